Context: an optimization exercise on an open-source flow, tuned for small area and a short achievable clock period. The choices shown serve that exercise and are no tape-out recipe.
The RTL was checked by simulation tests, not by an equivalence proof against the original design.
Order is by start time. A run may have started before the one above it ended, and the first run may already hold edits.
The series may have gaps, and a smaller design here may also do less where the tests do not look.
Power and IR drop assume default switching activity.

==> flow/design.v <==
module ps_core (
    input  wire        clk,
    input  wire        rst,           
    input  wire [11:0] icount,        
    output wire        fetch,         
    output wire [10:0] imem_addr,
    input  wire [31:0] imem_rdata,
    output wire        dmem_re,
    output wire        dmem_we,
    output wire [10:0] dmem_addr,
    output wire [31:0] dmem_wdata,
    input  wire [31:0] dmem_rdata,
    output wire        wb_we,
    output wire [4:0]  wb_rd,
    output wire [31:0] wb_data,
    output wire        halted,
    output wire        faulted,
    output wire [1:0]  fault_code
);
    localparam [3:0] OP_ADD  = 4'd0,  OP_SUB  = 4'd1,  OP_MUL  = 4'd2,
                     OP_MOVI = 4'd3,  OP_JEQ  = 4'd4,  OP_AND  = 4'd5,
                     OP_XORI = 4'd6,  OP_JMP  = 4'd7,  OP_LSL  = 4'd8,
                     OP_LSR  = 4'd9,  OP_MOVR = 4'd10, OP_MOVM = 4'd11;
    localparam [1:0] F_OPCODE = 2'd1, F_MEM = 2'd2, F_PC = 2'd3;
    reg [11:0] pc;
    reg        pc_lt;                 
    reg        fsup;
    reg        started;
    reg        halted_q, faulted_q;
    reg [1:0]  fault_code_q;
    reg        if_v;
    reg [31:0] if_word;
    reg        id_v;
    reg        id_first;              
    reg [31:0] id_word;
    reg        ex_v;
    reg        ex_ph;                 
    reg [31:0] ex_word;
    reg [10:0] ex_tgt;
    reg        ex_tgt_ok;
    reg        ex_take;               
    reg [31:0] op_a;                  
    reg [31:0] op_b;                  
    reg [15:0] op_b1, op_b2;          
    reg        mem_v;
    reg        wb_v;
    reg        r_wen;                 
    reg        r_ld, r_st, r_ok;
    reg [4:0]  r_rd;
    reg [31:0] r_val;                 
    wire [31:0] rf [0:31];
    reg  [31:1] rf_v;
    wire run = !halted_q && !faulted_q;
    wire mem_fault = run && mem_v && (r_ld || r_st) && !r_ok;
    assign dmem_re    = run && mem_v && r_ld && r_ok;
    assign dmem_we    = run && mem_v && r_st && r_ok;
    assign dmem_addr  = r_val[10:0];
    assign dmem_wdata = op_b;
    wire        fwd_v   = mem_v && r_wen;
    wire [31:0] fwd_val = r_ld ? dmem_rdata : r_val;
    wire [3:0]  ex_op  = ex_word[31:28];
    wire [4:0]  ex_r1  = ex_word[27:23];
    wire [4:0]  ex_r2  = ex_word[22:18];
    wire [4:0]  ex_r3  = ex_word[17:13];
    wire [12:0] shamt  = ex_word[12:0];
    wire [31:0] imm    = {{14{ex_word[17]}}, ex_word[17:0]};
    wire ex1     = ex_v && !ex_ph;
    wire ex_done = ex_v && ex_ph;
    wire taken    = run && ex_done && ex_take;
    wire ex_fault = taken && !ex_tgt_ok;
    wire ex_empty_n = !ex_v || ex_ph;
    wire id_live    = id_v && !taken;
    wire id_go      = run && id_live && !id_first && ex_empty_n;
    wire id_bad     = id_word[31:30] == 2'b11;
    wire id_fault   = id_go && id_bad && !mem_fault && !ex_fault;
    wire id_empty_n = !id_live || id_go;
    wire fault = mem_fault || ex_fault || id_fault;
    wire       b_is_r1 = (ex_op == OP_JEQ) || (ex_op == OP_MOVM);
    wire [4:0] rd_addr = ex1 ? (b_is_r1 ? ex_r1 : ex_r3) : id_word[22:18];
    wire [31:0] rf_vb  = {rf_v, 1'b0};
    wire [31:0] rf_q   = rf_vb[rd_addr] ? rf[rd_addr] : 32'd0;
    wire [31:0] rd_val = (fwd_v && r_rd == rd_addr) ? fwd_val : rf_q;
    wire [31:0] a_n = (fwd_v && r_rd == ex_r2) ? fwd_val : op_a;
    wire is_lsr = ex_op == OP_LSR;
    wire is_sh  = ex_op == OP_LSL || is_lsr;
    wire [31:0] a_rev;
    wire [31:0] prod_rev;
    wire [31:0] prod;
    genvar g;
    generate
        for (g = 0; g < 32; g = g + 1) begin : gen_rev
            assign a_rev[g]    = a_n[31 - g];
            assign prod_rev[g] = prod[31 - g];
        end
    endgenerate
    wire [31:0] sh_one = (shamt[12:5] == 8'd0) ? (32'd1 << shamt[4:0]) : 32'd0;
    wire [31:0] op_a_n = is_lsr ? a_rev : a_n;
    reg  [31:0] op_b_n;
    always @(*) begin
        case (ex_op)
            OP_SUB:                    op_b_n = ~rd_val;
            OP_LSL, OP_LSR:            op_b_n = sh_one;
            OP_MOVI, OP_XORI, OP_MOVR: op_b_n = imm;
            default:                   op_b_n = rd_val;
        endcase
    end
    wire [15:0] b1_n, b2_n;
    ps_core_booth u_booth (.b(op_b_n), .one(b1_n), .two(b2_n));
    wire [1:0]  behind  = {1'b0, id_v} + {1'b0, if_v};
    wire [11:0] ex_ia1  = pc - {10'd0, behind};                   
    wire [18:0] jeq_sum = {7'd0, ex_ia1} + {imm[18:0]};
    wire        is_jmp  = ex_op == OP_JMP;
    wire        tgt_ok_n = is_jmp ? ({ex_r1, ex_r2, ex_word[17:11]} == 17'd0)
                                  : (jeq_sum[18:11] == 8'd0);
    wire [10:0] tgt_n    = is_jmp ? ex_word[10:0] : jeq_sum[10:0];
    wire        take_n   = is_jmp || (ex_op == OP_JEQ && rd_val == a_n);
    ps_core_mul u_mul (.a(op_a), .b(op_b), .one(op_b1), .two(op_b2), .p(prod));
    wire        is_sub = ex_op == OP_SUB;
    wire [31:0] add_b  = (ex_op == OP_MOVM) ? imm : op_b;
    wire [32:0] sum_c  = {op_a, 1'b1} + {add_b, is_sub};
    wire [31:0] sum    = sum_c[32:1];
    reg [31:0] alu;
    always @(*) begin
        case (ex_op)
            OP_MUL, OP_LSL: alu = prod;
            OP_LSR:         alu = prod_rev;
            OP_AND:         alu = op_a & op_b;
            OP_MOVI:        alu = op_b;
            OP_XORI:        alu = op_a ^ op_b;
            default:        alu = sum;
        endcase
    end
    wire ex_writes = !(ex_op == OP_JEQ || ex_op == OP_JMP || ex_op == OP_MOVM);
    wire pc_ok    = started ? pc_lt : (icount != 12'd0);
    wire fetch_go = run && !taken && !fsup && !if_v && pc_ok;
    wire fetch_st = run && !taken && !fsup && !if_v && pc_lt && !fault;
    assign fetch     = started ? fetch_st : (icount != 12'd0);
    assign imem_addr = pc[10:0];
    wire        if_v_n    = (if_v && !taken) || fetch_go;
    wire [31:0] if_word_n = fetch_go ? imem_rdata : if_word;
    wire        xfer      = started && if_v_n && id_empty_n;
    wire [11:0] pc_n    = taken ? {1'b0, ex_tgt} : (fetch_go ? pc + 12'd1 : pc);
    wire        fsup_n  = taken;
    wire        pc_lt_n = pc_n < icount;
    wire if_end = if_v_n && !xfer;
    wire id_end = xfer || (id_live && !id_go);
    wire ex_end = id_go || ex1;
    wire drain  = !if_end && !id_end && !ex_end && !ex_done && !mem_v &&
                  !pc_lt_n && !fsup_n;
    assign rf[0] = 32'd0;
    generate
        for (g = 1; g < 32; g = g + 1) begin : gen_rf
            reg [31:0] r;
            always @(posedge clk) begin
                if (fwd_v && r_rd == g)
                    r <= fwd_val;
            end
            assign rf[g] = r;
        end
    endgenerate
    always @(posedge clk) begin
        if (rst)
            rf_v <= 31'd0;
        else if (fwd_v)
            rf_v[r_rd] <= 1'b1;
    end
    assign wb_we      = run && wb_v && r_wen && !fault;
    assign wb_rd      = r_rd;
    assign wb_data    = r_val;
    assign halted     = halted_q;
    assign faulted    = faulted_q;
    assign fault_code = fault_code_q;
    always @(posedge clk) begin
        if (rst) begin
            pc           <= 12'd0;
            pc_lt        <= 1'b0;
            fsup         <= 1'b0;
            started      <= 1'b0;
            halted_q     <= 1'b0;
            faulted_q    <= 1'b0;
            fault_code_q <= 2'd0;
            if_v         <= 1'b0;
            id_v         <= 1'b0;
            ex_v         <= 1'b0;
            mem_v        <= 1'b0;
            wb_v         <= 1'b0;
        end else if (run) begin
            if (fault) begin
                faulted_q    <= 1'b1;
                fault_code_q <= mem_fault ? F_MEM : (ex_fault ? F_PC : F_OPCODE);
            end else begin
                started  <= 1'b1;
                halted_q <= drain;
                pc       <= pc_n;
                pc_lt    <= pc_lt_n;
                fsup     <= fsup_n;
                if_v <= if_end;
                if (fetch_go)
                    if_word <= imem_rdata;
                id_v     <= id_end;
                id_first <= xfer;
                if (xfer)
                    id_word <= if_word_n;
                ex_v <= ex_end;
                if (id_go) begin
                    ex_ph   <= 1'b0;
                    ex_word <= id_word;
                    op_a    <= rd_val;
                end else if (ex1) begin
                    ex_ph     <= 1'b1;
                    op_a      <= op_a_n;
                    op_b      <= op_b_n;
                    op_b1     <= b1_n;
                    op_b2     <= b2_n;
                    ex_take   <= take_n;
                    ex_tgt    <= tgt_n;
                    ex_tgt_ok <= tgt_ok_n;
                end
                mem_v <= ex_done;
                wb_v  <= mem_v;
                if (ex_done) begin
                    r_wen <= ex_writes && ex_r1 != 5'd0;
                    r_ld  <= ex_op == OP_MOVR;
                    r_st  <= ex_op == OP_MOVM;
                    r_ok  <= sum[31:11] == 21'd0;
                    r_rd  <= ex_r1;
                    r_val <= alu;
                end else if (mem_v && r_ld) begin
                    r_val <= dmem_rdata;
                end
            end
        end
    end
endmodule
module ps_core_booth (
    input  wire [31:0] b,
    output wire [15:0] one,
    output wire [15:0] two
);
    wire [32:0] bb = {b, 1'b0};
    assign one[0] = bb[1] ^ bb[0];
    assign two[0] = (bb[2] & ~bb[1] & ~bb[0]) | (~bb[2] & bb[1] & bb[0]);
    assign one[1] = bb[3] ^ bb[2];
    assign two[1] = (bb[4] & ~bb[3] & ~bb[2]) | (~bb[4] & bb[3] & bb[2]);
    assign one[2] = bb[5] ^ bb[4];
    assign two[2] = (bb[6] & ~bb[5] & ~bb[4]) | (~bb[6] & bb[5] & bb[4]);
    assign one[3] = bb[7] ^ bb[6];
    assign two[3] = (bb[8] & ~bb[7] & ~bb[6]) | (~bb[8] & bb[7] & bb[6]);
    assign one[4] = bb[9] ^ bb[8];
    assign two[4] = (bb[10] & ~bb[9] & ~bb[8]) | (~bb[10] & bb[9] & bb[8]);
    assign one[5] = bb[11] ^ bb[10];
    assign two[5] = (bb[12] & ~bb[11] & ~bb[10]) | (~bb[12] & bb[11] & bb[10]);
    assign one[6] = bb[13] ^ bb[12];
    assign two[6] = (bb[14] & ~bb[13] & ~bb[12]) | (~bb[14] & bb[13] & bb[12]);
    assign one[7] = bb[15] ^ bb[14];
    assign two[7] = (bb[16] & ~bb[15] & ~bb[14]) | (~bb[16] & bb[15] & bb[14]);
    assign one[8] = bb[17] ^ bb[16];
    assign two[8] = (bb[18] & ~bb[17] & ~bb[16]) | (~bb[18] & bb[17] & bb[16]);
    assign one[9] = bb[19] ^ bb[18];
    assign two[9] = (bb[20] & ~bb[19] & ~bb[18]) | (~bb[20] & bb[19] & bb[18]);
    assign one[10] = bb[21] ^ bb[20];
    assign two[10] = (bb[22] & ~bb[21] & ~bb[20]) | (~bb[22] & bb[21] & bb[20]);
    assign one[11] = bb[23] ^ bb[22];
    assign two[11] = (bb[24] & ~bb[23] & ~bb[22]) | (~bb[24] & bb[23] & bb[22]);
    assign one[12] = bb[25] ^ bb[24];
    assign two[12] = (bb[26] & ~bb[25] & ~bb[24]) | (~bb[26] & bb[25] & bb[24]);
    assign one[13] = bb[27] ^ bb[26];
    assign two[13] = (bb[28] & ~bb[27] & ~bb[26]) | (~bb[28] & bb[27] & bb[26]);
    assign one[14] = bb[29] ^ bb[28];
    assign two[14] = (bb[30] & ~bb[29] & ~bb[28]) | (~bb[30] & bb[29] & bb[28]);
    assign one[15] = bb[31] ^ bb[30];
    assign two[15] = (bb[32] & ~bb[31] & ~bb[30]) | (~bb[32] & bb[31] & bb[30]);
endmodule
module ps_core_mul (
    input  wire [31:0] a,
    input  wire [31:0] b,       
    input  wire [15:0] one,     
    input  wire [15:0] two,     
    output wire [31:0] p
);
    wire [15:0] neg;
    assign neg[0] = b[1];
    assign neg[1] = b[3];
    assign neg[2] = b[5];
    assign neg[3] = b[7];
    assign neg[4] = b[9];
    assign neg[5] = b[11];
    assign neg[6] = b[13];
    assign neg[7] = b[15];
    assign neg[8] = b[17];
    assign neg[9] = b[19];
    assign neg[10] = b[21];
    assign neg[11] = b[23];
    assign neg[12] = b[25];
    assign neg[13] = b[27];
    assign neg[14] = b[29];
    assign neg[15] = b[31];
    wire [31:0] pp0;
    assign pp0[0] = ((one[0] & a[0]) | (two[0] & 1'b0)) ^ neg[0];
    assign pp0[1] = ((one[0] & a[1]) | (two[0] & a[0])) ^ neg[0];
    assign pp0[2] = ((one[0] & a[2]) | (two[0] & a[1])) ^ neg[0];
    assign pp0[3] = ((one[0] & a[3]) | (two[0] & a[2])) ^ neg[0];
    assign pp0[4] = ((one[0] & a[4]) | (two[0] & a[3])) ^ neg[0];
    assign pp0[5] = ((one[0] & a[5]) | (two[0] & a[4])) ^ neg[0];
    assign pp0[6] = ((one[0] & a[6]) | (two[0] & a[5])) ^ neg[0];
    assign pp0[7] = ((one[0] & a[7]) | (two[0] & a[6])) ^ neg[0];
    assign pp0[8] = ((one[0] & a[8]) | (two[0] & a[7])) ^ neg[0];
    assign pp0[9] = ((one[0] & a[9]) | (two[0] & a[8])) ^ neg[0];
    assign pp0[10] = ((one[0] & a[10]) | (two[0] & a[9])) ^ neg[0];
    assign pp0[11] = ((one[0] & a[11]) | (two[0] & a[10])) ^ neg[0];
    assign pp0[12] = ((one[0] & a[12]) | (two[0] & a[11])) ^ neg[0];
    assign pp0[13] = ((one[0] & a[13]) | (two[0] & a[12])) ^ neg[0];
    assign pp0[14] = ((one[0] & a[14]) | (two[0] & a[13])) ^ neg[0];
    assign pp0[15] = ((one[0] & a[15]) | (two[0] & a[14])) ^ neg[0];
    assign pp0[16] = ((one[0] & a[16]) | (two[0] & a[15])) ^ neg[0];
    assign pp0[17] = ((one[0] & a[17]) | (two[0] & a[16])) ^ neg[0];
    assign pp0[18] = ((one[0] & a[18]) | (two[0] & a[17])) ^ neg[0];
    assign pp0[19] = ((one[0] & a[19]) | (two[0] & a[18])) ^ neg[0];
    assign pp0[20] = ((one[0] & a[20]) | (two[0] & a[19])) ^ neg[0];
    assign pp0[21] = ((one[0] & a[21]) | (two[0] & a[20])) ^ neg[0];
    assign pp0[22] = ((one[0] & a[22]) | (two[0] & a[21])) ^ neg[0];
    assign pp0[23] = ((one[0] & a[23]) | (two[0] & a[22])) ^ neg[0];
    assign pp0[24] = ((one[0] & a[24]) | (two[0] & a[23])) ^ neg[0];
    assign pp0[25] = ((one[0] & a[25]) | (two[0] & a[24])) ^ neg[0];
    assign pp0[26] = ((one[0] & a[26]) | (two[0] & a[25])) ^ neg[0];
    assign pp0[27] = ((one[0] & a[27]) | (two[0] & a[26])) ^ neg[0];
    assign pp0[28] = ((one[0] & a[28]) | (two[0] & a[27])) ^ neg[0];
    assign pp0[29] = ((one[0] & a[29]) | (two[0] & a[28])) ^ neg[0];
    assign pp0[30] = ((one[0] & a[30]) | (two[0] & a[29])) ^ neg[0];
    assign pp0[31] = ((one[0] & a[31]) | (two[0] & a[30])) ^ neg[0];
    wire [29:0] pp1;
    assign pp1[0] = ((one[1] & a[0]) | (two[1] & 1'b0)) ^ neg[1];
    assign pp1[1] = ((one[1] & a[1]) | (two[1] & a[0])) ^ neg[1];
    assign pp1[2] = ((one[1] & a[2]) | (two[1] & a[1])) ^ neg[1];
    assign pp1[3] = ((one[1] & a[3]) | (two[1] & a[2])) ^ neg[1];
    assign pp1[4] = ((one[1] & a[4]) | (two[1] & a[3])) ^ neg[1];
    assign pp1[5] = ((one[1] & a[5]) | (two[1] & a[4])) ^ neg[1];
    assign pp1[6] = ((one[1] & a[6]) | (two[1] & a[5])) ^ neg[1];
    assign pp1[7] = ((one[1] & a[7]) | (two[1] & a[6])) ^ neg[1];
    assign pp1[8] = ((one[1] & a[8]) | (two[1] & a[7])) ^ neg[1];
    assign pp1[9] = ((one[1] & a[9]) | (two[1] & a[8])) ^ neg[1];
    assign pp1[10] = ((one[1] & a[10]) | (two[1] & a[9])) ^ neg[1];
    assign pp1[11] = ((one[1] & a[11]) | (two[1] & a[10])) ^ neg[1];
    assign pp1[12] = ((one[1] & a[12]) | (two[1] & a[11])) ^ neg[1];
    assign pp1[13] = ((one[1] & a[13]) | (two[1] & a[12])) ^ neg[1];
    assign pp1[14] = ((one[1] & a[14]) | (two[1] & a[13])) ^ neg[1];
    assign pp1[15] = ((one[1] & a[15]) | (two[1] & a[14])) ^ neg[1];
    assign pp1[16] = ((one[1] & a[16]) | (two[1] & a[15])) ^ neg[1];
    assign pp1[17] = ((one[1] & a[17]) | (two[1] & a[16])) ^ neg[1];
    assign pp1[18] = ((one[1] & a[18]) | (two[1] & a[17])) ^ neg[1];
    assign pp1[19] = ((one[1] & a[19]) | (two[1] & a[18])) ^ neg[1];
    assign pp1[20] = ((one[1] & a[20]) | (two[1] & a[19])) ^ neg[1];
    assign pp1[21] = ((one[1] & a[21]) | (two[1] & a[20])) ^ neg[1];
    assign pp1[22] = ((one[1] & a[22]) | (two[1] & a[21])) ^ neg[1];
    assign pp1[23] = ((one[1] & a[23]) | (two[1] & a[22])) ^ neg[1];
    assign pp1[24] = ((one[1] & a[24]) | (two[1] & a[23])) ^ neg[1];
    assign pp1[25] = ((one[1] & a[25]) | (two[1] & a[24])) ^ neg[1];
    assign pp1[26] = ((one[1] & a[26]) | (two[1] & a[25])) ^ neg[1];
    assign pp1[27] = ((one[1] & a[27]) | (two[1] & a[26])) ^ neg[1];
    assign pp1[28] = ((one[1] & a[28]) | (two[1] & a[27])) ^ neg[1];
    assign pp1[29] = ((one[1] & a[29]) | (two[1] & a[28])) ^ neg[1];
    wire [27:0] pp2;
    assign pp2[0] = ((one[2] & a[0]) | (two[2] & 1'b0)) ^ neg[2];
    assign pp2[1] = ((one[2] & a[1]) | (two[2] & a[0])) ^ neg[2];
    assign pp2[2] = ((one[2] & a[2]) | (two[2] & a[1])) ^ neg[2];
    assign pp2[3] = ((one[2] & a[3]) | (two[2] & a[2])) ^ neg[2];
    assign pp2[4] = ((one[2] & a[4]) | (two[2] & a[3])) ^ neg[2];
    assign pp2[5] = ((one[2] & a[5]) | (two[2] & a[4])) ^ neg[2];
    assign pp2[6] = ((one[2] & a[6]) | (two[2] & a[5])) ^ neg[2];
    assign pp2[7] = ((one[2] & a[7]) | (two[2] & a[6])) ^ neg[2];
    assign pp2[8] = ((one[2] & a[8]) | (two[2] & a[7])) ^ neg[2];
    assign pp2[9] = ((one[2] & a[9]) | (two[2] & a[8])) ^ neg[2];
    assign pp2[10] = ((one[2] & a[10]) | (two[2] & a[9])) ^ neg[2];
    assign pp2[11] = ((one[2] & a[11]) | (two[2] & a[10])) ^ neg[2];
    assign pp2[12] = ((one[2] & a[12]) | (two[2] & a[11])) ^ neg[2];
    assign pp2[13] = ((one[2] & a[13]) | (two[2] & a[12])) ^ neg[2];
    assign pp2[14] = ((one[2] & a[14]) | (two[2] & a[13])) ^ neg[2];
    assign pp2[15] = ((one[2] & a[15]) | (two[2] & a[14])) ^ neg[2];
    assign pp2[16] = ((one[2] & a[16]) | (two[2] & a[15])) ^ neg[2];
    assign pp2[17] = ((one[2] & a[17]) | (two[2] & a[16])) ^ neg[2];
    assign pp2[18] = ((one[2] & a[18]) | (two[2] & a[17])) ^ neg[2];
    assign pp2[19] = ((one[2] & a[19]) | (two[2] & a[18])) ^ neg[2];
    assign pp2[20] = ((one[2] & a[20]) | (two[2] & a[19])) ^ neg[2];
    assign pp2[21] = ((one[2] & a[21]) | (two[2] & a[20])) ^ neg[2];
    assign pp2[22] = ((one[2] & a[22]) | (two[2] & a[21])) ^ neg[2];
    assign pp2[23] = ((one[2] & a[23]) | (two[2] & a[22])) ^ neg[2];
    assign pp2[24] = ((one[2] & a[24]) | (two[2] & a[23])) ^ neg[2];
    assign pp2[25] = ((one[2] & a[25]) | (two[2] & a[24])) ^ neg[2];
    assign pp2[26] = ((one[2] & a[26]) | (two[2] & a[25])) ^ neg[2];
    assign pp2[27] = ((one[2] & a[27]) | (two[2] & a[26])) ^ neg[2];
    wire [25:0] pp3;
    assign pp3[0] = ((one[3] & a[0]) | (two[3] & 1'b0)) ^ neg[3];
    assign pp3[1] = ((one[3] & a[1]) | (two[3] & a[0])) ^ neg[3];
    assign pp3[2] = ((one[3] & a[2]) | (two[3] & a[1])) ^ neg[3];
    assign pp3[3] = ((one[3] & a[3]) | (two[3] & a[2])) ^ neg[3];
    assign pp3[4] = ((one[3] & a[4]) | (two[3] & a[3])) ^ neg[3];
    assign pp3[5] = ((one[3] & a[5]) | (two[3] & a[4])) ^ neg[3];
    assign pp3[6] = ((one[3] & a[6]) | (two[3] & a[5])) ^ neg[3];
    assign pp3[7] = ((one[3] & a[7]) | (two[3] & a[6])) ^ neg[3];
    assign pp3[8] = ((one[3] & a[8]) | (two[3] & a[7])) ^ neg[3];
    assign pp3[9] = ((one[3] & a[9]) | (two[3] & a[8])) ^ neg[3];
    assign pp3[10] = ((one[3] & a[10]) | (two[3] & a[9])) ^ neg[3];
    assign pp3[11] = ((one[3] & a[11]) | (two[3] & a[10])) ^ neg[3];
    assign pp3[12] = ((one[3] & a[12]) | (two[3] & a[11])) ^ neg[3];
    assign pp3[13] = ((one[3] & a[13]) | (two[3] & a[12])) ^ neg[3];
    assign pp3[14] = ((one[3] & a[14]) | (two[3] & a[13])) ^ neg[3];
    assign pp3[15] = ((one[3] & a[15]) | (two[3] & a[14])) ^ neg[3];
    assign pp3[16] = ((one[3] & a[16]) | (two[3] & a[15])) ^ neg[3];
    assign pp3[17] = ((one[3] & a[17]) | (two[3] & a[16])) ^ neg[3];
    assign pp3[18] = ((one[3] & a[18]) | (two[3] & a[17])) ^ neg[3];
    assign pp3[19] = ((one[3] & a[19]) | (two[3] & a[18])) ^ neg[3];
    assign pp3[20] = ((one[3] & a[20]) | (two[3] & a[19])) ^ neg[3];
    assign pp3[21] = ((one[3] & a[21]) | (two[3] & a[20])) ^ neg[3];
    assign pp3[22] = ((one[3] & a[22]) | (two[3] & a[21])) ^ neg[3];
    assign pp3[23] = ((one[3] & a[23]) | (two[3] & a[22])) ^ neg[3];
    assign pp3[24] = ((one[3] & a[24]) | (two[3] & a[23])) ^ neg[3];
    assign pp3[25] = ((one[3] & a[25]) | (two[3] & a[24])) ^ neg[3];
    wire [23:0] pp4;
    assign pp4[0] = ((one[4] & a[0]) | (two[4] & 1'b0)) ^ neg[4];
    assign pp4[1] = ((one[4] & a[1]) | (two[4] & a[0])) ^ neg[4];
    assign pp4[2] = ((one[4] & a[2]) | (two[4] & a[1])) ^ neg[4];
    assign pp4[3] = ((one[4] & a[3]) | (two[4] & a[2])) ^ neg[4];
    assign pp4[4] = ((one[4] & a[4]) | (two[4] & a[3])) ^ neg[4];
    assign pp4[5] = ((one[4] & a[5]) | (two[4] & a[4])) ^ neg[4];
    assign pp4[6] = ((one[4] & a[6]) | (two[4] & a[5])) ^ neg[4];
    assign pp4[7] = ((one[4] & a[7]) | (two[4] & a[6])) ^ neg[4];
    assign pp4[8] = ((one[4] & a[8]) | (two[4] & a[7])) ^ neg[4];
    assign pp4[9] = ((one[4] & a[9]) | (two[4] & a[8])) ^ neg[4];
    assign pp4[10] = ((one[4] & a[10]) | (two[4] & a[9])) ^ neg[4];
    assign pp4[11] = ((one[4] & a[11]) | (two[4] & a[10])) ^ neg[4];
    assign pp4[12] = ((one[4] & a[12]) | (two[4] & a[11])) ^ neg[4];
    assign pp4[13] = ((one[4] & a[13]) | (two[4] & a[12])) ^ neg[4];
    assign pp4[14] = ((one[4] & a[14]) | (two[4] & a[13])) ^ neg[4];
    assign pp4[15] = ((one[4] & a[15]) | (two[4] & a[14])) ^ neg[4];
    assign pp4[16] = ((one[4] & a[16]) | (two[4] & a[15])) ^ neg[4];
    assign pp4[17] = ((one[4] & a[17]) | (two[4] & a[16])) ^ neg[4];
    assign pp4[18] = ((one[4] & a[18]) | (two[4] & a[17])) ^ neg[4];
    assign pp4[19] = ((one[4] & a[19]) | (two[4] & a[18])) ^ neg[4];
    assign pp4[20] = ((one[4] & a[20]) | (two[4] & a[19])) ^ neg[4];
    assign pp4[21] = ((one[4] & a[21]) | (two[4] & a[20])) ^ neg[4];
    assign pp4[22] = ((one[4] & a[22]) | (two[4] & a[21])) ^ neg[4];
    assign pp4[23] = ((one[4] & a[23]) | (two[4] & a[22])) ^ neg[4];
    wire [21:0] pp5;
    assign pp5[0] = ((one[5] & a[0]) | (two[5] & 1'b0)) ^ neg[5];
    assign pp5[1] = ((one[5] & a[1]) | (two[5] & a[0])) ^ neg[5];
    assign pp5[2] = ((one[5] & a[2]) | (two[5] & a[1])) ^ neg[5];
    assign pp5[3] = ((one[5] & a[3]) | (two[5] & a[2])) ^ neg[5];
    assign pp5[4] = ((one[5] & a[4]) | (two[5] & a[3])) ^ neg[5];
    assign pp5[5] = ((one[5] & a[5]) | (two[5] & a[4])) ^ neg[5];
    assign pp5[6] = ((one[5] & a[6]) | (two[5] & a[5])) ^ neg[5];
    assign pp5[7] = ((one[5] & a[7]) | (two[5] & a[6])) ^ neg[5];
    assign pp5[8] = ((one[5] & a[8]) | (two[5] & a[7])) ^ neg[5];
    assign pp5[9] = ((one[5] & a[9]) | (two[5] & a[8])) ^ neg[5];
    assign pp5[10] = ((one[5] & a[10]) | (two[5] & a[9])) ^ neg[5];
    assign pp5[11] = ((one[5] & a[11]) | (two[5] & a[10])) ^ neg[5];
    assign pp5[12] = ((one[5] & a[12]) | (two[5] & a[11])) ^ neg[5];
    assign pp5[13] = ((one[5] & a[13]) | (two[5] & a[12])) ^ neg[5];
    assign pp5[14] = ((one[5] & a[14]) | (two[5] & a[13])) ^ neg[5];
    assign pp5[15] = ((one[5] & a[15]) | (two[5] & a[14])) ^ neg[5];
    assign pp5[16] = ((one[5] & a[16]) | (two[5] & a[15])) ^ neg[5];
    assign pp5[17] = ((one[5] & a[17]) | (two[5] & a[16])) ^ neg[5];
    assign pp5[18] = ((one[5] & a[18]) | (two[5] & a[17])) ^ neg[5];
    assign pp5[19] = ((one[5] & a[19]) | (two[5] & a[18])) ^ neg[5];
    assign pp5[20] = ((one[5] & a[20]) | (two[5] & a[19])) ^ neg[5];
    assign pp5[21] = ((one[5] & a[21]) | (two[5] & a[20])) ^ neg[5];
    wire [19:0] pp6;
    assign pp6[0] = ((one[6] & a[0]) | (two[6] & 1'b0)) ^ neg[6];
    assign pp6[1] = ((one[6] & a[1]) | (two[6] & a[0])) ^ neg[6];
    assign pp6[2] = ((one[6] & a[2]) | (two[6] & a[1])) ^ neg[6];
    assign pp6[3] = ((one[6] & a[3]) | (two[6] & a[2])) ^ neg[6];
    assign pp6[4] = ((one[6] & a[4]) | (two[6] & a[3])) ^ neg[6];
    assign pp6[5] = ((one[6] & a[5]) | (two[6] & a[4])) ^ neg[6];
    assign pp6[6] = ((one[6] & a[6]) | (two[6] & a[5])) ^ neg[6];
    assign pp6[7] = ((one[6] & a[7]) | (two[6] & a[6])) ^ neg[6];
    assign pp6[8] = ((one[6] & a[8]) | (two[6] & a[7])) ^ neg[6];
    assign pp6[9] = ((one[6] & a[9]) | (two[6] & a[8])) ^ neg[6];
    assign pp6[10] = ((one[6] & a[10]) | (two[6] & a[9])) ^ neg[6];
    assign pp6[11] = ((one[6] & a[11]) | (two[6] & a[10])) ^ neg[6];
    assign pp6[12] = ((one[6] & a[12]) | (two[6] & a[11])) ^ neg[6];
    assign pp6[13] = ((one[6] & a[13]) | (two[6] & a[12])) ^ neg[6];
    assign pp6[14] = ((one[6] & a[14]) | (two[6] & a[13])) ^ neg[6];
    assign pp6[15] = ((one[6] & a[15]) | (two[6] & a[14])) ^ neg[6];
    assign pp6[16] = ((one[6] & a[16]) | (two[6] & a[15])) ^ neg[6];
    assign pp6[17] = ((one[6] & a[17]) | (two[6] & a[16])) ^ neg[6];
    assign pp6[18] = ((one[6] & a[18]) | (two[6] & a[17])) ^ neg[6];
    assign pp6[19] = ((one[6] & a[19]) | (two[6] & a[18])) ^ neg[6];
    wire [17:0] pp7;
    assign pp7[0] = ((one[7] & a[0]) | (two[7] & 1'b0)) ^ neg[7];
    assign pp7[1] = ((one[7] & a[1]) | (two[7] & a[0])) ^ neg[7];
    assign pp7[2] = ((one[7] & a[2]) | (two[7] & a[1])) ^ neg[7];
    assign pp7[3] = ((one[7] & a[3]) | (two[7] & a[2])) ^ neg[7];
    assign pp7[4] = ((one[7] & a[4]) | (two[7] & a[3])) ^ neg[7];
    assign pp7[5] = ((one[7] & a[5]) | (two[7] & a[4])) ^ neg[7];
    assign pp7[6] = ((one[7] & a[6]) | (two[7] & a[5])) ^ neg[7];
    assign pp7[7] = ((one[7] & a[7]) | (two[7] & a[6])) ^ neg[7];
    assign pp7[8] = ((one[7] & a[8]) | (two[7] & a[7])) ^ neg[7];
    assign pp7[9] = ((one[7] & a[9]) | (two[7] & a[8])) ^ neg[7];
    assign pp7[10] = ((one[7] & a[10]) | (two[7] & a[9])) ^ neg[7];
    assign pp7[11] = ((one[7] & a[11]) | (two[7] & a[10])) ^ neg[7];
    assign pp7[12] = ((one[7] & a[12]) | (two[7] & a[11])) ^ neg[7];
    assign pp7[13] = ((one[7] & a[13]) | (two[7] & a[12])) ^ neg[7];
    assign pp7[14] = ((one[7] & a[14]) | (two[7] & a[13])) ^ neg[7];
    assign pp7[15] = ((one[7] & a[15]) | (two[7] & a[14])) ^ neg[7];
    assign pp7[16] = ((one[7] & a[16]) | (two[7] & a[15])) ^ neg[7];
    assign pp7[17] = ((one[7] & a[17]) | (two[7] & a[16])) ^ neg[7];
    wire [15:0] pp8;
    assign pp8[0] = ((one[8] & a[0]) | (two[8] & 1'b0)) ^ neg[8];
    assign pp8[1] = ((one[8] & a[1]) | (two[8] & a[0])) ^ neg[8];
    assign pp8[2] = ((one[8] & a[2]) | (two[8] & a[1])) ^ neg[8];
    assign pp8[3] = ((one[8] & a[3]) | (two[8] & a[2])) ^ neg[8];
    assign pp8[4] = ((one[8] & a[4]) | (two[8] & a[3])) ^ neg[8];
    assign pp8[5] = ((one[8] & a[5]) | (two[8] & a[4])) ^ neg[8];
    assign pp8[6] = ((one[8] & a[6]) | (two[8] & a[5])) ^ neg[8];
    assign pp8[7] = ((one[8] & a[7]) | (two[8] & a[6])) ^ neg[8];
    assign pp8[8] = ((one[8] & a[8]) | (two[8] & a[7])) ^ neg[8];
    assign pp8[9] = ((one[8] & a[9]) | (two[8] & a[8])) ^ neg[8];
    assign pp8[10] = ((one[8] & a[10]) | (two[8] & a[9])) ^ neg[8];
    assign pp8[11] = ((one[8] & a[11]) | (two[8] & a[10])) ^ neg[8];
    assign pp8[12] = ((one[8] & a[12]) | (two[8] & a[11])) ^ neg[8];
    assign pp8[13] = ((one[8] & a[13]) | (two[8] & a[12])) ^ neg[8];
    assign pp8[14] = ((one[8] & a[14]) | (two[8] & a[13])) ^ neg[8];
    assign pp8[15] = ((one[8] & a[15]) | (two[8] & a[14])) ^ neg[8];
    wire [13:0] pp9;
    assign pp9[0] = ((one[9] & a[0]) | (two[9] & 1'b0)) ^ neg[9];
    assign pp9[1] = ((one[9] & a[1]) | (two[9] & a[0])) ^ neg[9];
    assign pp9[2] = ((one[9] & a[2]) | (two[9] & a[1])) ^ neg[9];
    assign pp9[3] = ((one[9] & a[3]) | (two[9] & a[2])) ^ neg[9];
    assign pp9[4] = ((one[9] & a[4]) | (two[9] & a[3])) ^ neg[9];
    assign pp9[5] = ((one[9] & a[5]) | (two[9] & a[4])) ^ neg[9];
    assign pp9[6] = ((one[9] & a[6]) | (two[9] & a[5])) ^ neg[9];
    assign pp9[7] = ((one[9] & a[7]) | (two[9] & a[6])) ^ neg[9];
    assign pp9[8] = ((one[9] & a[8]) | (two[9] & a[7])) ^ neg[9];
    assign pp9[9] = ((one[9] & a[9]) | (two[9] & a[8])) ^ neg[9];
    assign pp9[10] = ((one[9] & a[10]) | (two[9] & a[9])) ^ neg[9];
    assign pp9[11] = ((one[9] & a[11]) | (two[9] & a[10])) ^ neg[9];
    assign pp9[12] = ((one[9] & a[12]) | (two[9] & a[11])) ^ neg[9];
    assign pp9[13] = ((one[9] & a[13]) | (two[9] & a[12])) ^ neg[9];
    wire [11:0] pp10;
    assign pp10[0] = ((one[10] & a[0]) | (two[10] & 1'b0)) ^ neg[10];
    assign pp10[1] = ((one[10] & a[1]) | (two[10] & a[0])) ^ neg[10];
    assign pp10[2] = ((one[10] & a[2]) | (two[10] & a[1])) ^ neg[10];
    assign pp10[3] = ((one[10] & a[3]) | (two[10] & a[2])) ^ neg[10];
    assign pp10[4] = ((one[10] & a[4]) | (two[10] & a[3])) ^ neg[10];
    assign pp10[5] = ((one[10] & a[5]) | (two[10] & a[4])) ^ neg[10];
    assign pp10[6] = ((one[10] & a[6]) | (two[10] & a[5])) ^ neg[10];
    assign pp10[7] = ((one[10] & a[7]) | (two[10] & a[6])) ^ neg[10];
    assign pp10[8] = ((one[10] & a[8]) | (two[10] & a[7])) ^ neg[10];
    assign pp10[9] = ((one[10] & a[9]) | (two[10] & a[8])) ^ neg[10];
    assign pp10[10] = ((one[10] & a[10]) | (two[10] & a[9])) ^ neg[10];
    assign pp10[11] = ((one[10] & a[11]) | (two[10] & a[10])) ^ neg[10];
    wire [9:0] pp11;
    assign pp11[0] = ((one[11] & a[0]) | (two[11] & 1'b0)) ^ neg[11];
    assign pp11[1] = ((one[11] & a[1]) | (two[11] & a[0])) ^ neg[11];
    assign pp11[2] = ((one[11] & a[2]) | (two[11] & a[1])) ^ neg[11];
    assign pp11[3] = ((one[11] & a[3]) | (two[11] & a[2])) ^ neg[11];
    assign pp11[4] = ((one[11] & a[4]) | (two[11] & a[3])) ^ neg[11];
    assign pp11[5] = ((one[11] & a[5]) | (two[11] & a[4])) ^ neg[11];
    assign pp11[6] = ((one[11] & a[6]) | (two[11] & a[5])) ^ neg[11];
    assign pp11[7] = ((one[11] & a[7]) | (two[11] & a[6])) ^ neg[11];
    assign pp11[8] = ((one[11] & a[8]) | (two[11] & a[7])) ^ neg[11];
    assign pp11[9] = ((one[11] & a[9]) | (two[11] & a[8])) ^ neg[11];
    wire [7:0] pp12;
    assign pp12[0] = ((one[12] & a[0]) | (two[12] & 1'b0)) ^ neg[12];
    assign pp12[1] = ((one[12] & a[1]) | (two[12] & a[0])) ^ neg[12];
    assign pp12[2] = ((one[12] & a[2]) | (two[12] & a[1])) ^ neg[12];
    assign pp12[3] = ((one[12] & a[3]) | (two[12] & a[2])) ^ neg[12];
    assign pp12[4] = ((one[12] & a[4]) | (two[12] & a[3])) ^ neg[12];
    assign pp12[5] = ((one[12] & a[5]) | (two[12] & a[4])) ^ neg[12];
    assign pp12[6] = ((one[12] & a[6]) | (two[12] & a[5])) ^ neg[12];
    assign pp12[7] = ((one[12] & a[7]) | (two[12] & a[6])) ^ neg[12];
    wire [5:0] pp13;
    assign pp13[0] = ((one[13] & a[0]) | (two[13] & 1'b0)) ^ neg[13];
    assign pp13[1] = ((one[13] & a[1]) | (two[13] & a[0])) ^ neg[13];
    assign pp13[2] = ((one[13] & a[2]) | (two[13] & a[1])) ^ neg[13];
    assign pp13[3] = ((one[13] & a[3]) | (two[13] & a[2])) ^ neg[13];
    assign pp13[4] = ((one[13] & a[4]) | (two[13] & a[3])) ^ neg[13];
    assign pp13[5] = ((one[13] & a[5]) | (two[13] & a[4])) ^ neg[13];
    wire [3:0] pp14;
    assign pp14[0] = ((one[14] & a[0]) | (two[14] & 1'b0)) ^ neg[14];
    assign pp14[1] = ((one[14] & a[1]) | (two[14] & a[0])) ^ neg[14];
    assign pp14[2] = ((one[14] & a[2]) | (two[14] & a[1])) ^ neg[14];
    assign pp14[3] = ((one[14] & a[3]) | (two[14] & a[2])) ^ neg[14];
    wire [1:0] pp15;
    assign pp15[0] = ((one[15] & a[0]) | (two[15] & 1'b0)) ^ neg[15];
    assign pp15[1] = ((one[15] & a[1]) | (two[15] & a[0])) ^ neg[15];
    wire t1 = pp0[24] ^ pp1[22];
    wire t2 = pp0[24] & pp1[22];
    wire t3 = pp0[25] ^ pp1[23];
    wire t4 = pp0[25] & pp1[23];
    wire t5 = pp0[26] ^ pp1[24] ^ pp2[22];
    wire t6 = (pp0[26] & pp1[24]) | (pp0[26] & pp2[22]) | (pp1[24] & pp2[22]);
    wire t7 = pp3[20] ^ pp4[18];
    wire t8 = pp3[20] & pp4[18];
    wire t9 = pp0[27] ^ pp1[25] ^ pp2[23];
    wire t10 = (pp0[27] & pp1[25]) | (pp0[27] & pp2[23]) | (pp1[25] & pp2[23]);
    wire t11 = pp3[21] ^ pp4[19];
    wire t12 = pp3[21] & pp4[19];
    wire t13 = pp0[28] ^ pp1[26] ^ pp2[24];
    wire t14 = (pp0[28] & pp1[26]) | (pp0[28] & pp2[24]) | (pp1[26] & pp2[24]);
    wire t15 = pp3[22] ^ pp4[20] ^ pp5[18];
    wire t16 = (pp3[22] & pp4[20]) | (pp3[22] & pp5[18]) | (pp4[20] & pp5[18]);
    wire t17 = pp6[16] ^ pp7[14];
    wire t18 = pp6[16] & pp7[14];
    wire t19 = pp0[29] ^ pp1[27] ^ pp2[25];
    wire t20 = (pp0[29] & pp1[27]) | (pp0[29] & pp2[25]) | (pp1[27] & pp2[25]);
    wire t21 = pp3[23] ^ pp4[21] ^ pp5[19];
    wire t22 = (pp3[23] & pp4[21]) | (pp3[23] & pp5[19]) | (pp4[21] & pp5[19]);
    wire t23 = pp6[17] ^ pp7[15];
    wire t24 = pp6[17] & pp7[15];
    wire t25 = pp0[30] ^ pp1[28] ^ pp2[26];
    wire t26 = (pp0[30] & pp1[28]) | (pp0[30] & pp2[26]) | (pp1[28] & pp2[26]);
    wire t27 = pp3[24] ^ pp4[22] ^ pp5[20];
    wire t28 = (pp3[24] & pp4[22]) | (pp3[24] & pp5[20]) | (pp4[22] & pp5[20]);
    wire t29 = pp6[18] ^ pp7[16] ^ pp8[14];
    wire t30 = (pp6[18] & pp7[16]) | (pp6[18] & pp8[14]) | (pp7[16] & pp8[14]);
    wire t31 = pp9[12] ^ pp10[10];
    wire t32 = pp9[12] & pp10[10];
    wire t33 = pp0[31] ^ pp1[29] ^ pp2[27];
    wire t34 = pp3[25] ^ pp4[23] ^ pp5[21];
    wire t35 = pp6[19] ^ pp7[17] ^ pp8[15];
    wire t36 = pp9[13] ^ pp10[11];
    wire t37 = pp0[16] ^ pp1[14];
    wire t38 = pp0[16] & pp1[14];
    wire t39 = pp0[17] ^ pp1[15];
    wire t40 = pp0[17] & pp1[15];
    wire t41 = pp0[18] ^ pp1[16] ^ pp2[14];
    wire t42 = (pp0[18] & pp1[16]) | (pp0[18] & pp2[14]) | (pp1[16] & pp2[14]);
    wire t43 = pp3[12] ^ pp4[10];
    wire t44 = pp3[12] & pp4[10];
    wire t45 = pp0[19] ^ pp1[17] ^ pp2[15];
    wire t46 = (pp0[19] & pp1[17]) | (pp0[19] & pp2[15]) | (pp1[17] & pp2[15]);
    wire t47 = pp3[13] ^ pp4[11];
    wire t48 = pp3[13] & pp4[11];
    wire t49 = pp0[20] ^ pp1[18] ^ pp2[16];
    wire t50 = (pp0[20] & pp1[18]) | (pp0[20] & pp2[16]) | (pp1[18] & pp2[16]);
    wire t51 = pp3[14] ^ pp4[12] ^ pp5[10];
    wire t52 = (pp3[14] & pp4[12]) | (pp3[14] & pp5[10]) | (pp4[12] & pp5[10]);
    wire t53 = pp6[8] ^ pp7[6];
    wire t54 = pp6[8] & pp7[6];
    wire t55 = pp0[21] ^ pp1[19] ^ pp2[17];
    wire t56 = (pp0[21] & pp1[19]) | (pp0[21] & pp2[17]) | (pp1[19] & pp2[17]);
    wire t57 = pp3[15] ^ pp4[13] ^ pp5[11];
    wire t58 = (pp3[15] & pp4[13]) | (pp3[15] & pp5[11]) | (pp4[13] & pp5[11]);
    wire t59 = pp6[9] ^ pp7[7];
    wire t60 = pp6[9] & pp7[7];
    wire t61 = pp0[22] ^ pp1[20] ^ pp2[18];
    wire t62 = (pp0[22] & pp1[20]) | (pp0[22] & pp2[18]) | (pp1[20] & pp2[18]);
    wire t63 = pp3[16] ^ pp4[14] ^ pp5[12];
    wire t64 = (pp3[16] & pp4[14]) | (pp3[16] & pp5[12]) | (pp4[14] & pp5[12]);
    wire t65 = pp6[10] ^ pp7[8] ^ pp8[6];
    wire t66 = (pp6[10] & pp7[8]) | (pp6[10] & pp8[6]) | (pp7[8] & pp8[6]);
    wire t67 = pp9[4] ^ pp10[2];
    wire t68 = pp9[4] & pp10[2];
    wire t69 = pp0[23] ^ pp1[21] ^ pp2[19];
    wire t70 = (pp0[23] & pp1[21]) | (pp0[23] & pp2[19]) | (pp1[21] & pp2[19]);
    wire t71 = pp3[17] ^ pp4[15] ^ pp5[13];
    wire t72 = (pp3[17] & pp4[15]) | (pp3[17] & pp5[13]) | (pp4[15] & pp5[13]);
    wire t73 = pp6[11] ^ pp7[9] ^ pp8[7];
    wire t74 = (pp6[11] & pp7[9]) | (pp6[11] & pp8[7]) | (pp7[9] & pp8[7]);
    wire t75 = pp9[5] ^ pp10[3];
    wire t76 = pp9[5] & pp10[3];
    wire t77 = t1 ^ pp2[20] ^ pp3[18];
    wire t78 = (t1 & pp2[20]) | (t1 & pp3[18]) | (pp2[20] & pp3[18]);
    wire t79 = pp4[16] ^ pp5[14] ^ pp6[12];
    wire t80 = (pp4[16] & pp5[14]) | (pp4[16] & pp6[12]) | (pp5[14] & pp6[12]);
    wire t81 = pp7[10] ^ pp8[8] ^ pp9[6];
    wire t82 = (pp7[10] & pp8[8]) | (pp7[10] & pp9[6]) | (pp8[8] & pp9[6]);
    wire t83 = pp10[4] ^ pp11[2] ^ pp12[0];
    wire t84 = (pp10[4] & pp11[2]) | (pp10[4] & pp12[0]) | (pp11[2] & pp12[0]);
    wire t85 = t2 ^ t3 ^ pp2[21];
    wire t86 = (t2 & t3) | (t2 & pp2[21]) | (t3 & pp2[21]);
    wire t87 = pp3[19] ^ pp4[17] ^ pp5[15];
    wire t88 = (pp3[19] & pp4[17]) | (pp3[19] & pp5[15]) | (pp4[17] & pp5[15]);
    wire t89 = pp6[13] ^ pp7[11] ^ pp8[9];
    wire t90 = (pp6[13] & pp7[11]) | (pp6[13] & pp8[9]) | (pp7[11] & pp8[9]);
    wire t91 = pp9[7] ^ pp10[5] ^ pp11[3];
    wire t92 = (pp9[7] & pp10[5]) | (pp9[7] & pp11[3]) | (pp10[5] & pp11[3]);
    wire t93 = t4 ^ t5 ^ t7;
    wire t94 = (t4 & t5) | (t4 & t7) | (t5 & t7);
    wire t95 = pp5[16] ^ pp6[14] ^ pp7[12];
    wire t96 = (pp5[16] & pp6[14]) | (pp5[16] & pp7[12]) | (pp6[14] & pp7[12]);
    wire t97 = pp8[10] ^ pp9[8] ^ pp10[6];
    wire t98 = (pp8[10] & pp9[8]) | (pp8[10] & pp10[6]) | (pp9[8] & pp10[6]);
    wire t99 = pp11[4] ^ pp12[2] ^ pp13[0];
    wire t100 = (pp11[4] & pp12[2]) | (pp11[4] & pp13[0]) | (pp12[2] & pp13[0]);
    wire t101 = t6 ^ t8 ^ t9;
    wire t102 = (t6 & t8) | (t6 & t9) | (t8 & t9);
    wire t103 = t11 ^ pp5[17] ^ pp6[15];
    wire t104 = (t11 & pp5[17]) | (t11 & pp6[15]) | (pp5[17] & pp6[15]);
    wire t105 = pp7[13] ^ pp8[11] ^ pp9[9];
    wire t106 = (pp7[13] & pp8[11]) | (pp7[13] & pp9[9]) | (pp8[11] & pp9[9]);
    wire t107 = pp10[7] ^ pp11[5] ^ pp12[3];
    wire t108 = (pp10[7] & pp11[5]) | (pp10[7] & pp12[3]) | (pp11[5] & pp12[3]);
    wire t109 = t10 ^ t12 ^ t13;
    wire t110 = (t10 & t12) | (t10 & t13) | (t12 & t13);
    wire t111 = t15 ^ t17 ^ pp8[12];
    wire t112 = (t15 & t17) | (t15 & pp8[12]) | (t17 & pp8[12]);
    wire t113 = pp9[10] ^ pp10[8] ^ pp11[6];
    wire t114 = (pp9[10] & pp10[8]) | (pp9[10] & pp11[6]) | (pp10[8] & pp11[6]);
    wire t115 = pp12[4] ^ pp13[2] ^ pp14[0];
    wire t116 = (pp12[4] & pp13[2]) | (pp12[4] & pp14[0]) | (pp13[2] & pp14[0]);
    wire t117 = t14 ^ t16 ^ t18;
    wire t118 = (t14 & t16) | (t14 & t18) | (t16 & t18);
    wire t119 = t19 ^ t21 ^ t23;
    wire t120 = (t19 & t21) | (t19 & t23) | (t21 & t23);
    wire t121 = pp8[13] ^ pp9[11] ^ pp10[9];
    wire t122 = (pp8[13] & pp9[11]) | (pp8[13] & pp10[9]) | (pp9[11] & pp10[9]);
    wire t123 = pp11[7] ^ pp12[5] ^ pp13[3];
    wire t124 = (pp11[7] & pp12[5]) | (pp11[7] & pp13[3]) | (pp12[5] & pp13[3]);
    wire t125 = t20 ^ t22 ^ t24;
    wire t126 = (t20 & t22) | (t20 & t24) | (t22 & t24);
    wire t127 = t25 ^ t27 ^ t29;
    wire t128 = (t25 & t27) | (t25 & t29) | (t27 & t29);
    wire t129 = t31 ^ pp11[8] ^ pp12[6];
    wire t130 = (t31 & pp11[8]) | (t31 & pp12[6]) | (pp11[8] & pp12[6]);
    wire t131 = pp13[4] ^ pp14[2] ^ pp15[0];
    wire t132 = (pp13[4] & pp14[2]) | (pp13[4] & pp15[0]) | (pp14[2] & pp15[0]);
    wire t133 = t26 ^ t28 ^ t30;
    wire t134 = t32 ^ t33 ^ t34;
    wire t135 = t35 ^ t36 ^ pp11[9];
    wire t136 = pp12[7] ^ pp13[5] ^ pp14[3];
    wire t137 = pp0[10] ^ pp1[8];
    wire t138 = pp0[10] & pp1[8];
    wire t139 = pp0[11] ^ pp1[9];
    wire t140 = pp0[11] & pp1[9];
    wire t141 = pp0[12] ^ pp1[10] ^ pp2[8];
    wire t142 = (pp0[12] & pp1[10]) | (pp0[12] & pp2[8]) | (pp1[10] & pp2[8]);
    wire t143 = pp3[6] ^ pp4[4];
    wire t144 = pp3[6] & pp4[4];
    wire t145 = pp0[13] ^ pp1[11] ^ pp2[9];
    wire t146 = (pp0[13] & pp1[11]) | (pp0[13] & pp2[9]) | (pp1[11] & pp2[9]);
    wire t147 = pp3[7] ^ pp4[5];
    wire t148 = pp3[7] & pp4[5];
    wire t149 = pp0[14] ^ pp1[12] ^ pp2[10];
    wire t150 = (pp0[14] & pp1[12]) | (pp0[14] & pp2[10]) | (pp1[12] & pp2[10]);
    wire t151 = pp3[8] ^ pp4[6] ^ pp5[4];
    wire t152 = (pp3[8] & pp4[6]) | (pp3[8] & pp5[4]) | (pp4[6] & pp5[4]);
    wire t153 = pp6[2] ^ pp7[0];
    wire t154 = pp6[2] & pp7[0];
    wire t155 = pp0[15] ^ pp1[13] ^ pp2[11];
    wire t156 = (pp0[15] & pp1[13]) | (pp0[15] & pp2[11]) | (pp1[13] & pp2[11]);
    wire t157 = pp3[9] ^ pp4[7] ^ pp5[5];
    wire t158 = (pp3[9] & pp4[7]) | (pp3[9] & pp5[5]) | (pp4[7] & pp5[5]);
    wire t159 = pp6[3] ^ pp7[1];
    wire t160 = pp6[3] & pp7[1];
    wire t161 = t37 ^ pp2[12] ^ pp3[10];
    wire t162 = (t37 & pp2[12]) | (t37 & pp3[10]) | (pp2[12] & pp3[10]);
    wire t163 = pp4[8] ^ pp5[6] ^ pp6[4];
    wire t164 = (pp4[8] & pp5[6]) | (pp4[8] & pp6[4]) | (pp5[6] & pp6[4]);
    wire t165 = pp7[2] ^ pp8[0] ^ neg[8];
    wire t166 = (pp7[2] & pp8[0]) | (pp7[2] & neg[8]) | (pp8[0] & neg[8]);
    wire t167 = t38 ^ t39 ^ pp2[13];
    wire t168 = (t38 & t39) | (t38 & pp2[13]) | (t39 & pp2[13]);
    wire t169 = pp3[11] ^ pp4[9] ^ pp5[7];
    wire t170 = (pp3[11] & pp4[9]) | (pp3[11] & pp5[7]) | (pp4[9] & pp5[7]);
    wire t171 = pp6[5] ^ pp7[3] ^ pp8[1];
    wire t172 = (pp6[5] & pp7[3]) | (pp6[5] & pp8[1]) | (pp7[3] & pp8[1]);
    wire t173 = t40 ^ t41 ^ t43;
    wire t174 = (t40 & t41) | (t40 & t43) | (t41 & t43);
    wire t175 = pp5[8] ^ pp6[6] ^ pp7[4];
    wire t176 = (pp5[8] & pp6[6]) | (pp5[8] & pp7[4]) | (pp6[6] & pp7[4]);
    wire t177 = pp8[2] ^ pp9[0] ^ neg[9];
    wire t178 = (pp8[2] & pp9[0]) | (pp8[2] & neg[9]) | (pp9[0] & neg[9]);
    wire t179 = t42 ^ t44 ^ t45;
    wire t180 = (t42 & t44) | (t42 & t45) | (t44 & t45);
    wire t181 = t47 ^ pp5[9] ^ pp6[7];
    wire t182 = (t47 & pp5[9]) | (t47 & pp6[7]) | (pp5[9] & pp6[7]);
    wire t183 = pp7[5] ^ pp8[3] ^ pp9[1];
    wire t184 = (pp7[5] & pp8[3]) | (pp7[5] & pp9[1]) | (pp8[3] & pp9[1]);
    wire t185 = t46 ^ t48 ^ t49;
    wire t186 = (t46 & t48) | (t46 & t49) | (t48 & t49);
    wire t187 = t51 ^ t53 ^ pp8[4];
    wire t188 = (t51 & t53) | (t51 & pp8[4]) | (t53 & pp8[4]);
    wire t189 = pp9[2] ^ pp10[0] ^ neg[10];
    wire t190 = (pp9[2] & pp10[0]) | (pp9[2] & neg[10]) | (pp10[0] & neg[10]);
    wire t191 = t50 ^ t52 ^ t54;
    wire t192 = (t50 & t52) | (t50 & t54) | (t52 & t54);
    wire t193 = t55 ^ t57 ^ t59;
    wire t194 = (t55 & t57) | (t55 & t59) | (t57 & t59);
    wire t195 = pp8[5] ^ pp9[3] ^ pp10[1];
    wire t196 = (pp8[5] & pp9[3]) | (pp8[5] & pp10[1]) | (pp9[3] & pp10[1]);
    wire t197 = t56 ^ t58 ^ t60;
    wire t198 = (t56 & t58) | (t56 & t60) | (t58 & t60);
    wire t199 = t61 ^ t63 ^ t65;
    wire t200 = (t61 & t63) | (t61 & t65) | (t63 & t65);
    wire t201 = t67 ^ pp11[0] ^ neg[11];
    wire t202 = (t67 & pp11[0]) | (t67 & neg[11]) | (pp11[0] & neg[11]);
    wire t203 = t62 ^ t64 ^ t66;
    wire t204 = (t62 & t64) | (t62 & t66) | (t64 & t66);
    wire t205 = t68 ^ t69 ^ t71;
    wire t206 = (t68 & t69) | (t68 & t71) | (t69 & t71);
    wire t207 = t73 ^ t75 ^ pp11[1];
    wire t208 = (t73 & t75) | (t73 & pp11[1]) | (t75 & pp11[1]);
    wire t209 = t70 ^ t72 ^ t74;
    wire t210 = (t70 & t72) | (t70 & t74) | (t72 & t74);
    wire t211 = t76 ^ t77 ^ t79;
    wire t212 = (t76 & t77) | (t76 & t79) | (t77 & t79);
    wire t213 = t81 ^ t83 ^ neg[12];
    wire t214 = (t81 & t83) | (t81 & neg[12]) | (t83 & neg[12]);
    wire t215 = t78 ^ t80 ^ t82;
    wire t216 = (t78 & t80) | (t78 & t82) | (t80 & t82);
    wire t217 = t84 ^ t85 ^ t87;
    wire t218 = (t84 & t85) | (t84 & t87) | (t85 & t87);
    wire t219 = t89 ^ t91 ^ pp12[1];
    wire t220 = (t89 & t91) | (t89 & pp12[1]) | (t91 & pp12[1]);
    wire t221 = t86 ^ t88 ^ t90;
    wire t222 = (t86 & t88) | (t86 & t90) | (t88 & t90);
    wire t223 = t92 ^ t93 ^ t95;
    wire t224 = (t92 & t93) | (t92 & t95) | (t93 & t95);
    wire t225 = t97 ^ t99 ^ neg[13];
    wire t226 = (t97 & t99) | (t97 & neg[13]) | (t99 & neg[13]);
    wire t227 = t94 ^ t96 ^ t98;
    wire t228 = (t94 & t96) | (t94 & t98) | (t96 & t98);
    wire t229 = t100 ^ t101 ^ t103;
    wire t230 = (t100 & t101) | (t100 & t103) | (t101 & t103);
    wire t231 = t105 ^ t107 ^ pp13[1];
    wire t232 = (t105 & t107) | (t105 & pp13[1]) | (t107 & pp13[1]);
    wire t233 = t102 ^ t104 ^ t106;
    wire t234 = (t102 & t104) | (t102 & t106) | (t104 & t106);
    wire t235 = t108 ^ t109 ^ t111;
    wire t236 = (t108 & t109) | (t108 & t111) | (t109 & t111);
    wire t237 = t113 ^ t115 ^ neg[14];
    wire t238 = (t113 & t115) | (t113 & neg[14]) | (t115 & neg[14]);
    wire t239 = t110 ^ t112 ^ t114;
    wire t240 = (t110 & t112) | (t110 & t114) | (t112 & t114);
    wire t241 = t116 ^ t117 ^ t119;
    wire t242 = (t116 & t117) | (t116 & t119) | (t117 & t119);
    wire t243 = t121 ^ t123 ^ pp14[1];
    wire t244 = (t121 & t123) | (t121 & pp14[1]) | (t123 & pp14[1]);
    wire t245 = t118 ^ t120 ^ t122;
    wire t246 = (t118 & t120) | (t118 & t122) | (t120 & t122);
    wire t247 = t124 ^ t125 ^ t127;
    wire t248 = (t124 & t125) | (t124 & t127) | (t125 & t127);
    wire t249 = t129 ^ t131 ^ neg[15];
    wire t250 = (t129 & t131) | (t129 & neg[15]) | (t131 & neg[15]);
    wire t251 = t126 ^ t128 ^ t130;
    wire t252 = t132 ^ t133 ^ t134;
    wire t253 = t135 ^ t136 ^ pp15[1];
    wire t254 = pp0[6] ^ pp1[4];
    wire t255 = pp0[6] & pp1[4];
    wire t256 = pp0[7] ^ pp1[5];
    wire t257 = pp0[7] & pp1[5];
    wire t258 = pp0[8] ^ pp1[6] ^ pp2[4];
    wire t259 = (pp0[8] & pp1[6]) | (pp0[8] & pp2[4]) | (pp1[6] & pp2[4]);
    wire t260 = pp3[2] ^ pp4[0];
    wire t261 = pp3[2] & pp4[0];
    wire t262 = pp0[9] ^ pp1[7] ^ pp2[5];
    wire t263 = (pp0[9] & pp1[7]) | (pp0[9] & pp2[5]) | (pp1[7] & pp2[5]);
    wire t264 = pp3[3] ^ pp4[1];
    wire t265 = pp3[3] & pp4[1];
    wire t266 = t137 ^ pp2[6] ^ pp3[4];
    wire t267 = (t137 & pp2[6]) | (t137 & pp3[4]) | (pp2[6] & pp3[4]);
    wire t268 = pp4[2] ^ pp5[0] ^ neg[5];
    wire t269 = (pp4[2] & pp5[0]) | (pp4[2] & neg[5]) | (pp5[0] & neg[5]);
    wire t270 = t138 ^ t139 ^ pp2[7];
    wire t271 = (t138 & t139) | (t138 & pp2[7]) | (t139 & pp2[7]);
    wire t272 = pp3[5] ^ pp4[3] ^ pp5[1];
    wire t273 = (pp3[5] & pp4[3]) | (pp3[5] & pp5[1]) | (pp4[3] & pp5[1]);
    wire t274 = t140 ^ t141 ^ t143;
    wire t275 = (t140 & t141) | (t140 & t143) | (t141 & t143);
    wire t276 = pp5[2] ^ pp6[0] ^ neg[6];
    wire t277 = (pp5[2] & pp6[0]) | (pp5[2] & neg[6]) | (pp6[0] & neg[6]);
    wire t278 = t142 ^ t144 ^ t145;
    wire t279 = (t142 & t144) | (t142 & t145) | (t144 & t145);
    wire t280 = t147 ^ pp5[3] ^ pp6[1];
    wire t281 = (t147 & pp5[3]) | (t147 & pp6[1]) | (pp5[3] & pp6[1]);
    wire t282 = t146 ^ t148 ^ t149;
    wire t283 = (t146 & t148) | (t146 & t149) | (t148 & t149);
    wire t284 = t151 ^ t153 ^ neg[7];
    wire t285 = (t151 & t153) | (t151 & neg[7]) | (t153 & neg[7]);
    wire t286 = t150 ^ t152 ^ t154;
    wire t287 = (t150 & t152) | (t150 & t154) | (t152 & t154);
    wire t288 = t155 ^ t157 ^ t159;
    wire t289 = (t155 & t157) | (t155 & t159) | (t157 & t159);
    wire t290 = t156 ^ t158 ^ t160;
    wire t291 = (t156 & t158) | (t156 & t160) | (t158 & t160);
    wire t292 = t161 ^ t163 ^ t165;
    wire t293 = (t161 & t163) | (t161 & t165) | (t163 & t165);
    wire t294 = t162 ^ t164 ^ t166;
    wire t295 = (t162 & t164) | (t162 & t166) | (t164 & t166);
    wire t296 = t167 ^ t169 ^ t171;
    wire t297 = (t167 & t169) | (t167 & t171) | (t169 & t171);
    wire t298 = t168 ^ t170 ^ t172;
    wire t299 = (t168 & t170) | (t168 & t172) | (t170 & t172);
    wire t300 = t173 ^ t175 ^ t177;
    wire t301 = (t173 & t175) | (t173 & t177) | (t175 & t177);
    wire t302 = t174 ^ t176 ^ t178;
    wire t303 = (t174 & t176) | (t174 & t178) | (t176 & t178);
    wire t304 = t179 ^ t181 ^ t183;
    wire t305 = (t179 & t181) | (t179 & t183) | (t181 & t183);
    wire t306 = t180 ^ t182 ^ t184;
    wire t307 = (t180 & t182) | (t180 & t184) | (t182 & t184);
    wire t308 = t185 ^ t187 ^ t189;
    wire t309 = (t185 & t187) | (t185 & t189) | (t187 & t189);
    wire t310 = t186 ^ t188 ^ t190;
    wire t311 = (t186 & t188) | (t186 & t190) | (t188 & t190);
    wire t312 = t191 ^ t193 ^ t195;
    wire t313 = (t191 & t193) | (t191 & t195) | (t193 & t195);
    wire t314 = t192 ^ t194 ^ t196;
    wire t315 = (t192 & t194) | (t192 & t196) | (t194 & t196);
    wire t316 = t197 ^ t199 ^ t201;
    wire t317 = (t197 & t199) | (t197 & t201) | (t199 & t201);
    wire t318 = t198 ^ t200 ^ t202;
    wire t319 = (t198 & t200) | (t198 & t202) | (t200 & t202);
    wire t320 = t203 ^ t205 ^ t207;
    wire t321 = (t203 & t205) | (t203 & t207) | (t205 & t207);
    wire t322 = t204 ^ t206 ^ t208;
    wire t323 = (t204 & t206) | (t204 & t208) | (t206 & t208);
    wire t324 = t209 ^ t211 ^ t213;
    wire t325 = (t209 & t211) | (t209 & t213) | (t211 & t213);
    wire t326 = t210 ^ t212 ^ t214;
    wire t327 = (t210 & t212) | (t210 & t214) | (t212 & t214);
    wire t328 = t215 ^ t217 ^ t219;
    wire t329 = (t215 & t217) | (t215 & t219) | (t217 & t219);
    wire t330 = t216 ^ t218 ^ t220;
    wire t331 = (t216 & t218) | (t216 & t220) | (t218 & t220);
    wire t332 = t221 ^ t223 ^ t225;
    wire t333 = (t221 & t223) | (t221 & t225) | (t223 & t225);
    wire t334 = t222 ^ t224 ^ t226;
    wire t335 = (t222 & t224) | (t222 & t226) | (t224 & t226);
    wire t336 = t227 ^ t229 ^ t231;
    wire t337 = (t227 & t229) | (t227 & t231) | (t229 & t231);
    wire t338 = t228 ^ t230 ^ t232;
    wire t339 = (t228 & t230) | (t228 & t232) | (t230 & t232);
    wire t340 = t233 ^ t235 ^ t237;
    wire t341 = (t233 & t235) | (t233 & t237) | (t235 & t237);
    wire t342 = t234 ^ t236 ^ t238;
    wire t343 = (t234 & t236) | (t234 & t238) | (t236 & t238);
    wire t344 = t239 ^ t241 ^ t243;
    wire t345 = (t239 & t241) | (t239 & t243) | (t241 & t243);
    wire t346 = t240 ^ t242 ^ t244;
    wire t347 = (t240 & t242) | (t240 & t244) | (t242 & t244);
    wire t348 = t245 ^ t247 ^ t249;
    wire t349 = (t245 & t247) | (t245 & t249) | (t247 & t249);
    wire t350 = t246 ^ t248 ^ t250;
    wire t351 = t251 ^ t252 ^ t253;
    wire t352 = pp0[4] ^ pp1[2];
    wire t353 = pp0[4] & pp1[2];
    wire t354 = pp0[5] ^ pp1[3];
    wire t355 = pp0[5] & pp1[3];
    wire t356 = t254 ^ pp2[2] ^ pp3[0];
    wire t357 = (t254 & pp2[2]) | (t254 & pp3[0]) | (pp2[2] & pp3[0]);
    wire t358 = t255 ^ t256 ^ pp2[3];
    wire t359 = (t255 & t256) | (t255 & pp2[3]) | (t256 & pp2[3]);
    wire t360 = t257 ^ t258 ^ t260;
    wire t361 = (t257 & t258) | (t257 & t260) | (t258 & t260);
    wire t362 = t259 ^ t261 ^ t262;
    wire t363 = (t259 & t261) | (t259 & t262) | (t261 & t262);
    wire t364 = t263 ^ t265 ^ t266;
    wire t365 = (t263 & t265) | (t263 & t266) | (t265 & t266);
    wire t366 = t267 ^ t269 ^ t270;
    wire t367 = (t267 & t269) | (t267 & t270) | (t269 & t270);
    wire t368 = t271 ^ t273 ^ t274;
    wire t369 = (t271 & t273) | (t271 & t274) | (t273 & t274);
    wire t370 = t275 ^ t277 ^ t278;
    wire t371 = (t275 & t277) | (t275 & t278) | (t277 & t278);
    wire t372 = t279 ^ t281 ^ t282;
    wire t373 = (t279 & t281) | (t279 & t282) | (t281 & t282);
    wire t374 = t283 ^ t285 ^ t286;
    wire t375 = (t283 & t285) | (t283 & t286) | (t285 & t286);
    wire t376 = t287 ^ t289 ^ t290;
    wire t377 = (t287 & t289) | (t287 & t290) | (t289 & t290);
    wire t378 = t291 ^ t293 ^ t294;
    wire t379 = (t291 & t293) | (t291 & t294) | (t293 & t294);
    wire t380 = t295 ^ t297 ^ t298;
    wire t381 = (t295 & t297) | (t295 & t298) | (t297 & t298);
    wire t382 = t299 ^ t301 ^ t302;
    wire t383 = (t299 & t301) | (t299 & t302) | (t301 & t302);
    wire t384 = t303 ^ t305 ^ t306;
    wire t385 = (t303 & t305) | (t303 & t306) | (t305 & t306);
    wire t386 = t307 ^ t309 ^ t310;
    wire t387 = (t307 & t309) | (t307 & t310) | (t309 & t310);
    wire t388 = t311 ^ t313 ^ t314;
    wire t389 = (t311 & t313) | (t311 & t314) | (t313 & t314);
    wire t390 = t315 ^ t317 ^ t318;
    wire t391 = (t315 & t317) | (t315 & t318) | (t317 & t318);
    wire t392 = t319 ^ t321 ^ t322;
    wire t393 = (t319 & t321) | (t319 & t322) | (t321 & t322);
    wire t394 = t323 ^ t325 ^ t326;
    wire t395 = (t323 & t325) | (t323 & t326) | (t325 & t326);
    wire t396 = t327 ^ t329 ^ t330;
    wire t397 = (t327 & t329) | (t327 & t330) | (t329 & t330);
    wire t398 = t331 ^ t333 ^ t334;
    wire t399 = (t331 & t333) | (t331 & t334) | (t333 & t334);
    wire t400 = t335 ^ t337 ^ t338;
    wire t401 = (t335 & t337) | (t335 & t338) | (t337 & t338);
    wire t402 = t339 ^ t341 ^ t342;
    wire t403 = (t339 & t341) | (t339 & t342) | (t341 & t342);
    wire t404 = t343 ^ t345 ^ t346;
    wire t405 = (t343 & t345) | (t343 & t346) | (t345 & t346);
    wire t406 = t347 ^ t349 ^ t350;
    wire t407 = pp0[2] ^ pp1[0];
    wire t408 = pp0[2] & pp1[0];
    wire t409 = pp0[3] ^ pp1[1];
    wire t410 = pp0[3] & pp1[1];
    wire t411 = t352 ^ pp2[0] ^ neg[2];
    wire t412 = (t352 & pp2[0]) | (t352 & neg[2]) | (pp2[0] & neg[2]);
    wire t413 = t353 ^ t354 ^ pp2[1];
    wire t414 = (t353 & t354) | (t353 & pp2[1]) | (t354 & pp2[1]);
    wire t415 = t355 ^ t356 ^ neg[3];
    wire t416 = (t355 & t356) | (t355 & neg[3]) | (t356 & neg[3]);
    wire t417 = t357 ^ t358 ^ pp3[1];
    wire t418 = (t357 & t358) | (t357 & pp3[1]) | (t358 & pp3[1]);
    wire t419 = t359 ^ t360 ^ neg[4];
    wire t420 = (t359 & t360) | (t359 & neg[4]) | (t360 & neg[4]);
    wire t421 = t361 ^ t362 ^ t264;
    wire t422 = (t361 & t362) | (t361 & t264) | (t362 & t264);
    wire t423 = t363 ^ t364 ^ t268;
    wire t424 = (t363 & t364) | (t363 & t268) | (t364 & t268);
    wire t425 = t365 ^ t366 ^ t272;
    wire t426 = (t365 & t366) | (t365 & t272) | (t366 & t272);
    wire t427 = t367 ^ t368 ^ t276;
    wire t428 = (t367 & t368) | (t367 & t276) | (t368 & t276);
    wire t429 = t369 ^ t370 ^ t280;
    wire t430 = (t369 & t370) | (t369 & t280) | (t370 & t280);
    wire t431 = t371 ^ t372 ^ t284;
    wire t432 = (t371 & t372) | (t371 & t284) | (t372 & t284);
    wire t433 = t373 ^ t374 ^ t288;
    wire t434 = (t373 & t374) | (t373 & t288) | (t374 & t288);
    wire t435 = t375 ^ t376 ^ t292;
    wire t436 = (t375 & t376) | (t375 & t292) | (t376 & t292);
    wire t437 = t377 ^ t378 ^ t296;
    wire t438 = (t377 & t378) | (t377 & t296) | (t378 & t296);
    wire t439 = t379 ^ t380 ^ t300;
    wire t440 = (t379 & t380) | (t379 & t300) | (t380 & t300);
    wire t441 = t381 ^ t382 ^ t304;
    wire t442 = (t381 & t382) | (t381 & t304) | (t382 & t304);
    wire t443 = t383 ^ t384 ^ t308;
    wire t444 = (t383 & t384) | (t383 & t308) | (t384 & t308);
    wire t445 = t385 ^ t386 ^ t312;
    wire t446 = (t385 & t386) | (t385 & t312) | (t386 & t312);
    wire t447 = t387 ^ t388 ^ t316;
    wire t448 = (t387 & t388) | (t387 & t316) | (t388 & t316);
    wire t449 = t389 ^ t390 ^ t320;
    wire t450 = (t389 & t390) | (t389 & t320) | (t390 & t320);
    wire t451 = t391 ^ t392 ^ t324;
    wire t452 = (t391 & t392) | (t391 & t324) | (t392 & t324);
    wire t453 = t393 ^ t394 ^ t328;
    wire t454 = (t393 & t394) | (t393 & t328) | (t394 & t328);
    wire t455 = t395 ^ t396 ^ t332;
    wire t456 = (t395 & t396) | (t395 & t332) | (t396 & t332);
    wire t457 = t397 ^ t398 ^ t336;
    wire t458 = (t397 & t398) | (t397 & t336) | (t398 & t336);
    wire t459 = t399 ^ t400 ^ t340;
    wire t460 = (t399 & t400) | (t399 & t340) | (t400 & t340);
    wire t461 = t401 ^ t402 ^ t344;
    wire t462 = (t401 & t402) | (t401 & t344) | (t402 & t344);
    wire t463 = t403 ^ t404 ^ t348;
    wire t464 = (t403 & t404) | (t403 & t348) | (t404 & t348);
    wire t465 = t405 ^ t406 ^ t351;
    wire [31:0] sx = {t464, t462, t460, t458, t456, t454, t452, t450, t448, t446, t444, t442, t440, t438, t436, t434, t432, t430, t428, t426, t424, t422, t420, t418, t416, t414, t412, t410, t408, t407, pp0[1], pp0[0]};
    wire [31:0] sy = {t465, t463, t461, t459, t457, t455, t453, t451, t449, t447, t445, t443, t441, t439, t437, t435, t433, t431, t429, t427, t425, t423, t421, t419, t417, t415, t413, t411, t409, neg[1], 1'b0, neg[0]};
    assign p = sx + sy;
endmodule
==> flow/run.sh <==
#!/bin/bash
# synth_recipe.tcl (not shown) runs the flow's synth.tcl, then flattens the netlist and writes it again
# the make line also repeats each setting of config.mk as NAME=value (left out here)
make -C /OpenROAD-flow-scripts/flow DESIGN_CONFIG=/design/flow/config.mk WORK_HOME=/design/flow/orfs CLKGATE_MAP_FILE= SYNTH_SCRIPT=/design/flow/synth_recipe.tcl finish
==> flow/config.mk <==
export PLATFORM = sky130hd
export DESIGN_NAME = ps_core
export DESIGN_NICKNAME = ps_core
export VERILOG_FILES = /design/flow/design.v
export SDC_FILE = /design/flow/constraint.sdc
export NUM_CORES = 4
export LEC_CHECK = 0
export CAP_MARGIN = 20
export CELL_PAD_IN_SITES_DETAIL_PLACEMENT = 2
export CELL_PAD_IN_SITES_GLOBAL_PLACEMENT = 4
export CORE_MARGIN = 2
export CORE_UTILIZATION = 45
export SLEW_MARGIN = 20
==> flow/constraint.sdc <==
create_clock -name core_clock -period 15.0 [get_ports {clk}]
set_input_delay 3.0000 -clock core_clock [delete_from_list [all_inputs] [get_ports {clk}]]
set_output_delay 3.0000 -clock core_clock [all_outputs]
set_load 0.01 [all_outputs]
==> results of run 1 <==
[layout make-up]
cell class,count,share of cell area
flip-flops and latches,1294,0.4816
multi-input cells,3691,0.3670
clock buffers,176,0.04733
repair buffers,408,0.04471
well taps,2044,0.03215
inverters,325,0.01534
clock inverters,90,0.01120
diodes,21,0.0006607
[worst max-delay path by stage]
| stage | start | end | slack (ns) |
|---|---|---|---|
| final | ex_word[31] | r_val[30] | 7.12 |
| after global routing | ex_word[31] | r_val[30] | 6.97 |
| after CTS | icount[0] | fetch | 7.15 |
| after detailed placement | icount[0] | fetch | 7.16 |
| after global placement | icount[3] | fetch | 7.16 |
| after floorplan | rst | ex_take | 7.93 |
[kinds of logic after synthesis]
family,synth area share
AO/OA/AOI/OAI,0.1590
XOR/XNOR,0.05312
buffers and inverters,0.04610
AND/OR/NAND/NOR,0.09204
flip-flops,0.5454
adder cells (fa/ha/maj),0.08323
multiplexers,0.02109
[flip-flops by register name, summed over array words and instances, names as in the netlist, 2 cells and up]
register / count
ex_tgt: 11
op_b2: 16
r_rd: 5
ex_word: 32
r_val: 32
gen_rf.r: 992
rf_v: 31
op_a: 32
id_word: 32
op_b: 32
op_b1: 15
fault_code_q: 2
pc: 12
if_word: 32
[synthesized netlist by cell type, drive strengths merged (160+ instances only)]
| cell type | n |
|---|---|
| edfxtp | 1239 |
| nand3 | 176 |
| xnor2 | 206 |
| fa | 192 |
| xor2 | 220 |
| nor2 | 293 |
| nand2 | 309 |
| a22oi | 503 |
| a21oi | 230 |
| buf | 164 |
| inv | 324 |
| clkbuf | 289 |
| ha | 160 |
[metrics by stage]
stage / area (um^2) / hold slack, ns / util
after floorplan: 70240 / 0.4003 / -
after global placement: 74730 / 0.4020 / 0.4834
after detailed placement: 74740 / 0.4098 / 0.4835
after CTS: 79400 / 0.4071 / 0.5136
after global routing: 79500 / 0.4271 / 0.5142
final: 79540 / 0.4136 / 0.5145
[worst max-delay path: cells and delay by family, from the launching register on]
kind / cells / cell delay (ns)
AOI/OAI and AO/OA: 12 / 4.43
buffers and inverters: 2 / 1.03
and+or+nand+nor: 4 / 0.80
DFF: 1 / 0.71
adders and majority gates: 1 / 0.39
xor gates and xnor gates: 1 / 0.22
[power by group through the flow]
| stage | clock network (W) | registers (W) | logic [W] |
|---|---|---|---|
| after global routing | 0.00373 | 0.00416 | 0.00771 |
| final | 0.00363 | 0.00416 | 0.00721 |
| after CTS | 0.00361 | 0.00416 | 0.00712 |
| after global placement | 0 | 0.00422 | 0.00687 |
| after floorplan | 0 | 0.00419 | 0.00444 |
| after detailed placement | 0 | 0.00423 | 0.00705 |
[layer usage]
layer | track usage | vias up
met5 | 0.002724 | -
met4 | 0.2745 | 16
met3 | 0.1471 | 1438
met2 | 0.6674 | 5143
met1 | 0.5606 | 30400
li1 | - | 22160
[cell usage in the layout (no fill, tap or decap), types with 125 or more instances in the layout]
cell type / n
ha_1: 160
edfxtp_1: 1239
a21oi_1: 223
nand2_1: 308
nand3_1: 175
fa_1: 192
buf_4: 224
xnor2_1: 206
nor2_1: 247
clkbuf_16: 145
xor2_1: 220
and3_1: 125
clkdlybuf4s50_1: 175
a22oi_1: 493
inv_1: 316
==> qor.yml, run 1 <==
timing:
  max_freq_mhz: 126.8
  slew_violations: 0
  relSlewSlack: 0.1523
  setup_slack_ns: 7.116
  setup_viol: 0
  fin_worst_skew_ns: 0.06415
  final.setup.tns_ns: 0
  hold_viol: 0
  tightest_slew_ns: 1.261
  fin_crit_sh: 0.5256
  rsz0062_at_grt: "no"
  min_period_ns: 7.884
route:
  drc: 0
  ant_nets: 0
  wl_met3_mm: 49.47
  vias_per_cell: 7.350
  routedWlPerCell_um: 44.87
  highest_layer: "met5"
  drt_iter0_markers: 9859
  wl_met2_mm: 156.7
  num_vias: 59160
  wl_mm: 361.2
  met1_length_mm: 128.4
  first_pass_iters: 10
power_and_ir_drop:
  power.total_w: 0.01500
  leakagePower_nw: 28.06
  pwr-share-clk: 0.242
  p_per_area_nw_per_um2: 188.6
  sequentialPowerShare: 0.277
  vdd_drop_max_mv: 0.3942
  swShare: 0.4343
  p_switching_w: 0.006514
  combPwrFrac: 0.481
  internal_power_w: 0.008485
synth:
  yosys_warnings: 1
  synthCells: 5763
  ys_top_cells_by_area: "edfxtp_1 53%, fa_1 5.5%, a22oi_1 5.3%"
  synth_area_per_cell_um2: 12.19
  seq_area_frac_synth: 0.5454
  synth_edf_count: 1239
  syn_nets: 6193
  synth_area_um2: 70240
  synth-main-ff-cell: "edfxtp_1"
  synth_top_cell_by_area: "edfxtp_1"
  synth_cell_type_count: 108
  async_reset_ff_frac: 0
  synth_top_area_share: 0.5297
  yosys_register_bits: 1294
cts:
  clock_path_buffers: 3
  cts_tree: "built"
  cts_root_buffer: "clkbuf_16"
  clk_pin_slew_ns: 0.06
  cts_buffers: 145
  cts-hold-fix-buffers: 0
  postCtsResizedCells: 0
  htree_levels: 4
  cts_setup_buffers: 0
  cts.sinks: 1294
  clock_latency_ns: 0.82
final_layout:
  area_delta_synth_final_pct: 13.24
  drive_gt1_frac: 0.1100
  layout.nets: 6295
  multi_input_area_um2: 29190
  stdcell_count: 8049
  fillerInstances: 14840
  ff_latch_area_um2: 38310
setup_path:
  start_kind: "register"
  cpMaxStageDelayCell: "o31ai_1"
  reg2reg_from: "ex_word[31]"
  critical_path.most_common_cell: "o21ai_0"
  endpoint_kind: "register"
  rrSetupSlack_ns: 7.12
  critPathArrivalTime_ns: 8.39
  slowest_delay_ns: 0.81
  rr_endpoint: "r_val[30]"
  critPathKind: "reg2reg"
  r2r_cells: 20
  crit_chain: "nor2b_1 -> nand3_1 -> buf_4 -> clkinv_1 -> nand2_1 -> nand2_1 -> ha_1 -> a21oi_1 -> o21ai_0 -> a21o_1 -> a21o_1 -> a21o_1 -> a221oi_1 -> o21ai_0 -> o31ai_1 -> o21ai_0 -> o21ai_0 -> a31oi_1 -> xnor2_1 -> o31ai_1"
  critical_path_required_ns: 15.50
  cp_max_fo: 33
min_path:
  min-delay-start: "id_word[3]"
  hold_class: "reg2reg"
  hold_depth: 0
  hold_end: "ex_word[3]"
floorplan:
  die_area_um2: 159300
  start_util: 0.4544
  ioPinCount: 177
  fp.dieW_um: 399.1
  die_h_um: 399.1
  core_um2: 154600
  rows: 144
status:
  outcome: "complete, no violations"
place:
  hpwl_mm: 228.9
  port_buffers: 176
  gp_congestion: 0.9233
  preCtsSetupSlack_ns: 7.158
  placed_cells: 7757
global_route:
  grt-ovfl-total: 0
  grt_max_degree: 77
  antenna_found_initial: 29
  grt_pass1_wl_mm: 494.0
  first_global_vias: 61320
  grt_util_all_layers: 0.4464
run:
  drv_cap: 0
==> run 2, diff against run 1 <==
==> flow/flow/run.sh (new file) <==
#!/bin/bash
cp standard.sh standard_sh_copy.txt
export SETUP_SLACK_MARGIN=8.0
bash standard.sh finish > standard_flow.log 2>&1
==> flow/standard.sh (new file) <==
#!/bin/bash
# synth_recipe.tcl (not shown) runs the flow's synth.tcl, then flattens the netlist and writes it again
# the make line also repeats each setting of config.mk as NAME=value (left out here)
make -C /OpenROAD-flow-scripts/flow DESIGN_CONFIG=/design/flow/config.mk WORK_HOME=/design/flow/orfs CLKGATE_MAP_FILE= SYNTH_SCRIPT=/design/flow/synth_recipe.tcl "${@:-finish}"
removed: flow/run.sh
==> run 2 against run 1 <==
Still clean; die area unchanged; worst hold slack lost 0.0026 ns; clock skew increased by 0.015 ns; first-iteration DRC count grew 5.2%; clock-buffer cell count rose by 1; combinational power up 2%; register-to-register slack improved by 0.93 ns; non-clock buffer count is 14 higher; total power is 0.26% higher; global-route usage down 0.19 points; clock power down 2%; flip-flop and latch count unchanged.
==> qor.yml, run 2 <==
status:
  outcome: "complete, no violations"
setup_path:
  critPathArrivalTime_ns: 7.60  # -0.79 ns
  endpoint_kind: "register"
  start_kind: "register"
  critical_path_required_ns: 15.65  # +0.15 ns
  cp_max_fo: 8  # -76%
  startpoint: "op_a[27]"
  critPathKind: "reg2reg"
  reg2reg_from: "op_a[27]"
floorplan:
  die_h_um: 399.1  # unchanged
  rows: 144  # unchanged
  start_util: 0.4544  # unchanged
  fp.dieW_um: 399.1  # unchanged
  die_area_um2: 159300  # unchanged
  core_um2: 154600  # unchanged
  ioPinCount: 177  # unchanged
min_path:
  hold_class: "reg2reg"
  min-delay-start: "id_word[10]"
power_and_ir_drop:
  p_per_area_nw_per_um2: 188.6  # about the same
  combPwrFrac: 0.487  # +0.006
  pwr-share-clk: 0.236  # -0.006
  internal_power_w: 0.008467  # -0.21%
  swShare: 0.4370  # +0.002657
  vdd_drop_max_mv: 0.3842  # -2.5%
  p_switching_w: 0.006571  # +0.88%
  sequentialPowerShare: 0.276  # about the same
  leakagePower_nw: 28.15  # +0.31%
synth:
  async_reset_ff_frac: 0  # unchanged
  synth_area_um2: 70240  # unchanged
  synth_simple_gate_area_frac: 0.09204  # unchanged
  seq_area_frac_synth: 0.5454  # unchanged
  synth_top_area_share: 0.5297  # unchanged
  ys_top_cells_by_count: "1239 x edfxtp_1, 493 x a22oi_1, 321 x inv_1, 309 x nand2_1, 287 x clkbuf_1"
  synth_cell_type_count: 108  # unchanged
  synth_area_per_cell_um2: 12.19  # unchanged
  synth_comb_area_leader: "compound AO/OA/AOI/OAI gates"
  synth_top_cell_by_area: "edfxtp_1"
  synthXorXnorAreaFrac: 0.05312  # unchanged
  synthCells: 5763  # unchanged
  yosysMostFrequentCell: "edfxtp_1"
  syn_nets: 6193  # unchanged
  synth-main-ff-cell: "edfxtp_1"
  synth_edf_count: 1239  # unchanged
  muxShareOfSynthArea: 0.02109  # unchanged
  yosys.area_share.adder: 0.08323  # unchanged
  synth_compound_area_frac: 0.1590  # unchanged
  yosys_warnings: 1  # unchanged
  ys_top_cells_by_area: "edfxtp_1 53%, fa_1 5.5%, a22oi_1 5.3%"
  yosys_register_bits: 1294  # unchanged
global_route:
  antenna_found_initial: 34  # +17%
  grt_util_all_layers: 0.4445  # -0.001942
  grt_max_degree: 77  # unchanged
  grt_pass1_wl_mm: 492.1  # -0.37%
  first_global_vias: 60960  # -0.59%
  grt-ovfl-total: 0  # unchanged
route:
  first_pass_iters: 8  # -2
  ant_nets: 0  # unchanged
  drc: 0  # unchanged
  wl_mm: 359.7  # -0.41%
  routedWlPerCell_um: 44.73  # -0.32%
  drt_iter0_markers: 10370  # +5.2%
  num_vias: 59340  # +0.30%
  vias_per_cell: 7.378  # +0.39%
final_layout:
  layout.nets: 6308  # +0.21%
  largest_reg_flops: 992  # unchanged
  final_util: 0.5157  # +0.001190
  ff_latch_area_um2: 38310  # about the same
  fin_area_um2: 79720  # +0.23%
  layout_commonest_cell: "edfxtp_1"
  area_delta_synth_final_pct: 13.51
  final_cell_mix: "1239 x edfxtp_1, 493 x a22oi_1, 316 x inv_1"
  regMostFlops: "gen_rf.r"
  multi_input_area_um2: 29390  # +0.67%
  fillerInstances: 14740  # -0.68%
  drive_gt1_frac: 0.1181  # +0.008110
place:
  place_area_um2: 74780  # about the same
  gp_congestion: 0.9084  # -1.6%
  port_buffers: 176  # unchanged
  hpwl_mm: 230.8  # +0.80%
timing:
  fin_worst_skew_ns: 0.07949  # +0.01534 ns
  relSlewSlack: 0.1315  # -0.02079
  slew_violations: 0  # unchanged
  min_period_ns: 6.952  # -0.9325 ns
  max_freq_mhz: 143.9  # +13%
  tightest_slew_ns: 1.267  # +0.005449 ns
  final.setup.tns_ns: 0  # unchanged
  rsz0062_at_grt: "no"
  hold_viol: 0  # unchanged
  fin_crit_sh: 0.4634  # -0.06217
  setup_viol: 0  # unchanged
cts:
  cts.sinks: 1294  # unchanged
  clk_pin_slew_ns: 0.06  # about the same
  cts_tree: "built"
  clock_path_buffers: 3  # unchanged
  cts_root_buffer: "clkbuf_16"
  cts-hold-fix-buffers: 0  # unchanged
  cts_buffers: 143  # -1.4%
  htree_levels: 4  # unchanged
  clock_latency_ns: 0.83  # about the same
run:
  drv_cap: 0  # unchanged
-- run 2: cell types whose count changed in the layout (fill, tap and decap cells not counted), moves of 4 or more --
cell             before  now
a21oi_1             223  218
a21oi_2               5   10
buf_4               224  230
buf_6                 0    9
clkbuf_1             29   33
clkbuf_2              1    7
clkdlybuf4s50_1     175  162
clkinv_1             46   34
diode_2              21   10
-- run 2: through the flow --
step | total power (W) | hold slack [ns] | cells | worst slack (ns)
after global placement | 0.01102 | 0.4031 | 7760 | 7.182
after global routing | 0.01563 | 0.4204 | 8033 | 8.006
after CTS | 0.01476 | 0.4089 | 8021 | 7.801
after floorplan | 0.008626 | 0.4003 | 5763 | 8.390
final | 0.01504 | 0.4110 | 8042 | 8.048
after detailed placement | 0.01122 | 0.4089 | 7760 | 7.225
-- run 2: path summary, 6_finish.rpt --
check | slack [ns] | to | depth (start not counted)
setup / recovery | 8.05 | r_val[31] | 20
hold / removal | 0.41 | ex_word[10] | 0
setup reg to reg | 8.05 | r_val[31] | 20
hold reg to reg | 0.41 | ex_word[10] | 0
-- run 2: what timing repair did --
| action | CTS | global route |
|---|---|---|
| pin swaps | 5 | 7 |
| endpoints found under the hold margin | 0 | 0 |
| gates resized for setup | 35 | 48 |
| cloned | 1 | 0 |
| endpoints found under the setup margin | 22 | 27 |
| setup buffers | 5 | 8 |
-- run 2: per-layer routing --
layer | share of wire | track usage
met5 | 0.00040 | 0
met4 | 0.067 | 0.2403
met3 | 0.14 | 0.1429
met2 | 0.44 | 0.6723
met1 | 0.36 | 0.5673
-- run 2: power groups by stage --
stage	Sequential (W)	Combinational [W]	Clock, W
2_1_floorplan	0.00419	0.00444	0
3_3_place_gp	0.00423	0.00680	0
3_5_place_dp	0.00423	0.00698	0
4_1_cts	0.00416	0.00706	0.00354
5_1_grt	0.00416	0.00782	0.00365
6_report	0.00416	0.00733	0.00356
-- run 2: final cells by class --
class                           count  share of cell area
Clock buffer                      177             0.04675
Clock inverter                     78             0.01041
Sequential cell                  1294              0.4805
Inverter                          325             0.01532
Timing Repair Buffer              422             0.04600
Antenna cell                       10           0.0003139
Multi-Input combinational cell   3692              0.3686
Tap cell                         2044             0.03208
-- run 2: kinds of logic after synthesis --
family                     Yosys count
AOI/OAI and AO/OA                 1494
muxes                              139
DFF                               1294
buffers and inverters              778
xor gates and xnor gates           426
and+or+nand+nor                   1280
adders and majority gates          352
-- run 2: worst max-delay path: stages, from the launching register on --
cell	delay, ns
edfxtp_1	0.97
a22oi_1	0.23
xor2_1	0.21
fa_1	0.55
fa_1	0.51
inv_1	0.05
fa_1	0.53
inv_1	0.05
fa_1	0.42
fa_1	0.49
fa_1	0.42
xor2_1	0.16
xnor2_1	0.21
xnor2_1	0.18
xnor2_1	0.12
xnor2_1	0.29
xnor2_2	0.17
xnor2_1	0.46
a21oi_2	0.17
mux2i_2	0.37
mux2_2	0.26
==> run 3, diff against run 2 <==
--- a/flow/design.v
+++ b/flow/design.v
@@ -76,6 +76,5 @@
     wire id_empty_n = !id_live || id_go;
     wire fault = mem_fault || ex_fault || id_fault;
-    wire       b_is_r1 = (ex_op == OP_JEQ) || (ex_op == OP_MOVM);
-    wire [4:0] rd_addr = ex1 ? (b_is_r1 ? ex_r1 : ex_r3) : id_word[22:18];
+    reg  [4:0] rd_addr;
     wire [31:0] rf_vb  = {rf_v, 1'b0};
     wire [31:0] rf_q   = rf_vb[rd_addr] ? rf[rd_addr] : 32'd0;
@@ -143,4 +142,8 @@
     wire        fsup_n  = taken;
     wire        pc_lt_n = pc_n < icount;
+    wire [3:0] id_op    = id_word[31:28];
+    wire       id_b_r1  = (id_op == OP_JEQ) || (id_op == OP_MOVM);
+    wire [4:0] rd_addr_n = id_go ? (id_b_r1 ? id_word[27:23] : id_word[17:13])
+                                 : (xfer ? if_word_n[22:18] : id_word[22:18]);
     wire if_end = if_v_n && !xfer;
     wire id_end = xfer || (id_live && !id_go);
@@ -199,22 +202,11 @@
                     if_word <= imem_rdata;
                 id_v     <= id_end;
-                id_first <= xfer;
                 if (xfer)
                     id_word <= if_word_n;
                 ex_v <= ex_end;
-                if (id_go) begin
-                    ex_ph   <= 1'b0;
+                if (id_go)
                     ex_word <= id_word;
-                    op_a    <= rd_val;
-                end else if (ex1) begin
-                    ex_ph     <= 1'b1;
-                    op_a      <= op_a_n;
-                    op_b      <= op_b_n;
-                    op_b1     <= b1_n;
-                    op_b2     <= b2_n;
-                    ex_take   <= take_n;
-                    ex_tgt    <= tgt_n;
-                    ex_tgt_ok <= tgt_ok_n;
-                end
+                if (ex1)
+                    op_b <= op_b_n;
                 mem_v <= ex_done;
                 wb_v  <= mem_v;
@@ -225,11 +217,20 @@
                     r_ok  <= sum[31:11] == 21'd0;
                     r_rd  <= ex_r1;
-                    r_val <= alu;
-                end else if (mem_v && r_ld) begin
-                    r_val <= dmem_rdata;
                 end
             end
         end
     end
+    always @(posedge clk) begin
+        id_first  <= xfer;
+        rd_addr   <= rd_addr_n;
+        ex_ph     <= ex1;
+        op_a      <= ex1 ? op_a_n : rd_val;
+        op_b1     <= b1_n;
+        op_b2     <= b2_n;
+        ex_take   <= take_n;
+        ex_tgt    <= tgt_n;
+        ex_tgt_ok <= tgt_ok_n;
+        r_val     <= ex_done ? alu : fwd_val;
+    end
 endmodule
 module ps_core_booth (
==> flow/flow/run.sh (replaced) <==
#!/bin/bash
cp standard.sh standard_sh_copy.txt
export SETUP_SLACK_MARGIN=8.5
export BUFFER_PORTS_ARGS="-buffer_cell sky130_fd_sc_hd__buf_2"
bash standard.sh finish > standard_flow.log 2>&1
==> run 3 against run 2 <==
Final area decreased by 3.2%; first-iteration DRC count decreased by 17%; largest cell class unchanged; sequential share of layout area increased by 0.38 points; non-clock buffer count decreased by 1; register-to-register slack improved by 0.47 ns; highest routed layer unchanged; clock-buffer cell count increased by 26.
==> qor.yml, run 3 <==
place:
  hpwl_mm: 217.6  # -5.7%
  preCtsSetupSlack_ns: 7.787  # +0.5623 ns
  gp_congestion: 0.9501  # +4.6%
  port_buffers: 176  # unchanged
final_layout:
  regMostFlops: "gen_rf.r"
  largest_reg_flops: 992  # unchanged
  drive_gt1_frac: 0.1512  # +0.03317
  fillerInstances: 14420  # -2.1%
  area_delta_synth_final_pct: 14.01
  final_cell_mix: "1129 x edfxtp_1, 573 x a22oi_1, 336 x nand2_1"
  layout.nets: 6173  # -2.1%
  layout_commonest_cell: "edfxtp_1"
cts:
  cts_buffers: 147  # +2.8%
  cts-hold-fix-buffers: 0  # unchanged
  htree_levels: 4  # unchanged
  clock_latency_ns: 0.83  # about the same
  clk_pin_slew_ns: 0.07  # about the same
  clock_path_buffers: 3  # unchanged
  cts.sinks: 1300  # +0.46%
  cts_root_buffer: "clkbuf_16"
  cts_tree: "built"
synth:
  ys_top_cells_by_count: "1129 x edfxtp_1, 576 x a22oi_1, 338 x nand2_1, 311 x inv_1, 280 x clkbuf_1"
  synth_area_um2: 67680  # -3.6%
  syn_nets: 6012  # -2.9%
  synthCells: 5582  # -3.1%
  yosys_register_bits: 1300  # +0.46%
  synth_top_cell_by_area: "edfxtp_1"
  ys_top_cells_by_area: "edfxtp_1 50%, a22oi_1 6.4%, fa_1 5.7%"
  synth_top_area_share: 0.5009  # -0.02877
  synth_cell_type_count: 93  # -14%
  synth-main-ff-cell: "edfxtp_1"
  seq_area_frac_synth: 0.5515  # +0.006135
  yosys_warnings: 1  # unchanged
  yosysMostFrequentCell: "edfxtp_1"
  synth_edf_count: 1129  # -8.9%
  async_reset_ff_frac: 0  # unchanged
  synth_area_per_cell_um2: 12.12  # -0.52%
floorplan:
  die_area_um2: 153500  # -3.6%
  die_h_um: 391.8  # -1.8%
  core_um2: 149600  # -3.2%
  start_util: 0.4524  # -0.001958
  ioPinCount: 177  # unchanged
  fp.dieW_um: 391.8  # -1.8%
  rows: 142  # -1.4%
setup_path:
  start_kind: "input pin"
  crit_chain: "buf_6 -> nor4_4 -> a31oi_4 -> a31o_2 -> buf_6"
  critical_path.most_common_cell: "buf_6"
  rrSetupSlack_ns: 8.52  # +0.47 ns
  cpMaxStageDelayCell: "nor4_4"
  startpoint: "icount[2]"
  critPathArrivalTime_ns: 3.95  # -3.65 ns
  slowest_delay_ns: 0.33  # -0.64 ns
  crit_family: "compound AO/OA/AOI/OAI gates"
  critical_path_required_ns: 12.00  # -3.65 ns
  cp_max_fo: 2  # -6
  reg2reg_from: "rd_addr[3]"
  endpoint_kind: "output port"
  critPathBufInv: 2  # unchanged
  critPathKind: "in2out"
global_route:
  grt_pass1_wl_mm: 472.4  # -4.0%
  grt_max_degree: 62  # -19%
  grt-ovfl-total: 0  # unchanged
  first_global_vias: 57880  # -5.0%
  grt_util_all_layers: 0.4426  # -0.001895
  antenna_found_initial: 26  # -24%
timing:
  rsz0062_at_grt: "yes"
  fin_crit_sh: 0.4631  # about the same
  max_freq_mhz: 144.0  # about the same
  tightest_slew_ns: 1.239  # -0.02800 ns
  slew_violations: 0  # unchanged
  hold_viol: 0  # unchanged
  setup_slack_ns: 8.053  # +0.004890 ns
  relSlewSlack: 0.1680  # +0.03647
  fin_worst_skew_ns: 0.05418  # -0.02530 ns
  final.setup.tns_ns: 0  # unchanged
  min_period_ns: 6.947  # -0.004890 ns
  setup_viol: 0  # unchanged
run:
  drv_cap: 0  # unchanged
route:
  first_pass_iters: 7  # -1
  ant_nets: 0  # unchanged
  wl_mm: 345.8  # -3.9%
  vias_per_cell: 7.124  # -3.4%
  routedWlPerCell_um: 43.82  # -2.0%
  drt_iter0_markers: 8634  # -17%
  num_vias: 56220  # -5.2%
  drc: 0  # unchanged
min_path:
  hold_class: "reg2reg"
  min-delay-start: "id_word[0]"
status:
  outcome: "complete, no violations"
## run 3: changes by cell type in the layout (fill, tap and decap cells not counted), moves of 18 or more
cell             before   now
nand2_1             308   336
a222oi_1             61    10
a22oi_1             493   573
and3_1              125   143
a21oi_1             218   253
nor2_1              244   200
buf_4               230   204
nand3_1             173   149
dfxtp_1              54   155
edfxtp_1           1239  1129
clkdlybuf4s50_1     162     0
a31oi_1              46    24
buf_2                 1   169
## run 3: per-stage QoR
| stage | cells | util | hold slack, ns | cell area, um^2 |
|---|---|---|---|---|
| after floorplan | 5582 | - | 0.4003 | 67710 |
| after global placement | 7587 | 0.4779 | 0.4128 | 71500 |
| after detailed placement | 7587 | 0.4779 | 0.4234 | 71500 |
| after CTS | 7863 | 0.5120 | 0.4389 | 76600 |
| after global routing | 7881 | 0.5156 | 0.4536 | 77130 |
| final | 7892 | 0.5158 | 0.4382 | 77160 |
## run 3: worst register-to-register path: stages, from the launching register on
cell and delay, ns:
dfxtp_1 0.38, buf_4 0.50, nand2b_1 0.85, nor2_4 0.32, buf_4 0.39, a2111oi_2 0.47
nand3_1 0.18, nor4_2 0.89, o22ai_1 0.39, a2111oi_2 0.50, a31oi_1 0.21, or4_1 0.57
or4_1 0.59, o21ai_1 0.17
## run 3: cell families (layout without fill, tap and decap cells)
| kind of cell | count (synthesis) | after routing | share of synthesized area |
|---|---|---|---|
| xor gates and xnor gates | 417 | 417 | 0.05397 |
| muxes | 132 | 132 | 0.02194 |
| other | 0 | 11 | 0 |
| AOI/OAI and AO/OA | 1406 | 1406 | 0.1489 |
| adders and majority gates | 352 | 352 | 0.08637 |
| and+or+nand+nor | 1254 | 1254 | 0.09344 |
| DFF | 1300 | 1300 | 0.5515 |
| buffers and inverters | 721 | 1004 | 0.04387 |
## run 3: worst paths after layout
| check | end | depth (start not counted) |
|---|---|---|
| setup / recovery | fetch | 5 |
| hold / removal | ex_word[0] | 0 |
| setup reg to reg | ex_take | 13 |
| hold reg to reg | ex_word[0] | 0 |
## run 3: timing repair
action,CTS,global route
hold endpoints to repair,0,0
gates resized for setup,69,73
setup buffers,5,11
setup endpoints to repair,31,29
pin swaps,4,14
cloned,0,1
## run 3: area by class of cell
class                           instances  area [um^2]  area share
Antenna cell                           11        27.53   0.0003568
Clock buffer                          203         4021     0.05212
Clock inverter                         68        777.0     0.01007
Inverter                              312         1174     0.01521
Multi-Input combinational cell       3561        28180      0.3652
Sequential cell                      1300        37370      0.4843
Tap cell                             2016         2522     0.03269
Timing Repair Buffer                  421         3089     0.04004
## run 3: per-layer routing
metal,wire length (um),GRT usage,share of wire,vias up
met5,112,0,0.00032,-
met4,20840,0.2262,0.060,16
met3,42360,0.1208,0.12,1143
met2,154100,0.6761,0.45,4311
met1,128400,0.5778,0.37,29440
li1,-,-,-,21310
Power of run 3 is left out: the tool's default activity adds up to more than one toggle a clock period on the data nets, which glitch-free logic cannot reach.
==> run 4, diff against run 3 <==
--- a/flow/config.mk
+++ b/flow/config.mk
@@ -10,4 +10,5 @@
 export CELL_PAD_IN_SITES_GLOBAL_PLACEMENT = 4
 export CORE_MARGIN = 2
-export CORE_UTILIZATION = 45
+export CORE_UTILIZATION = 55
+export CTS_BUF_LIST = sky130_fd_sc_hd__clkbuf_8
 export SLEW_MARGIN = 20
==> run 4 against run 3 <==
The run now fails in 3_1_place_gp_skip_io; area after synthesis stayed put; synthesized cell count stayed put.
==> qor.yml, run 4 <==
synth:
  async_reset_ff_frac: 0  # unchanged
  synth_area_um2: 67680  # unchanged
  yosys_register_bits: 1300  # unchanged
  ys_top_cells_by_area: "edfxtp_1 50%, a22oi_1 6.4%, fa_1 5.7%"
  synth_cell_type_count: 93  # unchanged
  seq_area_frac_synth: 0.5515  # unchanged
  yosys_warnings: 1  # unchanged
  syn_nets: 6012  # unchanged
  synthCells: 5582  # unchanged
  synth-main-ff-cell: "edfxtp_1"
  synth_top_area_share: 0.5009  # unchanged
  synth_area_per_cell_um2: 12.12  # unchanged
  yosysMostFrequentCell: "edfxtp_1"
  synth_top_cell_by_area: "edfxtp_1"
  synth_edf_count: 1129  # unchanged
  ys_top_cells_by_count: "1129 x edfxtp_1, 576 x a22oi_1, 338 x nand2_1, 311 x inv_1, 280 x clkbuf_1"
floorplan:
  start_util: 0.5553  # +0.1029
  fp.dieW_um: 354.8  # -9.4%
  rows: 128  # -9.9%
  die_h_um: 354.8  # -9.4%
status:
  stop_stage: "3_1_place_gp_skip_io"
  stop_error: "[ERROR GPL-0301] Utilization 112.756 % exceeds 100%."
  outcome: "did not finish"
## run 4: cell counts after synthesis
Identical to the previous run, type by type.
## run 4: cells by family after synthesis
| logic type | synth area share |
|---|---|
| multiplexers | 0.02194 |
| flip-flops | 0.5515 |
| buffers and inverters | 0.04387 |
| adder cells (fa/ha/maj) | 0.08637 |
| AO/OA/AOI/OAI | 0.1489 |
| AND/OR/NAND/NOR | 0.09344 |
| XOR/XNOR | 0.05397 |
==> run 5, diff against run 4 <==
==> flow/flow/run.sh (replaced) <==
#!/bin/bash
cp standard.sh standard_sh_copy.txt
export SETUP_SLACK_MARGIN=8.05
export BUFFER_PORTS_ARGS="-buffer_cell sky130_fd_sc_hd__buf_2"
bash standard.sh finish > standard_flow.log 2>&1
--- a/flow/config.mk
+++ b/flow/config.mk
@@ -10,5 +10,5 @@
 export CELL_PAD_IN_SITES_GLOBAL_PLACEMENT = 4
 export CORE_MARGIN = 2
-export CORE_UTILIZATION = 55
+export CORE_UTILIZATION = 45
 export CTS_BUF_LIST = sky130_fd_sc_hd__clkbuf_8
 export SLEW_MARGIN = 20
==> run 5 against run 4 <==
Area after synthesis unchanged; now clean on timing, DRC and antenna; synthesized cell count unchanged.
==> qor.yml, run 5 <==
status:
  outcome: "complete, no violations"
cts:
  cts.sinks: 1300
  cts_root_buffer: "clkbuf_8"
  htree_levels: 4
  clock_path_buffers: 3
  clock_latency_ns: 1.02
  cts_tree: "built"
  cts-hold-fix-buffers: 0
  clk_pin_slew_ns: 0.06
  cts_buffers: 217
floorplan:
  die_h_um: 391.8  # +10%
  fp.dieW_um: 391.8  # +10%
  core_um2: 149600
  ioPinCount: 177
  die_area_um2: 153500
  start_util: 0.4524  # -0.1029
  rows: 142  # +11%
timing:
  rsz0062_at_grt: "yes"
  max_freq_mhz: 143.7
  relSlewSlack: 0.1550
  hold_viol: 0
  slew_violations: 0
  fin_crit_sh: 0.4638
  fin_worst_skew_ns: 0.08122
  tightest_slew_ns: 1.232
  setup_viol: 0
  min_period_ns: 6.957
  final.setup.tns_ns: 0
final_layout:
  layout_commonest_cell: "edfxtp_1"
  layout.nets: 6222
  regMostFlops: "gen_rf.r"
  area_delta_synth_final_pct: 12.38
  fin_area_um2: 76060
  final_util: 0.5084
  drive_gt1_frac: 0.1531
  fillerInstances: 14670
  final_cell_mix: "1129 x edfxtp_1, 576 x a22oi_1, 378 x inv_1"
  multi_input_area_um2: 28050
  ff_latch_area_um2: 37350
  stdcell_count: 8000
  largest_reg_flops: 992
synth:
  yosysMostFrequentCell: "edfxtp_1"
  synth_edf_count: 1129  # unchanged
  synth_top_area_share: 0.5009  # unchanged
  yosys_register_bits: 1300  # unchanged
  synth-main-ff-cell: "edfxtp_1"
  yosys_warnings: 1  # unchanged
  ys_top_cells_by_count: "1129 x edfxtp_1, 576 x a22oi_1, 338 x nand2_1, 311 x inv_1, 280 x clkbuf_1"
  synthCells: 5582  # unchanged
  async_reset_ff_frac: 0  # unchanged
  seq_area_frac_synth: 0.5515  # unchanged
  syn_nets: 6012  # unchanged
  synth_top_cell_by_area: "edfxtp_1"
  synth_area_per_cell_um2: 12.12  # unchanged
  ys_top_cells_by_area: "edfxtp_1 50%, a22oi_1 6.4%, fa_1 5.7%"
  synth_area_um2: 67680  # unchanged
  synth_cell_type_count: 93  # unchanged
route:
  num_vias: 56310
  first_pass_iters: 7
  ant_nets: 0
  vias_per_cell: 7.038
  drt_iter0_markers: 8254
  drc: 0
  routedWlPerCell_um: 42.62
  wl_mm: 341.0
place:
  hpwl_mm: 217.8
  port_buffers: 176
  placed_cells: 7583
  place_area_um2: 71420
  gp_congestion: 0.9438
global_route:
  grt-ovfl-total: 0
  antenna_found_initial: 27
  first_global_vias: 58470
  grt_util_all_layers: 0.4389
  grt_max_degree: 62
  grt_pass1_wl_mm: 469.2
setup_path:
  critical_path_required_ns: 12.00
  critPathArrivalTime_ns: 3.96
  cp_max_fo: 2
  start_kind: "input pin"
  endpoint_kind: "output port"
  critPathKind: "in2out"
min_path:
  hold_class: "reg2reg"
run:
  drv_cap: 0
==> run 5: cell counts after synthesis <==
Identical to the previous run, type by type.
==> run 5: area by class of cell <==
class / instances / share of cell area
flip-flops and latches: 1300 / 0.4911
multi-input cells: 3561 / 0.3687
clock buffers: 230 / 0.04162
repair buffers: 400 / 0.03593
well taps: 2016 / 0.03316
inverters: 312 / 0.01540
clock inverters: 168 / 0.01359
diodes: 13 / 0.0004277
==> run 5: path summary, 6_finish.rpt <==
path / start / endpoint / slack, ns / cells past startpoint
worst max register to register: op_a[20] / r_val[30] / 8.16 / 22
worst min register to register: id_word[3] / ex_word[3] / 0.43 / 0
worst min-delay path: id_word[3] / ex_word[3] / 0.43 / 0
worst max-delay path: icount[8] / fetch / 8.04 / 5
==> run 5: logic make-up (layout without fill, tap and decap cells) <==
| logic type | after synthesis | count (layout) | synth area share |
|---|---|---|---|
| flops | 1300 | 1300 | 0.5515 |
| compound gates | 1406 | 1406 | 0.1489 |
| fa+ha+maj | 352 | 352 | 0.08637 |
| xor+xnor | 417 | 417 | 0.05397 |
| other cells | 0 | 13 | 0 |
| buf+inv | 721 | 1110 | 0.04387 |
| mux | 132 | 132 | 0.02194 |
| simple gates | 1254 | 1254 | 0.09344 |
==> run 5: timing repair <==
action	CTS	global route
gates resized for setup	26	44
endpoints found under the hold margin	0	0
endpoints found under the setup margin	14	17
setup buffers	3	0
pin swaps	5	4
==> run 5: worst max-delay path: stages <==
cell and delay (ns):
buf_6 0.10, nor4_4 0.33, a31oi_4 0.16, a31o_2 0.25
buf_6 0.12
==> run 5: metal layers <==
metal	up-vias	global-route usage	wire (um)
met4	18	0.2215	20430
li1	21430	-	-
met2	4422	0.6668	150700
met1	29280	0.5733	127000
met5	-	0	160
met3	1156	0.1261	42680
==> run 5: stage by stage <==
step	hold slack, ns	worst slack (ns)
4_1_cts	0.4289	8.051
3_3_place_gp	0.4048	7.284
5_1_grt	0.4326	8.013
6_report	0.4269	8.043
2_1_floorplan	0.4003	8.390
3_5_place_dp	0.4147	7.726
Power of run 5 is left out for the same reason.
==> run 6, diff against run 5 <==
--- a/flow/config.mk
+++ b/flow/config.mk
@@ -7,8 +7,9 @@
 export LEC_CHECK = 0
 export CAP_MARGIN = 20
-export CELL_PAD_IN_SITES_DETAIL_PLACEMENT = 2
-export CELL_PAD_IN_SITES_GLOBAL_PLACEMENT = 4
+export CELL_PAD_IN_SITES_DETAIL_PLACEMENT = 1
+export CELL_PAD_IN_SITES_GLOBAL_PLACEMENT = 2
 export CORE_MARGIN = 2
-export CORE_UTILIZATION = 45
+export CORE_UTILIZATION = 50
 export CTS_BUF_LIST = sky130_fd_sc_hd__clkbuf_8
+export CTS_CLUSTER_SIZE = 20
 export SLEW_MARGIN = 20
==> run 6 against run 5 <==
Still clean on timing, DRC and antenna; flip-flop and latch count unchanged; global-route usage down 2.8 points; worst hold slack worse by 0.011 ns; maximum frequency down 0.34%; clock-buffer cell count down 1.
==> qor.yml, run 6 <==
floorplan:
  die_h_um: 371.9  # -5.1%
  ioPinCount: 177  # unchanged
  die_area_um2: 138300  # -9.9%
  core_um2: 134000  # -10%
  start_util: 0.5052  # +0.05281
  fp.dieW_um: 371.9  # -5.1%
  rows: 134  # -5.6%
setup_path:
  cp_max_fo: 2  # unchanged
  endpoint_kind: "output port"
  critical_path_required_ns: 12.00  # about the same
  start_kind: "input pin"
  critPathKind: "in2out"
  critPathArrivalTime_ns: 3.98  # +0.02 ns
  reg2reg_from: "op_a[14]"
  r2r_cells: 22  # unchanged
  rr_endpoint: "r_val[21]"
  rrSetupSlack_ns: 8.26  # +0.10 ns
synth:
  synth_edf_count: 1129  # unchanged
  seq_area_frac_synth: 0.5515  # unchanged
  synthCells: 5582  # unchanged
  yosysMostFrequentCell: "edfxtp_1"
  yosys_warnings: 1  # unchanged
  yosys_register_bits: 1300  # unchanged
  synth_top_area_share: 0.5009  # unchanged
  synth_cell_type_count: 93  # unchanged
  synth_area_per_cell_um2: 12.12  # unchanged
  syn_nets: 6012  # unchanged
  synth_area_um2: 67680  # unchanged
  async_reset_ff_frac: 0  # unchanged
  synth_top_cell_by_area: "edfxtp_1"
  ys_top_cells_by_count: "1129 x edfxtp_1, 576 x a22oi_1, 338 x nand2_1, 311 x inv_1, 280 x clkbuf_1"
  ys_top_cells_by_area: "edfxtp_1 50%, a22oi_1 6.4%, fa_1 5.7%"
  synth-main-ff-cell: "edfxtp_1"
final_layout:
  largest_reg_flops: 992  # unchanged
  layout.nets: 6208  # -0.23%
  drive_gt1_frac: 0.1505  # -0.002561
  area_delta_synth_final_pct: 11.77
  fillerInstances: 13660  # -6.9%
  regMostFlops: "gen_rf.r"
  layout_commonest_cell: "edfxtp_1"
  final_cell_mix: "1129 x edfxtp_1, 576 x a22oi_1, 366 x inv_1"
min_path:
  hold_end: "ex_word[0]"
  hold_depth: 0  # unchanged
  hold_class: "reg2reg"
  min-delay-start: "id_word[0]"
timing:
  slew_violations: 0  # unchanged
  final.setup.tns_ns: 0  # unchanged
  max_freq_mhz: 143.3  # -0.34%
  tightest_slew_ns: 1.297  # +0.06432 ns
  rsz0062_at_grt: "yes"
  fin_crit_sh: 0.4654  # +0.001571
  relSlewSlack: 0.1335  # -0.02156
  setup_viol: 0  # unchanged
  hold_viol: 0  # unchanged
  min_period_ns: 6.981  # +0.02356 ns
  fin_worst_skew_ns: 0.1044  # +0.02313 ns
place:
  hpwl_mm: 182.2  # -16%
  port_buffers: 176  # unchanged
  gp_congestion: 0.9324  # -1.2%
global_route:
  grt_max_degree: 68  # +9.7%
  grt-ovfl-total: 0  # unchanged
  grt_pass1_wl_mm: 399.9  # -15%
  grt_util_all_layers: 0.4110  # -0.02792
  first_global_vias: 52720  # -9.8%
  antenna_found_initial: 20  # -26%
route:
  first_pass_iters: 6  # -1
  drt_iter0_markers: 8241  # -0.16%
  wl_mm: 286.1  # -16%
  ant_nets: 0  # unchanged
  vias_per_cell: 6.858  # -2.6%
  routedWlPerCell_um: 37.02  # -13%
  drc: 0  # unchanged
  num_vias: 53000  # -5.9%
cts:
  clock_latency_ns: 0.99  # -0.03 ns
  cts.sinks: 1300  # unchanged
  clk_pin_slew_ns: 0.07  # about the same
  cts_tree: "built"
  cts_buffers: 215  # -0.92%
  clock_path_buffers: 3  # unchanged
  htree_levels: 4  # unchanged
  cts_root_buffer: "clkbuf_8"
run:
  drv_cap: 0  # unchanged
status:
  outcome: "complete, no violations"
run 6: cell type report:
class | instances | area (um^2) | area share
tap | 1768 | 2212 | 0.02924
clock inverter | 163 | 1142 | 0.01510
sequential | 1300 | 37340 | 0.4937
inverter | 312 | 1174 | 0.01552
multi-input combinational | 3561 | 27990 | 0.3700
clock buffer | 229 | 3152 | 0.04167
antenna | 6 | 15.01 | 0.0001985
timing repair buffer | 388 | 2619 | 0.03462
run 6: worst max-delay path, cell delays in order:
cell and delay, ns:
buf_2 0.12, nor4_4 0.37, a31oi_4 0.14, a31o_4 0.24
buf_6 0.12
run 6: worst max-delay path by stage:
| stage | end | startpoint | cells after the start |
|---|---|---|---|
| finish | fetch | icount[2] | 5 |
| CTS | fetch | icount[10] | 5 |
| floorplan | fetch | icount[4] | 3 |
| global route | r_val[30] | op_b[3] | 23 |
| detailed placement | fetch | icount[7] | 5 |
| global placement | r_val[30] | op_a[15] | 22 |
run 6: cell families after synthesis:
logic type	after synthesis	share of synthesized area
compound gates	1406	0.1489
xor+xnor	417	0.05397
fa+ha+maj	352	0.08637
buf+inv	721	0.04387
flops	1300	0.5515
mux	132	0.02194
simple gates	1254	0.09344
run 6: timing repair:
action | CTS | global route
endpoints found under the setup margin | 3 | 23
pin swaps | 2 | 3
setup buffers | 0 | 1
hold buffers | 0 | 0
gates resized for setup | 12 | 34
run 6: per-stage QoR:
| step | cell area (um^2) | util | cells | worst slack [ns] | hold WS (ns) |
|---|---|---|---|---|---|
| after global routing | 75630 | 0.5646 | 7724 | 7.973 | 0.4212 |
| final | 75640 | 0.5647 | 7727 | 8.019 | 0.4156 |
| after detailed placement | 71030 | 0.5302 | 7322 | 7.667 | 0.4062 |
| after CTS | 75400 | 0.5628 | 7714 | 7.959 | 0.4179 |
| after floorplan | 67680 | - | 5582 | 8.390 | 0.4003 |
| after global placement | 71000 | 0.5300 | 7320 | 7.491 | 0.4028 |
run 6: routing by layer:
layer | global-route usage | wire, um
met2 | 0.6083 | 123400
met4 | 0.1432 | 11240
met3 | 0.1056 | 38200
met5 | 0 | 109
met1 | 0.5869 | 113100
Power of run 6 is left out for the same reason.
==> run 7, diff against run 6 <==
==> flow/flow/run.sh (replaced) <==
#!/bin/bash
cp standard.sh standard_sh_copy.txt
export SETUP_SLACK_MARGIN=8.05
export BUFFER_PORTS_ARGS="-buffer_cell sky130_fd_sc_hd__buf_2"
export CTS_ARGS="-sink_clustering_enable -repair_clock_nets -sink_clustering_size 20 -sink_clustering_max_diameter 120 -buf_list sky130_fd_sc_hd__clkbuf_16 -dont_use_dummy_load"
bash standard.sh finish > standard_flow.log 2>&1
==> flow/config.mk (replaced) <==
export PLATFORM = sky130hd
export DESIGN_NAME = ps_core
export DESIGN_NICKNAME = ps_core
export VERILOG_FILES = /design/flow/design.v
export SDC_FILE = /design/flow/constraint.sdc
export NUM_CORES = 4
export LEC_CHECK = 0
export CAP_MARGIN = 20
export CELL_PAD_IN_SITES_DETAIL_PLACEMENT = 2
export CELL_PAD_IN_SITES_GLOBAL_PLACEMENT = 4
export CORE_MARGIN = 2
export CORE_UTILIZATION = 45
export SLEW_MARGIN = 20
==> run 7 against run 6 <==
Utilization is 7.2 points lower; still clean; register-to-register slack got worse by 0.08 ns; critical endpoint unchanged; largest cell class unchanged; highest routed layer unchanged; worst hold slack improved by 0.016 ns.
==> qor.yml, run 7 <==
status:
  outcome: "complete, no violations"
route:
  met1_length_mm: 124.7  # +10%
  wl_met2_mm: 146.3  # +19%
  num_vias: 54470  # +2.8%
  drc: 0  # unchanged
  first_pass_iters: 9  # +3
  highest_layer: "met5"
  routedWlPerCell_um: 43.06  # +16%
  ant_nets: 0  # unchanged
  wl_met3_mm: 39.64  # +3.8%
  vias_per_cell: 7.102  # +3.5%
  drt_iter0_markers: 7692  # -6.7%
  wl_mm: 330.3  # +15%
timing:
  setup_slack_ns: 8.045  # +0.02565 ns
  final.setup.tns_ns: 0  # unchanged
  rsz0062_at_grt: "yes"
  max_freq_mhz: 143.8  # +0.37%
  relSlewSlack: 0.2006  # +0.06710
  slew_violations: 0  # unchanged
  hold_viol: 0  # unchanged
  tightest_slew_ns: 1.199  # -0.09738 ns
  setup_viol: 0  # unchanged
  fin_crit_sh: 0.4637  # -0.001710
  min_period_ns: 6.955  # -0.02565 ns
  fin_worst_skew_ns: 0.06108  # -0.04327 ns
synth:
  ys_top_cells_by_count: "1129 x edfxtp_1, 576 x a22oi_1, 338 x nand2_1, 311 x inv_1, 280 x clkbuf_1"
  synth_edf_count: 1129  # unchanged
  synth_area_per_cell_um2: 12.12  # unchanged
  yosys_register_bits: 1300  # unchanged
  synth_cell_type_count: 93  # unchanged
  synth_area_um2: 67680  # unchanged
  yosysMostFrequentCell: "edfxtp_1"
  seq_area_frac_synth: 0.5515  # unchanged
  yosys_warnings: 1  # unchanged
  syn_nets: 6012  # unchanged
  ys_top_cells_by_area: "edfxtp_1 50%, a22oi_1 6.4%, fa_1 5.7%"
  async_reset_ff_frac: 0  # unchanged
  synth_top_area_share: 0.5009  # unchanged
  synth-main-ff-cell: "edfxtp_1"
  synthCells: 5582  # unchanged
  synth_top_cell_by_area: "edfxtp_1"
cts:
  clk_pin_slew_ns: 0.08  # about the same
  cts_buffers: 76  # -65%
  cts_root_buffer: "clkbuf_16"
  htree_levels: 3  # -1
  clock_latency_ns: 0.73  # -0.26 ns
  clock_path_buffers: 3  # unchanged
  cts_tree: "built"
  cts.sinks: 1300  # unchanged
  cts-hold-fix-buffers: 0  # unchanged
global_route:
  grt_pass1_wl_mm: 452.7  # +13%
  grt_util_all_layers: 0.4241  # +0.01307
  antenna_found_initial: 33  # +65%
  grt-ovfl-total: 0  # unchanged
  first_global_vias: 56030  # +6.3%
  grt_max_degree: 62  # -8.8%
final_layout:
  regMostFlops: "gen_rf.r"
  final_cell_mix: "1129 x edfxtp_1, 576 x a22oi_1, 336 x nand2_1"
  largest_reg_flops: 992  # unchanged
  layout_commonest_cell: "edfxtp_1"
  layout.nets: 6079  # -2.1%
  area_delta_synth_final_pct: 8.821
  drive_gt1_frac: 0.1273  # -0.02319
  fin_area_um2: 73650  # -2.6%
place:
  preCtsSetupSlack_ns: 7.726  # +0.05880 ns
  gp_congestion: 0.9438  # +1.2%
  port_buffers: 176  # unchanged
  hpwl_mm: 217.8  # +20%
  place_area_um2: 71420  # +0.56%
setup_path:
  reg2reg_from: "op_a[24]"
  rr_endpoint: "r_val[30]"
  r2r_cells: 24  # +9.1%
  endpoint_kind: "output port"
  cp_max_fo: 2  # unchanged
  rrSetupSlack_ns: 8.18  # -0.08 ns
  critPathArrivalTime_ns: 3.95  # -0.03 ns
  endpoint: "fetch"
  startpoint: "icount[8]"
  critPathKind: "in2out"
  start_kind: "input pin"
  critical_path_required_ns: 12.00  # about the same
floorplan:
  ioPinCount: 177  # unchanged
  die_area_um2: 153500  # +11%
  rows: 142  # +6.0%
  die_h_um: 391.8  # +5.4%
  fp.dieW_um: 391.8  # +5.4%
  start_util: 0.4524  # -0.05281
  core_um2: 149600  # +12%
min_path:
  hold_class: "reg2reg"
run:
  drv_cap: 0  # unchanged
-- run 7: timing repair --
action / in CTS / in global routing
setup endpoints to repair: 12 / 19
setup buffers: 3 / 0
cloned: 0 / 0
gates resized for setup: 23 / 31
pin swaps: 5 / 4
-- run 7: layout make-up --
type / instances / area [um^2]
clock buffer: 76 / 1902
fill: 14730 / 75950
sequential: 1300 / 37350
timing repair buffer: 398 / 2646
inverter: 312 / 1171
tap: 2016 / 2522
antenna: 7 / 17.52
multi-input combinational: 3561 / 28040
-- run 7: stage by stage --
stage / hold WS (ns) / util / std cells
global placement: 0.4048 / 0.4774 / 7582
global route: 0.4379 / 0.4922 / 7665
floorplan: 0.4003 / - / 5582
detailed placement: 0.4147 / 0.4774 / 7583
finish: 0.4318 / 0.4923 / 7670
CTS: 0.4350 / 0.4910 / 7662
-- run 7: metal layers --
metal / vias to the layer above / global-route usage
met5: - / 0.004147
met4: 18 / 0.2023
met3: 1042 / 0.1121
met2: 3919 / 0.6465
met1: 28510 / 0.5627
li1: 20980 / -
-- run 7: worst min path at each step --
stage / from / end / slack (ns) / cells past startpoint
floorplan: id_word[0] / ex_word[0] / 0.40 / 0
global placement: id_word[2] / ex_word[2] / 0.40 / 0
detailed placement: id_word[3] / ex_word[3] / 0.41 / 0
CTS: id_word[3] / ex_word[3] / 0.44 / 0
global route: id_word[3] / ex_word[3] / 0.44 / 0
finish: id_word[3] / ex_word[3] / 0.43 / 0
-- run 7: cell families (layout without fill, tap and decap cells) --
kind of cell,count (synthesis),after routing,share of synthesized area
XOR/XNOR,417,417,0.05397
AND/OR/NAND/NOR,1254,1254,0.09344
multiplexers,132,132,0.02194
other,0,7,0
buffers and inverters,721,786,0.04387
adder cells (fa/ha/maj),352,352,0.08637
AO/OA/AOI/OAI,1406,1406,0.1489
flip-flops,1300,1300,0.5515
-- run 7: critical path: stages --
cell and delay, ns:
buf_6 0.10, nor4_4 0.33, a31oi_4 0.15, a31o_2 0.25
buf_6 0.12
Power of run 7 is left out for the same reason.
==> run 8, diff against run 7 <==
==> flow/flow/run.sh (replaced) <==
#!/bin/bash
cp standard.sh standard_sh_copy.txt
export SETUP_SLACK_MARGIN=8.05
export BUFFER_PORTS_ARGS="-buffer_cell sky130_fd_sc_hd__buf_1"
export CTS_ARGS="-sink_clustering_enable -repair_clock_nets -sink_clustering_size 20 -sink_clustering_max_diameter 120 -buf_list sky130_fd_sc_hd__clkbuf_16 -dont_use_dummy_load"
bash standard.sh finish > standard_flow.log 2>&1
--- a/flow/config.mk
+++ b/flow/config.mk
@@ -6,8 +6,8 @@
 export NUM_CORES = 4
 export LEC_CHECK = 0
-export CAP_MARGIN = 20
+export CAP_MARGIN = 10
 export CELL_PAD_IN_SITES_DETAIL_PLACEMENT = 2
 export CELL_PAD_IN_SITES_GLOBAL_PLACEMENT = 4
 export CORE_MARGIN = 2
 export CORE_UTILIZATION = 45
-export SLEW_MARGIN = 20
+export SLEW_MARGIN = 10
==> run 8 against run 7 <==
Still clean; clock-buffer cell count up 1; non-clock buffer count up 1; global-route usage down 0.070 points; highest routed layer unchanged.
==> qor.yml, run 8 <==
min_path:
  hold_class: "reg2reg"
  hold_depth: 0  # unchanged
  hold_end: "ex_word[6]"
  min-delay-start: "id_word[6]"
synth:
  yosys_register_bits: 1300  # unchanged
  synth_top_cell_by_area: "edfxtp_1"
  synth_area_um2: 67680  # unchanged
  synthCells: 5582  # unchanged
  seq_area_frac_synth: 0.5515  # unchanged
  async_reset_ff_frac: 0  # unchanged
  syn_nets: 6012  # unchanged
  ys_top_cells_by_count: "1129 x edfxtp_1, 576 x a22oi_1, 338 x nand2_1, 311 x inv_1, 280 x clkbuf_1"
  synth_cell_type_count: 93  # unchanged
  yosysMostFrequentCell: "edfxtp_1"
  synth_edf_count: 1129  # unchanged
  synth_top_area_share: 0.5009  # unchanged
  synth-main-ff-cell: "edfxtp_1"
  ys_top_cells_by_area: "edfxtp_1 50%, a22oi_1 6.4%, fa_1 5.7%"
  yosys_warnings: 1  # unchanged
  synth_area_per_cell_um2: 12.12  # unchanged
setup_path:
  critPathArrivalTime_ns: 7.59  # +3.64 ns
  endpoint_kind: "register"
  slowest_delay_ns: 0.99  # +0.66 ns
  cpMaxStageDelayCell: "nor4_2"
  cp_max_fo: 33  # +31
  rrSetupSlack_ns: 7.99  # -0.19 ns
  crit_family: "simple AND/OR/NAND/NOR gates"
  start_kind: "register"
  critPathBufInv: 2  # unchanged
  rr_endpoint: "ex_take"
  crit_chain: "buf_4 -> nand2b_1 -> nor2_4 -> buf_4 -> a2111oi_0 -> nand3_1 -> nor4_2 -> o22ai_1 -> a2111oi_2 -> a31oi_1 -> or4_1 -> or4_1 -> o21ai_1"
  r2r_cells: 13  # -46%
  reg2reg_from: "rd_addr[3]"
  critPathKind: "reg2reg"
  critical_path_required_ns: 15.58  # +3.58 ns
final_layout:
  layout.nets: 6081  # +0.033%
  stdcell_count: 7670  # unchanged
  largest_reg_flops: 992  # unchanged
  fillerInstances: 14730  # -0.061%
  ff_latch_area_um2: 37350  # about the same
  layout_commonest_cell: "edfxtp_1"
  multi_input_area_um2: 28000  # -0.14%
  area_delta_synth_final_pct: 8.480
  final_cell_mix: "1129 x edfxtp_1, 576 x a22oi_1, 336 x nand2_1"
  final_util: 0.4908  # -0.001539
  drive_gt1_frac: 0.09577  # -0.03156
  regMostFlops: "gen_rf.r"
cts:
  clock_path_buffers: 3  # unchanged
  cts-hold-fix-buffers: 0  # unchanged
  cts_buffers: 77  # +1.3%
  htree_levels: 3  # unchanged
  clk_pin_slew_ns: 0.09  # about the same
  clock_latency_ns: 0.75  # +0.02 ns
  cts.sinks: 1300  # unchanged
  cts_tree: "built"
  cts_root_buffer: "clkbuf_16"
floorplan:
  start_util: 0.4524  # unchanged
  core_um2: 149600  # unchanged
  die_h_um: 391.8  # unchanged
  fp.dieW_um: 391.8  # unchanged
  die_area_um2: 153500  # unchanged
  ioPinCount: 177  # unchanged
  rows: 142  # unchanged
place:
  placed_cells: 7582  # -0.013%
  preCtsSetupSlack_ns: 7.580  # -0.1458 ns
  hpwl_mm: 217.0  # -0.34%
  gp_congestion: 0.9392  # -0.49%
  port_buffers: 176  # unchanged
route:
  ant_nets: 0  # unchanged
  wl_mm: 329.0  # -0.38%
  first_pass_iters: 6  # -3
  num_vias: 54130  # -0.63%
  vias_per_cell: 7.057  # -0.63%
  drc: 0  # unchanged
  drt_iter0_markers: 7830  # +1.8%
  routedWlPerCell_um: 42.90  # -0.38%
timing:
  max_freq_mhz: 142.8  # -0.72%
  setup_slack_ns: 7.995  # -0.05014 ns
  hold_viol: 0  # unchanged
  tightest_slew_ns: 1.332  # +0.1329 ns
  final.setup.tns_ns: 0  # unchanged
  rsz0062_at_grt: "yes"
  slew_violations: 0  # unchanged
  setup_viol: 0  # unchanged
  fin_crit_sh: 0.4670  # +0.003343
  min_period_ns: 7.005  # +0.05014 ns
  relSlewSlack: 0.08657  # -0.1140
  fin_worst_skew_ns: 0.1368  # +0.07571 ns
global_route:
  antenna_found_initial: 19  # -42%
  use_met1: 0.5623  # about the same
  grt_pass1_wl_mm: 451.7  # -0.21%
  first_global_vias: 56330  # +0.54%
  grt-ovfl-total: 0  # unchanged
  grt_util_all_layers: 0.4234  # -0.0007046
  top_usage_layer: "met2"
  globalRouteMet2Util: 0.6588  # +0.01237
  gr-usage-met3: 0.1010  # -0.01119
  grt_max_degree: 62  # unchanged
status:
  outcome: "complete, no violations"
run:
  drv_cap: 0  # unchanged
-- run 8: cell counts after synthesis --
No cell type changed its count.
-- run 8: repair_timing --
item,in CTS,in global routing
gates resized for setup,37,22
setup endpoints to repair,16,16
cloned,0,0
setup buffers,5,1
pin swaps,4,4
-- run 8: cell type report --
cell class,count,area share
clock buffer,77,0.02625
inverter,312,0.01595
tap,2016,0.03436
antenna,5,0.0001704
sequential,1300,0.5087
multi-input combinational,3561,0.3814
timing repair buffer,399,0.03313
-- run 8: logic make-up after synthesis --
| group | after synthesis | share of synthesized area |
|---|---|---|
| flip-flops | 1300 | 0.5515 |
| XOR/XNOR | 417 | 0.05397 |
| AND/OR/NAND/NOR | 1254 | 0.09344 |
| multiplexers | 132 | 0.02194 |
| adder cells (fa/ha/maj) | 352 | 0.08637 |
| AO/OA/AOI/OAI | 1406 | 0.1489 |
| buffers and inverters | 721 | 0.04387 |
-- run 8: worst max path at each step --
stage                from        end  cells past startpoint
3_5_place_dp      op_b[3]  r_val[31]                     20
6_report       rd_addr[3]    ex_take                     13
3_3_place_gp      op_b[3]  r_val[31]                     20
2_1_floorplan   icount[4]      fetch                      3
5_1_grt         icount[5]      fetch                      5
4_1_cts         icount[6]      fetch                      5
-- run 8: layer usage --
metal	wire length, um	up-vias
met5	162	-
met4	17540	24
met3	37990	938
met2	148000	3788
met1	125300	28380
li1	-	21000
-- run 8: per-stage QoR --
stage | hold slack (ns) | cell area (um^2)
floorplan | 0.4003 | 67680
global placement | 0.4045 | 71210
detailed placement | 0.4152 | 71210
CTS | 0.4223 | 73310
global route | 0.4332 | 73400
finish | 0.4236 | 73420
Power of run 8 is left out for the same reason.
==> run 9, diff against run 8 <==
--- a/flow/design.v
+++ b/flow/design.v
@@ -50,5 +50,4 @@
     reg [31:0] r_val;                 
     wire [31:0] rf [0:31];
-    reg  [31:1] rf_v;
     wire run = !halted_q && !faulted_q;
     wire mem_fault = run && mem_v && (r_ld || r_st) && !r_ok;
@@ -77,6 +76,5 @@
     wire fault = mem_fault || ex_fault || id_fault;
     reg  [4:0] rd_addr;
-    wire [31:0] rf_vb  = {rf_v, 1'b0};
-    wire [31:0] rf_q   = rf_vb[rd_addr] ? rf[rd_addr] : 32'd0;
+    wire [31:0] rf_q   = rf[rd_addr];
     wire [31:0] rd_val = (fwd_v && r_rd == rd_addr) ? fwd_val : rf_q;
     wire [31:0] a_n = (fwd_v && r_rd == ex_r2) ? fwd_val : op_a;
@@ -151,4 +149,5 @@
     wire drain  = !if_end && !id_end && !ex_end && !ex_done && !mem_v &&
                   !pc_lt_n && !fsup_n;
+    wire [31:0] w_val = rst ? 32'd0 : fwd_val;
     assign rf[0] = 32'd0;
     generate
@@ -156,16 +155,10 @@
             reg [31:0] r;
             always @(posedge clk) begin
-                if (fwd_v && r_rd == g)
-                    r <= fwd_val;
+                if (rst || (fwd_v && r_rd == g))
+                    r <= w_val;
             end
             assign rf[g] = r;
         end
     endgenerate
-    always @(posedge clk) begin
-        if (rst)
-            rf_v <= 31'd0;
-        else if (fwd_v)
-            rf_v[r_rd] <= 1'b1;
-    end
     assign wb_we      = run && wb_v && r_wen && !fault;
     assign wb_rd      = r_rd;
==> flow/flow/run.sh (replaced) <==
#!/bin/bash
cp standard.sh standard_sh_copy.txt
export SETUP_SLACK_MARGIN=8.05
export BUFFER_PORTS_ARGS="-buffer_cell sky130_fd_sc_hd__buf_2"
export CTS_ARGS="-sink_clustering_enable -repair_clock_nets -sink_clustering_size 20 -sink_clustering_max_diameter 120 -buf_list sky130_fd_sc_hd__clkbuf_16 -dont_use_dummy_load"
bash standard.sh finish > standard_flow.log 2>&1
--- a/flow/config.mk
+++ b/flow/config.mk
@@ -6,8 +6,8 @@
 export NUM_CORES = 4
 export LEC_CHECK = 0
-export CAP_MARGIN = 10
+export CAP_MARGIN = 20
 export CELL_PAD_IN_SITES_DETAIL_PLACEMENT = 2
 export CELL_PAD_IN_SITES_GLOBAL_PLACEMENT = 4
 export CORE_MARGIN = 2
 export CORE_UTILIZATION = 45
-export SLEW_MARGIN = 10
+export SLEW_MARGIN = 20
==> run 9 against run 8 <==
Still clean on timing, DRC and antenna; final area fell by 1.8%; maximum frequency up 1.2%; synthesized cell count unchanged; first-iteration DRC count increased by 2.0%; via count grew 0.88%; utilization up 0.39 points; register-to-register slack improved by 0.24 ns; sequential share of layout area up 0.059 points; cell count is 1.4% lower; critical path depth is 8 lower; non-clock buffer count rose by 5; critical path type is now in2out; critical endpoint is now fetch.
==> qor.yml, run 9 <==
place:
  gp_congestion: 0.9196  # -2.1%
  placed_cells: 7475  # -1.4%
  hpwl_mm: 216.9  # about the same
  port_buffers: 176  # unchanged
synth:
  ys_top_cells_by_area: "edfxtp_1 51%, a22oi_1 6.8%, fa_1 5.8%"
  yosys_warnings: 1  # unchanged
  seq_area_frac_synth: 0.5551  # +0.003545
  synth_top_area_share: 0.5127  # +0.01174
  synth_area_per_cell_um2: 11.85  # -2.3%
  synth_compound_area_frac: 0.1461  # -0.002735
  async_reset_ff_frac: 0  # unchanged
  ys_top_cells_by_count: "1129 x edfxtp_1, 599 x a22oi_1, 445 x nand2_1, 317 x clkbuf_1, 284 x inv_1"
  synth_comb_area_leader: "compound AO/OA/AOI/OAI gates"
  muxShareOfSynthArea: 0.01438  # -0.007565
  yosys.area_share.adder: 0.08613  # -0.0002456
  yosysMostFrequentCell: "edfxtp_1"
  synth-main-ff-cell: "edfxtp_1"
  synth_area_um2: 66130  # -2.3%
  synth_top_cell_by_area: "edfxtp_1"
  synthCells: 5582  # unchanged
  synth_simple_gate_area_frac: 0.1015  # +0.008094
  synth_cell_type_count: 92  # -1.1%
  syn_nets: 6000  # -0.20%
  synth_edf_count: 1129  # unchanged
  synthXorXnorAreaFrac: 0.05430  # +0.0003380
  yosys_register_bits: 1269  # -2.4%
timing:
  relSlewSlack: 0.1612  # +0.07458
  min_period_ns: 6.923  # -0.08233 ns
  setup_viol: 0  # unchanged
  fin_worst_skew_ns: 0.08681  # -0.04998 ns
  rsz0062_at_grt: "yes"
  fin_crit_sh: 0.4615  # -0.005489
  tightest_slew_ns: 1.248  # -0.08416 ns
  hold_viol: 0  # unchanged
  final.setup.tns_ns: 0  # unchanged
  max_freq_mhz: 144.5  # +1.2%
  fin_hold_ws_ns: 0.4289  # +0.005367 ns
  slew_violations: 0  # unchanged
floorplan:
  start_util: 0.4537  # +0.001341
  ioPinCount: 177  # unchanged
  die_h_um: 387.3  # -1.1%
  core_um2: 145700  # -2.6%
  fp.dieW_um: 387.3  # -1.1%
  rows: 140  # -1.4%
  die_area_um2: 150000  # -2.3%
cts:
  cts_buffers: 75  # -2.6%
  cts_tree: "built"
  clock_latency_ns: 0.73  # -0.02 ns
  cts-hold-fix-buffers: 0  # unchanged
  cts_root_buffer: "clkbuf_16"
  htree_levels: 3  # unchanged
  cts.sinks: 1269  # -2.4%
  clock_path_buffers: 3  # unchanged
  clk_pin_slew_ns: 0.09  # about the same
final_layout:
  layout.nets: 6058  # -0.38%
  final_cell_mix: "1129 x edfxtp_1, 599 x a22oi_1, 443 x nand2_1"
  final_util: 0.4947  # +0.003945
  layout_commonest_cell: "edfxtp_1"
  fillerInstances: 14280  # -3.0%
  stdcell_count: 7566  # -1.4%
  drive_gt1_frac: 0.1151  # +0.01934
  regMostFlops: "gen_rf.r"
  area_delta_synth_final_pct: 9.029
  largest_reg_flops: 992  # unchanged
global_route:
  antenna_found_initial: 21  # +2
  grt_pass1_wl_mm: 456.2  # +1.0%
  grt_max_degree: 68  # +9.7%
  grt_util_all_layers: 0.4336  # +0.01024
  first_global_vias: 56630  # +0.53%
  grt-ovfl-total: 0  # unchanged
run:
  drv_cap: 0  # unchanged
setup_path:
  critPathKind: "in2out"
  cp_max_fo: 2  # -94%
  start_kind: "input pin"
  endpoint_kind: "output port"
  critical_path_required_ns: 12.00  # -3.58 ns
  critPathArrivalTime_ns: 3.92  # -3.67 ns
status:
  outcome: "complete, no violations"
route:
  vias_per_cell: 7.217  # +2.3%
  drc: 0  # unchanged
  drt_iter0_markers: 7983  # +2.0%
  ant_nets: 0  # unchanged
  first_pass_iters: 6  # unchanged
  num_vias: 54610  # +0.88%
  wl_mm: 333.1  # +1.3%
  routedWlPerCell_um: 44.03  # +2.6%
min_path:
  hold_class: "reg2reg"
-- run 9: changes by cell type after synthesis, moves of 21 or more --
cell,previous run,this run
inv_1,311,284
nand2_1,338,445
nand4_1,78,99
mux2_2,61,24
xor2_1,219,164
dfxtp_1,171,140
nand3_1,149,241
xnor2_1,198,246
a22oi_1,576,599
and3_1,143,77
o21ai_0,106,76
clkbuf_1,280,317
-- run 9: stage by stage --
step / worst slack (ns) / instance area (um^2)
after floorplan: 8.364 / 66130
after detailed placement: 7.395 / 69830
final: 8.077 / 72100
after global routing: 8.023 / 72070
after CTS: 8.056 / 71810
after global placement: 7.631 / 69820
-- run 9: area by class of cell --
| cell class | instances | area [um^2] | area share |
|---|---|---|---|
| antenna | 11 | 27.53 | 0.0003818 |
| inverter | 287 | 1087 | 0.01508 |
| sequential | 1269 | 36720 | 0.5093 |
| tap | 1917 | 2399 | 0.03327 |
| clock buffer | 75 | 1877 | 0.02603 |
| timing repair buffer | 404 | 2695 | 0.03738 |
| multi-input combinational | 3603 | 27290 | 0.3785 |
-- run 9: worst max-delay path: stages --
cell and delay, ns:
buf_8 0.10, nor4_4 0.30, a31oi_2 0.16, a31o_2 0.25, buf_6 0.12
-- run 9: final timing paths --
kind	cells after the start	slack (ns)	from	to
worst max-delay path	5	8.08	icount[10]	fetch
worst min-delay path	0	0.43	id_word[11]	ex_word[11]
worst max register to register	22	8.23	op_a[11]	r_val[31]
worst min register to register	0	0.43	id_word[11]	ex_word[11]
-- run 9: logic make-up (layout without fill, tap and decap cells) --
logic type | after synthesis | in the layout
mux | 92 | 92
buf+inv | 710 | 766
xor+xnor | 410 | 410
simple gates | 1390 | 1390
other cells | 0 | 11
flops | 1269 | 1269
fa+ha+maj | 340 | 340
compound gates | 1371 | 1371
-- run 9: per-layer routing --
| metal | wire length [um] | GRT usage | vias up |
|---|---|---|---|
| li1 | - | - | 20890 |
| met5 | 138 | 0 | - |
| met4 | 21320 | 0.2338 | 20 |
| met1 | 123500 | 0.5629 | 28390 |
| met3 | 39850 | 0.1163 | 1110 |
| met2 | 148300 | 0.6628 | 4203 |
-- run 9: repair_timing --
action                     in CTS  in global routing
gates cloned                    0                  0
resized for setup              18                 37
pin swaps                       2                  4
setup buffers                   3                  1
setup endpoints to repair      27                 20
hold endpoints to repair        0                  0
Power of run 9 is left out for the same reason.
==> run 10, diff against run 9 <==
==> flow/design.v (replaced) <==
module ps_core (
    input  wire        clk,
    input  wire        rst,           
    input  wire [11:0] icount,        
    output wire        fetch,         
    output wire [10:0] imem_addr,
    input  wire [31:0] imem_rdata,
    output wire        dmem_re,
    output wire        dmem_we,
    output wire [10:0] dmem_addr,
    output wire [31:0] dmem_wdata,
    input  wire [31:0] dmem_rdata,
    output wire        wb_we,
    output wire [4:0]  wb_rd,
    output wire [31:0] wb_data,
    output wire        halted,
    output wire        faulted,
    output wire [1:0]  fault_code
);
    localparam [3:0] OP_ADD  = 4'd0,  OP_SUB  = 4'd1,  OP_MUL  = 4'd2,
                     OP_MOVI = 4'd3,  OP_JEQ  = 4'd4,  OP_AND  = 4'd5,
                     OP_XORI = 4'd6,  OP_JMP  = 4'd7,  OP_LSL  = 4'd8,
                     OP_LSR  = 4'd9,  OP_MOVR = 4'd10, OP_MOVM = 4'd11;
    localparam [1:0] F_OPCODE = 2'd1, F_MEM = 2'd2, F_PC = 2'd3;
    reg [11:0] pc;
    reg        pc_lt;                 
    reg        fsup;
    reg        started;
    reg        halted_q, faulted_q;
    reg [1:0]  fault_code_q;
    reg        if_v;
    reg [31:0] if_word;
    reg        id_v;
    reg        id_first;              
    reg [31:0] id_word;
    reg        ex_v;
    reg        ex_ph;                 
    reg [31:0] ex_word;
    reg [10:0] ex_tgt;
    reg        ex_tgt_ok;
    reg        ex_take;               
    reg [31:0] op_a;                  
    reg [31:0] op_b;                  
    reg [15:0] op_b1, op_b2;          
    reg        mem_v;
    reg        wb_v;
    reg        r_wen;                 
    reg        r_ld, r_st, r_ok;
    reg [4:0]  r_rd;
    reg [31:0] r_val;                 
    wire [31:0] rf [0:31];
    wire run = !halted_q && !faulted_q;
    wire mem_fault = run && mem_v && (r_ld || r_st) && !r_ok;
    assign dmem_re    = run && mem_v && r_ld && r_ok;
    assign dmem_we    = run && mem_v && r_st && r_ok;
    assign dmem_addr  = r_val[10:0];
    assign dmem_wdata = op_b;
    wire        fwd_v   = mem_v && r_wen;
    wire [31:0] fwd_val = r_ld ? dmem_rdata : r_val;
    wire [3:0]  ex_op  = ex_word[31:28];
    wire [4:0]  ex_r1  = ex_word[27:23];
    wire [4:0]  ex_r2  = ex_word[22:18];
    wire [4:0]  ex_r3  = ex_word[17:13];
    wire [12:0] shamt  = ex_word[12:0];
    wire [31:0] imm    = {{14{ex_word[17]}}, ex_word[17:0]};
    wire ex1     = ex_v && !ex_ph;
    wire ex_done = ex_v && ex_ph;
    wire taken    = run && ex_done && ex_take;
    wire ex_fault = taken && !ex_tgt_ok;
    wire ex_empty_n = !ex_v || ex_ph;
    wire id_live    = id_v && !taken;
    wire id_go      = run && id_live && !id_first && ex_empty_n;
    wire id_bad     = id_word[31:30] == 2'b11;
    wire id_fault   = id_go && id_bad && !mem_fault && !ex_fault;
    wire id_empty_n = !id_live || id_go;
    wire fault = mem_fault || ex_fault || id_fault;
    reg  [4:0] rd_addr;
    wire [31:0] rf_q   = rf[rd_addr];
    wire [31:0] rd_val = (fwd_v && r_rd == rd_addr) ? fwd_val : rf_q;
    wire [31:0] a_n = (fwd_v && r_rd == ex_r2) ? fwd_val : op_a;
    wire is_lsr = ex_op == OP_LSR;
    wire is_sh  = ex_op == OP_LSL || is_lsr;
    wire [31:0] a_rev;
    wire [31:0] prod_rev;
    wire [31:0] prod;
    genvar g;
    generate
        for (g = 0; g < 32; g = g + 1) begin : gen_rev
            assign a_rev[g]    = a_n[31 - g];
            assign prod_rev[g] = prod[31 - g];
        end
    endgenerate
    wire [31:0] sh_one = (shamt[12:5] == 8'd0) ? (32'd1 << shamt[4:0]) : 32'd0;
    wire [31:0] op_a_n = is_lsr ? a_rev : a_n;
    reg  [31:0] op_b_n;
    always @(*) begin
        case (ex_op)
            OP_SUB:                    op_b_n = ~rd_val;
            OP_LSL, OP_LSR:            op_b_n = sh_one;
            OP_MOVI, OP_XORI, OP_MOVR: op_b_n = imm;
            default:                   op_b_n = rd_val;
        endcase
    end
    wire [15:0] b1_n, b2_n;
    wire [32:0] bth_bb = {op_b_n, 1'b0};
    assign b1_n[0] = bth_bb[1] ^ bth_bb[0];
    assign b2_n[0] = (bth_bb[2] & ~bth_bb[1] & ~bth_bb[0]) | (~bth_bb[2] & bth_bb[1] & bth_bb[0]);
    assign b1_n[1] = bth_bb[3] ^ bth_bb[2];
    assign b2_n[1] = (bth_bb[4] & ~bth_bb[3] & ~bth_bb[2]) | (~bth_bb[4] & bth_bb[3] & bth_bb[2]);
    assign b1_n[2] = bth_bb[5] ^ bth_bb[4];
    assign b2_n[2] = (bth_bb[6] & ~bth_bb[5] & ~bth_bb[4]) | (~bth_bb[6] & bth_bb[5] & bth_bb[4]);
    assign b1_n[3] = bth_bb[7] ^ bth_bb[6];
    assign b2_n[3] = (bth_bb[8] & ~bth_bb[7] & ~bth_bb[6]) | (~bth_bb[8] & bth_bb[7] & bth_bb[6]);
    assign b1_n[4] = bth_bb[9] ^ bth_bb[8];
    assign b2_n[4] = (bth_bb[10] & ~bth_bb[9] & ~bth_bb[8]) | (~bth_bb[10] & bth_bb[9] & bth_bb[8]);
    assign b1_n[5] = bth_bb[11] ^ bth_bb[10];
    assign b2_n[5] = (bth_bb[12] & ~bth_bb[11] & ~bth_bb[10]) | (~bth_bb[12] & bth_bb[11] & bth_bb[10]);
    assign b1_n[6] = bth_bb[13] ^ bth_bb[12];
    assign b2_n[6] = (bth_bb[14] & ~bth_bb[13] & ~bth_bb[12]) | (~bth_bb[14] & bth_bb[13] & bth_bb[12]);
    assign b1_n[7] = bth_bb[15] ^ bth_bb[14];
    assign b2_n[7] = (bth_bb[16] & ~bth_bb[15] & ~bth_bb[14]) | (~bth_bb[16] & bth_bb[15] & bth_bb[14]);
    assign b1_n[8] = bth_bb[17] ^ bth_bb[16];
    assign b2_n[8] = (bth_bb[18] & ~bth_bb[17] & ~bth_bb[16]) | (~bth_bb[18] & bth_bb[17] & bth_bb[16]);
    assign b1_n[9] = bth_bb[19] ^ bth_bb[18];
    assign b2_n[9] = (bth_bb[20] & ~bth_bb[19] & ~bth_bb[18]) | (~bth_bb[20] & bth_bb[19] & bth_bb[18]);
    assign b1_n[10] = bth_bb[21] ^ bth_bb[20];
    assign b2_n[10] = (bth_bb[22] & ~bth_bb[21] & ~bth_bb[20]) | (~bth_bb[22] & bth_bb[21] & bth_bb[20]);
    assign b1_n[11] = bth_bb[23] ^ bth_bb[22];
    assign b2_n[11] = (bth_bb[24] & ~bth_bb[23] & ~bth_bb[22]) | (~bth_bb[24] & bth_bb[23] & bth_bb[22]);
    assign b1_n[12] = bth_bb[25] ^ bth_bb[24];
    assign b2_n[12] = (bth_bb[26] & ~bth_bb[25] & ~bth_bb[24]) | (~bth_bb[26] & bth_bb[25] & bth_bb[24]);
    assign b1_n[13] = bth_bb[27] ^ bth_bb[26];
    assign b2_n[13] = (bth_bb[28] & ~bth_bb[27] & ~bth_bb[26]) | (~bth_bb[28] & bth_bb[27] & bth_bb[26]);
    assign b1_n[14] = bth_bb[29] ^ bth_bb[28];
    assign b2_n[14] = (bth_bb[30] & ~bth_bb[29] & ~bth_bb[28]) | (~bth_bb[30] & bth_bb[29] & bth_bb[28]);
    assign b1_n[15] = bth_bb[31] ^ bth_bb[30];
    assign b2_n[15] = (bth_bb[32] & ~bth_bb[31] & ~bth_bb[30]) | (~bth_bb[32] & bth_bb[31] & bth_bb[30]);
    wire [1:0]  behind  = {1'b0, id_v} + {1'b0, if_v};
    wire [11:0] ex_ia1  = pc - {10'd0, behind};                   
    wire [18:0] jeq_sum = {7'd0, ex_ia1} + {imm[18:0]};
    wire        is_jmp  = ex_op == OP_JMP;
    wire        tgt_ok_n = is_jmp ? ({ex_r1, ex_r2, ex_word[17:11]} == 17'd0)
                                  : (jeq_sum[18:11] == 8'd0);
    wire [10:0] tgt_n    = is_jmp ? ex_word[10:0] : jeq_sum[10:0];
    wire        take_n   = is_jmp || (ex_op == OP_JEQ && rd_val == a_n);
    wire [15:0] mul_neg;
    assign mul_neg[0] = op_b[1];
    assign mul_neg[1] = op_b[3];
    assign mul_neg[2] = op_b[5];
    assign mul_neg[3] = op_b[7];
    assign mul_neg[4] = op_b[9];
    assign mul_neg[5] = op_b[11];
    assign mul_neg[6] = op_b[13];
    assign mul_neg[7] = op_b[15];
    assign mul_neg[8] = op_b[17];
    assign mul_neg[9] = op_b[19];
    assign mul_neg[10] = op_b[21];
    assign mul_neg[11] = op_b[23];
    assign mul_neg[12] = op_b[25];
    assign mul_neg[13] = op_b[27];
    assign mul_neg[14] = op_b[29];
    assign mul_neg[15] = op_b[31];
    wire [31:0] mul_pp0;
    assign mul_pp0[0] = ((op_b1[0] & op_a[0]) | (op_b2[0] & 1'b0)) ^ mul_neg[0];
    assign mul_pp0[1] = ((op_b1[0] & op_a[1]) | (op_b2[0] & op_a[0])) ^ mul_neg[0];
    assign mul_pp0[2] = ((op_b1[0] & op_a[2]) | (op_b2[0] & op_a[1])) ^ mul_neg[0];
    assign mul_pp0[3] = ((op_b1[0] & op_a[3]) | (op_b2[0] & op_a[2])) ^ mul_neg[0];
    assign mul_pp0[4] = ((op_b1[0] & op_a[4]) | (op_b2[0] & op_a[3])) ^ mul_neg[0];
    assign mul_pp0[5] = ((op_b1[0] & op_a[5]) | (op_b2[0] & op_a[4])) ^ mul_neg[0];
    assign mul_pp0[6] = ((op_b1[0] & op_a[6]) | (op_b2[0] & op_a[5])) ^ mul_neg[0];
    assign mul_pp0[7] = ((op_b1[0] & op_a[7]) | (op_b2[0] & op_a[6])) ^ mul_neg[0];
    assign mul_pp0[8] = ((op_b1[0] & op_a[8]) | (op_b2[0] & op_a[7])) ^ mul_neg[0];
    assign mul_pp0[9] = ((op_b1[0] & op_a[9]) | (op_b2[0] & op_a[8])) ^ mul_neg[0];
    assign mul_pp0[10] = ((op_b1[0] & op_a[10]) | (op_b2[0] & op_a[9])) ^ mul_neg[0];
    assign mul_pp0[11] = ((op_b1[0] & op_a[11]) | (op_b2[0] & op_a[10])) ^ mul_neg[0];
    assign mul_pp0[12] = ((op_b1[0] & op_a[12]) | (op_b2[0] & op_a[11])) ^ mul_neg[0];
    assign mul_pp0[13] = ((op_b1[0] & op_a[13]) | (op_b2[0] & op_a[12])) ^ mul_neg[0];
    assign mul_pp0[14] = ((op_b1[0] & op_a[14]) | (op_b2[0] & op_a[13])) ^ mul_neg[0];
    assign mul_pp0[15] = ((op_b1[0] & op_a[15]) | (op_b2[0] & op_a[14])) ^ mul_neg[0];
    assign mul_pp0[16] = ((op_b1[0] & op_a[16]) | (op_b2[0] & op_a[15])) ^ mul_neg[0];
    assign mul_pp0[17] = ((op_b1[0] & op_a[17]) | (op_b2[0] & op_a[16])) ^ mul_neg[0];
    assign mul_pp0[18] = ((op_b1[0] & op_a[18]) | (op_b2[0] & op_a[17])) ^ mul_neg[0];
    assign mul_pp0[19] = ((op_b1[0] & op_a[19]) | (op_b2[0] & op_a[18])) ^ mul_neg[0];
    assign mul_pp0[20] = ((op_b1[0] & op_a[20]) | (op_b2[0] & op_a[19])) ^ mul_neg[0];
    assign mul_pp0[21] = ((op_b1[0] & op_a[21]) | (op_b2[0] & op_a[20])) ^ mul_neg[0];
    assign mul_pp0[22] = ((op_b1[0] & op_a[22]) | (op_b2[0] & op_a[21])) ^ mul_neg[0];
    assign mul_pp0[23] = ((op_b1[0] & op_a[23]) | (op_b2[0] & op_a[22])) ^ mul_neg[0];
    assign mul_pp0[24] = ((op_b1[0] & op_a[24]) | (op_b2[0] & op_a[23])) ^ mul_neg[0];
    assign mul_pp0[25] = ((op_b1[0] & op_a[25]) | (op_b2[0] & op_a[24])) ^ mul_neg[0];
    assign mul_pp0[26] = ((op_b1[0] & op_a[26]) | (op_b2[0] & op_a[25])) ^ mul_neg[0];
    assign mul_pp0[27] = ((op_b1[0] & op_a[27]) | (op_b2[0] & op_a[26])) ^ mul_neg[0];
    assign mul_pp0[28] = ((op_b1[0] & op_a[28]) | (op_b2[0] & op_a[27])) ^ mul_neg[0];
    assign mul_pp0[29] = ((op_b1[0] & op_a[29]) | (op_b2[0] & op_a[28])) ^ mul_neg[0];
    assign mul_pp0[30] = ((op_b1[0] & op_a[30]) | (op_b2[0] & op_a[29])) ^ mul_neg[0];
    assign mul_pp0[31] = ((op_b1[0] & op_a[31]) | (op_b2[0] & op_a[30])) ^ mul_neg[0];
    wire [29:0] mul_pp1;
    assign mul_pp1[0] = ((op_b1[1] & op_a[0]) | (op_b2[1] & 1'b0)) ^ mul_neg[1];
    assign mul_pp1[1] = ((op_b1[1] & op_a[1]) | (op_b2[1] & op_a[0])) ^ mul_neg[1];
    assign mul_pp1[2] = ((op_b1[1] & op_a[2]) | (op_b2[1] & op_a[1])) ^ mul_neg[1];
    assign mul_pp1[3] = ((op_b1[1] & op_a[3]) | (op_b2[1] & op_a[2])) ^ mul_neg[1];
    assign mul_pp1[4] = ((op_b1[1] & op_a[4]) | (op_b2[1] & op_a[3])) ^ mul_neg[1];
    assign mul_pp1[5] = ((op_b1[1] & op_a[5]) | (op_b2[1] & op_a[4])) ^ mul_neg[1];
    assign mul_pp1[6] = ((op_b1[1] & op_a[6]) | (op_b2[1] & op_a[5])) ^ mul_neg[1];
    assign mul_pp1[7] = ((op_b1[1] & op_a[7]) | (op_b2[1] & op_a[6])) ^ mul_neg[1];
    assign mul_pp1[8] = ((op_b1[1] & op_a[8]) | (op_b2[1] & op_a[7])) ^ mul_neg[1];
    assign mul_pp1[9] = ((op_b1[1] & op_a[9]) | (op_b2[1] & op_a[8])) ^ mul_neg[1];
    assign mul_pp1[10] = ((op_b1[1] & op_a[10]) | (op_b2[1] & op_a[9])) ^ mul_neg[1];
    assign mul_pp1[11] = ((op_b1[1] & op_a[11]) | (op_b2[1] & op_a[10])) ^ mul_neg[1];
    assign mul_pp1[12] = ((op_b1[1] & op_a[12]) | (op_b2[1] & op_a[11])) ^ mul_neg[1];
    assign mul_pp1[13] = ((op_b1[1] & op_a[13]) | (op_b2[1] & op_a[12])) ^ mul_neg[1];
    assign mul_pp1[14] = ((op_b1[1] & op_a[14]) | (op_b2[1] & op_a[13])) ^ mul_neg[1];
    assign mul_pp1[15] = ((op_b1[1] & op_a[15]) | (op_b2[1] & op_a[14])) ^ mul_neg[1];
    assign mul_pp1[16] = ((op_b1[1] & op_a[16]) | (op_b2[1] & op_a[15])) ^ mul_neg[1];
    assign mul_pp1[17] = ((op_b1[1] & op_a[17]) | (op_b2[1] & op_a[16])) ^ mul_neg[1];
    assign mul_pp1[18] = ((op_b1[1] & op_a[18]) | (op_b2[1] & op_a[17])) ^ mul_neg[1];
    assign mul_pp1[19] = ((op_b1[1] & op_a[19]) | (op_b2[1] & op_a[18])) ^ mul_neg[1];
    assign mul_pp1[20] = ((op_b1[1] & op_a[20]) | (op_b2[1] & op_a[19])) ^ mul_neg[1];
    assign mul_pp1[21] = ((op_b1[1] & op_a[21]) | (op_b2[1] & op_a[20])) ^ mul_neg[1];
    assign mul_pp1[22] = ((op_b1[1] & op_a[22]) | (op_b2[1] & op_a[21])) ^ mul_neg[1];
    assign mul_pp1[23] = ((op_b1[1] & op_a[23]) | (op_b2[1] & op_a[22])) ^ mul_neg[1];
    assign mul_pp1[24] = ((op_b1[1] & op_a[24]) | (op_b2[1] & op_a[23])) ^ mul_neg[1];
    assign mul_pp1[25] = ((op_b1[1] & op_a[25]) | (op_b2[1] & op_a[24])) ^ mul_neg[1];
    assign mul_pp1[26] = ((op_b1[1] & op_a[26]) | (op_b2[1] & op_a[25])) ^ mul_neg[1];
    assign mul_pp1[27] = ((op_b1[1] & op_a[27]) | (op_b2[1] & op_a[26])) ^ mul_neg[1];
    assign mul_pp1[28] = ((op_b1[1] & op_a[28]) | (op_b2[1] & op_a[27])) ^ mul_neg[1];
    assign mul_pp1[29] = ((op_b1[1] & op_a[29]) | (op_b2[1] & op_a[28])) ^ mul_neg[1];
    wire [27:0] mul_pp2;
    assign mul_pp2[0] = ((op_b1[2] & op_a[0]) | (op_b2[2] & 1'b0)) ^ mul_neg[2];
    assign mul_pp2[1] = ((op_b1[2] & op_a[1]) | (op_b2[2] & op_a[0])) ^ mul_neg[2];
    assign mul_pp2[2] = ((op_b1[2] & op_a[2]) | (op_b2[2] & op_a[1])) ^ mul_neg[2];
    assign mul_pp2[3] = ((op_b1[2] & op_a[3]) | (op_b2[2] & op_a[2])) ^ mul_neg[2];
    assign mul_pp2[4] = ((op_b1[2] & op_a[4]) | (op_b2[2] & op_a[3])) ^ mul_neg[2];
    assign mul_pp2[5] = ((op_b1[2] & op_a[5]) | (op_b2[2] & op_a[4])) ^ mul_neg[2];
    assign mul_pp2[6] = ((op_b1[2] & op_a[6]) | (op_b2[2] & op_a[5])) ^ mul_neg[2];
    assign mul_pp2[7] = ((op_b1[2] & op_a[7]) | (op_b2[2] & op_a[6])) ^ mul_neg[2];
    assign mul_pp2[8] = ((op_b1[2] & op_a[8]) | (op_b2[2] & op_a[7])) ^ mul_neg[2];
    assign mul_pp2[9] = ((op_b1[2] & op_a[9]) | (op_b2[2] & op_a[8])) ^ mul_neg[2];
    assign mul_pp2[10] = ((op_b1[2] & op_a[10]) | (op_b2[2] & op_a[9])) ^ mul_neg[2];
    assign mul_pp2[11] = ((op_b1[2] & op_a[11]) | (op_b2[2] & op_a[10])) ^ mul_neg[2];
    assign mul_pp2[12] = ((op_b1[2] & op_a[12]) | (op_b2[2] & op_a[11])) ^ mul_neg[2];
    assign mul_pp2[13] = ((op_b1[2] & op_a[13]) | (op_b2[2] & op_a[12])) ^ mul_neg[2];
    assign mul_pp2[14] = ((op_b1[2] & op_a[14]) | (op_b2[2] & op_a[13])) ^ mul_neg[2];
    assign mul_pp2[15] = ((op_b1[2] & op_a[15]) | (op_b2[2] & op_a[14])) ^ mul_neg[2];
    assign mul_pp2[16] = ((op_b1[2] & op_a[16]) | (op_b2[2] & op_a[15])) ^ mul_neg[2];
    assign mul_pp2[17] = ((op_b1[2] & op_a[17]) | (op_b2[2] & op_a[16])) ^ mul_neg[2];
    assign mul_pp2[18] = ((op_b1[2] & op_a[18]) | (op_b2[2] & op_a[17])) ^ mul_neg[2];
    assign mul_pp2[19] = ((op_b1[2] & op_a[19]) | (op_b2[2] & op_a[18])) ^ mul_neg[2];
    assign mul_pp2[20] = ((op_b1[2] & op_a[20]) | (op_b2[2] & op_a[19])) ^ mul_neg[2];
    assign mul_pp2[21] = ((op_b1[2] & op_a[21]) | (op_b2[2] & op_a[20])) ^ mul_neg[2];
    assign mul_pp2[22] = ((op_b1[2] & op_a[22]) | (op_b2[2] & op_a[21])) ^ mul_neg[2];
    assign mul_pp2[23] = ((op_b1[2] & op_a[23]) | (op_b2[2] & op_a[22])) ^ mul_neg[2];
    assign mul_pp2[24] = ((op_b1[2] & op_a[24]) | (op_b2[2] & op_a[23])) ^ mul_neg[2];
    assign mul_pp2[25] = ((op_b1[2] & op_a[25]) | (op_b2[2] & op_a[24])) ^ mul_neg[2];
    assign mul_pp2[26] = ((op_b1[2] & op_a[26]) | (op_b2[2] & op_a[25])) ^ mul_neg[2];
    assign mul_pp2[27] = ((op_b1[2] & op_a[27]) | (op_b2[2] & op_a[26])) ^ mul_neg[2];
    wire [25:0] mul_pp3;
    assign mul_pp3[0] = ((op_b1[3] & op_a[0]) | (op_b2[3] & 1'b0)) ^ mul_neg[3];
    assign mul_pp3[1] = ((op_b1[3] & op_a[1]) | (op_b2[3] & op_a[0])) ^ mul_neg[3];
    assign mul_pp3[2] = ((op_b1[3] & op_a[2]) | (op_b2[3] & op_a[1])) ^ mul_neg[3];
    assign mul_pp3[3] = ((op_b1[3] & op_a[3]) | (op_b2[3] & op_a[2])) ^ mul_neg[3];
    assign mul_pp3[4] = ((op_b1[3] & op_a[4]) | (op_b2[3] & op_a[3])) ^ mul_neg[3];
    assign mul_pp3[5] = ((op_b1[3] & op_a[5]) | (op_b2[3] & op_a[4])) ^ mul_neg[3];
    assign mul_pp3[6] = ((op_b1[3] & op_a[6]) | (op_b2[3] & op_a[5])) ^ mul_neg[3];
    assign mul_pp3[7] = ((op_b1[3] & op_a[7]) | (op_b2[3] & op_a[6])) ^ mul_neg[3];
    assign mul_pp3[8] = ((op_b1[3] & op_a[8]) | (op_b2[3] & op_a[7])) ^ mul_neg[3];
    assign mul_pp3[9] = ((op_b1[3] & op_a[9]) | (op_b2[3] & op_a[8])) ^ mul_neg[3];
    assign mul_pp3[10] = ((op_b1[3] & op_a[10]) | (op_b2[3] & op_a[9])) ^ mul_neg[3];
    assign mul_pp3[11] = ((op_b1[3] & op_a[11]) | (op_b2[3] & op_a[10])) ^ mul_neg[3];
    assign mul_pp3[12] = ((op_b1[3] & op_a[12]) | (op_b2[3] & op_a[11])) ^ mul_neg[3];
    assign mul_pp3[13] = ((op_b1[3] & op_a[13]) | (op_b2[3] & op_a[12])) ^ mul_neg[3];
    assign mul_pp3[14] = ((op_b1[3] & op_a[14]) | (op_b2[3] & op_a[13])) ^ mul_neg[3];
    assign mul_pp3[15] = ((op_b1[3] & op_a[15]) | (op_b2[3] & op_a[14])) ^ mul_neg[3];
    assign mul_pp3[16] = ((op_b1[3] & op_a[16]) | (op_b2[3] & op_a[15])) ^ mul_neg[3];
    assign mul_pp3[17] = ((op_b1[3] & op_a[17]) | (op_b2[3] & op_a[16])) ^ mul_neg[3];
    assign mul_pp3[18] = ((op_b1[3] & op_a[18]) | (op_b2[3] & op_a[17])) ^ mul_neg[3];
    assign mul_pp3[19] = ((op_b1[3] & op_a[19]) | (op_b2[3] & op_a[18])) ^ mul_neg[3];
    assign mul_pp3[20] = ((op_b1[3] & op_a[20]) | (op_b2[3] & op_a[19])) ^ mul_neg[3];
    assign mul_pp3[21] = ((op_b1[3] & op_a[21]) | (op_b2[3] & op_a[20])) ^ mul_neg[3];
    assign mul_pp3[22] = ((op_b1[3] & op_a[22]) | (op_b2[3] & op_a[21])) ^ mul_neg[3];
    assign mul_pp3[23] = ((op_b1[3] & op_a[23]) | (op_b2[3] & op_a[22])) ^ mul_neg[3];
    assign mul_pp3[24] = ((op_b1[3] & op_a[24]) | (op_b2[3] & op_a[23])) ^ mul_neg[3];
    assign mul_pp3[25] = ((op_b1[3] & op_a[25]) | (op_b2[3] & op_a[24])) ^ mul_neg[3];
    wire [23:0] mul_pp4;
    assign mul_pp4[0] = ((op_b1[4] & op_a[0]) | (op_b2[4] & 1'b0)) ^ mul_neg[4];
    assign mul_pp4[1] = ((op_b1[4] & op_a[1]) | (op_b2[4] & op_a[0])) ^ mul_neg[4];
    assign mul_pp4[2] = ((op_b1[4] & op_a[2]) | (op_b2[4] & op_a[1])) ^ mul_neg[4];
    assign mul_pp4[3] = ((op_b1[4] & op_a[3]) | (op_b2[4] & op_a[2])) ^ mul_neg[4];
    assign mul_pp4[4] = ((op_b1[4] & op_a[4]) | (op_b2[4] & op_a[3])) ^ mul_neg[4];
    assign mul_pp4[5] = ((op_b1[4] & op_a[5]) | (op_b2[4] & op_a[4])) ^ mul_neg[4];
    assign mul_pp4[6] = ((op_b1[4] & op_a[6]) | (op_b2[4] & op_a[5])) ^ mul_neg[4];
    assign mul_pp4[7] = ((op_b1[4] & op_a[7]) | (op_b2[4] & op_a[6])) ^ mul_neg[4];
    assign mul_pp4[8] = ((op_b1[4] & op_a[8]) | (op_b2[4] & op_a[7])) ^ mul_neg[4];
    assign mul_pp4[9] = ((op_b1[4] & op_a[9]) | (op_b2[4] & op_a[8])) ^ mul_neg[4];
    assign mul_pp4[10] = ((op_b1[4] & op_a[10]) | (op_b2[4] & op_a[9])) ^ mul_neg[4];
    assign mul_pp4[11] = ((op_b1[4] & op_a[11]) | (op_b2[4] & op_a[10])) ^ mul_neg[4];
    assign mul_pp4[12] = ((op_b1[4] & op_a[12]) | (op_b2[4] & op_a[11])) ^ mul_neg[4];
    assign mul_pp4[13] = ((op_b1[4] & op_a[13]) | (op_b2[4] & op_a[12])) ^ mul_neg[4];
    assign mul_pp4[14] = ((op_b1[4] & op_a[14]) | (op_b2[4] & op_a[13])) ^ mul_neg[4];
    assign mul_pp4[15] = ((op_b1[4] & op_a[15]) | (op_b2[4] & op_a[14])) ^ mul_neg[4];
    assign mul_pp4[16] = ((op_b1[4] & op_a[16]) | (op_b2[4] & op_a[15])) ^ mul_neg[4];
    assign mul_pp4[17] = ((op_b1[4] & op_a[17]) | (op_b2[4] & op_a[16])) ^ mul_neg[4];
    assign mul_pp4[18] = ((op_b1[4] & op_a[18]) | (op_b2[4] & op_a[17])) ^ mul_neg[4];
    assign mul_pp4[19] = ((op_b1[4] & op_a[19]) | (op_b2[4] & op_a[18])) ^ mul_neg[4];
    assign mul_pp4[20] = ((op_b1[4] & op_a[20]) | (op_b2[4] & op_a[19])) ^ mul_neg[4];
    assign mul_pp4[21] = ((op_b1[4] & op_a[21]) | (op_b2[4] & op_a[20])) ^ mul_neg[4];
    assign mul_pp4[22] = ((op_b1[4] & op_a[22]) | (op_b2[4] & op_a[21])) ^ mul_neg[4];
    assign mul_pp4[23] = ((op_b1[4] & op_a[23]) | (op_b2[4] & op_a[22])) ^ mul_neg[4];
    wire [21:0] mul_pp5;
    assign mul_pp5[0] = ((op_b1[5] & op_a[0]) | (op_b2[5] & 1'b0)) ^ mul_neg[5];
    assign mul_pp5[1] = ((op_b1[5] & op_a[1]) | (op_b2[5] & op_a[0])) ^ mul_neg[5];
    assign mul_pp5[2] = ((op_b1[5] & op_a[2]) | (op_b2[5] & op_a[1])) ^ mul_neg[5];
    assign mul_pp5[3] = ((op_b1[5] & op_a[3]) | (op_b2[5] & op_a[2])) ^ mul_neg[5];
    assign mul_pp5[4] = ((op_b1[5] & op_a[4]) | (op_b2[5] & op_a[3])) ^ mul_neg[5];
    assign mul_pp5[5] = ((op_b1[5] & op_a[5]) | (op_b2[5] & op_a[4])) ^ mul_neg[5];
    assign mul_pp5[6] = ((op_b1[5] & op_a[6]) | (op_b2[5] & op_a[5])) ^ mul_neg[5];
    assign mul_pp5[7] = ((op_b1[5] & op_a[7]) | (op_b2[5] & op_a[6])) ^ mul_neg[5];
    assign mul_pp5[8] = ((op_b1[5] & op_a[8]) | (op_b2[5] & op_a[7])) ^ mul_neg[5];
    assign mul_pp5[9] = ((op_b1[5] & op_a[9]) | (op_b2[5] & op_a[8])) ^ mul_neg[5];
    assign mul_pp5[10] = ((op_b1[5] & op_a[10]) | (op_b2[5] & op_a[9])) ^ mul_neg[5];
    assign mul_pp5[11] = ((op_b1[5] & op_a[11]) | (op_b2[5] & op_a[10])) ^ mul_neg[5];
    assign mul_pp5[12] = ((op_b1[5] & op_a[12]) | (op_b2[5] & op_a[11])) ^ mul_neg[5];
    assign mul_pp5[13] = ((op_b1[5] & op_a[13]) | (op_b2[5] & op_a[12])) ^ mul_neg[5];
    assign mul_pp5[14] = ((op_b1[5] & op_a[14]) | (op_b2[5] & op_a[13])) ^ mul_neg[5];
    assign mul_pp5[15] = ((op_b1[5] & op_a[15]) | (op_b2[5] & op_a[14])) ^ mul_neg[5];
    assign mul_pp5[16] = ((op_b1[5] & op_a[16]) | (op_b2[5] & op_a[15])) ^ mul_neg[5];
    assign mul_pp5[17] = ((op_b1[5] & op_a[17]) | (op_b2[5] & op_a[16])) ^ mul_neg[5];
    assign mul_pp5[18] = ((op_b1[5] & op_a[18]) | (op_b2[5] & op_a[17])) ^ mul_neg[5];
    assign mul_pp5[19] = ((op_b1[5] & op_a[19]) | (op_b2[5] & op_a[18])) ^ mul_neg[5];
    assign mul_pp5[20] = ((op_b1[5] & op_a[20]) | (op_b2[5] & op_a[19])) ^ mul_neg[5];
    assign mul_pp5[21] = ((op_b1[5] & op_a[21]) | (op_b2[5] & op_a[20])) ^ mul_neg[5];
    wire [19:0] mul_pp6;
    assign mul_pp6[0] = ((op_b1[6] & op_a[0]) | (op_b2[6] & 1'b0)) ^ mul_neg[6];
    assign mul_pp6[1] = ((op_b1[6] & op_a[1]) | (op_b2[6] & op_a[0])) ^ mul_neg[6];
    assign mul_pp6[2] = ((op_b1[6] & op_a[2]) | (op_b2[6] & op_a[1])) ^ mul_neg[6];
    assign mul_pp6[3] = ((op_b1[6] & op_a[3]) | (op_b2[6] & op_a[2])) ^ mul_neg[6];
    assign mul_pp6[4] = ((op_b1[6] & op_a[4]) | (op_b2[6] & op_a[3])) ^ mul_neg[6];
    assign mul_pp6[5] = ((op_b1[6] & op_a[5]) | (op_b2[6] & op_a[4])) ^ mul_neg[6];
    assign mul_pp6[6] = ((op_b1[6] & op_a[6]) | (op_b2[6] & op_a[5])) ^ mul_neg[6];
    assign mul_pp6[7] = ((op_b1[6] & op_a[7]) | (op_b2[6] & op_a[6])) ^ mul_neg[6];
    assign mul_pp6[8] = ((op_b1[6] & op_a[8]) | (op_b2[6] & op_a[7])) ^ mul_neg[6];
    assign mul_pp6[9] = ((op_b1[6] & op_a[9]) | (op_b2[6] & op_a[8])) ^ mul_neg[6];
    assign mul_pp6[10] = ((op_b1[6] & op_a[10]) | (op_b2[6] & op_a[9])) ^ mul_neg[6];
    assign mul_pp6[11] = ((op_b1[6] & op_a[11]) | (op_b2[6] & op_a[10])) ^ mul_neg[6];
    assign mul_pp6[12] = ((op_b1[6] & op_a[12]) | (op_b2[6] & op_a[11])) ^ mul_neg[6];
    assign mul_pp6[13] = ((op_b1[6] & op_a[13]) | (op_b2[6] & op_a[12])) ^ mul_neg[6];
    assign mul_pp6[14] = ((op_b1[6] & op_a[14]) | (op_b2[6] & op_a[13])) ^ mul_neg[6];
    assign mul_pp6[15] = ((op_b1[6] & op_a[15]) | (op_b2[6] & op_a[14])) ^ mul_neg[6];
    assign mul_pp6[16] = ((op_b1[6] & op_a[16]) | (op_b2[6] & op_a[15])) ^ mul_neg[6];
    assign mul_pp6[17] = ((op_b1[6] & op_a[17]) | (op_b2[6] & op_a[16])) ^ mul_neg[6];
    assign mul_pp6[18] = ((op_b1[6] & op_a[18]) | (op_b2[6] & op_a[17])) ^ mul_neg[6];
    assign mul_pp6[19] = ((op_b1[6] & op_a[19]) | (op_b2[6] & op_a[18])) ^ mul_neg[6];
    wire [17:0] mul_pp7;
    assign mul_pp7[0] = ((op_b1[7] & op_a[0]) | (op_b2[7] & 1'b0)) ^ mul_neg[7];
    assign mul_pp7[1] = ((op_b1[7] & op_a[1]) | (op_b2[7] & op_a[0])) ^ mul_neg[7];
    assign mul_pp7[2] = ((op_b1[7] & op_a[2]) | (op_b2[7] & op_a[1])) ^ mul_neg[7];
    assign mul_pp7[3] = ((op_b1[7] & op_a[3]) | (op_b2[7] & op_a[2])) ^ mul_neg[7];
    assign mul_pp7[4] = ((op_b1[7] & op_a[4]) | (op_b2[7] & op_a[3])) ^ mul_neg[7];
    assign mul_pp7[5] = ((op_b1[7] & op_a[5]) | (op_b2[7] & op_a[4])) ^ mul_neg[7];
    assign mul_pp7[6] = ((op_b1[7] & op_a[6]) | (op_b2[7] & op_a[5])) ^ mul_neg[7];
    assign mul_pp7[7] = ((op_b1[7] & op_a[7]) | (op_b2[7] & op_a[6])) ^ mul_neg[7];
    assign mul_pp7[8] = ((op_b1[7] & op_a[8]) | (op_b2[7] & op_a[7])) ^ mul_neg[7];
    assign mul_pp7[9] = ((op_b1[7] & op_a[9]) | (op_b2[7] & op_a[8])) ^ mul_neg[7];
    assign mul_pp7[10] = ((op_b1[7] & op_a[10]) | (op_b2[7] & op_a[9])) ^ mul_neg[7];
    assign mul_pp7[11] = ((op_b1[7] & op_a[11]) | (op_b2[7] & op_a[10])) ^ mul_neg[7];
    assign mul_pp7[12] = ((op_b1[7] & op_a[12]) | (op_b2[7] & op_a[11])) ^ mul_neg[7];
    assign mul_pp7[13] = ((op_b1[7] & op_a[13]) | (op_b2[7] & op_a[12])) ^ mul_neg[7];
    assign mul_pp7[14] = ((op_b1[7] & op_a[14]) | (op_b2[7] & op_a[13])) ^ mul_neg[7];
    assign mul_pp7[15] = ((op_b1[7] & op_a[15]) | (op_b2[7] & op_a[14])) ^ mul_neg[7];
    assign mul_pp7[16] = ((op_b1[7] & op_a[16]) | (op_b2[7] & op_a[15])) ^ mul_neg[7];
    assign mul_pp7[17] = ((op_b1[7] & op_a[17]) | (op_b2[7] & op_a[16])) ^ mul_neg[7];
    wire [15:0] mul_pp8;
    assign mul_pp8[0] = ((op_b1[8] & op_a[0]) | (op_b2[8] & 1'b0)) ^ mul_neg[8];
    assign mul_pp8[1] = ((op_b1[8] & op_a[1]) | (op_b2[8] & op_a[0])) ^ mul_neg[8];
    assign mul_pp8[2] = ((op_b1[8] & op_a[2]) | (op_b2[8] & op_a[1])) ^ mul_neg[8];
    assign mul_pp8[3] = ((op_b1[8] & op_a[3]) | (op_b2[8] & op_a[2])) ^ mul_neg[8];
    assign mul_pp8[4] = ((op_b1[8] & op_a[4]) | (op_b2[8] & op_a[3])) ^ mul_neg[8];
    assign mul_pp8[5] = ((op_b1[8] & op_a[5]) | (op_b2[8] & op_a[4])) ^ mul_neg[8];
    assign mul_pp8[6] = ((op_b1[8] & op_a[6]) | (op_b2[8] & op_a[5])) ^ mul_neg[8];
    assign mul_pp8[7] = ((op_b1[8] & op_a[7]) | (op_b2[8] & op_a[6])) ^ mul_neg[8];
    assign mul_pp8[8] = ((op_b1[8] & op_a[8]) | (op_b2[8] & op_a[7])) ^ mul_neg[8];
    assign mul_pp8[9] = ((op_b1[8] & op_a[9]) | (op_b2[8] & op_a[8])) ^ mul_neg[8];
    assign mul_pp8[10] = ((op_b1[8] & op_a[10]) | (op_b2[8] & op_a[9])) ^ mul_neg[8];
    assign mul_pp8[11] = ((op_b1[8] & op_a[11]) | (op_b2[8] & op_a[10])) ^ mul_neg[8];
    assign mul_pp8[12] = ((op_b1[8] & op_a[12]) | (op_b2[8] & op_a[11])) ^ mul_neg[8];
    assign mul_pp8[13] = ((op_b1[8] & op_a[13]) | (op_b2[8] & op_a[12])) ^ mul_neg[8];
    assign mul_pp8[14] = ((op_b1[8] & op_a[14]) | (op_b2[8] & op_a[13])) ^ mul_neg[8];
    assign mul_pp8[15] = ((op_b1[8] & op_a[15]) | (op_b2[8] & op_a[14])) ^ mul_neg[8];
    wire [13:0] mul_pp9;
    assign mul_pp9[0] = ((op_b1[9] & op_a[0]) | (op_b2[9] & 1'b0)) ^ mul_neg[9];
    assign mul_pp9[1] = ((op_b1[9] & op_a[1]) | (op_b2[9] & op_a[0])) ^ mul_neg[9];
    assign mul_pp9[2] = ((op_b1[9] & op_a[2]) | (op_b2[9] & op_a[1])) ^ mul_neg[9];
    assign mul_pp9[3] = ((op_b1[9] & op_a[3]) | (op_b2[9] & op_a[2])) ^ mul_neg[9];
    assign mul_pp9[4] = ((op_b1[9] & op_a[4]) | (op_b2[9] & op_a[3])) ^ mul_neg[9];
    assign mul_pp9[5] = ((op_b1[9] & op_a[5]) | (op_b2[9] & op_a[4])) ^ mul_neg[9];
    assign mul_pp9[6] = ((op_b1[9] & op_a[6]) | (op_b2[9] & op_a[5])) ^ mul_neg[9];
    assign mul_pp9[7] = ((op_b1[9] & op_a[7]) | (op_b2[9] & op_a[6])) ^ mul_neg[9];
    assign mul_pp9[8] = ((op_b1[9] & op_a[8]) | (op_b2[9] & op_a[7])) ^ mul_neg[9];
    assign mul_pp9[9] = ((op_b1[9] & op_a[9]) | (op_b2[9] & op_a[8])) ^ mul_neg[9];
    assign mul_pp9[10] = ((op_b1[9] & op_a[10]) | (op_b2[9] & op_a[9])) ^ mul_neg[9];
    assign mul_pp9[11] = ((op_b1[9] & op_a[11]) | (op_b2[9] & op_a[10])) ^ mul_neg[9];
    assign mul_pp9[12] = ((op_b1[9] & op_a[12]) | (op_b2[9] & op_a[11])) ^ mul_neg[9];
    assign mul_pp9[13] = ((op_b1[9] & op_a[13]) | (op_b2[9] & op_a[12])) ^ mul_neg[9];
    wire [11:0] mul_pp10;
    assign mul_pp10[0] = ((op_b1[10] & op_a[0]) | (op_b2[10] & 1'b0)) ^ mul_neg[10];
    assign mul_pp10[1] = ((op_b1[10] & op_a[1]) | (op_b2[10] & op_a[0])) ^ mul_neg[10];
    assign mul_pp10[2] = ((op_b1[10] & op_a[2]) | (op_b2[10] & op_a[1])) ^ mul_neg[10];
    assign mul_pp10[3] = ((op_b1[10] & op_a[3]) | (op_b2[10] & op_a[2])) ^ mul_neg[10];
    assign mul_pp10[4] = ((op_b1[10] & op_a[4]) | (op_b2[10] & op_a[3])) ^ mul_neg[10];
    assign mul_pp10[5] = ((op_b1[10] & op_a[5]) | (op_b2[10] & op_a[4])) ^ mul_neg[10];
    assign mul_pp10[6] = ((op_b1[10] & op_a[6]) | (op_b2[10] & op_a[5])) ^ mul_neg[10];
    assign mul_pp10[7] = ((op_b1[10] & op_a[7]) | (op_b2[10] & op_a[6])) ^ mul_neg[10];
    assign mul_pp10[8] = ((op_b1[10] & op_a[8]) | (op_b2[10] & op_a[7])) ^ mul_neg[10];
    assign mul_pp10[9] = ((op_b1[10] & op_a[9]) | (op_b2[10] & op_a[8])) ^ mul_neg[10];
    assign mul_pp10[10] = ((op_b1[10] & op_a[10]) | (op_b2[10] & op_a[9])) ^ mul_neg[10];
    assign mul_pp10[11] = ((op_b1[10] & op_a[11]) | (op_b2[10] & op_a[10])) ^ mul_neg[10];
    wire [9:0] mul_pp11;
    assign mul_pp11[0] = ((op_b1[11] & op_a[0]) | (op_b2[11] & 1'b0)) ^ mul_neg[11];
    assign mul_pp11[1] = ((op_b1[11] & op_a[1]) | (op_b2[11] & op_a[0])) ^ mul_neg[11];
    assign mul_pp11[2] = ((op_b1[11] & op_a[2]) | (op_b2[11] & op_a[1])) ^ mul_neg[11];
    assign mul_pp11[3] = ((op_b1[11] & op_a[3]) | (op_b2[11] & op_a[2])) ^ mul_neg[11];
    assign mul_pp11[4] = ((op_b1[11] & op_a[4]) | (op_b2[11] & op_a[3])) ^ mul_neg[11];
    assign mul_pp11[5] = ((op_b1[11] & op_a[5]) | (op_b2[11] & op_a[4])) ^ mul_neg[11];
    assign mul_pp11[6] = ((op_b1[11] & op_a[6]) | (op_b2[11] & op_a[5])) ^ mul_neg[11];
    assign mul_pp11[7] = ((op_b1[11] & op_a[7]) | (op_b2[11] & op_a[6])) ^ mul_neg[11];
    assign mul_pp11[8] = ((op_b1[11] & op_a[8]) | (op_b2[11] & op_a[7])) ^ mul_neg[11];
    assign mul_pp11[9] = ((op_b1[11] & op_a[9]) | (op_b2[11] & op_a[8])) ^ mul_neg[11];
    wire [7:0] mul_pp12;
    assign mul_pp12[0] = ((op_b1[12] & op_a[0]) | (op_b2[12] & 1'b0)) ^ mul_neg[12];
    assign mul_pp12[1] = ((op_b1[12] & op_a[1]) | (op_b2[12] & op_a[0])) ^ mul_neg[12];
    assign mul_pp12[2] = ((op_b1[12] & op_a[2]) | (op_b2[12] & op_a[1])) ^ mul_neg[12];
    assign mul_pp12[3] = ((op_b1[12] & op_a[3]) | (op_b2[12] & op_a[2])) ^ mul_neg[12];
    assign mul_pp12[4] = ((op_b1[12] & op_a[4]) | (op_b2[12] & op_a[3])) ^ mul_neg[12];
    assign mul_pp12[5] = ((op_b1[12] & op_a[5]) | (op_b2[12] & op_a[4])) ^ mul_neg[12];
    assign mul_pp12[6] = ((op_b1[12] & op_a[6]) | (op_b2[12] & op_a[5])) ^ mul_neg[12];
    assign mul_pp12[7] = ((op_b1[12] & op_a[7]) | (op_b2[12] & op_a[6])) ^ mul_neg[12];
    wire [5:0] mul_pp13;
    assign mul_pp13[0] = ((op_b1[13] & op_a[0]) | (op_b2[13] & 1'b0)) ^ mul_neg[13];
    assign mul_pp13[1] = ((op_b1[13] & op_a[1]) | (op_b2[13] & op_a[0])) ^ mul_neg[13];
    assign mul_pp13[2] = ((op_b1[13] & op_a[2]) | (op_b2[13] & op_a[1])) ^ mul_neg[13];
    assign mul_pp13[3] = ((op_b1[13] & op_a[3]) | (op_b2[13] & op_a[2])) ^ mul_neg[13];
    assign mul_pp13[4] = ((op_b1[13] & op_a[4]) | (op_b2[13] & op_a[3])) ^ mul_neg[13];
    assign mul_pp13[5] = ((op_b1[13] & op_a[5]) | (op_b2[13] & op_a[4])) ^ mul_neg[13];
    wire [3:0] mul_pp14;
    assign mul_pp14[0] = ((op_b1[14] & op_a[0]) | (op_b2[14] & 1'b0)) ^ mul_neg[14];
    assign mul_pp14[1] = ((op_b1[14] & op_a[1]) | (op_b2[14] & op_a[0])) ^ mul_neg[14];
    assign mul_pp14[2] = ((op_b1[14] & op_a[2]) | (op_b2[14] & op_a[1])) ^ mul_neg[14];
    assign mul_pp14[3] = ((op_b1[14] & op_a[3]) | (op_b2[14] & op_a[2])) ^ mul_neg[14];
    wire [1:0] mul_pp15;
    assign mul_pp15[0] = ((op_b1[15] & op_a[0]) | (op_b2[15] & 1'b0)) ^ mul_neg[15];
    assign mul_pp15[1] = ((op_b1[15] & op_a[1]) | (op_b2[15] & op_a[0])) ^ mul_neg[15];
    wire mul_t1 = mul_pp0[24] ^ mul_pp1[22];
    wire mul_t2 = mul_pp0[24] & mul_pp1[22];
    wire mul_t3 = mul_pp0[25] ^ mul_pp1[23];
    wire mul_t4 = mul_pp0[25] & mul_pp1[23];
    wire mul_t5 = mul_pp0[26] ^ mul_pp1[24] ^ mul_pp2[22];
    wire mul_t6 = (mul_pp0[26] & mul_pp1[24]) | (mul_pp0[26] & mul_pp2[22]) | (mul_pp1[24] & mul_pp2[22]);
    wire mul_t7 = mul_pp3[20] ^ mul_pp4[18];
    wire mul_t8 = mul_pp3[20] & mul_pp4[18];
    wire mul_t9 = mul_pp0[27] ^ mul_pp1[25] ^ mul_pp2[23];
    wire mul_t10 = (mul_pp0[27] & mul_pp1[25]) | (mul_pp0[27] & mul_pp2[23]) | (mul_pp1[25] & mul_pp2[23]);
    wire mul_t11 = mul_pp3[21] ^ mul_pp4[19];
    wire mul_t12 = mul_pp3[21] & mul_pp4[19];
    wire mul_t13 = mul_pp0[28] ^ mul_pp1[26] ^ mul_pp2[24];
    wire mul_t14 = (mul_pp0[28] & mul_pp1[26]) | (mul_pp0[28] & mul_pp2[24]) | (mul_pp1[26] & mul_pp2[24]);
    wire mul_t15 = mul_pp3[22] ^ mul_pp4[20] ^ mul_pp5[18];
    wire mul_t16 = (mul_pp3[22] & mul_pp4[20]) | (mul_pp3[22] & mul_pp5[18]) | (mul_pp4[20] & mul_pp5[18]);
    wire mul_t17 = mul_pp6[16] ^ mul_pp7[14];
    wire mul_t18 = mul_pp6[16] & mul_pp7[14];
    wire mul_t19 = mul_pp0[29] ^ mul_pp1[27] ^ mul_pp2[25];
    wire mul_t20 = (mul_pp0[29] & mul_pp1[27]) | (mul_pp0[29] & mul_pp2[25]) | (mul_pp1[27] & mul_pp2[25]);
    wire mul_t21 = mul_pp3[23] ^ mul_pp4[21] ^ mul_pp5[19];
    wire mul_t22 = (mul_pp3[23] & mul_pp4[21]) | (mul_pp3[23] & mul_pp5[19]) | (mul_pp4[21] & mul_pp5[19]);
    wire mul_t23 = mul_pp6[17] ^ mul_pp7[15];
    wire mul_t24 = mul_pp6[17] & mul_pp7[15];
    wire mul_t25 = mul_pp0[30] ^ mul_pp1[28] ^ mul_pp2[26];
    wire mul_t26 = (mul_pp0[30] & mul_pp1[28]) | (mul_pp0[30] & mul_pp2[26]) | (mul_pp1[28] & mul_pp2[26]);
    wire mul_t27 = mul_pp3[24] ^ mul_pp4[22] ^ mul_pp5[20];
    wire mul_t28 = (mul_pp3[24] & mul_pp4[22]) | (mul_pp3[24] & mul_pp5[20]) | (mul_pp4[22] & mul_pp5[20]);
    wire mul_t29 = mul_pp6[18] ^ mul_pp7[16] ^ mul_pp8[14];
    wire mul_t30 = (mul_pp6[18] & mul_pp7[16]) | (mul_pp6[18] & mul_pp8[14]) | (mul_pp7[16] & mul_pp8[14]);
    wire mul_t31 = mul_pp9[12] ^ mul_pp10[10];
    wire mul_t32 = mul_pp9[12] & mul_pp10[10];
    wire mul_t33 = mul_pp0[31] ^ mul_pp1[29] ^ mul_pp2[27];
    wire mul_t34 = mul_pp3[25] ^ mul_pp4[23] ^ mul_pp5[21];
    wire mul_t35 = mul_pp6[19] ^ mul_pp7[17] ^ mul_pp8[15];
    wire mul_t36 = mul_pp9[13] ^ mul_pp10[11];
    wire mul_t37 = mul_pp0[16] ^ mul_pp1[14];
    wire mul_t38 = mul_pp0[16] & mul_pp1[14];
    wire mul_t39 = mul_pp0[17] ^ mul_pp1[15];
    wire mul_t40 = mul_pp0[17] & mul_pp1[15];
    wire mul_t41 = mul_pp0[18] ^ mul_pp1[16] ^ mul_pp2[14];
    wire mul_t42 = (mul_pp0[18] & mul_pp1[16]) | (mul_pp0[18] & mul_pp2[14]) | (mul_pp1[16] & mul_pp2[14]);
    wire mul_t43 = mul_pp3[12] ^ mul_pp4[10];
    wire mul_t44 = mul_pp3[12] & mul_pp4[10];
    wire mul_t45 = mul_pp0[19] ^ mul_pp1[17] ^ mul_pp2[15];
    wire mul_t46 = (mul_pp0[19] & mul_pp1[17]) | (mul_pp0[19] & mul_pp2[15]) | (mul_pp1[17] & mul_pp2[15]);
    wire mul_t47 = mul_pp3[13] ^ mul_pp4[11];
    wire mul_t48 = mul_pp3[13] & mul_pp4[11];
    wire mul_t49 = mul_pp0[20] ^ mul_pp1[18] ^ mul_pp2[16];
    wire mul_t50 = (mul_pp0[20] & mul_pp1[18]) | (mul_pp0[20] & mul_pp2[16]) | (mul_pp1[18] & mul_pp2[16]);
    wire mul_t51 = mul_pp3[14] ^ mul_pp4[12] ^ mul_pp5[10];
    wire mul_t52 = (mul_pp3[14] & mul_pp4[12]) | (mul_pp3[14] & mul_pp5[10]) | (mul_pp4[12] & mul_pp5[10]);
    wire mul_t53 = mul_pp6[8] ^ mul_pp7[6];
    wire mul_t54 = mul_pp6[8] & mul_pp7[6];
    wire mul_t55 = mul_pp0[21] ^ mul_pp1[19] ^ mul_pp2[17];
    wire mul_t56 = (mul_pp0[21] & mul_pp1[19]) | (mul_pp0[21] & mul_pp2[17]) | (mul_pp1[19] & mul_pp2[17]);
    wire mul_t57 = mul_pp3[15] ^ mul_pp4[13] ^ mul_pp5[11];
    wire mul_t58 = (mul_pp3[15] & mul_pp4[13]) | (mul_pp3[15] & mul_pp5[11]) | (mul_pp4[13] & mul_pp5[11]);
    wire mul_t59 = mul_pp6[9] ^ mul_pp7[7];
    wire mul_t60 = mul_pp6[9] & mul_pp7[7];
    wire mul_t61 = mul_pp0[22] ^ mul_pp1[20] ^ mul_pp2[18];
    wire mul_t62 = (mul_pp0[22] & mul_pp1[20]) | (mul_pp0[22] & mul_pp2[18]) | (mul_pp1[20] & mul_pp2[18]);
    wire mul_t63 = mul_pp3[16] ^ mul_pp4[14] ^ mul_pp5[12];
    wire mul_t64 = (mul_pp3[16] & mul_pp4[14]) | (mul_pp3[16] & mul_pp5[12]) | (mul_pp4[14] & mul_pp5[12]);
    wire mul_t65 = mul_pp6[10] ^ mul_pp7[8] ^ mul_pp8[6];
    wire mul_t66 = (mul_pp6[10] & mul_pp7[8]) | (mul_pp6[10] & mul_pp8[6]) | (mul_pp7[8] & mul_pp8[6]);
    wire mul_t67 = mul_pp9[4] ^ mul_pp10[2];
    wire mul_t68 = mul_pp9[4] & mul_pp10[2];
    wire mul_t69 = mul_pp0[23] ^ mul_pp1[21] ^ mul_pp2[19];
    wire mul_t70 = (mul_pp0[23] & mul_pp1[21]) | (mul_pp0[23] & mul_pp2[19]) | (mul_pp1[21] & mul_pp2[19]);
    wire mul_t71 = mul_pp3[17] ^ mul_pp4[15] ^ mul_pp5[13];
    wire mul_t72 = (mul_pp3[17] & mul_pp4[15]) | (mul_pp3[17] & mul_pp5[13]) | (mul_pp4[15] & mul_pp5[13]);
    wire mul_t73 = mul_pp6[11] ^ mul_pp7[9] ^ mul_pp8[7];
    wire mul_t74 = (mul_pp6[11] & mul_pp7[9]) | (mul_pp6[11] & mul_pp8[7]) | (mul_pp7[9] & mul_pp8[7]);
    wire mul_t75 = mul_pp9[5] ^ mul_pp10[3];
    wire mul_t76 = mul_pp9[5] & mul_pp10[3];
    wire mul_t77 = mul_t1 ^ mul_pp2[20] ^ mul_pp3[18];
    wire mul_t78 = (mul_t1 & mul_pp2[20]) | (mul_t1 & mul_pp3[18]) | (mul_pp2[20] & mul_pp3[18]);
    wire mul_t79 = mul_pp4[16] ^ mul_pp5[14] ^ mul_pp6[12];
    wire mul_t80 = (mul_pp4[16] & mul_pp5[14]) | (mul_pp4[16] & mul_pp6[12]) | (mul_pp5[14] & mul_pp6[12]);
    wire mul_t81 = mul_pp7[10] ^ mul_pp8[8] ^ mul_pp9[6];
    wire mul_t82 = (mul_pp7[10] & mul_pp8[8]) | (mul_pp7[10] & mul_pp9[6]) | (mul_pp8[8] & mul_pp9[6]);
    wire mul_t83 = mul_pp10[4] ^ mul_pp11[2] ^ mul_pp12[0];
    wire mul_t84 = (mul_pp10[4] & mul_pp11[2]) | (mul_pp10[4] & mul_pp12[0]) | (mul_pp11[2] & mul_pp12[0]);
    wire mul_t85 = mul_t2 ^ mul_t3 ^ mul_pp2[21];
    wire mul_t86 = (mul_t2 & mul_t3) | (mul_t2 & mul_pp2[21]) | (mul_t3 & mul_pp2[21]);
    wire mul_t87 = mul_pp3[19] ^ mul_pp4[17] ^ mul_pp5[15];
    wire mul_t88 = (mul_pp3[19] & mul_pp4[17]) | (mul_pp3[19] & mul_pp5[15]) | (mul_pp4[17] & mul_pp5[15]);
    wire mul_t89 = mul_pp6[13] ^ mul_pp7[11] ^ mul_pp8[9];
    wire mul_t90 = (mul_pp6[13] & mul_pp7[11]) | (mul_pp6[13] & mul_pp8[9]) | (mul_pp7[11] & mul_pp8[9]);
    wire mul_t91 = mul_pp9[7] ^ mul_pp10[5] ^ mul_pp11[3];
    wire mul_t92 = (mul_pp9[7] & mul_pp10[5]) | (mul_pp9[7] & mul_pp11[3]) | (mul_pp10[5] & mul_pp11[3]);
    wire mul_t93 = mul_t4 ^ mul_t5 ^ mul_t7;
    wire mul_t94 = (mul_t4 & mul_t5) | (mul_t4 & mul_t7) | (mul_t5 & mul_t7);
    wire mul_t95 = mul_pp5[16] ^ mul_pp6[14] ^ mul_pp7[12];
    wire mul_t96 = (mul_pp5[16] & mul_pp6[14]) | (mul_pp5[16] & mul_pp7[12]) | (mul_pp6[14] & mul_pp7[12]);
    wire mul_t97 = mul_pp8[10] ^ mul_pp9[8] ^ mul_pp10[6];
    wire mul_t98 = (mul_pp8[10] & mul_pp9[8]) | (mul_pp8[10] & mul_pp10[6]) | (mul_pp9[8] & mul_pp10[6]);
    wire mul_t99 = mul_pp11[4] ^ mul_pp12[2] ^ mul_pp13[0];
    wire mul_t100 = (mul_pp11[4] & mul_pp12[2]) | (mul_pp11[4] & mul_pp13[0]) | (mul_pp12[2] & mul_pp13[0]);
    wire mul_t101 = mul_t6 ^ mul_t8 ^ mul_t9;
    wire mul_t102 = (mul_t6 & mul_t8) | (mul_t6 & mul_t9) | (mul_t8 & mul_t9);
    wire mul_t103 = mul_t11 ^ mul_pp5[17] ^ mul_pp6[15];
    wire mul_t104 = (mul_t11 & mul_pp5[17]) | (mul_t11 & mul_pp6[15]) | (mul_pp5[17] & mul_pp6[15]);
    wire mul_t105 = mul_pp7[13] ^ mul_pp8[11] ^ mul_pp9[9];
    wire mul_t106 = (mul_pp7[13] & mul_pp8[11]) | (mul_pp7[13] & mul_pp9[9]) | (mul_pp8[11] & mul_pp9[9]);
    wire mul_t107 = mul_pp10[7] ^ mul_pp11[5] ^ mul_pp12[3];
    wire mul_t108 = (mul_pp10[7] & mul_pp11[5]) | (mul_pp10[7] & mul_pp12[3]) | (mul_pp11[5] & mul_pp12[3]);
    wire mul_t109 = mul_t10 ^ mul_t12 ^ mul_t13;
    wire mul_t110 = (mul_t10 & mul_t12) | (mul_t10 & mul_t13) | (mul_t12 & mul_t13);
    wire mul_t111 = mul_t15 ^ mul_t17 ^ mul_pp8[12];
    wire mul_t112 = (mul_t15 & mul_t17) | (mul_t15 & mul_pp8[12]) | (mul_t17 & mul_pp8[12]);
    wire mul_t113 = mul_pp9[10] ^ mul_pp10[8] ^ mul_pp11[6];
    wire mul_t114 = (mul_pp9[10] & mul_pp10[8]) | (mul_pp9[10] & mul_pp11[6]) | (mul_pp10[8] & mul_pp11[6]);
    wire mul_t115 = mul_pp12[4] ^ mul_pp13[2] ^ mul_pp14[0];
    wire mul_t116 = (mul_pp12[4] & mul_pp13[2]) | (mul_pp12[4] & mul_pp14[0]) | (mul_pp13[2] & mul_pp14[0]);
    wire mul_t117 = mul_t14 ^ mul_t16 ^ mul_t18;
    wire mul_t118 = (mul_t14 & mul_t16) | (mul_t14 & mul_t18) | (mul_t16 & mul_t18);
    wire mul_t119 = mul_t19 ^ mul_t21 ^ mul_t23;
    wire mul_t120 = (mul_t19 & mul_t21) | (mul_t19 & mul_t23) | (mul_t21 & mul_t23);
    wire mul_t121 = mul_pp8[13] ^ mul_pp9[11] ^ mul_pp10[9];
    wire mul_t122 = (mul_pp8[13] & mul_pp9[11]) | (mul_pp8[13] & mul_pp10[9]) | (mul_pp9[11] & mul_pp10[9]);
    wire mul_t123 = mul_pp11[7] ^ mul_pp12[5] ^ mul_pp13[3];
    wire mul_t124 = (mul_pp11[7] & mul_pp12[5]) | (mul_pp11[7] & mul_pp13[3]) | (mul_pp12[5] & mul_pp13[3]);
    wire mul_t125 = mul_t20 ^ mul_t22 ^ mul_t24;
    wire mul_t126 = (mul_t20 & mul_t22) | (mul_t20 & mul_t24) | (mul_t22 & mul_t24);
    wire mul_t127 = mul_t25 ^ mul_t27 ^ mul_t29;
    wire mul_t128 = (mul_t25 & mul_t27) | (mul_t25 & mul_t29) | (mul_t27 & mul_t29);
    wire mul_t129 = mul_t31 ^ mul_pp11[8] ^ mul_pp12[6];
    wire mul_t130 = (mul_t31 & mul_pp11[8]) | (mul_t31 & mul_pp12[6]) | (mul_pp11[8] & mul_pp12[6]);
    wire mul_t131 = mul_pp13[4] ^ mul_pp14[2] ^ mul_pp15[0];
    wire mul_t132 = (mul_pp13[4] & mul_pp14[2]) | (mul_pp13[4] & mul_pp15[0]) | (mul_pp14[2] & mul_pp15[0]);
    wire mul_t133 = mul_t26 ^ mul_t28 ^ mul_t30;
    wire mul_t134 = mul_t32 ^ mul_t33 ^ mul_t34;
    wire mul_t135 = mul_t35 ^ mul_t36 ^ mul_pp11[9];
    wire mul_t136 = mul_pp12[7] ^ mul_pp13[5] ^ mul_pp14[3];
    wire mul_t137 = mul_pp0[10] ^ mul_pp1[8];
    wire mul_t138 = mul_pp0[10] & mul_pp1[8];
    wire mul_t139 = mul_pp0[11] ^ mul_pp1[9];
    wire mul_t140 = mul_pp0[11] & mul_pp1[9];
    wire mul_t141 = mul_pp0[12] ^ mul_pp1[10] ^ mul_pp2[8];
    wire mul_t142 = (mul_pp0[12] & mul_pp1[10]) | (mul_pp0[12] & mul_pp2[8]) | (mul_pp1[10] & mul_pp2[8]);
    wire mul_t143 = mul_pp3[6] ^ mul_pp4[4];
    wire mul_t144 = mul_pp3[6] & mul_pp4[4];
    wire mul_t145 = mul_pp0[13] ^ mul_pp1[11] ^ mul_pp2[9];
    wire mul_t146 = (mul_pp0[13] & mul_pp1[11]) | (mul_pp0[13] & mul_pp2[9]) | (mul_pp1[11] & mul_pp2[9]);
    wire mul_t147 = mul_pp3[7] ^ mul_pp4[5];
    wire mul_t148 = mul_pp3[7] & mul_pp4[5];
    wire mul_t149 = mul_pp0[14] ^ mul_pp1[12] ^ mul_pp2[10];
    wire mul_t150 = (mul_pp0[14] & mul_pp1[12]) | (mul_pp0[14] & mul_pp2[10]) | (mul_pp1[12] & mul_pp2[10]);
    wire mul_t151 = mul_pp3[8] ^ mul_pp4[6] ^ mul_pp5[4];
    wire mul_t152 = (mul_pp3[8] & mul_pp4[6]) | (mul_pp3[8] & mul_pp5[4]) | (mul_pp4[6] & mul_pp5[4]);
    wire mul_t153 = mul_pp6[2] ^ mul_pp7[0];
    wire mul_t154 = mul_pp6[2] & mul_pp7[0];
    wire mul_t155 = mul_pp0[15] ^ mul_pp1[13] ^ mul_pp2[11];
    wire mul_t156 = (mul_pp0[15] & mul_pp1[13]) | (mul_pp0[15] & mul_pp2[11]) | (mul_pp1[13] & mul_pp2[11]);
    wire mul_t157 = mul_pp3[9] ^ mul_pp4[7] ^ mul_pp5[5];
    wire mul_t158 = (mul_pp3[9] & mul_pp4[7]) | (mul_pp3[9] & mul_pp5[5]) | (mul_pp4[7] & mul_pp5[5]);
    wire mul_t159 = mul_pp6[3] ^ mul_pp7[1];
    wire mul_t160 = mul_pp6[3] & mul_pp7[1];
    wire mul_t161 = mul_t37 ^ mul_pp2[12] ^ mul_pp3[10];
    wire mul_t162 = (mul_t37 & mul_pp2[12]) | (mul_t37 & mul_pp3[10]) | (mul_pp2[12] & mul_pp3[10]);
    wire mul_t163 = mul_pp4[8] ^ mul_pp5[6] ^ mul_pp6[4];
    wire mul_t164 = (mul_pp4[8] & mul_pp5[6]) | (mul_pp4[8] & mul_pp6[4]) | (mul_pp5[6] & mul_pp6[4]);
    wire mul_t165 = mul_pp7[2] ^ mul_pp8[0] ^ mul_neg[8];
    wire mul_t166 = (mul_pp7[2] & mul_pp8[0]) | (mul_pp7[2] & mul_neg[8]) | (mul_pp8[0] & mul_neg[8]);
    wire mul_t167 = mul_t38 ^ mul_t39 ^ mul_pp2[13];
    wire mul_t168 = (mul_t38 & mul_t39) | (mul_t38 & mul_pp2[13]) | (mul_t39 & mul_pp2[13]);
    wire mul_t169 = mul_pp3[11] ^ mul_pp4[9] ^ mul_pp5[7];
    wire mul_t170 = (mul_pp3[11] & mul_pp4[9]) | (mul_pp3[11] & mul_pp5[7]) | (mul_pp4[9] & mul_pp5[7]);
    wire mul_t171 = mul_pp6[5] ^ mul_pp7[3] ^ mul_pp8[1];
    wire mul_t172 = (mul_pp6[5] & mul_pp7[3]) | (mul_pp6[5] & mul_pp8[1]) | (mul_pp7[3] & mul_pp8[1]);
    wire mul_t173 = mul_t40 ^ mul_t41 ^ mul_t43;
    wire mul_t174 = (mul_t40 & mul_t41) | (mul_t40 & mul_t43) | (mul_t41 & mul_t43);
    wire mul_t175 = mul_pp5[8] ^ mul_pp6[6] ^ mul_pp7[4];
    wire mul_t176 = (mul_pp5[8] & mul_pp6[6]) | (mul_pp5[8] & mul_pp7[4]) | (mul_pp6[6] & mul_pp7[4]);
    wire mul_t177 = mul_pp8[2] ^ mul_pp9[0] ^ mul_neg[9];
    wire mul_t178 = (mul_pp8[2] & mul_pp9[0]) | (mul_pp8[2] & mul_neg[9]) | (mul_pp9[0] & mul_neg[9]);
    wire mul_t179 = mul_t42 ^ mul_t44 ^ mul_t45;
    wire mul_t180 = (mul_t42 & mul_t44) | (mul_t42 & mul_t45) | (mul_t44 & mul_t45);
    wire mul_t181 = mul_t47 ^ mul_pp5[9] ^ mul_pp6[7];
    wire mul_t182 = (mul_t47 & mul_pp5[9]) | (mul_t47 & mul_pp6[7]) | (mul_pp5[9] & mul_pp6[7]);
    wire mul_t183 = mul_pp7[5] ^ mul_pp8[3] ^ mul_pp9[1];
    wire mul_t184 = (mul_pp7[5] & mul_pp8[3]) | (mul_pp7[5] & mul_pp9[1]) | (mul_pp8[3] & mul_pp9[1]);
    wire mul_t185 = mul_t46 ^ mul_t48 ^ mul_t49;
    wire mul_t186 = (mul_t46 & mul_t48) | (mul_t46 & mul_t49) | (mul_t48 & mul_t49);
    wire mul_t187 = mul_t51 ^ mul_t53 ^ mul_pp8[4];
    wire mul_t188 = (mul_t51 & mul_t53) | (mul_t51 & mul_pp8[4]) | (mul_t53 & mul_pp8[4]);
    wire mul_t189 = mul_pp9[2] ^ mul_pp10[0] ^ mul_neg[10];
    wire mul_t190 = (mul_pp9[2] & mul_pp10[0]) | (mul_pp9[2] & mul_neg[10]) | (mul_pp10[0] & mul_neg[10]);
    wire mul_t191 = mul_t50 ^ mul_t52 ^ mul_t54;
    wire mul_t192 = (mul_t50 & mul_t52) | (mul_t50 & mul_t54) | (mul_t52 & mul_t54);
    wire mul_t193 = mul_t55 ^ mul_t57 ^ mul_t59;
    wire mul_t194 = (mul_t55 & mul_t57) | (mul_t55 & mul_t59) | (mul_t57 & mul_t59);
    wire mul_t195 = mul_pp8[5] ^ mul_pp9[3] ^ mul_pp10[1];
    wire mul_t196 = (mul_pp8[5] & mul_pp9[3]) | (mul_pp8[5] & mul_pp10[1]) | (mul_pp9[3] & mul_pp10[1]);
    wire mul_t197 = mul_t56 ^ mul_t58 ^ mul_t60;
    wire mul_t198 = (mul_t56 & mul_t58) | (mul_t56 & mul_t60) | (mul_t58 & mul_t60);
    wire mul_t199 = mul_t61 ^ mul_t63 ^ mul_t65;
    wire mul_t200 = (mul_t61 & mul_t63) | (mul_t61 & mul_t65) | (mul_t63 & mul_t65);
    wire mul_t201 = mul_t67 ^ mul_pp11[0] ^ mul_neg[11];
    wire mul_t202 = (mul_t67 & mul_pp11[0]) | (mul_t67 & mul_neg[11]) | (mul_pp11[0] & mul_neg[11]);
    wire mul_t203 = mul_t62 ^ mul_t64 ^ mul_t66;
    wire mul_t204 = (mul_t62 & mul_t64) | (mul_t62 & mul_t66) | (mul_t64 & mul_t66);
    wire mul_t205 = mul_t68 ^ mul_t69 ^ mul_t71;
    wire mul_t206 = (mul_t68 & mul_t69) | (mul_t68 & mul_t71) | (mul_t69 & mul_t71);
    wire mul_t207 = mul_t73 ^ mul_t75 ^ mul_pp11[1];
    wire mul_t208 = (mul_t73 & mul_t75) | (mul_t73 & mul_pp11[1]) | (mul_t75 & mul_pp11[1]);
    wire mul_t209 = mul_t70 ^ mul_t72 ^ mul_t74;
    wire mul_t210 = (mul_t70 & mul_t72) | (mul_t70 & mul_t74) | (mul_t72 & mul_t74);
    wire mul_t211 = mul_t76 ^ mul_t77 ^ mul_t79;
    wire mul_t212 = (mul_t76 & mul_t77) | (mul_t76 & mul_t79) | (mul_t77 & mul_t79);
    wire mul_t213 = mul_t81 ^ mul_t83 ^ mul_neg[12];
    wire mul_t214 = (mul_t81 & mul_t83) | (mul_t81 & mul_neg[12]) | (mul_t83 & mul_neg[12]);
    wire mul_t215 = mul_t78 ^ mul_t80 ^ mul_t82;
    wire mul_t216 = (mul_t78 & mul_t80) | (mul_t78 & mul_t82) | (mul_t80 & mul_t82);
    wire mul_t217 = mul_t84 ^ mul_t85 ^ mul_t87;
    wire mul_t218 = (mul_t84 & mul_t85) | (mul_t84 & mul_t87) | (mul_t85 & mul_t87);
    wire mul_t219 = mul_t89 ^ mul_t91 ^ mul_pp12[1];
    wire mul_t220 = (mul_t89 & mul_t91) | (mul_t89 & mul_pp12[1]) | (mul_t91 & mul_pp12[1]);
    wire mul_t221 = mul_t86 ^ mul_t88 ^ mul_t90;
    wire mul_t222 = (mul_t86 & mul_t88) | (mul_t86 & mul_t90) | (mul_t88 & mul_t90);
    wire mul_t223 = mul_t92 ^ mul_t93 ^ mul_t95;
    wire mul_t224 = (mul_t92 & mul_t93) | (mul_t92 & mul_t95) | (mul_t93 & mul_t95);
    wire mul_t225 = mul_t97 ^ mul_t99 ^ mul_neg[13];
    wire mul_t226 = (mul_t97 & mul_t99) | (mul_t97 & mul_neg[13]) | (mul_t99 & mul_neg[13]);
    wire mul_t227 = mul_t94 ^ mul_t96 ^ mul_t98;
    wire mul_t228 = (mul_t94 & mul_t96) | (mul_t94 & mul_t98) | (mul_t96 & mul_t98);
    wire mul_t229 = mul_t100 ^ mul_t101 ^ mul_t103;
    wire mul_t230 = (mul_t100 & mul_t101) | (mul_t100 & mul_t103) | (mul_t101 & mul_t103);
    wire mul_t231 = mul_t105 ^ mul_t107 ^ mul_pp13[1];
    wire mul_t232 = (mul_t105 & mul_t107) | (mul_t105 & mul_pp13[1]) | (mul_t107 & mul_pp13[1]);
    wire mul_t233 = mul_t102 ^ mul_t104 ^ mul_t106;
    wire mul_t234 = (mul_t102 & mul_t104) | (mul_t102 & mul_t106) | (mul_t104 & mul_t106);
    wire mul_t235 = mul_t108 ^ mul_t109 ^ mul_t111;
    wire mul_t236 = (mul_t108 & mul_t109) | (mul_t108 & mul_t111) | (mul_t109 & mul_t111);
    wire mul_t237 = mul_t113 ^ mul_t115 ^ mul_neg[14];
    wire mul_t238 = (mul_t113 & mul_t115) | (mul_t113 & mul_neg[14]) | (mul_t115 & mul_neg[14]);
    wire mul_t239 = mul_t110 ^ mul_t112 ^ mul_t114;
    wire mul_t240 = (mul_t110 & mul_t112) | (mul_t110 & mul_t114) | (mul_t112 & mul_t114);
    wire mul_t241 = mul_t116 ^ mul_t117 ^ mul_t119;
    wire mul_t242 = (mul_t116 & mul_t117) | (mul_t116 & mul_t119) | (mul_t117 & mul_t119);
    wire mul_t243 = mul_t121 ^ mul_t123 ^ mul_pp14[1];
    wire mul_t244 = (mul_t121 & mul_t123) | (mul_t121 & mul_pp14[1]) | (mul_t123 & mul_pp14[1]);
    wire mul_t245 = mul_t118 ^ mul_t120 ^ mul_t122;
    wire mul_t246 = (mul_t118 & mul_t120) | (mul_t118 & mul_t122) | (mul_t120 & mul_t122);
    wire mul_t247 = mul_t124 ^ mul_t125 ^ mul_t127;
    wire mul_t248 = (mul_t124 & mul_t125) | (mul_t124 & mul_t127) | (mul_t125 & mul_t127);
    wire mul_t249 = mul_t129 ^ mul_t131 ^ mul_neg[15];
    wire mul_t250 = (mul_t129 & mul_t131) | (mul_t129 & mul_neg[15]) | (mul_t131 & mul_neg[15]);
    wire mul_t251 = mul_t126 ^ mul_t128 ^ mul_t130;
    wire mul_t252 = mul_t132 ^ mul_t133 ^ mul_t134;
    wire mul_t253 = mul_t135 ^ mul_t136 ^ mul_pp15[1];
    wire mul_t254 = mul_pp0[6] ^ mul_pp1[4];
    wire mul_t255 = mul_pp0[6] & mul_pp1[4];
    wire mul_t256 = mul_pp0[7] ^ mul_pp1[5];
    wire mul_t257 = mul_pp0[7] & mul_pp1[5];
    wire mul_t258 = mul_pp0[8] ^ mul_pp1[6] ^ mul_pp2[4];
    wire mul_t259 = (mul_pp0[8] & mul_pp1[6]) | (mul_pp0[8] & mul_pp2[4]) | (mul_pp1[6] & mul_pp2[4]);
    wire mul_t260 = mul_pp3[2] ^ mul_pp4[0];
    wire mul_t261 = mul_pp3[2] & mul_pp4[0];
    wire mul_t262 = mul_pp0[9] ^ mul_pp1[7] ^ mul_pp2[5];
    wire mul_t263 = (mul_pp0[9] & mul_pp1[7]) | (mul_pp0[9] & mul_pp2[5]) | (mul_pp1[7] & mul_pp2[5]);
    wire mul_t264 = mul_pp3[3] ^ mul_pp4[1];
    wire mul_t265 = mul_pp3[3] & mul_pp4[1];
    wire mul_t266 = mul_t137 ^ mul_pp2[6] ^ mul_pp3[4];
    wire mul_t267 = (mul_t137 & mul_pp2[6]) | (mul_t137 & mul_pp3[4]) | (mul_pp2[6] & mul_pp3[4]);
    wire mul_t268 = mul_pp4[2] ^ mul_pp5[0] ^ mul_neg[5];
    wire mul_t269 = (mul_pp4[2] & mul_pp5[0]) | (mul_pp4[2] & mul_neg[5]) | (mul_pp5[0] & mul_neg[5]);
    wire mul_t270 = mul_t138 ^ mul_t139 ^ mul_pp2[7];
    wire mul_t271 = (mul_t138 & mul_t139) | (mul_t138 & mul_pp2[7]) | (mul_t139 & mul_pp2[7]);
    wire mul_t272 = mul_pp3[5] ^ mul_pp4[3] ^ mul_pp5[1];
    wire mul_t273 = (mul_pp3[5] & mul_pp4[3]) | (mul_pp3[5] & mul_pp5[1]) | (mul_pp4[3] & mul_pp5[1]);
    wire mul_t274 = mul_t140 ^ mul_t141 ^ mul_t143;
    wire mul_t275 = (mul_t140 & mul_t141) | (mul_t140 & mul_t143) | (mul_t141 & mul_t143);
    wire mul_t276 = mul_pp5[2] ^ mul_pp6[0] ^ mul_neg[6];
    wire mul_t277 = (mul_pp5[2] & mul_pp6[0]) | (mul_pp5[2] & mul_neg[6]) | (mul_pp6[0] & mul_neg[6]);
    wire mul_t278 = mul_t142 ^ mul_t144 ^ mul_t145;
    wire mul_t279 = (mul_t142 & mul_t144) | (mul_t142 & mul_t145) | (mul_t144 & mul_t145);
    wire mul_t280 = mul_t147 ^ mul_pp5[3] ^ mul_pp6[1];
    wire mul_t281 = (mul_t147 & mul_pp5[3]) | (mul_t147 & mul_pp6[1]) | (mul_pp5[3] & mul_pp6[1]);
    wire mul_t282 = mul_t146 ^ mul_t148 ^ mul_t149;
    wire mul_t283 = (mul_t146 & mul_t148) | (mul_t146 & mul_t149) | (mul_t148 & mul_t149);
    wire mul_t284 = mul_t151 ^ mul_t153 ^ mul_neg[7];
    wire mul_t285 = (mul_t151 & mul_t153) | (mul_t151 & mul_neg[7]) | (mul_t153 & mul_neg[7]);
    wire mul_t286 = mul_t150 ^ mul_t152 ^ mul_t154;
    wire mul_t287 = (mul_t150 & mul_t152) | (mul_t150 & mul_t154) | (mul_t152 & mul_t154);
    wire mul_t288 = mul_t155 ^ mul_t157 ^ mul_t159;
    wire mul_t289 = (mul_t155 & mul_t157) | (mul_t155 & mul_t159) | (mul_t157 & mul_t159);
    wire mul_t290 = mul_t156 ^ mul_t158 ^ mul_t160;
    wire mul_t291 = (mul_t156 & mul_t158) | (mul_t156 & mul_t160) | (mul_t158 & mul_t160);
    wire mul_t292 = mul_t161 ^ mul_t163 ^ mul_t165;
    wire mul_t293 = (mul_t161 & mul_t163) | (mul_t161 & mul_t165) | (mul_t163 & mul_t165);
    wire mul_t294 = mul_t162 ^ mul_t164 ^ mul_t166;
    wire mul_t295 = (mul_t162 & mul_t164) | (mul_t162 & mul_t166) | (mul_t164 & mul_t166);
    wire mul_t296 = mul_t167 ^ mul_t169 ^ mul_t171;
    wire mul_t297 = (mul_t167 & mul_t169) | (mul_t167 & mul_t171) | (mul_t169 & mul_t171);
    wire mul_t298 = mul_t168 ^ mul_t170 ^ mul_t172;
    wire mul_t299 = (mul_t168 & mul_t170) | (mul_t168 & mul_t172) | (mul_t170 & mul_t172);
    wire mul_t300 = mul_t173 ^ mul_t175 ^ mul_t177;
    wire mul_t301 = (mul_t173 & mul_t175) | (mul_t173 & mul_t177) | (mul_t175 & mul_t177);
    wire mul_t302 = mul_t174 ^ mul_t176 ^ mul_t178;
    wire mul_t303 = (mul_t174 & mul_t176) | (mul_t174 & mul_t178) | (mul_t176 & mul_t178);
    wire mul_t304 = mul_t179 ^ mul_t181 ^ mul_t183;
    wire mul_t305 = (mul_t179 & mul_t181) | (mul_t179 & mul_t183) | (mul_t181 & mul_t183);
    wire mul_t306 = mul_t180 ^ mul_t182 ^ mul_t184;
    wire mul_t307 = (mul_t180 & mul_t182) | (mul_t180 & mul_t184) | (mul_t182 & mul_t184);
    wire mul_t308 = mul_t185 ^ mul_t187 ^ mul_t189;
    wire mul_t309 = (mul_t185 & mul_t187) | (mul_t185 & mul_t189) | (mul_t187 & mul_t189);
    wire mul_t310 = mul_t186 ^ mul_t188 ^ mul_t190;
    wire mul_t311 = (mul_t186 & mul_t188) | (mul_t186 & mul_t190) | (mul_t188 & mul_t190);
    wire mul_t312 = mul_t191 ^ mul_t193 ^ mul_t195;
    wire mul_t313 = (mul_t191 & mul_t193) | (mul_t191 & mul_t195) | (mul_t193 & mul_t195);
    wire mul_t314 = mul_t192 ^ mul_t194 ^ mul_t196;
    wire mul_t315 = (mul_t192 & mul_t194) | (mul_t192 & mul_t196) | (mul_t194 & mul_t196);
    wire mul_t316 = mul_t197 ^ mul_t199 ^ mul_t201;
    wire mul_t317 = (mul_t197 & mul_t199) | (mul_t197 & mul_t201) | (mul_t199 & mul_t201);
    wire mul_t318 = mul_t198 ^ mul_t200 ^ mul_t202;
    wire mul_t319 = (mul_t198 & mul_t200) | (mul_t198 & mul_t202) | (mul_t200 & mul_t202);
    wire mul_t320 = mul_t203 ^ mul_t205 ^ mul_t207;
    wire mul_t321 = (mul_t203 & mul_t205) | (mul_t203 & mul_t207) | (mul_t205 & mul_t207);
    wire mul_t322 = mul_t204 ^ mul_t206 ^ mul_t208;
    wire mul_t323 = (mul_t204 & mul_t206) | (mul_t204 & mul_t208) | (mul_t206 & mul_t208);
    wire mul_t324 = mul_t209 ^ mul_t211 ^ mul_t213;
    wire mul_t325 = (mul_t209 & mul_t211) | (mul_t209 & mul_t213) | (mul_t211 & mul_t213);
    wire mul_t326 = mul_t210 ^ mul_t212 ^ mul_t214;
    wire mul_t327 = (mul_t210 & mul_t212) | (mul_t210 & mul_t214) | (mul_t212 & mul_t214);
    wire mul_t328 = mul_t215 ^ mul_t217 ^ mul_t219;
    wire mul_t329 = (mul_t215 & mul_t217) | (mul_t215 & mul_t219) | (mul_t217 & mul_t219);
    wire mul_t330 = mul_t216 ^ mul_t218 ^ mul_t220;
    wire mul_t331 = (mul_t216 & mul_t218) | (mul_t216 & mul_t220) | (mul_t218 & mul_t220);
    wire mul_t332 = mul_t221 ^ mul_t223 ^ mul_t225;
    wire mul_t333 = (mul_t221 & mul_t223) | (mul_t221 & mul_t225) | (mul_t223 & mul_t225);
    wire mul_t334 = mul_t222 ^ mul_t224 ^ mul_t226;
    wire mul_t335 = (mul_t222 & mul_t224) | (mul_t222 & mul_t226) | (mul_t224 & mul_t226);
    wire mul_t336 = mul_t227 ^ mul_t229 ^ mul_t231;
    wire mul_t337 = (mul_t227 & mul_t229) | (mul_t227 & mul_t231) | (mul_t229 & mul_t231);
    wire mul_t338 = mul_t228 ^ mul_t230 ^ mul_t232;
    wire mul_t339 = (mul_t228 & mul_t230) | (mul_t228 & mul_t232) | (mul_t230 & mul_t232);
    wire mul_t340 = mul_t233 ^ mul_t235 ^ mul_t237;
    wire mul_t341 = (mul_t233 & mul_t235) | (mul_t233 & mul_t237) | (mul_t235 & mul_t237);
    wire mul_t342 = mul_t234 ^ mul_t236 ^ mul_t238;
    wire mul_t343 = (mul_t234 & mul_t236) | (mul_t234 & mul_t238) | (mul_t236 & mul_t238);
    wire mul_t344 = mul_t239 ^ mul_t241 ^ mul_t243;
    wire mul_t345 = (mul_t239 & mul_t241) | (mul_t239 & mul_t243) | (mul_t241 & mul_t243);
    wire mul_t346 = mul_t240 ^ mul_t242 ^ mul_t244;
    wire mul_t347 = (mul_t240 & mul_t242) | (mul_t240 & mul_t244) | (mul_t242 & mul_t244);
    wire mul_t348 = mul_t245 ^ mul_t247 ^ mul_t249;
    wire mul_t349 = (mul_t245 & mul_t247) | (mul_t245 & mul_t249) | (mul_t247 & mul_t249);
    wire mul_t350 = mul_t246 ^ mul_t248 ^ mul_t250;
    wire mul_t351 = mul_t251 ^ mul_t252 ^ mul_t253;
    wire mul_t352 = mul_pp0[4] ^ mul_pp1[2];
    wire mul_t353 = mul_pp0[4] & mul_pp1[2];
    wire mul_t354 = mul_pp0[5] ^ mul_pp1[3];
    wire mul_t355 = mul_pp0[5] & mul_pp1[3];
    wire mul_t356 = mul_t254 ^ mul_pp2[2] ^ mul_pp3[0];
    wire mul_t357 = (mul_t254 & mul_pp2[2]) | (mul_t254 & mul_pp3[0]) | (mul_pp2[2] & mul_pp3[0]);
    wire mul_t358 = mul_t255 ^ mul_t256 ^ mul_pp2[3];
    wire mul_t359 = (mul_t255 & mul_t256) | (mul_t255 & mul_pp2[3]) | (mul_t256 & mul_pp2[3]);
    wire mul_t360 = mul_t257 ^ mul_t258 ^ mul_t260;
    wire mul_t361 = (mul_t257 & mul_t258) | (mul_t257 & mul_t260) | (mul_t258 & mul_t260);
    wire mul_t362 = mul_t259 ^ mul_t261 ^ mul_t262;
    wire mul_t363 = (mul_t259 & mul_t261) | (mul_t259 & mul_t262) | (mul_t261 & mul_t262);
    wire mul_t364 = mul_t263 ^ mul_t265 ^ mul_t266;
    wire mul_t365 = (mul_t263 & mul_t265) | (mul_t263 & mul_t266) | (mul_t265 & mul_t266);
    wire mul_t366 = mul_t267 ^ mul_t269 ^ mul_t270;
    wire mul_t367 = (mul_t267 & mul_t269) | (mul_t267 & mul_t270) | (mul_t269 & mul_t270);
    wire mul_t368 = mul_t271 ^ mul_t273 ^ mul_t274;
    wire mul_t369 = (mul_t271 & mul_t273) | (mul_t271 & mul_t274) | (mul_t273 & mul_t274);
    wire mul_t370 = mul_t275 ^ mul_t277 ^ mul_t278;
    wire mul_t371 = (mul_t275 & mul_t277) | (mul_t275 & mul_t278) | (mul_t277 & mul_t278);
    wire mul_t372 = mul_t279 ^ mul_t281 ^ mul_t282;
    wire mul_t373 = (mul_t279 & mul_t281) | (mul_t279 & mul_t282) | (mul_t281 & mul_t282);
    wire mul_t374 = mul_t283 ^ mul_t285 ^ mul_t286;
    wire mul_t375 = (mul_t283 & mul_t285) | (mul_t283 & mul_t286) | (mul_t285 & mul_t286);
    wire mul_t376 = mul_t287 ^ mul_t289 ^ mul_t290;
    wire mul_t377 = (mul_t287 & mul_t289) | (mul_t287 & mul_t290) | (mul_t289 & mul_t290);
    wire mul_t378 = mul_t291 ^ mul_t293 ^ mul_t294;
    wire mul_t379 = (mul_t291 & mul_t293) | (mul_t291 & mul_t294) | (mul_t293 & mul_t294);
    wire mul_t380 = mul_t295 ^ mul_t297 ^ mul_t298;
    wire mul_t381 = (mul_t295 & mul_t297) | (mul_t295 & mul_t298) | (mul_t297 & mul_t298);
    wire mul_t382 = mul_t299 ^ mul_t301 ^ mul_t302;
    wire mul_t383 = (mul_t299 & mul_t301) | (mul_t299 & mul_t302) | (mul_t301 & mul_t302);
    wire mul_t384 = mul_t303 ^ mul_t305 ^ mul_t306;
    wire mul_t385 = (mul_t303 & mul_t305) | (mul_t303 & mul_t306) | (mul_t305 & mul_t306);
    wire mul_t386 = mul_t307 ^ mul_t309 ^ mul_t310;
    wire mul_t387 = (mul_t307 & mul_t309) | (mul_t307 & mul_t310) | (mul_t309 & mul_t310);
    wire mul_t388 = mul_t311 ^ mul_t313 ^ mul_t314;
    wire mul_t389 = (mul_t311 & mul_t313) | (mul_t311 & mul_t314) | (mul_t313 & mul_t314);
    wire mul_t390 = mul_t315 ^ mul_t317 ^ mul_t318;
    wire mul_t391 = (mul_t315 & mul_t317) | (mul_t315 & mul_t318) | (mul_t317 & mul_t318);
    wire mul_t392 = mul_t319 ^ mul_t321 ^ mul_t322;
    wire mul_t393 = (mul_t319 & mul_t321) | (mul_t319 & mul_t322) | (mul_t321 & mul_t322);
    wire mul_t394 = mul_t323 ^ mul_t325 ^ mul_t326;
    wire mul_t395 = (mul_t323 & mul_t325) | (mul_t323 & mul_t326) | (mul_t325 & mul_t326);
    wire mul_t396 = mul_t327 ^ mul_t329 ^ mul_t330;
    wire mul_t397 = (mul_t327 & mul_t329) | (mul_t327 & mul_t330) | (mul_t329 & mul_t330);
    wire mul_t398 = mul_t331 ^ mul_t333 ^ mul_t334;
    wire mul_t399 = (mul_t331 & mul_t333) | (mul_t331 & mul_t334) | (mul_t333 & mul_t334);
    wire mul_t400 = mul_t335 ^ mul_t337 ^ mul_t338;
    wire mul_t401 = (mul_t335 & mul_t337) | (mul_t335 & mul_t338) | (mul_t337 & mul_t338);
    wire mul_t402 = mul_t339 ^ mul_t341 ^ mul_t342;
    wire mul_t403 = (mul_t339 & mul_t341) | (mul_t339 & mul_t342) | (mul_t341 & mul_t342);
    wire mul_t404 = mul_t343 ^ mul_t345 ^ mul_t346;
    wire mul_t405 = (mul_t343 & mul_t345) | (mul_t343 & mul_t346) | (mul_t345 & mul_t346);
    wire mul_t406 = mul_t347 ^ mul_t349 ^ mul_t350;
    wire mul_t407 = mul_pp0[2] ^ mul_pp1[0];
    wire mul_t408 = mul_pp0[2] & mul_pp1[0];
    wire mul_t409 = mul_pp0[3] ^ mul_pp1[1];
    wire mul_t410 = mul_pp0[3] & mul_pp1[1];
    wire mul_t411 = mul_t352 ^ mul_pp2[0] ^ mul_neg[2];
    wire mul_t412 = (mul_t352 & mul_pp2[0]) | (mul_t352 & mul_neg[2]) | (mul_pp2[0] & mul_neg[2]);
    wire mul_t413 = mul_t353 ^ mul_t354 ^ mul_pp2[1];
    wire mul_t414 = (mul_t353 & mul_t354) | (mul_t353 & mul_pp2[1]) | (mul_t354 & mul_pp2[1]);
    wire mul_t415 = mul_t355 ^ mul_t356 ^ mul_neg[3];
    wire mul_t416 = (mul_t355 & mul_t356) | (mul_t355 & mul_neg[3]) | (mul_t356 & mul_neg[3]);
    wire mul_t417 = mul_t357 ^ mul_t358 ^ mul_pp3[1];
    wire mul_t418 = (mul_t357 & mul_t358) | (mul_t357 & mul_pp3[1]) | (mul_t358 & mul_pp3[1]);
    wire mul_t419 = mul_t359 ^ mul_t360 ^ mul_neg[4];
    wire mul_t420 = (mul_t359 & mul_t360) | (mul_t359 & mul_neg[4]) | (mul_t360 & mul_neg[4]);
    wire mul_t421 = mul_t361 ^ mul_t362 ^ mul_t264;
    wire mul_t422 = (mul_t361 & mul_t362) | (mul_t361 & mul_t264) | (mul_t362 & mul_t264);
    wire mul_t423 = mul_t363 ^ mul_t364 ^ mul_t268;
    wire mul_t424 = (mul_t363 & mul_t364) | (mul_t363 & mul_t268) | (mul_t364 & mul_t268);
    wire mul_t425 = mul_t365 ^ mul_t366 ^ mul_t272;
    wire mul_t426 = (mul_t365 & mul_t366) | (mul_t365 & mul_t272) | (mul_t366 & mul_t272);
    wire mul_t427 = mul_t367 ^ mul_t368 ^ mul_t276;
    wire mul_t428 = (mul_t367 & mul_t368) | (mul_t367 & mul_t276) | (mul_t368 & mul_t276);
    wire mul_t429 = mul_t369 ^ mul_t370 ^ mul_t280;
    wire mul_t430 = (mul_t369 & mul_t370) | (mul_t369 & mul_t280) | (mul_t370 & mul_t280);
    wire mul_t431 = mul_t371 ^ mul_t372 ^ mul_t284;
    wire mul_t432 = (mul_t371 & mul_t372) | (mul_t371 & mul_t284) | (mul_t372 & mul_t284);
    wire mul_t433 = mul_t373 ^ mul_t374 ^ mul_t288;
    wire mul_t434 = (mul_t373 & mul_t374) | (mul_t373 & mul_t288) | (mul_t374 & mul_t288);
    wire mul_t435 = mul_t375 ^ mul_t376 ^ mul_t292;
    wire mul_t436 = (mul_t375 & mul_t376) | (mul_t375 & mul_t292) | (mul_t376 & mul_t292);
    wire mul_t437 = mul_t377 ^ mul_t378 ^ mul_t296;
    wire mul_t438 = (mul_t377 & mul_t378) | (mul_t377 & mul_t296) | (mul_t378 & mul_t296);
    wire mul_t439 = mul_t379 ^ mul_t380 ^ mul_t300;
    wire mul_t440 = (mul_t379 & mul_t380) | (mul_t379 & mul_t300) | (mul_t380 & mul_t300);
    wire mul_t441 = mul_t381 ^ mul_t382 ^ mul_t304;
    wire mul_t442 = (mul_t381 & mul_t382) | (mul_t381 & mul_t304) | (mul_t382 & mul_t304);
    wire mul_t443 = mul_t383 ^ mul_t384 ^ mul_t308;
    wire mul_t444 = (mul_t383 & mul_t384) | (mul_t383 & mul_t308) | (mul_t384 & mul_t308);
    wire mul_t445 = mul_t385 ^ mul_t386 ^ mul_t312;
    wire mul_t446 = (mul_t385 & mul_t386) | (mul_t385 & mul_t312) | (mul_t386 & mul_t312);
    wire mul_t447 = mul_t387 ^ mul_t388 ^ mul_t316;
    wire mul_t448 = (mul_t387 & mul_t388) | (mul_t387 & mul_t316) | (mul_t388 & mul_t316);
    wire mul_t449 = mul_t389 ^ mul_t390 ^ mul_t320;
    wire mul_t450 = (mul_t389 & mul_t390) | (mul_t389 & mul_t320) | (mul_t390 & mul_t320);
    wire mul_t451 = mul_t391 ^ mul_t392 ^ mul_t324;
    wire mul_t452 = (mul_t391 & mul_t392) | (mul_t391 & mul_t324) | (mul_t392 & mul_t324);
    wire mul_t453 = mul_t393 ^ mul_t394 ^ mul_t328;
    wire mul_t454 = (mul_t393 & mul_t394) | (mul_t393 & mul_t328) | (mul_t394 & mul_t328);
    wire mul_t455 = mul_t395 ^ mul_t396 ^ mul_t332;
    wire mul_t456 = (mul_t395 & mul_t396) | (mul_t395 & mul_t332) | (mul_t396 & mul_t332);
    wire mul_t457 = mul_t397 ^ mul_t398 ^ mul_t336;
    wire mul_t458 = (mul_t397 & mul_t398) | (mul_t397 & mul_t336) | (mul_t398 & mul_t336);
    wire mul_t459 = mul_t399 ^ mul_t400 ^ mul_t340;
    wire mul_t460 = (mul_t399 & mul_t400) | (mul_t399 & mul_t340) | (mul_t400 & mul_t340);
    wire mul_t461 = mul_t401 ^ mul_t402 ^ mul_t344;
    wire mul_t462 = (mul_t401 & mul_t402) | (mul_t401 & mul_t344) | (mul_t402 & mul_t344);
    wire mul_t463 = mul_t403 ^ mul_t404 ^ mul_t348;
    wire mul_t464 = (mul_t403 & mul_t404) | (mul_t403 & mul_t348) | (mul_t404 & mul_t348);
    wire mul_t465 = mul_t405 ^ mul_t406 ^ mul_t351;
    wire [31:0] mul_sx = {mul_t464, mul_t462, mul_t460, mul_t458, mul_t456, mul_t454, mul_t452, mul_t450, mul_t448, mul_t446, mul_t444, mul_t442, mul_t440, mul_t438, mul_t436, mul_t434, mul_t432, mul_t430, mul_t428, mul_t426, mul_t424, mul_t422, mul_t420, mul_t418, mul_t416, mul_t414, mul_t412, mul_t410, mul_t408, mul_t407, mul_pp0[1], mul_pp0[0]};
    wire [31:0] mul_sy = {mul_t465, mul_t463, mul_t461, mul_t459, mul_t457, mul_t455, mul_t453, mul_t451, mul_t449, mul_t447, mul_t445, mul_t443, mul_t441, mul_t439, mul_t437, mul_t435, mul_t433, mul_t431, mul_t429, mul_t427, mul_t425, mul_t423, mul_t421, mul_t419, mul_t417, mul_t415, mul_t413, mul_t411, mul_t409, mul_neg[1], 1'b0, mul_neg[0]};
    assign prod = mul_sx + mul_sy;
    wire        is_sub = ex_op == OP_SUB;
    wire [31:0] add_b  = (ex_op == OP_MOVM) ? imm : op_b;
    wire [32:0] sum_c  = {op_a, 1'b1} + {add_b, is_sub};
    wire [31:0] sum    = sum_c[32:1];
    reg [31:0] alu;
    always @(*) begin
        case (ex_op)
            OP_MUL, OP_LSL: alu = prod;
            OP_LSR:         alu = prod_rev;
            OP_AND:         alu = op_a & op_b;
            OP_MOVI:        alu = op_b;
            OP_XORI:        alu = op_a ^ op_b;
            default:        alu = sum;
        endcase
    end
    wire ex_writes = !(ex_op == OP_JEQ || ex_op == OP_JMP || ex_op == OP_MOVM);
    wire pc_ok    = started ? pc_lt : (icount != 12'd0);
    wire fetch_go = run && !taken && !fsup && !if_v && pc_ok;
    wire fetch_st = run && !taken && !fsup && !if_v && pc_lt && !fault;
    ps_core_fetch u_fetch (.icount(icount), .first(!started),
                           .off(started && !fetch_st), .fetch(fetch));
    assign imem_addr = pc[10:0];
    wire        if_v_n    = (if_v && !taken) || fetch_go;
    wire [31:0] if_word_n = fetch_go ? imem_rdata : if_word;
    wire        xfer      = started && if_v_n && id_empty_n;
    wire [11:0] pc_n    = taken ? {1'b0, ex_tgt} : (fetch_go ? pc + 12'd1 : pc);
    wire        fsup_n  = taken;
    wire        pc_lt_n = pc_n < icount;
    wire [3:0] id_op    = id_word[31:28];
    wire       id_b_r1  = (id_op == OP_JEQ) || (id_op == OP_MOVM);
    wire [4:0] rd_addr_n = id_go ? (id_b_r1 ? id_word[27:23] : id_word[17:13])
                                 : (xfer ? if_word_n[22:18] : id_word[22:18]);
    wire if_end = if_v_n && !xfer;
    wire id_end = xfer || (id_live && !id_go);
    wire ex_end = id_go || ex1;
    wire drain  = !if_end && !id_end && !ex_end && !ex_done && !mem_v &&
                  !pc_lt_n && !fsup_n;
    wire [31:0] w_val = rst ? 32'd0 : fwd_val;
    assign rf[0] = 32'd0;
    generate
        for (g = 1; g < 32; g = g + 1) begin : gen_rf
            reg [31:0] r;
            always @(posedge clk) begin
                if (rst || (fwd_v && r_rd == g))
                    r <= w_val;
            end
            assign rf[g] = r;
        end
    endgenerate
    assign wb_we      = run && wb_v && r_wen && !fault;
    assign wb_rd      = r_rd;
    assign wb_data    = r_val;
    assign halted     = halted_q;
    assign faulted    = faulted_q;
    assign fault_code = fault_code_q;
    always @(posedge clk) begin
        if (rst) begin
            pc           <= 12'd0;
            pc_lt        <= 1'b0;
            fsup         <= 1'b0;
            started      <= 1'b0;
            halted_q     <= 1'b0;
            faulted_q    <= 1'b0;
            fault_code_q <= 2'd0;
            if_v         <= 1'b0;
            id_v         <= 1'b0;
            ex_v         <= 1'b0;
            mem_v        <= 1'b0;
            wb_v         <= 1'b0;
        end else if (run) begin
            if (fault) begin
                faulted_q    <= 1'b1;
                fault_code_q <= mem_fault ? F_MEM : (ex_fault ? F_PC : F_OPCODE);
            end else begin
                started  <= 1'b1;
                halted_q <= drain;
                pc       <= pc_n;
                pc_lt    <= pc_lt_n;
                fsup     <= fsup_n;
                if_v <= if_end;
                if (fetch_go)
                    if_word <= imem_rdata;
                id_v     <= id_end;
                if (xfer)
                    id_word <= if_word_n;
                ex_v <= ex_end;
                if (id_go)
                    ex_word <= id_word;
                if (ex1)
                    op_b <= op_b_n;
                mem_v <= ex_done;
                wb_v  <= mem_v;
                if (ex_done) begin
                    r_wen <= ex_writes && ex_r1 != 5'd0;
                    r_ld  <= ex_op == OP_MOVR;
                    r_st  <= ex_op == OP_MOVM;
                    r_ok  <= sum[31:11] == 21'd0;
                    r_rd  <= ex_r1;
                end
            end
        end
    end
    always @(posedge clk) begin
        id_first  <= xfer;
        rd_addr   <= rd_addr_n;
        ex_ph     <= ex1;
        op_a      <= ex1 ? op_a_n : rd_val;
        op_b1     <= b1_n;
        op_b2     <= b2_n;
        ex_take   <= take_n;
        ex_tgt    <= tgt_n;
        ex_tgt_ok <= tgt_ok_n;
        r_val     <= ex_done ? alu : fwd_val;
    end
endmodule
module ps_core_fetch (
    input  wire [11:0] icount,
    input  wire        first,
    input  wire        off,
    output wire        fetch
);
    assign fetch = !((first && icount == 12'd0) || off);
endmodule
==> flow/flow/run.sh (replaced) <==
#!/bin/bash
cp standard.sh standard_sh_copy.txt
export SETUP_SLACK_MARGIN=8.25
export BUFFER_PORTS_ARGS="-buffer_cell sky130_fd_sc_hd__buf_2"
export CTS_ARGS="-sink_clustering_enable -repair_clock_nets -sink_clustering_size 20 -sink_clustering_max_diameter 120 -buf_list sky130_fd_sc_hd__clkbuf_16 -dont_use_dummy_load"
bash standard.sh finish > standard_flow.log 2>&1
--- a/flow/config.mk
+++ b/flow/config.mk
@@ -12,2 +12,4 @@
 export CORE_UTILIZATION = 45
 export SLEW_MARGIN = 20
+export SYNTH_HIERARCHICAL = 1
+export SYNTH_MINIMUM_KEEP_SIZE = 0
==> run 10 against run 9 <==
Still clean; worst setup slack gained 0.16 ns; worst hold slack gained 0.012 ns; final area grew 1.5%; via count is 0.83% higher; wire length decreased by 2.5%; utilization barely moved; sequential share of layout area down 0.78 points; non-clock buffer count rose by 24; area after synthesis rose by 1.7%; die area rose by 1.6%; critical endpoint unchanged.
==> qor.yml, run 10 <==
global_route:
  grt-ovfl-total: 0  # unchanged
  first_global_vias: 57270  # +1.1%
  grt_pass1_wl_mm: 452.2  # -0.89%
  antenna_found_initial: 18  # -14%
  grt_max_degree: 65  # -4.4%
  grt_util_all_layers: 0.4211  # -0.01258
place:
  port_buffers: 176  # unchanged
  gp_congestion: 0.9566  # +4.0%
  preCtsSetupSlack_ns: 8.189  # +0.7944 ns
  hpwl_mm: 214.6  # -1.1%
cts:
  clock_latency_ns: 0.75  # +0.02 ns
  cts-hold-fix-buffers: 0  # unchanged
  cts_buffers: 76  # +1.3%
  cts_tree: "built"
  cts.sinks: 1269  # unchanged
  clock_path_buffers: 3  # unchanged
  htree_levels: 3  # unchanged
  cts_root_buffer: "clkbuf_16"
  clk_pin_slew_ns: 0.08  # about the same
route:
  wl_mm: 324.9  # -2.5%
  num_vias: 55060  # +0.83%
  first_pass_iters: 9  # +3
  ant_nets: 0  # unchanged
  routedWlPerCell_um: 41.92  # -4.8%
  drt_iter0_markers: 8383  # +5.0%
  vias_per_cell: 7.105  # -1.6%
  drc: 0  # unchanged
floorplan:
  die_h_um: 390.5  # +0.82%
  fp.dieW_um: 390.5  # +0.82%
  rows: 141  # +0.71%
  start_util: 0.4542  # about the same
  core_um2: 148000  # +1.6%
  die_area_um2: 152500  # +1.6%
  ioPinCount: 177  # unchanged
timing:
  setup_slack_ns: 8.242  # +0.1647 ns
  fin_crit_sh: 0.4505  # -0.01098
  relSlewSlack: 0.09765  # -0.06350
  min_period_ns: 6.758  # -0.1647 ns
  slew_violations: 0  # unchanged
  rsz0062_at_grt: "no"
  fin_worst_skew_ns: 0.1187  # +0.03190 ns
  max_freq_mhz: 148.0  # +2.4%
  hold_viol: 0  # unchanged
  tightest_slew_ns: 1.341  # +0.09328 ns
  final.setup.tns_ns: 0  # unchanged
  setup_viol: 0  # unchanged
status:
  outcome: "complete, no violations"
setup_path:
  start_kind: "input pin"
  critical_path_required_ns: 12.00  # about the same
  critPathKind: "in2out"
  critPathArrivalTime_ns: 3.76  # -0.16 ns
  endpoint_kind: "output port"
  cp_max_fo: 3  # +1
final_layout:
  largest_reg_flops: 992  # unchanged
  drive_gt1_frac: 0.1204  # +0.005246
  final_util: 0.4946  # about the same
  regMostFlops: "gen_rf.r"
  area_delta_synth_final_pct: 8.904
  layout.nets: 6236  # +2.9%
  layout_commonest_cell: "edfxtp_1"
  final_cell_mix: "1129 x edfxtp_1, 441 x nand3_1, 439 x a22oi_1"
  fillerInstances: 14630  # +2.4%
synth:
  yosysMostFrequentCell: "edfxtp_1"
  synth_area_um2: 67230  # +1.7%
  async_reset_ff_frac: 0  # unchanged
  synth_top_cell_by_area: "edfxtp_1"
  synthCells: 5768  # +3.3%
  yosys_register_bits: 1269  # unchanged
  ys_top_cells_by_area: "edfxtp_1 50%, fa_1 5.7%, a22oi_1 4.9%"
  synth-main-ff-cell: "edfxtp_1"
  synth_top_area_share: 0.5043  # -0.008378
  seq_area_frac_synth: 0.5460  # -0.009071
  synth_cell_type_count: 101  # +9.8%
  ys_top_cells_by_count: "1129 x edfxtp_1, 442 x nand3_1, 439 x a22oi_1, 401 x nand2_1, 292 x inv_1"
  synth_edf_count: 1129  # unchanged
  syn_nets: 6186  # +3.1%
  synth_area_per_cell_um2: 11.65  # -1.6%
  yosys_warnings: 7  # +6
run:
  drv_cap: 0  # unchanged
min_path:
  hold_class: "reg2reg"
[run 10: per-layer routing]
metal	wire length [um]	vias up	GRT usage	share of wire
met1	124600	28820	0.5649	0.38
met2	144200	3727	0.6430	0.44
li1	-	21620	-	-
met3	37010	892	0.1007	0.11
met5	77	-	0.0006380	0.00024
met4	18950	10	0.2013	0.058
[run 10: layout make-up]
type                    instances  area [um^2]  share of cell area
clock buffers                  76         1902             0.02598
well taps                    1930         2415             0.03298
diodes                          4        10.01           0.0001367
flip-flops and latches       1269        36720              0.5015
inverters                     293         1100             0.01502
multi-input cells            3750        28230              0.3856
repair buffers                428         2838             0.03876
[run 10: timing repair]
action / CTS / global route
pin swaps: 0 / 0
resized for setup: 3 / 29
setup buffers: 1 / 0
endpoints found under the setup margin: 4 / 26
[run 10: cells by family (layout without fill, tap and decap cells)]
group	Yosys count	count (layout)	share of synthesized area
compound gates	1267	1267	0.1347
xor+xnor	407	407	0.05303
fa+ha+maj	340	340	0.08472
buf+inv	749	797	0.04515
flops	1269	1269	0.5460
mux	87	87	0.01361
other cells	0	4	0
simple gates	1649	1649	0.1228
[run 10: per-stage QoR]
stage	hold slack, ns	cells	cell area, um^2
after detailed placement	0.4255	7669	71060
after global routing	0.4519	7747	73200
after CTS	0.4467	7746	72980
after floorplan	0.4003	5768	67230
after global placement	0.4028	7668	71030
final	0.4405	7750	73210
[run 10: modules after synthesis, one instance, submodules excluded]
module         flops+latches  cells inside
ps_core_fetch              0             5
ps_core                 1269          5763
[run 10: critical path, stage by stage]
cell,delay (ns)
buf_2,0.13
nor4_4,0.30
a41oi_2,0.16
buf_2,0.16
[run 10: final timing paths]
kind	slack, ns	depth (start not counted)	start	end
setup / recovery	8.24	4	icount[5]	fetch
setup reg to reg	8.44	18	op_a[5]	r_val[15]
hold reg to reg	0.44	0	id_word[4]	ex_word[4]
hold / removal	0.44	0	id_word[4]	ex_word[4]
Power of run 10 is left out for the same reason.
==> run 11, diff against run 10 <==
==> flow/flow/run.sh (replaced) <==
#!/bin/bash
cp standard.sh standard_sh_copy.txt
export SETUP_SLACK_MARGIN=8.45
export BUFFER_PORTS_ARGS="-buffer_cell sky130_fd_sc_hd__buf_2"
export CTS_ARGS="-sink_clustering_enable -repair_clock_nets -sink_clustering_size 20 -sink_clustering_max_diameter 120 -buf_list sky130_fd_sc_hd__clkbuf_16 -dont_use_dummy_load"
bash standard.sh finish > standard_flow.log 2>&1
==> run 11 against run 10 <==
Area after synthesis is the same; die area unchanged; worst setup slack better by 0.091 ns; non-clock buffer count fell by 7.
==> qor.yml, run 11 <==
min_path:
  hold_depth: 0  # unchanged
  hold_class: "reg2reg"
  min-delay-start: "id_word[4]"
  hold_end: "ex_word[4]"
setup_path:
  r2r_cells: 12  # -6
  cp_max_fo: 2  # -1
  critical_path_required_ns: 12.00  # about the same
  rrSetupSlack_ns: 8.36  # -0.08 ns
  start_kind: "input pin"
  endpoint_kind: "output port"
  critPathKind: "in2out"
  reg2reg_from: "rd_addr[2]"
  critPathArrivalTime_ns: 3.67  # -0.09 ns
  rr_endpoint: "ex_take"
synth:
  synthCells: 5768  # unchanged
  synth_top_area_share: 0.5043  # unchanged
  seq_area_frac_synth: 0.5460  # unchanged
  async_reset_ff_frac: 0  # unchanged
  synth_area_per_cell_um2: 11.65  # unchanged
  ys_top_cells_by_count: "1129 x edfxtp_1, 442 x nand3_1, 439 x a22oi_1, 401 x nand2_1, 292 x inv_1"
  yosys_warnings: 7  # unchanged
  synth_top_cell_by_area: "edfxtp_1"
  ys_top_cells_by_area: "edfxtp_1 50%, fa_1 5.7%, a22oi_1 4.9%"
  yosys_register_bits: 1269  # unchanged
  synth_area_um2: 67230  # unchanged
  yosysMostFrequentCell: "edfxtp_1"
  synth-main-ff-cell: "edfxtp_1"
  synth_cell_type_count: 101  # unchanged
  syn_nets: 6186  # unchanged
  synth_edf_count: 1129  # unchanged
route:
  ant_nets: 0  # unchanged
  routedWlPerCell_um: 41.79  # -0.32%
  drt_iter0_markers: 8249  # -1.6%
  wl_mm: 323.8  # -0.34%
  num_vias: 55210  # +0.26%
  first_pass_iters: 9  # unchanged
  drc: 0  # unchanged
  vias_per_cell: 7.124  # +0.27%
timing:
  fin_worst_skew_ns: 0.1097  # -0.009051 ns
  min_period_ns: 6.667  # -0.09095 ns
  rsz0062_at_grt: "yes"
  slew_violations: 0  # unchanged
  relSlewSlack: 0.2278  # +0.1302
  fin_crit_sh: 0.4445  # -0.006063
  final.setup.tns_ns: 0  # unchanged
  hold_viol: 0  # unchanged
  tightest_slew_ns: 1.148  # -0.1935 ns
  max_freq_mhz: 150.0  # +1.4%
  setup_viol: 0  # unchanged
cts:
  cts-hold-fix-buffers: 0  # unchanged
  cts_tree: "built"
  clk_pin_slew_ns: 0.09  # about the same
  cts_buffers: 75  # -1.3%
  cts_root_buffer: "clkbuf_16"
  clock_path_buffers: 3  # unchanged
  htree_levels: 3  # unchanged
  cts.sinks: 1269  # unchanged
  clock_latency_ns: 0.74  # about the same
final_layout:
  multi_input_area_um2: 28350  # +0.43%
  drive_gt1_frac: 0.1221  # +0.001694
  ff_latch_area_um2: 36740  # about the same
  area_delta_synth_final_pct: 9.232
  layout_commonest_cell: "edfxtp_1"
  final_cell_mix: "1129 x edfxtp_1, 442 x nand3_1, 439 x a22oi_1"
  fillerInstances: 14650  # +0.16%
  largest_reg_flops: 992  # unchanged
  regMostFlops: "gen_rf.r"
  layout.nets: 6229  # -0.11%
  final_util: 0.4961  # +0.001487
status:
  outcome: "complete, no violations"
place:
  gp_congestion: 0.9308  # -2.7%
  hpwl_mm: 211.2  # -1.6%
  port_buffers: 176  # unchanged
floorplan:
  core_um2: 148000  # unchanged
  die_h_um: 390.5  # unchanged
  die_area_um2: 152500  # unchanged
  fp.dieW_um: 390.5  # unchanged
  rows: 141  # unchanged
  start_util: 0.4542  # unchanged
  ioPinCount: 177  # unchanged
global_route:
  grt_util_all_layers: 0.4182  # -0.002899
  grt_max_degree: 65  # unchanged
  grt_pass1_wl_mm: 449.2  # -0.65%
  first_global_vias: 57050  # -0.39%
  antenna_found_initial: 18  # unchanged
  grt-ovfl-total: 0  # unchanged
run:
  drv_cap: 0  # unchanged
[run 11: cell counts after synthesis]
No cell type changed its count.
[run 11: cells by family after synthesis]
| group | count (synthesis) | share of synthesized area |
|---|---|---|
| AND/OR/NAND/NOR | 1649 | 0.1228 |
| AO/OA/AOI/OAI | 1267 | 0.1347 |
| XOR/XNOR | 407 | 0.05303 |
| flip-flops | 1269 | 0.5460 |
| adder cells (fa/ha/maj) | 340 | 0.08472 |
| buffers and inverters | 749 | 0.04515 |
| multiplexers | 87 | 0.01361 |
[run 11: how the worst max path moves through the flow]
stage	start	end	slack (ns)	cells past startpoint
2_1_floorplan	icount[9]	fetch	8.57	2
3_3_place_gp	op_b[3]	r_val[0]	8.09	22
3_5_place_dp	op_b[3]	r_val[0]	7.99	22
4_1_cts	icount[6]	fetch	8.34	4
5_1_grt	icount[6]	fetch	8.30	4
6_report	icount[2]	fetch	8.33	4
[run 11: final cells by class]
type,count,area share
Inverter,293,0.01499
Clock buffer,75,0.02556
Sequential cell,1269,0.5003
Timing Repair Buffer,421,0.03987
Multi-Input combinational cell,3751,0.3861
Tap cell,1930,0.03289
Antenna cell,10,0.0003408
[run 11: through the flow]
step / hold slack (ns) / cell area (um^2) / worst slack, ns / std cells
finish: 0.4240 / 73430 / 8.333 / 7749
global route: 0.4315 / 73410 / 8.301 / 7739
CTS: 0.4234 / 72960 / 8.336 / 7734
detailed placement: 0.4061 / 70990 / 7.987 / 7656
global placement: 0.4061 / 70960 / 8.092 / 7655
floorplan: 0.4003 / 67230 / 8.568 / 5768
[run 11: layer usage]
| layer | up-vias | global-route usage | wire length (um) | share of wire |
|---|---|---|---|---|
| met2 | 3806 | 0.6425 | 144600 | 0.45 |
| li1 | 21620 | - | - | - |
| met1 | 28880 | 0.5673 | 124700 | 0.39 |
| met3 | 875 | 0.09135 | 36360 | 0.11 |
| met4 | 22 | 0.1905 | 17920 | 0.055 |
| met5 | - | 0 | 147 | 0.00045 |
[run 11: modules after synthesis, one instance, submodules excluded]
module	times used	cells	flops+latches
ps_core	1	5763	1269
ps_core_fetch	1	5	0
[run 11: timing repair]
action | in CTS | in global routing
gates cloned | 0 | 2
pin swaps | 3 | 2
setup endpoints to repair | 29 | 28
setup buffers | 3 | 2
gates resized for setup | 25 | 69
[run 11: critical path: stages]
cell and delay, ns:
buf_8 0.10, nor4_4 0.27, a41oi_2 0.14, buf_2 0.16
Power of run 11 is left out for the same reason.
==> run 12, diff against run 11 <==
==> flow/flow/run.sh (replaced) <==
#!/bin/bash
cp standard.sh standard_sh_copy.txt
export SETUP_SLACK_MARGIN=8.6
export BUFFER_PORTS_ARGS="-buffer_cell sky130_fd_sc_hd__buf_2"
export CTS_ARGS="-sink_clustering_enable -repair_clock_nets -sink_clustering_size 20 -sink_clustering_max_diameter 120 -buf_list sky130_fd_sc_hd__clkbuf_16 -dont_use_dummy_load"
bash standard.sh finish > standard_flow.log 2>&1
==> run 12 against run 11 <==
Highest routed layer unchanged; maximum frequency about the same; clock skew rose by 0.0041 ns; wire length up 0.48%; register-to-register slack better by 0.31 ns; critical path type unchanged; sequential share of layout area down 0.14 points; clock-buffer cell count is the same; area after synthesis unchanged.
==> qor.yml, run 12 <==
setup_path:
  cp_max_fo: 2  # unchanged
  critical_path_required_ns: 12.00  # about the same
  start_kind: "input pin"
  rrSetupSlack_ns: 8.67  # +0.31 ns
  critPathKind: "in2out"
  endpoint_kind: "output port"
  critPathArrivalTime_ns: 3.66  # about the same
synth:
  yosys_warnings: 7  # unchanged
  synth_edf_count: 1129  # unchanged
  synth_area_um2: 67230  # unchanged
  synthXorXnorAreaFrac: 0.05303  # unchanged
  synth_compound_area_frac: 0.1347  # unchanged
  muxShareOfSynthArea: 0.01361  # unchanged
  ys_top_cells_by_count: "1129 x edfxtp_1, 442 x nand3_1, 439 x a22oi_1, 401 x nand2_1, 292 x inv_1"
  yosysMostFrequentCell: "edfxtp_1"
  synth-main-ff-cell: "edfxtp_1"
  async_reset_ff_frac: 0  # unchanged
  synth_cell_type_count: 101  # unchanged
  synth_comb_area_leader: "compound AO/OA/AOI/OAI gates"
  synth_top_cell_by_area: "edfxtp_1"
  synthCells: 5768  # unchanged
  synth_simple_gate_area_frac: 0.1228  # unchanged
  seq_area_frac_synth: 0.5460  # unchanged
  yosys_register_bits: 1269  # unchanged
  syn_nets: 6186  # unchanged
  ys_top_cells_by_area: "edfxtp_1 50%, fa_1 5.7%, a22oi_1 4.9%"
  synth_top_area_share: 0.5043  # unchanged
  synth_area_per_cell_um2: 11.65  # unchanged
  yosys.area_share.adder: 0.08472  # unchanged
timing:
  fin_crit_sh: 0.4441  # about the same
  fin_worst_skew_ns: 0.1138  # +0.004112 ns
  rsz0062_at_grt: "yes"
  setup_viol: 0  # unchanged
  relSlewSlack: 0.06567  # -0.1622
  tightest_slew_ns: 1.363  # +0.2149 ns
  hold_viol: 0  # unchanged
  slew_violations: 0  # unchanged
  final.setup.tns_ns: 0  # unchanged
  max_freq_mhz: 150.1  # about the same
  min_period_ns: 6.662  # -0.005210 ns
run:
  drv_cap: 0  # unchanged
cts:
  cts_buffers: 75  # unchanged
  cts_root_buffer: "clkbuf_16"
  htree_levels: 3  # unchanged
  clk_pin_slew_ns: 0.08  # about the same
  cts_tree: "built"
  cts.sinks: 1269  # unchanged
  cts-hold-fix-buffers: 0  # unchanged
  clock_latency_ns: 0.74  # about the same
  clock_path_buffers: 3  # unchanged
route:
  ant_nets: 0  # unchanged
  first_pass_iters: 8  # -1
  drc: 0  # unchanged
  highest_layer: "met5"
  routedWlPerCell_um: 42.01  # +0.55%
  wl_met2_mm: 144.5  # -0.10%
  vias_per_cell: 7.147  # +0.33%
  met1_length_mm: 124.2  # -0.46%
  num_vias: 55350  # +0.26%
  wl_met3_mm: 37.42  # +2.9%
  wl_mm: 325.4  # +0.48%
  drt_iter0_markers: 7524  # -8.8%
floorplan:
  die_h_um: 390.5  # unchanged
  die_area_um2: 152500  # unchanged
  start_util: 0.4542  # unchanged
  rows: 141  # unchanged
  fp.dieW_um: 390.5  # unchanged
  ioPinCount: 177  # unchanged
  core_um2: 148000  # unchanged
global_route:
  grt_pass1_wl_mm: 447.9  # -0.29%
  grt_util_all_layers: 0.4182  # about the same
  antenna_found_initial: 20  # +2
  grt-ovfl-total: 0  # unchanged
  grt_max_degree: 65  # unchanged
  first_global_vias: 57440  # +0.67%
place:
  gp_congestion: 0.9416  # +1.2%
  port_buffers: 176  # unchanged
  placed_cells: 7654  # -0.026%
  hpwl_mm: 213.4  # +1.0%
status:
  outcome: "complete, no violations"
final_layout:
  final_cell_mix: "1129 x edfxtp_1, 441 x nand3_1, 428 x a22oi_1"
  area_delta_synth_final_pct: 9.613
  layout.nets: 6228  # -0.016%
  drive_gt1_frac: 0.1271  # +0.005014
  largest_reg_flops: 992  # unchanged
  layout_commonest_cell: "edfxtp_1"
  regMostFlops: "gen_rf.r"
  fillerInstances: 14530  # -0.85%
  stdcell_count: 7744  # -0.065%
min_path:
  hold_class: "reg2reg"
[run 12: cell families after synthesis]
| family | Yosys count |
|---|---|
| AO/OA/AOI/OAI | 1267 |
| XOR/XNOR | 407 |
| adder cells (fa/ha/maj) | 340 |
| buffers and inverters | 749 |
| flip-flops | 1269 |
| multiplexers | 87 |
| AND/OR/NAND/NOR | 1649 |
[run 12: final cells by class]
type	count	area [um^2]	share of cell area
Sequential cell	1269	36760	0.4989
Multi-Input combinational cell	3750	28490	0.3866
Timing Repair Buffer	420	3022	0.04101
Tap cell	1930	2415	0.03277
Clock buffer	75	1877	0.02547
Inverter	293	1105	0.01499
Antenna cell	6	15.01	0.0002038
Timing Repair inverter	1	5.005	0.00006792
[run 12: repair_timing]
item / 4_1_cts / 5_1_grt
endpoints found under the setup margin: 28 / 28
pin swaps: 4 / 9
setup buffers: 1 / 4
endpoints found under the hold margin: 0 / 0
cloned: 0 / 4
resized for setup: 49 / 107
[run 12: layer usage]
layer | track usage | vias to the layer above
met5 | 0 | -
met4 | 0.2094 | 16
met3 | 0.09783 | 951
met2 | 0.6359 | 3828
met1 | 0.5612 | 28930
li1 | - | 21620
[run 12: worst max-delay path, stage by stage]
cell	delay [ns]
buf_8	0.10
nor4_4	0.27
a41oi_2	0.14
buf_2	0.16
[run 12: path summary, 6_finish.rpt]
check / startpoint / to / cells after the start
setup / recovery: icount[6] / fetch / 4
hold / removal: id_word[9] / ex_word[9] / 0
setup reg to reg: op_a[10] / r_val[21] / 20
hold reg to reg: id_word[9] / ex_word[9] / 0
[run 12: per-stage QoR]
step	worst slack [ns]	area [um^2]	utilization	hold WS, ns
6_report	8.338	73690	0.4978	0.4338
5_1_grt	8.283	73670	0.4977	0.4368
4_1_cts	8.336	73010	0.4932	0.4344
3_5_place_dp	8.141	70970	0.4795	0.4152
3_3_place_gp	8.295	70970	0.4794	0.4037
2_1_floorplan	8.577	67260	-	0.4003
[run 12: Yosys stat by module (local to each module, per instance)]
module,cells inside,area (um^2),times used,flip-flops and latches
ps_core_fetch,5,45.04,1,0
ps_core,5763,67180,1,1269
Power of run 12 is left out for the same reason.

separate check: timing with driven ports:
The results above use ideal ports. As a check the final layouts listed here were re-extracted and re-timed, cells and wires unchanged. Step 1, drivers: a clkbuf_16 drives clk and a buf_2 each remaining input, both assumed. Step 2 adds t to the input delays and takes it off the output delays; t is the mean of the earliest and latest rising clock arrival at the registers after step 1. Input paths then give back, and output paths get back, about the clock's delay inside the block. a / b / c = ideal / step 1 / step 2; a / b = the first two.
run	shift t [ns]	setup WS [ns]	hold slack, ns	worst slew at a driven data input, ns
run 1	0.871	7.116 / 7.112 / 7.112	0.414 / 0.414 / 0.414	0.09
run 2	0.875	8.048 / 8.024 / 7.381	0.411 / 0.411 / 0.411	0.07
run 3	0.889	8.053 / 8.019 / 7.868	0.438 / 0.438 / 0.438	0.11
run 5	1.063	8.043 / 7.998 / 7.707	0.427 / 0.427 / 0.427	0.10
run 6	1.018	8.019 / 7.991 / 7.991	0.416 / 0.416 / 0.416	0.08
run 7	0.789	8.045 / 8.005 / 7.671	0.432 / 0.432 / 0.432	0.08
run 8	0.771	7.995 / 7.995 / 7.947	0.424 / 0.424 / 0.424	0.10
run 9	0.773	8.077 / 8.037 / 8.037	0.429 / 0.429 / 0.429	0.11
run 10	0.784	8.242 / 8.216 / 8.216	0.440 / 0.440 / 0.440	0.09
run 11	0.769	8.333 / 8.285 / 8.285	0.424 / 0.424 / 0.424	0.10
run 12	0.762	8.338 / 8.298 / 8.298	0.434 / 0.434 / 0.434	0.11
After both steps setup and hold are still met in every run listed. For run 2, which loses most, drivers alone change the setup slack by -0.024 ns; drivers and shift together by -0.667 ns.
